This design comes from an exercise in tuning for small area on the open sky130 flow, not from production work. RTL that was checked went through simulation tests only; none was proved equivalent to the original. The runs stand in the order in which they began. Some may have run side by side, so a run need not build on the results above it, and the first need not be the original design. Some runs may be left out. An edit can pass the tests and still lose a function that they never use. For runs 4 to 6 and 16, only the layout was checked, not whether the RTL still works. Power and IR drop assume default switching activity.

==> flow/design.v <==
module swuart_bt (
    input  wire        clk,
    input  wire        rst,             
    input  wire        tick,            
    input  wire        rx_in,           
    input  wire        state_in,        
    input  wire        req_valid,
    input  wire [15:0] req_word,
    output wire        req_ready,       
    output wire [31:0] resp_data,
    output wire        resp_fault,
    output wire [1:0]  resp_code,
    output wire        tx_out,
    output reg         evt_connect,
    output reg         evt_disconnect
);
    localparam integer RB_CAP          = 32;
    localparam integer RB_AW           = 5;       
    localparam integer NMD_LIMIT       = 60;
    localparam integer TICKS_PER_MS    = 29;
    localparam integer TICKS_PER_EPOCH = 7200;
    localparam integer HIST_WIDTH      = 4;
    localparam integer INIT_EPOCHS     = HIST_WIDTH;
    localparam [3:0] OP_INIT        = 4'h1;
    localparam [3:0] OP_WAIT_READY  = 4'h2;
    localparam [3:0] OP_STATUS      = 4'h3;
    localparam [3:0] OP_WRITE       = 4'h4;
    localparam [3:0] OP_AVAILABLE   = 4'h5;
    localparam [3:0] OP_READ        = 4'h6;
    localparam [3:0] OP_CLOCK_RESET = 4'h7;
    localparam [3:0] OP_CLOCK_READ  = 4'h8;
    localparam [3:0] OP_CLOCK_PRESET= 4'h9;
    localparam [1:0] F_NONE            = 2'd0;
    localparam [1:0] F_ILLEGAL_REQUEST = 2'd1;
    localparam [1:0] F_NOT_ENABLED     = 2'd2;
    localparam [1:0] F_ALREADY_ENABLED = 2'd3;
    localparam [1:0] RX_IDLE = 2'd0;
    localparam [1:0] RX_RECV = 2'd1;
    localparam [1:0] RX_STOP = 2'd2;
    reg         enabled;
    reg  [1:0]  rx_phase;
    reg  [2:0]  rx_bit;
    reg  [2:0]  rx_sub;
    reg  [7:0]  rx_shift;
    reg         tx_busy;
    reg  [3:0]  tx_rem;           
    reg  [1:0]  tx_sub;
    reg  [9:0]  tx_shift;       
    reg         tx_line;
    reg  [7:0]  rb_mem [0:RB_CAP-1];
    reg  [RB_AW-1:0] rb_head;
    reg  [RB_AW:0]   rb_count;
    reg  [5:0]  nmd;
    reg  [31:0] ms_clock;
    reg  [4:0]  ms_sub;
    reg  [12:0] epoch_sub;
    reg  [HIST_WIDTH-1:0] hist;
    reg         connected;
    reg  [2:0]  init_cd;
    wire [3:0] op   = req_word[15:12];
    wire [3:0] rsv  = req_word[11:8];
    wire [7:0] imm8 = req_word[7:0];
    wire illegal = (op == 4'h0) || (op > OP_CLOCK_PRESET) || (rsv != 4'h0) ||
                   (op != OP_WRITE && op != OP_CLOCK_PRESET && imm8 != 8'h00);
    reg [1:0] fault_code;
    always @* begin
        if (illegal)
            fault_code = F_ILLEGAL_REQUEST;
        else if (op == OP_INIT)
            fault_code = enabled ? F_ALREADY_ENABLED : F_NONE;
        else if (op != OP_STATUS && !enabled)
            fault_code = F_NOT_ENABLED;
        else
            fault_code = F_NONE;
    end
    wire rb_empty    = (rb_count == 0);
    wire nmd_expired = (nmd == NMD_LIMIT);
    wire ready_flag  = (init_cd == 0);
    wire rx_active   = (rx_phase != RX_IDLE);
    wire hold = (fault_code == F_NONE) &&
                ((op == OP_WAIT_READY && !ready_flag) ||
                 (op == OP_WRITE      && tx_busy)     ||
                 (op == OP_READ       && rb_empty && !nmd_expired));
    assign req_ready  = !hold;
    assign resp_fault = (fault_code != F_NONE);
    assign resp_code  = fault_code;
    wire [31:0] status_word = {25'd0, tx_line, nmd_expired, rx_active, tx_busy,
                               connected, ready_flag, enabled};
    reg [31:0] result;
    always @* begin
        case (op)
            OP_STATUS:     result = status_word;
            OP_AVAILABLE:  result = {{(31-RB_AW){1'b0}}, rb_count};
            OP_READ:       result = rb_empty ? 32'd0 : {23'd0, 1'b1, rb_mem[rb_head]};
            OP_CLOCK_READ: result = ms_clock;
            default:       result = 32'd0;
        endcase
    end
    assign resp_data = resp_fault ? 32'd0 : result;
    wire do_req = req_valid && !hold && (fault_code == F_NONE);
    reg         n_enabled;
    reg  [1:0]  n_rx_phase;
    reg  [2:0]  n_rx_bit;
    reg  [2:0]  n_rx_sub;
    reg  [7:0]  n_rx_shift;
    reg         n_tx_busy;
    reg  [3:0]  n_tx_rem;
    reg  [1:0]  n_tx_sub;
    reg  [9:0]  n_tx_shift;
    reg         n_tx_line;
    reg  [RB_AW-1:0] n_rb_head;
    reg  [RB_AW:0]   n_rb_count;
    reg         rb_we;
    reg  [RB_AW-1:0] rb_waddr;
    reg  [5:0]  n_nmd;
    reg  [31:0] n_ms_clock;
    reg  [4:0]  n_ms_sub;
    reg  [12:0] n_epoch_sub;
    reg  [HIST_WIDTH-1:0] n_hist;
    reg         n_connected;
    reg  [2:0]  n_init_cd;
    reg         n_evt_connect;
    reg         n_evt_disconnect;
    reg         new_c;
    always @* begin
        n_enabled   = enabled;
        n_rx_phase  = rx_phase;
        n_rx_bit    = rx_bit;
        n_rx_sub    = rx_sub;
        n_rx_shift  = rx_shift;
        n_tx_busy   = tx_busy;
        n_tx_rem    = tx_rem;
        n_tx_sub    = tx_sub;
        n_tx_shift  = tx_shift;
        n_tx_line   = tx_line;
        n_rb_head   = rb_head;
        n_rb_count  = rb_count;
        rb_we       = 1'b0;
        rb_waddr    = {RB_AW{1'b0}};
        n_nmd       = nmd;
        n_ms_clock  = ms_clock;
        n_ms_sub    = ms_sub;
        n_epoch_sub = epoch_sub;
        n_hist      = hist;
        n_connected = connected;
        n_init_cd   = init_cd;
        n_evt_connect    = 1'b0;
        n_evt_disconnect = 1'b0;
        new_c       = 1'b0;
        if (do_req) begin
            case (op)
                OP_INIT: n_enabled = 1'b1;
                OP_WRITE: begin
                    n_tx_shift = {1'b1, imm8, 1'b0};
                    n_tx_sub   = 2'd0;
                    n_tx_rem   = 4'd10;
                    n_tx_busy  = 1'b1;
                end
                OP_READ: begin
                    if (!rb_empty) begin
                        n_rb_head  = rb_head + 1'b1;
                        n_rb_count = rb_count - 1'b1;
                    end
                end
                OP_CLOCK_RESET:  n_ms_clock = 32'd0;
                OP_CLOCK_PRESET: n_ms_clock = {4{imm8}};
                default: ;
            endcase
        end
        if (tick && n_enabled) begin
            case (n_rx_phase)
                RX_IDLE: begin
                    if (!rx_in) begin
                        n_rx_shift = 8'h00;
                        n_rx_sub   = 3'd4;
                        n_rx_bit   = 3'd0;
                        n_rx_phase = RX_RECV;
                    end else if (n_nmd != NMD_LIMIT) begin
                        n_nmd = n_nmd + 1'b1;
                    end
                end
                RX_RECV: begin
                    n_rx_sub = n_rx_sub - 1'b1;
                    if (n_rx_sub == 3'd0) begin
                        if (rx_in)
                            n_rx_shift[n_rx_bit] = 1'b1;
                        n_rx_sub = 3'd3;
                        if (n_rx_bit == 3'd7)
                            n_rx_phase = RX_STOP;
                        else
                            n_rx_bit = n_rx_bit + 1'b1;
                    end
                end
                RX_STOP: begin
                    n_rx_sub = n_rx_sub - 1'b1;
                    if (n_rx_sub == 3'd0) begin
                        rb_we    = 1'b1;
                        rb_waddr = n_rb_head + n_rb_count[RB_AW-1:0];
                        if (n_rb_count == RB_CAP)
                            n_rb_head = n_rb_head + 1'b1;
                        else
                            n_rb_count = n_rb_count + 1'b1;
                        n_nmd      = 6'd0;
                        n_rx_phase = RX_IDLE;
                    end
                end
                default: n_rx_phase = RX_IDLE;
            endcase
            if (n_tx_busy) begin
                if (n_tx_sub != 2'd0) begin
                    n_tx_sub = n_tx_sub - 1'b1;
                end else if (n_tx_rem == 4'd0) begin
                    n_tx_busy = 1'b0;
                end else begin
                    n_tx_line  = n_tx_shift[0];
                    n_tx_shift = n_tx_shift >> 1;
                    n_tx_sub   = 2'd2;
                    n_tx_rem   = n_tx_rem - 1'b1;
                end
            end
            if (n_ms_sub == TICKS_PER_MS - 1) begin
                n_ms_sub   = 5'd0;
                n_ms_clock = n_ms_clock + 1'b1;
            end else begin
                n_ms_sub   = n_ms_sub + 1'b1;
            end
            if (n_epoch_sub == TICKS_PER_EPOCH - 1) begin
                n_epoch_sub = 13'd0;
                n_hist = {n_hist[HIST_WIDTH-2:0], state_in};
                if (n_init_cd != 0)
                    n_init_cd = n_init_cd - 1'b1;
                new_c = (n_hist == {HIST_WIDTH{1'b1}});
                if (new_c != n_connected) begin
                    n_connected      = new_c;
                    n_evt_connect    = new_c;
                    n_evt_disconnect = !new_c;
                end
            end else begin
                n_epoch_sub = n_epoch_sub + 1'b1;
            end
        end
    end
    always @(posedge clk) begin
        if (rst) begin
            enabled        <= 1'b0;
            rx_phase       <= RX_IDLE;
            rx_bit         <= 3'd0;
            rx_sub         <= 3'd0;
            rx_shift       <= 8'h00;
            tx_busy        <= 1'b0;
            tx_rem         <= 4'd0;
            tx_sub         <= 2'd0;
            tx_shift       <= 10'h000;
            tx_line        <= 1'b1;
            rb_head        <= {RB_AW{1'b0}};
            rb_count       <= {(RB_AW+1){1'b0}};
            nmd            <= 6'd0;
            ms_clock       <= 32'd0;
            ms_sub         <= 5'd0;
            epoch_sub      <= 13'd0;
            hist           <= {HIST_WIDTH{1'b0}};
            connected      <= 1'b0;
            init_cd        <= INIT_EPOCHS[2:0];
            evt_connect    <= 1'b0;
            evt_disconnect <= 1'b0;
        end else begin
            enabled        <= n_enabled;
            rx_phase       <= n_rx_phase;
            rx_bit         <= n_rx_bit;
            rx_sub         <= n_rx_sub;
            rx_shift       <= n_rx_shift;
            tx_busy        <= n_tx_busy;
            tx_rem         <= n_tx_rem;
            tx_sub         <= n_tx_sub;
            tx_shift       <= n_tx_shift;
            tx_line        <= n_tx_line;
            rb_head        <= n_rb_head;
            rb_count       <= n_rb_count;
            nmd            <= n_nmd;
            ms_clock       <= n_ms_clock;
            ms_sub         <= n_ms_sub;
            epoch_sub      <= n_epoch_sub;
            hist           <= n_hist;
            connected      <= n_connected;
            init_cd        <= n_init_cd;
            evt_connect    <= n_evt_connect;
            evt_disconnect <= n_evt_disconnect;
        end
    end
    always @(posedge clk) begin
        if (!rst && rb_we)
            rb_mem[rb_waddr] <= n_rx_shift;
    end
    assign tx_out = tx_line;
endmodule
==> flow/run.sh <==
#!/bin/bash
# synth_recipe.tcl (not shown) runs the flow's synth.tcl, then flattens the netlist and writes it again
# the make line also repeats each setting of config.mk as NAME=value (left out here)
make -C /OpenROAD-flow-scripts/flow DESIGN_CONFIG=/design/flow/config.mk WORK_HOME=/design/flow/orfs CLKGATE_MAP_FILE= SYNTH_SCRIPT=/design/flow/synth_recipe.tcl finish
==> flow/config.mk <==
export PLATFORM = sky130hd
export DESIGN_NAME = swuart_bt
export DESIGN_NICKNAME = swuart_bt
export VERILOG_FILES = /design/flow/design.v
export SDC_FILE = /design/flow/constraint.sdc
export NUM_CORES = 4
export LEC_CHECK = 0
export CAP_MARGIN = 20
export CORE_MARGIN = 2
export CORE_UTILIZATION = 40
export PLACE_DENSITY = 0.6
export SLEW_MARGIN = 20
==> flow/constraint.sdc <==
create_clock -name core_clock -period 10.0 [get_ports {clk}]
set_input_delay 2.0000 -clock core_clock [delete_from_list [all_inputs] [get_ports {clk}]]
set_output_delay 2.0000 -clock core_clock [all_outputs]
set_load 0.01 [all_outputs]
==> results of run 1 <==
[cells by family (layout without fill, tap and decap cells)]
group	after synthesis	after routing
DFF	367	367
buffers and inverters	111	184
muxes	113	113
adders and majority gates	31	31
and+or+nand+nor	432	432
AOI/OAI and AO/OA	185	185
xor gates and xnor gates	60	60
[Yosys cell counts, drive strengths merged, types with 5 or more instances]
master,n
clkbuf,56
nand4,22
a22o,7
a21o,9
mux4,80
mux2i,22
dfxtp,111
nand2b,5
nor2b,5
xor2,29
nor2,100
nand2,82
nor3b,8
a22oi,13
and2,29
a21oi,51
buf,26
o21ai,24
nor4,16
ha,28
a32o,7
o31ai,6
inv,29
edfxtp,256
a211oi,18
or3,9
xnor2,30
mux2,11
or4,5
and3,41
nand3,28
nor4b,5
nor3,57
[how the worst max path moves through the flow]
stage                       from             to  slack, ns  cells after the start
finish              req_word[13]   resp_data[6]       2.13                      8
floorplan            req_word[9]  rb_mem[24][0]       3.21                     15
CTS                 req_word[13]   resp_data[6]       2.22                      8
global route        req_word[13]   rb_mem[3][0]       1.80                     14
global placement    req_word[13]  rb_mem[28][3]       1.91                     14
detailed placement  req_word[13]  rb_mem[24][4]       1.73                     14
[routing by layer]
layer,up-vias,share of wire
met5,-,0
met4,0,0.028
met3,87,0.060
met2,378,0.46
met1,5509,0.45
li1,5092,-
[critical path, cell delays in order]
cell,delay (ns)
clkdlybuf4s50_1,0.80
nor4b_1,1.07
a211oi_4,0.30
nor3_2,0.40
buf_4,0.30
o21ai_1,0.24
nor2_1,0.19
clkdlybuf4s50_1,0.56
[per-stage QoR]
step,area (um^2),setup slack [ns],utilization,std cells
CTS,19500,2.22,0.464,1908
global placement,18100,1.91,0.432,1837
finish,19500,2.13,0.466,1911
global route,19500,1.80,0.466,1911
detailed placement,18100,1.73,0.432,1837
floorplan,17000,3.21,-,1299
[cell usage in the layout, fill, tap and decap left out, types with 28 or more instances in the layout]
cell type | synthesis | layout
and3_1 | 41 | 41
nand3_1 | 28 | 28
nand2_1 | 82 | 82
xor2_1 | 29 | 29
nor3_1 | 56 | 40
xnor2_1 | 30 | 29
mux4_2 | 80 | 80
clkbuf_16 | 0 | 39
a21oi_1 | 51 | 51
nor2_1 | 99 | 99
edfxtp_1 | 256 | 256
and2_1 | 28 | 28
ha_1 | 28 | 28
inv_1 | 29 | 29
clkdlybuf4s50_1 | 0 | 59
dfxtp_1 | 111 | 109
[cell type report]
class	instances	area share
flip-flops and latches	367	0.507
multi-input cells	821	0.345
clock buffers	46	0.0530
repair buffers	84	0.0393
well taps	539	0.0345
clock inverters	25	0.0154
inverters	29	0.00557
[flip-flops by register name, summed over array words and instances, names as in the netlist, 4 cells and up]
register / cells
tx_rem: 4
nmd: 6
rx_shift: 8
rb_count: 6
rb_mem: 256
ms_clock: 32
epoch_sub: 13
ms_sub: 5
tx_shift: 10
rb_head: 5
[power groups by stage]
stage,Sequential [mW],Clock (mW),Combinational [mW]
after floorplan,1.64,0,0.0185
after global placement,1.64,0,0.0380
after detailed placement,1.64,0,0.0383
after CTS,1.60,1.53,0.0385
after global routing,1.60,1.60,0.0414
final,1.60,1.50,0.0386
==> results.txt, run 1 <==
- Status: no timing/DRC/antenna violations
- # port buffers: 60
- Power per cell area: 161 nW/um^2
- VDD IR max: 0.000134 V
- Initial antenna violation count: 0
- Num rows: 75
- GR Util met2: 0.305
- Total CTS buffers: 39
- Initial core utilization: 0.405
- Data arrival, critical path: 5.87 ns
- Post-Route WL: 41400 um
- Worst-path maximum fanout: 25
- Dpl hpwl: about 27000 um
- XOR/XNOR Fraction of Synth Area: 0.0318
- Pre-antenna DRT Iters: 5
- CP Launch Type: primary input
- Most used routing layer: met2
- DRT antenna net count: 0
- Remaining global-route overflow: 0
- Reg2Reg Depth: 13
- Post-synth ARST share: 0
- Worst slew margin: 0.151
- Ys Warns: 1
- Clock transition at path regs: 0.06 ns
- Syn Inst Count: 1299
- Hold Path Depth: 2
- Final Power: ~3.1 mW
- Crit. End Element: output port
- Max clock buf depth: 3
- Min Hold Slack: 0.457 ns
- Hold Fails Final Rpt: 0
- Final Max Tran Viols: 0
- GP Congestion: 0.892
- LEAKAGE: 6.11 nW
- Sequential fraction of the synthesis area: 0.584
- Filler cell count: between 3000 and 4000
- Post-CTS Setup Repair Bufs: 0
- GR Layer Usage met3: 0.0334
- Die Width: between 200 and 250 um
- Fin crit share: 0.787
- Hold_sp: rx_sub[1]
- Ratio of cells with drive above 1 in the final layout: 0.160
- Final Setup Violations: 0
- Max-Cap Viols: 0
- Hold worst-path end: rx_sub[1]
- Prevailing post-synth register cell: edfxtp_1
- Drt initial violations: just over 900
- Final setup TNS: 0 ns
- Hold Buf Count CTS: 0
- Clk Latency, worst-skew pair: 0.55 ns
- Largest net degree at the start of global routing: 72
- Post-synth top area cell: edfxtp_1
- Syn nets: ~1300
- DRC violations left: 0
- Register Area: 9910 um^2
- Reg2reg setup slack: about 4.8 ns
- DIE AREA: 44100 um^2
- RR Endpoint: rb_mem[28][6]
- Root buffer cell: clkbuf_16
- Core Box Area: roughly 42000 um^2
- CTS H-tree lvls: 2
- Largest family of logic cells by synthesized area: simple AND/OR/NAND/NOR gates
- Post-synthesis simple-gate area fraction: 0.131
- Synth cell types: 75
- Via density: 5.79
- CTS Sinks: 367
- Area of the multi-input gates: 6740 um^2
- Overall routing resource usage: 0.190
- First-pass GRT wire length: between 60000 and 70000 um
- IO Count: 61
- Cell-internal power: 2.52 mW
- Switching pwr: 0.623 mW
- Via Count: 11100
- TritonCTS clock tree: built
- Global routing usage on met1: 0.263
- Combinational Power Share: 0.012
- Post-synthesis mux area share: 0.126
- Reg-to-Reg Start: rb_count[3]
- Top cells by area, synth: edfxtp_1 45%, dfxtp_1 13%, mux4_2 11%
- Avg Inst Size Synth: 13.1 um^2
- Fmax: around 130 MHz
- Crit Path Category: in2out
- Switching power share of the total: 0.198
- WL per Instance: about 22 um
- Clk_skew: 0.0185 ns
- Share of the synthesized area in the top cell type: 0.453
- Compound-cell area share of the yosys netlist: 0.0784
- Nets: between 1000 and 1500
- Vias in the first global route: 10900
- Adder-Cell Fraction of Synth Area: 0.0225
- Unrepaired setup endpoints after global routing: false
- EDFF count, synth: 256
- Synth Cell Area: 17000 um^2
- Seq cells post-synth: about 370
- Area growth, synth to finish: 15.1%
- Clock share of power: 0.477
- Tmin final: between 7 and 8 ns
- Die Span Y: approximately 210 um
- Tightest Pin Transition: 1.26 ns
- Antenna cells: 0
- Worst path required time: 8.00 ns
- Post-CTS Resized: 0
- Hold crit path type: reg2reg
- Sequential power share: 0.511
==> run 2, diff against run 1 <==
==> flow/design.v (replaced) <==
module swuart_bt (
    input  wire        clk,
    input  wire        rst,             
    input  wire        tick,            
    input  wire        rx_in,           
    input  wire        state_in,        
    input  wire        req_valid,
    input  wire [15:0] req_word,
    output wire        req_ready,       
    output wire [31:0] resp_data,
    output wire        resp_fault,
    output wire [1:0]  resp_code,
    output wire        tx_out,
    output reg         evt_connect,
    output reg         evt_disconnect
);
    localparam integer NMD_LIMIT       = 60;
    localparam integer TICKS_PER_MS    = 29;
    localparam integer TICKS_PER_EPOCH = 7200;
    localparam [3:0] OP_INIT        = 4'h1;
    localparam [3:0] OP_WAIT_READY  = 4'h2;
    localparam [3:0] OP_STATUS      = 4'h3;
    localparam [3:0] OP_WRITE       = 4'h4;
    localparam [3:0] OP_AVAILABLE   = 4'h5;
    localparam [3:0] OP_READ        = 4'h6;
    localparam [3:0] OP_CLOCK_RESET = 4'h7;
    localparam [3:0] OP_CLOCK_READ  = 4'h8;
    localparam [3:0] OP_CLOCK_PRESET= 4'h9;
    reg         enabled;
    reg         rx_act;           
    reg  [2:0]  rx_sub;
    reg  [8:0]  rx_sr;            
    reg         tx_busy;
    reg  [1:0]  tx_sub;
    reg  [9:0]  tx_sr;            
    reg         tx_line;
    reg  [7:0]  ring [0:31];
    reg  [4:0]  rb_hp;            
    reg  [5:0]  rb_cnt;
    reg         rb_pv;            
    reg  [7:0]  rb_pend;
    reg  [5:0]  nmd;
    reg  [31:0] ms_clock;
    reg  [4:0]  ms_sub;
    reg  [12:0] epoch_sub;
    reg  [3:0]  hist;
    reg         connected;
    reg  [2:0]  init_cd;
    wire [3:0] op   = req_word[15:12];
    wire [3:0] rsv  = req_word[11:8];
    wire [7:0] imm8 = req_word[7:0];
    wire illegal = (op == 4'h0) || (op > OP_CLOCK_PRESET) || (rsv != 4'h0) ||
                   (op != OP_WRITE && op != OP_CLOCK_PRESET && imm8 != 8'h00);
    wire f_already = !illegal && op == OP_INIT && enabled;
    wire f_noten   = !illegal && op != OP_INIT && op != OP_STATUS && !enabled;
    wire fault     = illegal || f_already || f_noten;
    wire rb_empty    = (rb_cnt == 6'd0);
    wire nmd_expired = (nmd == NMD_LIMIT);
    wire ready_flag  = (init_cd == 3'd0);
    wire hold = !fault &&
                ((op == OP_WAIT_READY && !ready_flag) ||
                 (op == OP_WRITE      && tx_busy)     ||
                 (op == OP_READ       && rb_empty && !nmd_expired));
    assign req_ready  = !hold;
    assign resp_fault = fault;
    assign resp_code  = {f_already | f_noten, illegal | f_already};
    wire [7:0] rd_byte = (rb_pv && rb_cnt == 6'd1) ? rb_pend : ring[rb_hp];
    reg [31:0] result;
    always @* begin
        case (op)
            OP_STATUS:     result = {25'd0, tx_line, nmd_expired, rx_act, tx_busy,
                                     connected, ready_flag, enabled};
            OP_AVAILABLE:  result = {26'd0, rb_cnt};
            OP_READ:       result = rb_empty ? 32'd0 : {23'd0, 1'b1, rd_byte};
            OP_CLOCK_READ: result = ms_clock;
            default:       result = 32'd0;
        endcase
    end
    assign resp_data = fault ? 32'd0 : result;
    wire do_req = req_valid && !hold && !fault;
    wire n_enabled = enabled | (do_req && op == OP_INIT);
    wire tk = tick && n_enabled;
    wire pop = do_req && op == OP_READ && !rb_empty;
    wire [5:0] cnt1 = rb_cnt - pop;
    wire       rx_done = tk && rx_act && rx_sr[0] && rx_sub == 3'd1;
    wire       full1 = cnt1[5];
    wire [5:0] n_cnt = cnt1 + (rx_done && !full1);
    wire [4:0] n_hp  = rb_hp + 5'd1 + pop + (rx_done && full1);
    wire [4:0] pend_pos = rb_hp + rb_cnt[4:0] - 5'd1;
    wire       wr   = rb_pv && pend_pos[3:0] == 4'hf;
    wire       wr0  = wr && pend_pos[4];
    wire       wr16 = wr && !pend_pos[4];
    integer i;
    always @(posedge clk) begin
        ring[0]  <= wr0  ? rb_pend : ring[31];
        ring[16] <= wr16 ? rb_pend : ring[15];
        for (i = 1; i < 32; i = i + 1)
            if (i != 16) ring[i] <= ring[i-1];
    end
    always @(posedge clk) begin
        rb_hp <= rst ? 5'd0 : n_hp;
        if (rx_done) rb_pend <= rx_sr[8:1];
    end
    wire ms_wrap    = (ms_sub == TICKS_PER_MS - 1);
    wire epoch_wrap = (epoch_sub == TICKS_PER_EPOCH - 1);
    wire [3:0] n_hist = {hist[2:0], state_in};
    wire new_c = (n_hist == 4'hf);
    always @(posedge clk) begin
        if (rst) begin
            enabled        <= 1'b0;
            rx_act         <= 1'b0;
            tx_busy        <= 1'b0;
            tx_line        <= 1'b1;
            rb_cnt         <= 6'd0;
            rb_pv          <= 1'b0;
            nmd            <= 6'd0;
            ms_clock       <= 32'd0;
            ms_sub         <= 5'd0;
            epoch_sub      <= 13'd0;
            hist           <= 4'd0;
            connected      <= 1'b0;
            init_cd        <= 3'd4;
            evt_connect    <= 1'b0;
            evt_disconnect <= 1'b0;
        end else begin
            enabled <= n_enabled;
            rb_cnt  <= n_cnt;
            if (rx_done) rb_pv <= 1'b1;
            else if (wr) rb_pv <= 1'b0;
            if (do_req && op == OP_WRITE) begin
                tx_sr   <= {1'b1, imm8, 1'b0};
                tx_sub  <= 2'd0;
                tx_busy <= 1'b1;
            end
            begin : msblk
                reg [31:0] base;
                base = ms_clock;
                if (do_req && op == OP_CLOCK_RESET)  base = 32'd0;
                if (do_req && op == OP_CLOCK_PRESET) base = {4{imm8}};
                ms_clock <= base + (tk && ms_wrap);
            end
            evt_connect    <= 1'b0;
            evt_disconnect <= 1'b0;
            if (tk) begin
                if (!rx_act) begin
                    if (!rx_in) begin
                        rx_sr  <= 9'h100;
                        rx_sub <= 3'd4;
                        rx_act <= 1'b1;
                    end else if (!nmd_expired) begin
                        nmd <= nmd + 6'd1;
                    end
                end else if (rx_sub == 3'd1) begin
                    rx_sub <= 3'd3;
                    if (!rx_sr[0]) begin
                        rx_sr <= {rx_in, rx_sr[8:1]};
                    end else begin
                        nmd    <= 6'd0;
                        rx_act <= 1'b0;
                    end
                end else begin
                    rx_sub <= rx_sub - 3'd1;
                end
                if (tx_busy || (do_req && op == OP_WRITE)) begin
                    if (do_req && op == OP_WRITE) begin
                        tx_line <= 1'b0;
                        tx_sr   <= {2'b01, imm8};
                        tx_sub  <= 2'd2;
                    end else if (tx_sub != 2'd0) begin
                        tx_sub <= tx_sub - 2'd1;
                    end else if (tx_sr == 10'd0) begin
                        tx_busy <= 1'b0;
                    end else begin
                        tx_line <= tx_sr[0];
                        tx_sr   <= {1'b0, tx_sr[9:1]};
                        tx_sub  <= 2'd2;
                    end
                end
                ms_sub <= ms_wrap ? 5'd0 : ms_sub + 5'd1;
                if (epoch_wrap) begin
                    epoch_sub <= 13'd0;
                    hist      <= n_hist;
                    if (init_cd != 3'd0) init_cd <= init_cd - 3'd1;
                    if (new_c != connected) begin
                        connected      <= new_c;
                        evt_connect    <= new_c;
                        evt_disconnect <= !new_c;
                    end
                end else begin
                    epoch_sub <= epoch_sub + 13'd1;
                end
            end
        end
    end
    assign tx_out = tx_line;
endmodule
==> results.txt, run 2 <==
- Tightest Pin Transition: 1.12 ns
- Final Setup Violations: 0
- Dpl cell area: 15200 um^2
- Die Span Y: 193 um
- Via Count: approximately 11000
- Max FFs per register: 256
- DRT antenna net count: 0
- Data arrival, critical path: 5.43 ns
- Clock transition at path regs: 0.06 ns
- Crit path buf inv count: 2
- Syn nets: approximately 1500
- Hold Path Depth: 0
- Status: no timing/DRC/antenna violations
- Area growth, synth to finish: 16.8%
- Die Width: between 150 and 200 um
- Antenna cells: 0
- Drt initial violations: 1049
- CP startpoint: req_word[13]
- Post-Layout Inst Area: 16700 um^2
- GR Util met2: 0.317
- Seq cells post-synth: 369
- Crit path top cell by count: clkdlybuf4s50_1
- Syn Inst Count: approximately 1500
- Sequential fraction of the synthesis area: 0.540
- Share of the synthesized area in the top cell type: 0.473
- Hold_sp: ring[0][7]
- Crit-path cells: clkdlybuf4s50_1, nor4b_1, a211oi_2, nor3_2, o21ai_1, a21oi_1, clkdlybuf4s50_1
- First-pass GRT wire length: 59500 um
- Post-synth ARST share: 0
- Initial core utilization: 0.404
- Unrepaired setup endpoints after global routing: false
- VDD IR max: 0.000119 V
- Core Box Area: about 35000 um^2
- Power per cell area: 189 nW/um^2
- Worst slew margin: 0.253
- Worst-path maximum fanout: 14
- Fmax: between 100 and 150 MHz
- Hold Fails Final Rpt: 0
- Largest Register: ring
- Num rows: 69
- Initial antenna violation count: 0
- Slowest Stage Delay on Critical Path: 0.75 ns
- Worst setup margin: roughly 2.6 ns
- Core Util, Final: 0.472
- Filler cell count: 3256
- Post-synth top cells: 337 x dfxtp_1, 271 x nand3_1, 100 x nor2_1
- Remaining global-route overflow: 0
- CTS Sinks: 369
- Crit path max-delay family: buffers and inverters
- Dpl hpwl: between 20000 and 25000 um
- Post-Route WL: 37100 um
- Prevailing post-synth register cell: dfxtp_1
- Root buffer cell: clkbuf_16
- Worst path required time: 8.00 ns
- GR Layer Usage met3: 0.0382
- WP depth: 7
- Crit Path Category: in2out
- DIE AREA: ~37000 um^2
- CP Launch Type: primary input
- Crit. End Element: output port
- IO Count: 61
- CP max-delay cell: nor4b_1
- Clk Latency, worst-skew pair: roughly 0.54 ns
- Overall routing resource usage: 0.202
- Pre-antenna DRT Iters: 7
- Clk_skew: 0.0154 ns
- Tmin final: 7.43 ns
- CTS H-tree lvls: 2
- Max clock buf depth: 3
- WL per Instance: 18.7 um
- Nets: about 1500
- Global routing usage on met1: 0.280
- Ys Warns: 2
- Synth cell types: between 70 and 80
- LEAKAGE: just over 6 nW
- Max-Cap Viols: 0
- Reg-to-Reg Start: rb_cnt[2]
- Via density: 5.63
- Largest net degree at the start of global routing: 69
- Hold crit path type: reg2reg
- DRC violations left: 0
- Total CTS buffers: 40
- Most frequent cells in the layout: 337 x dfxtp_1, 271 x nand3_1, 99 x nor2_1, 87 x nand4_1, 59 x clkdlybuf4s50_1
- Synth Cell Area: 14300 um^2
- EDFF count, synth: 32
- Commonest non-fill, non-tap cell in the layout: dfxtp_1
- GP Congestion: 0.871
- Top cells by area, synth: dfxtp_1 47%, nand3_1 9.5%, edfxtp_1 6.7%
- Final Max Tran Viols: 0
- Avg Inst Size Synth: 9.69 um^2
- TritonCTS clock tree: built
- Top-count cell post-synth: dfxtp_1
- Most used routing layer: met2
- Fin crit share: 0.743
- Ratio of cells with drive above 1 in the final layout: 0.0944
- Post-CTS Resized: 0
- Post-synth top area cell: dfxtp_1
- # port buffers: 60
- Regs by FF count: ring x256, ms_clock x32, epoch_sub x13
- Post-Place Setup Slack: 2.64 ns
- Post-CTS Setup Repair Bufs: 0
- Hold Buf Count CTS: 0
- Reg2Reg Depth: 14
- Vias in the first global route: 10900
- Final setup TNS: 0 ns
==> run 2: layout make-up <==
class / instances / area, um^2 / area share
multi-input combinational: 966 / 6070 / 0.365
clock buffer: 49 / 1110 / 0.0664
inverter: 37 / 139 / 0.00834
sequential: 369 / 7710 / 0.463
timing repair buffer: 81 / 753 / 0.0452
clock inverter: 24 / 299 / 0.0180
tap: 461 / 577 / 0.0346
==> run 2: cells by family after synthesis <==
family                     Yosys count  synth area share
and+or+nand+nor                    697             0.264
DFF                                369             0.540
AOI/OAI and AO/OA                  153            0.0729
buffers and inverters              137            0.0376
xor gates and xnor gates            52            0.0319
muxes                               37            0.0284
adders and majority gates           27            0.0247
==> run 2: worst paths after layout <==
check        slack [ns]           end
min reg2reg        0.34    ring[1][7]
max                2.57  resp_data[4]
max reg2reg        5.46   ms_clock[6]
min                0.34    ring[1][7]
==> run 2: metal layers <==
metal / up-vias / routed length, um
met3: 60 / 2450
met2: 366 / 16900
met1: 5376 / 16900
li1: 5383 / -
met5: - / 0
met4: 0 / 806
==> run 2: worst reg2reg max path: cells and delay by family (launching register included) <==
kind	cells	cell delay (ns)
AOI/OAI and AO/OA	4	0.96
adders and majority gates	2	0.53
DFF	1	0.36
and+or+nand+nor	8	2.58
==> run 2: where the power goes <==
group          leakage (nW)  internal [mW]  switching (mW)
combinational          2.47         0.0343          0.0785
clock                 0.681          0.926           0.618
sequential             3.02           1.49         0.00508
total                  6.17           2.45           0.701
==> run 2: through the flow <==
step                std cells  hold slack (ns)  power, mW
finish                   1987            0.339       3.15
global route             1987            0.345       3.26
CTS                      1987            0.335       3.19
detailed placement       1914            0.334       1.64
global placement         1914            0.333       1.64
floorplan                1472            0.330       1.60
==> run 3, diff against run 2 <==
--- a/flow/config.mk
+++ b/flow/config.mk
@@ -7,6 +7,7 @@
 export LEC_CHECK = 0
 export CAP_MARGIN = 20
 export CORE_MARGIN = 2
-export CORE_UTILIZATION = 40
-export PLACE_DENSITY = 0.6
+export CORE_UTILIZATION = 60
+export CTS_BUF_LIST = sky130_fd_sc_hd__clkbuf_4
+export PLACE_DENSITY = 0.7
 export SLEW_MARGIN = 20
==> results.txt, run 3 <==
- Data arrival, critical path: between 5 and 6 ns
- Vias in the first global route: roughly 11000
- Initial antenna violation count: 1
- WL per Instance: 18.2 um
- Syn Inst Count: between 1000 and 1500
- Drt initial violations: 1009
- Num rows: 56
- Share of the synthesized area in the top cell type: 0.473
- Remaining global-route overflow: 0
- Max clock buf depth: 3
- Crit Path Category: in2out
- CP Launch Type: primary input
- Die Span Y: 158 um
- Power per cell area: 174 nW/um^2
- Tightest Pin Transition: 1.07 ns
- Root buffer cell: clkbuf_4
- Core Box Area: approximately 23000 um^2
- Prevailing post-synth register cell: dfxtp_1
- Post-CTS Resized: 0
- Top cells by area, synth: dfxtp_1 47%, nand3_1 9.5%, edfxtp_1 6.7%
- Final setup TNS: 0 ns
- GP Congestion: 0.902
- First-pass GRT wire length: 56600 um
- Top-count cell post-synth: dfxtp_1
- Clock transition at path regs: 0.07 ns
- Ratio of cells with drive above 1 in the final layout: 0.131
- Post-synth ARST share: 0
- Initial core utilization: 0.609
- Crit-path cells: clkdlybuf4s50_1, nor4b_1, a211oi_2, nor3_2, buf_4, o21ai_1, a21oi_1, clkdlybuf4s50_1
- Slowest Stage Delay on Critical Path: 0.70 ns
- Via Count: about 12000
- Overall routing resource usage: 0.285
- DIE AREA: around 25000 um^2
- GR Layer Usage met3: 0.0575
- Post-Route WL: 35200 um
- Most frequent cells in the layout: 337 x dfxtp_1, 271 x nand3_1, 128 x clkbuf_4, 98 x nor2_1, 87 x nand4_1
- Reg2reg setup slack: 5.49 ns
- Max-Cap Viols: 0
- LEAKAGE: 6.15 nW
- Min Hold Slack: 0.303 ns
- Sequential fraction of the synthesis area: 0.540
- Final Max Tran Viols: 0
- Crit. End Element: output port
- Pre-antenna DRT Iters: 5
- Total CTS buffers: 91
- Worst path required time: 8.00 ns
- Seq cells post-synth: 369
- Fin crit share: 0.755
- DRT antenna net count: 0
- Post-synth top area cell: dfxtp_1
- Filler cell count: around 2000
- Area growth, synth to finish: 13.6%
- Area of the multi-input gates: 6080 um^2
- DRC violations left: 0
- VDD IR max: 0.0000960 V
- Die Width: 158 um
- Hold crit path type: reg2reg
- Worst-path maximum fanout: 26
- Core Util, Final: 0.692
- Global routing usage on met1: 0.363
- Clk_skew: a little under 0.08 ns
- Unrepaired setup endpoints after global routing: false
- Fmax: 132 MHz
- GR Util met2: 0.473
- Register Area: 7710 um^2
- Final Power: 2.82 mW
- Tmin final: 7.55 ns
- Most used routing layer: met2
- Synth Cell Area: 14300 um^2
- Largest Register: ring
- EDFF count, synth: 32
- Post-synth top cells: 337 x dfxtp_1, 271 x nand3_1, 100 x nor2_1
- Via density: around 6.0
- Hold Buf Count CTS: 0
- Avg Inst Size Synth: 9.69 um^2
- Worst slew margin: 0.287
- Largest net degree at the start of global routing: 70
- CTS Sinks: 369
- Commonest non-fill, non-tap cell in the layout: dfxtp_1
- Dpl hpwl: 22200 um
- IO Count: between 60 and 70
- TritonCTS clock tree: built
- Post-CTS Setup Repair Bufs: 0
- Synth cell types: between 70 and 80
- CP max-delay cell: nor4b_1
- Nets: between 1500 and 2000
- CTS H-tree lvls: 3
- Crit path top cell by count: clkdlybuf4s50_1
- Regs by FF count: ring x256, ms_clock x32, epoch_sub x13
- Max FFs per register: 256
- Ys Warns: 2
- Syn nets: 1521
- # port buffers: 60
- Clk Latency, worst-skew pair: 0.75 ns
- Status: no timing/DRC/antenna violations
- Final Setup Violations: 0
- Hold Fails Final Rpt: 0
==> run 3: cell counts after synthesis <==
Identical to the previous run, type by type.
==> run 3: per-stage QoR <==
stage	setup slack, ns	std cells	cell area (um^2)
floorplan	3.99	1472	14300
finish	2.45	1929	16200
CTS	2.50	1928	16200
global placement	2.64	1770	15100
detailed placement	2.52	1770	15100
global route	2.20	1929	16200
==> run 3: per-layer routing <==
metal  vias to the layer above  share of wire
met3                        81          0.068
met2                       446           0.47
met4                         0          0.023
met1                      5535           0.43
met5                         -              0
li1                       5544              -
==> run 3: area by class of cell <==
type                    instances  area share
multi-input cells             966       0.375
clock buffers                 128      0.0593
well taps                     319      0.0246
clock inverters                30      0.0107
repair buffers                 79      0.0456
flip-flops and latches        369       0.476
diodes                          1    0.000154
inverters                      37     0.00857
==> run 3: path summary, 6_finish.rpt <==
| check | start | to | depth (start not counted) |
|---|---|---|---|
| min reg2reg | ring[14][6] | ring[15][6] | 0 |
| min | ring[14][6] | ring[15][6] | 0 |
| max | req_word[13] | resp_data[4] | 8 |
| max reg2reg | rb_cnt[2] | ms_clock[6] | 14 |
==> run 3: cells by family (layout without fill, tap and decap cells) <==
family / Yosys count / in the layout / synth area share
AND/OR/NAND/NOR: 697 / 697 / 0.264
flip-flops: 369 / 369 / 0.540
AO/OA/AOI/OAI: 153 / 153 / 0.0729
buffers and inverters: 137 / 274 / 0.0376
XOR/XNOR: 52 / 52 / 0.0319
multiplexers: 37 / 37 / 0.0284
adder cells (fa/ha/maj): 27 / 27 / 0.0247
other: 0 / 1 / 0
==> run 3: power breakdown <==
part	internal (mW)	switching (mW)
Combinational	0.0343	0.0756
Sequential	1.49	0.00534
Clock	0.622	0.594
==> run 3: worst max-delay path, delay by kind of cell <==
kind	cells	cell delay, ns
buffers and inverters	3	1.53
AND/OR/NAND/NOR	2	1.14
AO/OA/AOI/OAI	3	0.85
==> run 4, diff against run 3 <==
--- a/flow/design.v
+++ b/flow/design.v
@@ -32,7 +32,7 @@
     reg  [8:0]  rx_sr;            
     reg         tx_busy;
     reg  [1:0]  tx_sub;
-    reg  [9:0]  tx_sr;            
+    reg  [8:0]  tx_sr;            
     reg         tx_line;
     reg  [7:0]  ring [0:31];
     reg  [4:0]  rb_hp;            
@@ -55,7 +55,7 @@
     wire f_noten   = !illegal && op != OP_INIT && op != OP_STATUS && !enabled;
     wire fault     = illegal || f_already || f_noten;
     wire rb_empty    = (rb_cnt == 6'd0);
-    wire nmd_expired = (nmd == NMD_LIMIT);
+    wire nmd_expired = nmd[0] == 1'b0 && nmd[1] == 1'b0 && nmd[2] == 1'b0 && nmd[4] && nmd[5];
     wire ready_flag  = (init_cd == 3'd0);
     wire hold = !fault &&
                 ((op == OP_WAIT_READY && !ready_flag) ||
@@ -64,7 +64,15 @@
     assign req_ready  = !hold;
     assign resp_fault = fault;
     assign resp_code  = {f_already | f_noten, illegal | f_already};
-    wire [7:0] rd_byte = (rb_pv && rb_cnt == 6'd1) ? rb_pend : ring[rb_hp];
+    wire [31:0] rsel = 32'd1 << rb_hp;
+    reg  [7:0] rd_ring;
+    integer j;
+    always @* begin
+        rd_ring = 8'd0;
+        for (j = 0; j < 32; j = j + 1)
+            rd_ring = rd_ring | (ring[j] & {8{rsel[j]}});
+    end
+    wire [7:0] rd_byte = (rb_pv && rb_cnt == 6'd1) ? rb_pend : rd_ring;
     reg [31:0] result;
     always @* begin
         case (op)
@@ -101,8 +109,11 @@
         rb_hp <= rst ? 5'd0 : n_hp;
         if (rx_done) rb_pend <= rx_sr[8:1];
     end
-    wire ms_wrap    = (ms_sub == TICKS_PER_MS - 1);
-    wire epoch_wrap = (epoch_sub == TICKS_PER_EPOCH - 1);
+    wire ms_wrap    = ms_sub[0] == 1'b0 && ms_sub[1] == 1'b0 && ms_sub[3] && ms_sub[4];
+    wire epoch_wrap = epoch_sub[12:2] == 11'b11110110100 && epoch_sub[0] == 1'b0;
+    wire [4:0]  ms_next    = {ms_sub[3:0], ~(ms_sub[4] ^ ms_sub[1])};
+    wire [12:0] epoch_next = {epoch_sub[11:0], ~(epoch_sub[12] ^ epoch_sub[0])};
+    wire [5:0]  nmd_next   = {nmd[4:0], ~(nmd[5] ^ nmd[0])};
     wire [3:0] n_hist = {hist[2:0], state_in};
     wire new_c = (n_hist == 4'hf);
     always @(posedge clk) begin
@@ -128,15 +139,15 @@
             if (rx_done) rb_pv <= 1'b1;
             else if (wr) rb_pv <= 1'b0;
             if (do_req && op == OP_WRITE) begin
-                tx_sr   <= {1'b1, imm8, 1'b0};
-                tx_sub  <= 2'd0;
+                tx_sr   <= {1'b1, imm8};
+                tx_sub  <= 2'd3;       
                 tx_busy <= 1'b1;
             end
             begin : msblk
                 reg [31:0] base;
                 base = ms_clock;
-                if (do_req && op == OP_CLOCK_RESET)  base = 32'd0;
-                if (do_req && op == OP_CLOCK_PRESET) base = {4{imm8}};
+                if (do_req && (op == OP_CLOCK_RESET || op == OP_CLOCK_PRESET))
+                    base = {4{imm8}};
                 ms_clock <= base + (tk && ms_wrap);
             end
             evt_connect    <= 1'b0;
@@ -148,7 +159,7 @@
                         rx_sub <= 3'd4;
                         rx_act <= 1'b1;
                     end else if (!nmd_expired) begin
-                        nmd <= nmd + 6'd1;
+                        nmd <= nmd_next;
                     end
                 end else if (rx_sub == 3'd1) begin
                     rx_sub <= 3'd3;
@@ -162,21 +173,20 @@
                     rx_sub <= rx_sub - 3'd1;
                 end
                 if (tx_busy || (do_req && op == OP_WRITE)) begin
-                    if (do_req && op == OP_WRITE) begin
+                    if ((do_req && op == OP_WRITE) || tx_sub == 2'd3) begin
                         tx_line <= 1'b0;
-                        tx_sr   <= {2'b01, imm8};
                         tx_sub  <= 2'd2;
                     end else if (tx_sub != 2'd0) begin
                         tx_sub <= tx_sub - 2'd1;
-                    end else if (tx_sr == 10'd0) begin
+                    end else if (tx_sr == 9'd0) begin
                         tx_busy <= 1'b0;
                     end else begin
                         tx_line <= tx_sr[0];
-                        tx_sr   <= {1'b0, tx_sr[9:1]};
+                        tx_sr   <= {1'b0, tx_sr[8:1]};
                         tx_sub  <= 2'd2;
                     end
                 end
-                ms_sub <= ms_wrap ? 5'd0 : ms_sub + 5'd1;
+                ms_sub <= ms_wrap ? 5'd0 : ms_next;
                 if (epoch_wrap) begin
                     epoch_sub <= 13'd0;
                     hist      <= n_hist;
@@ -187,7 +197,7 @@
                         evt_disconnect <= !new_c;
                     end
                 end else begin
-                    epoch_sub <= epoch_sub + 13'd1;
+                    epoch_sub <= epoch_next;
                 end
             end
         end
--- a/flow/config.mk
+++ b/flow/config.mk
@@ -8,6 +8,8 @@
 export CAP_MARGIN = 20
 export CORE_MARGIN = 2
 export CORE_UTILIZATION = 60
-export CTS_BUF_LIST = sky130_fd_sc_hd__clkbuf_4
+export CTS_BUF_LIST = sky130_fd_sc_hd__clkbuf_8
+export CTS_CLUSTER_DIAMETER = 60
+export CTS_CLUSTER_SIZE = 16
 export PLACE_DENSITY = 0.7
 export SLEW_MARGIN = 20
==> results.txt, run 4 <==
- Status: no timing/DRC/antenna violations
- Largest Register: ring
- Hold worst-path end: ring[9][6]
- Post-Route WL: approximately 37000 um
- Clk_skew: 0.0378 ns
- CTS H-tree lvls: 1
- Seq cells post-synth: 368
- Dpl hpwl: 25400 um
- Ratio of cells with drive above 1 in the final layout: 0.0688
- CP Launch Type: primary input
- CTS Sinks: between 300 and 400
- Max-Cap Viols: 0
- Initial core utilization: 0.612
- Post-CTS Resized: 0
- Root buffer cell: clkbuf_8
- Worst-path maximum fanout: 13
- Regs by FF count: ring x256, ms_clock x32, epoch_sub x13
- Top-count cell post-synth: dfxtp_1
- Remaining global-route overflow: 0
- Final setup TNS: 0 ns
- Area growth, synth to finish: 9.98%
- Max clock buf depth: 3
- Unrepaired setup endpoints after global routing: false
- Post-synth ARST share: 0
- Hold_sp: ring[8][6]
- WL per Instance: 22.7 um
- Antenna cells: 0
- Share of the synthesized area in the top cell type: 0.506
- Reg-to-Reg Start: enabled
- Syn nets: 1321
- Synth Cell Area: about 13000 um^2
- Sequential fraction of the synthesis area: 0.575
- Syn Inst Count: 1277
- Filler cell count: 1758
- RR Endpoint: ms_clock[28]
- Top cells by area, synth: dfxtp_1 51%, edfxtp_1 7.0%, a22oi_1 5.9%
- Synth cell types: 69
- Clock transition at path regs: 0.09 ns
- Post-Place Setup Slack: 2.52 ns
- Cell-internal power: around 1.8 mW
- # port buffers: 60
- Max FFs per register: between 200 and 300
- Post-synth top area cell: dfxtp_1
- Nets: roughly 1400
- DIE AREA: 23500 um^2
- VDD IR max: around 0.00014 V
- Initial antenna violation count: 1
- Crit Path Category: in2out
- Via Count: 10100
- Commonest non-fill, non-tap cell in the layout: dfxtp_1
- Die Span Y: 153 um
- Via density: approximately 6.2
- EDFF count, synth: 31
- Tmin final: 7.24 ns
- Hold crit path type: reg2reg
- Tightest Pin Transition: 1.19 ns
- Final Power: 2.35 mW
- Vias in the first global route: 9794
- Post-synth top cells: 337 x dfxtp_1, 109 x nor2_1, 105 x a22oi_1
- GP Congestion: 0.913
- Power per cell area: 160 nW/um^2
- DRC violations left: 0
- Post-CTS Setup Repair Bufs: 0
- Data arrival, critical path: 5.24 ns
- Clock share of power: 0.336
- Drt initial violations: 987
- Overall routing resource usage: 0.307
- Worst setup margin: 2.76 ns
- Largest net degree at the start of global routing: 78
- Most frequent cells in the layout: 337 x dfxtp_1, 108 x nor2_1, 105 x a22oi_1, 96 x nand2_1, 74 x a21oi_1
- Hold Fails Final Rpt: 0
- Core Box Area: 21800 um^2
- Reg2reg setup slack: 5.23 ns
- Sequential power share: 0.636
- Final Max Tran Viols: 0
- Total CTS buffers: 28
- LEAKAGE: 5.38 nW
- Core Util, Final: 0.673
- Pre-antenna DRT Iters: 5
- Avg Inst Size Synth: between 10 and 15 um^2
- Prevailing post-synth register cell: dfxtp_1
- Combinational Power Share: 0.028
- Dpl cell area: 14200 um^2
- Clk Latency, worst-skew pair: ~0.63 ns
- Ys Warns: 2
- Fin crit share: 0.724
- Switching pwr: 0.525 mW
- Hold Path Depth: 0
- TritonCTS clock tree: built
- First-pass GRT wire length: between 50000 and 60000 um
- Crit. End Element: output port
- DRT antenna net count: 0
- Final Setup Violations: 0
- Worst slew margin: 0.205
- Hold Buf Count CTS: 0
- Switching power share of the total: 0.223
- Die Width: approximately 150 um
- Fmax: 138 MHz
- Worst path required time: around 8 ns
- Post-Layout Inst Area: around 15000 um^2
- IO Count: 61
- Reg2Reg Depth: 14
- Num rows: 54
run 4: cell count changes after synthesis, moves of 38 or more:
cell / before / now
clkbuf_1: 77 / 33
nand3_1: 271 / 42
a22oi_1: 11 / 105
nand2_1: 58 / 96
nand4_1: 87 / 26
run 4: worst max path at each step:
stage | start | end | slack [ns] | cells past startpoint
global route | req_word[13] | resp_data[19] | 2.62 | 7
CTS | req_word[13] | resp_data[30] | 2.80 | 7
detailed placement | req_word[13] | ms_clock[28] | 2.52 | 16
global placement | req_word[13] | ms_clock[28] | 2.70 | 16
floorplan | req_word[0] | ms_clock[28] | 3.93 | 16
finish | req_word[14] | resp_data[7] | 2.76 | 8
run 4: logic make-up after synthesis:
kind of cell	Yosys count	synth area share
simple gates	432	0.167
flops	368	0.575
compound gates	280	0.145
buf+inv	87	0.0277
xor+xnor	44	0.0289
mux	44	0.0349
fa+ha+maj	22	0.0218
run 4: power by group through the flow:
stage / Sequential, mW / Clock, mW / Combinational, mW
after floorplan: 1.52 / 0 / 0.0428
after global placement: 1.53 / 0 / 0.0634
after detailed placement: 1.53 / 0 / 0.0651
after CTS: 1.49 / 0.803 / 0.0653
after global routing: 1.49 / 0.849 / 0.0718
final: 1.49 / 0.789 / 0.0666
run 4: cell type report:
class,count,area (um^2),area share
inverter,35,131,0.00895
tap,280,350,0.0239
sequential,368,7680,0.523
timing repair buffer,73,697,0.0475
multi-input combinational,822,5310,0.362
clock inverter,12,125,0.00853
clock buffer,28,385,0.0263
run 4: worst max-delay path, stage by stage:
cell             delay, ns
clkdlybuf4s50_1       0.71
nor2b_1               0.27
nand3b_1              0.13
nor2b_1               0.71
o21ai_0               0.32
a21o_1                0.28
a21oi_1               0.22
clkdlybuf4s50_1       0.60
run 4: per-layer routing:
layer | global-route usage | wire, um | part of all wire
met1 | 0.413 | 15200 | 0.41
met2 | 0.500 | 17100 | 0.47
met3 | 0.0553 | 3040 | 0.083
met4 | 0.112 | 1320 | 0.036
met5 | 0 | 0 | 0
run 4: through the flow:
| step | hold slack (ns) | std cells |
|---|---|---|
| after floorplan | 0.323 | 1277 |
| after global placement | 0.332 | 1576 |
| after detailed placement | 0.335 | 1577 |
| after CTS | 0.347 | 1617 |
| after global routing | 0.351 | 1618 |
| final | 0.328 | 1618 |
==> run 5, diff against run 4 <==
--- a/flow/config.mk
+++ b/flow/config.mk
@@ -8,8 +8,8 @@
 export CAP_MARGIN = 20
 export CORE_MARGIN = 2
 export CORE_UTILIZATION = 60
-export CTS_BUF_LIST = sky130_fd_sc_hd__clkbuf_8
-export CTS_CLUSTER_DIAMETER = 60
-export CTS_CLUSTER_SIZE = 16
+export CTS_BUF_LIST = sky130_fd_sc_hd__clkbuf_16
+export CTS_CLUSTER_DIAMETER = 80
+export CTS_CLUSTER_SIZE = 24
 export PLACE_DENSITY = 0.7
 export SLEW_MARGIN = 20
==> results.txt, run 5 <==
- Status: no timing/DRC/antenna violations
- DRT antenna net count: 0
- Core Util, Final: 0.673
- Unrepaired setup endpoints after global routing: false
- Post-synth top cells: 337 x dfxtp_1, 109 x nor2_1, 105 x a22oi_1
- Clock transition at path regs: 0.10 ns
- Share of the synthesized area in the top cell type: 0.506
- Tmin final: 7.24 ns
- Total CTS buffers: 19
- Pre-antenna DRT Iters: 8
- Dpl hpwl: 25400 um
- Avg Inst Size Synth: 10.5 um^2
- Final setup TNS: 0 ns
- Cell-internal power: 1.86 mW
- Worst setup margin: 2.76 ns
- Fmax: 138 MHz
- Crit. End Element: output port
- Core Box Area: 21800 um^2
- Worst-path maximum fanout: 23
- Prevailing post-synth register cell: dfxtp_1
- Post-synth top area cell: dfxtp_1
- Syn Inst Count: 1277
- Post-Route WL: 36600 um
- Largest net degree at the start of global routing: 78
- Setup crit end: resp_data[30]
- Final Power: 2.36 mW
- EDFF count, synth: 31
- Hold crit path type: reg2reg
- Syn nets: between 1000 and 1500
- First-pass GRT wire length: 56000 um
- Initial antenna violation count: 0
- Switching pwr: 0.505 mW
- Area growth, synth to finish: 10.0%
- Top cells by area, synth: dfxtp_1 51%, edfxtp_1 7.0%, a22oi_1 5.9%
- Switching power share of the total: 0.214
- Ratio of cells with drive above 1 in the final layout: 0.0581
- VDD IR max: between 0.0001 and 0.00015 V
- WL per Instance: 22.8 um
- Clk Latency, worst-skew pair: 0.52 ns
- Synth Cell Area: between 10000 and 15000 um^2
- Die Width: roughly 150 um
- Via Count: 10100
- Root buffer cell: clkbuf_16
- Drt initial violations: just over 1000
- Tightest Pin Transition: between 1 and 1.5 ns
- Ys Warns: 2
- DIE AREA: 23500 um^2
- Top-count cell post-synth: dfxtp_1
- Post-synth ARST share: 0
- Crit Path Category: in2out
- Reg-to-Reg Start: enabled
- Sequential power share: 0.632
- TritonCTS clock tree: built
- Max-Cap Viols: 0
- Nets: 1363
- GR Util met2: 0.503
- Antenna cells: 0
- Largest Register: ring
- Fin crit share: 0.724
- Most used routing layer: met2
- Combinational Power Share: 0.028
- Commonest non-fill, non-tap cell in the layout: dfxtp_1
- Worst path required time: 8.00 ns
- Num rows: 54
- Seq cells post-synth: 368
- LEAKAGE: 5.39 nW
- Post-CTS Resized: 0
- Clock share of power: 0.340
- Post-CTS Setup Repair Bufs: 0
- Hold Fails Final Rpt: 0
- Synth cell types: 69
- CP startpoint: req_word[13]
- Clk_skew: 0.0170 ns
- Overall routing resource usage: 0.305
- CP Launch Type: primary input
- Global routing usage on met1: 0.408
- GR Layer Usage met3: 0.0570
- Worst slew margin: 0.175
- Vias in the first global route: 9732
- Hold Buf Count CTS: 0
- Most frequent cells in the layout: 337 x dfxtp_1, 108 x nor2_1, 105 x a22oi_1, 96 x nand2_1, 74 x a21oi_1
- Final Setup Violations: 0
- Die Span Y: 153 um
- Max clock buf depth: 3
- Reg2Reg Depth: 14
- # port buffers: 60
- Data arrival, critical path: 5.24 ns
- Initial core utilization: 0.612
- CTS Sinks: 368
- DRC violations left: 0
- Regs by FF count: ring x256, ms_clock x32, epoch_sub x13
- Min Hold Slack: 0.350 ns
- Sequential fraction of the synthesis area: 0.575
- CTS H-tree lvls: 1
- Remaining global-route overflow: 0
- IO Count: 61
- Post-Place Setup Slack: 2.52 ns
- Power per cell area: 161 nW/um^2
- Final Max Tran Viols: 0
- Max FFs per register: 256
- GP Congestion: 0.913
- Reg2reg setup slack: 5.22 ns
- RR Endpoint: ms_clock[28]
- Via density: around 6.3
## run 5: cell counts after synthesis
Identical to the previous run, type by type.
## run 5: layout make-up
cell class | instances | area (um^2)
repair buffers | 73 | 701
well taps | 280 | 350
fillers | 1744 | 7140
multi-input cells | 822 | 5310
flip-flops and latches | 368 | 7680
clock inverters | 8 | 40.0
inverters | 35 | 131
clock buffers | 19 | 475
## run 5: worst min path at each step
stage | cells past startpoint | endpoint | from
2_1_floorplan | 0 | ring[13][6] | ring[12][6]
3_3_place_gp | 0 | ring[1][6] | ring[0][6]
3_5_place_dp | 0 | ring[5][3] | ring[4][3]
4_1_cts | 0 | ring[31][5] | ring[30][5]
5_1_grt | 0 | ring[2][6] | ring[1][6]
6_report | 0 | ring[2][6] | ring[1][6]
## run 5: power by group through the flow
stage	combinational (mW)	sequential [mW]	clock, mW
after floorplan	0.0428	1.52	0
after global placement	0.0634	1.53	0
after detailed placement	0.0651	1.53	0
after CTS	0.0654	1.49	0.816
after global routing	0.0722	1.49	0.861
final	0.0670	1.49	0.803
## run 5: logic make-up after synthesis
logic type	synth area share
AND/OR/NAND/NOR	0.167
buffers and inverters	0.0277
multiplexers	0.0349
XOR/XNOR	0.0289
adder cells (fa/ha/maj)	0.0218
AO/OA/AOI/OAI	0.145
flip-flops	0.575
## run 5: critical path: stages
cell and delay, ns:
clkdlybuf4s50_1 0.87, and4bb_2 0.33, a211oi_1 0.59, nor2_1 0.24
and3_1 0.44, and2_1 0.28, clkdlybuf4s50_1 0.48
## run 5: through the flow
step                      cells  cell area, um^2
after global routing       1605            14700
after CTS                  1604            14700
after global placement     1576            14100
after floorplan            1277            13300
final                      1605            14700
after detailed placement   1577            14200
## run 5: per-layer routing
| layer | vias to the layer above | wire length [um] |
|---|---|---|
| met5 | - | 0 |
| met4 | 0 | 1260 |
| met3 | 91 | 3250 |
| met2 | 491 | 17200 |
| met1 | 4796 | 14900 |
| li1 | 4688 | - |
==> run 6, diff against run 5 <==
==> flow/flow/run.sh (new file) <==
#!/bin/bash
# Standard ORFS layout (standard.sh: standard synthesis, floorplan,
# power grid, tap cells, placement, CTS, routing), with two knobs changed:
#  - the port buffers are sky130_fd_sc_hd__buf_1 (one per port, as usual);
#  - CTS uses larger clusters and no dummy loads.
# Full make output goes to flow_make.log in the work folder.
set -euo pipefail
cd "$(dirname "$0")/.."
bash standard.sh \
  "BUFFER_PORTS_ARGS=-buffer_cell sky130_fd_sc_hd__buf_1" \
  "CTS_ARGS=-sink_clustering_enable -repair_clock_nets -dont_use_dummy_load -buf_list sky130_fd_sc_hd__clkbuf_16 -sink_clustering_size 24 -sink_clustering_max_diameter 80" \
  finish > flow_make.log 2>&1
==> flow/standard.sh (new file) <==
#!/bin/bash
# synth_recipe.tcl (not shown) runs the flow's synth.tcl, then flattens the netlist and writes it again
# the make line also repeats each setting of config.mk as NAME=value (left out here)
make -C /OpenROAD-flow-scripts/flow DESIGN_CONFIG=/design/flow/config.mk WORK_HOME=/design/flow/orfs CLKGATE_MAP_FILE= SYNTH_SCRIPT=/design/flow/synth_recipe.tcl "${@:-finish}"
--- a/flow/config.mk
+++ b/flow/config.mk
@@ -8,8 +8,5 @@
 export CAP_MARGIN = 20
 export CORE_MARGIN = 2
 export CORE_UTILIZATION = 60
-export CTS_BUF_LIST = sky130_fd_sc_hd__clkbuf_16
-export CTS_CLUSTER_DIAMETER = 80
-export CTS_CLUSTER_SIZE = 24
 export PLACE_DENSITY = 0.7
 export SLEW_MARGIN = 20
removed: flow/run.sh
==> results.txt, run 6 <==
- Status: no timing/DRC/antenna violations
- Filler cell count: 1817
- VDD IR max: around 0.00013 V
- Regs by FF count: ring x256, ms_clock x32, epoch_sub x13
- Combinational Power Share: 0.026
- Ys Warns: 2
- Num rows: 54
- Post-synth ARST share: 0
- Crit Path Category: in2out
- Final setup TNS: 0 ns
- Total CTS buffers: 19
- Reg2reg setup slack: 5.41 ns
- Syn nets: 1321
- IO Count: 61
- Post-synth top cells: 337 x dfxtp_1, 109 x nor2_1, 105 x a22oi_1
- Register Area: 7680 um^2
- Hold_sp: ring[21][6]
- Dpl cell area: around 14000 um^2
- Power per cell area: ~160 nW/um^2
- Clock share of power: 0.335
- Remaining global-route overflow: 0
- DIE AREA: 23500 um^2
- RR Endpoint: ms_clock[28]
- Final Setup Violations: 0
- Hold Buf Count CTS: 0
- Max clock buf depth: 3
- Switching pwr: 0.492 mW
- Syn Inst Count: 1277
- Hold crit path type: reg2reg
- Overall routing resource usage: 0.300
- Clock transition at path regs: 0.09 ns
- DRC violations left: 0
- Slowest Stage Delay on Critical Path: 0.59 ns
- Fmax: roughly 150 MHz
- Tightest Pin Transition: 1.18 ns
- Synth cell types: 69
- Final Max Tran Viols: 0
- EDFF count, synth: 31
- Area of the multi-input gates: 5320 um^2
- Tmin final: 6.61 ns
- CTS Sinks: 368
- Die Width: 153 um
- Root buffer cell: clkbuf_16
- # port buffers: 60
- Post-CTS Setup Repair Bufs: 0
- Switching power share of the total: 0.211
- Crit path top cell by count: buf_1
- Drt initial violations: between 900 and 1000
- GP Congestion: 0.916
- Initial antenna violation count: 0
- Top cells by area, synth: dfxtp_1 51%, edfxtp_1 7.0%, a22oi_1 5.9%
- Core Util, Final: 0.656
- Clk Latency, worst-skew pair: between 0.5 and 0.6 ns
- Cell-internal power: ~1.8 mW
- Via density: 6.27
- Area growth, synth to finish: 7.24%
- TritonCTS clock tree: built
- Antenna cells: 0
- Initial core utilization: 0.612
- Post-Route WL: 36100 um
- LEAKAGE: 5.23 nW
- Post-CTS Resized: 0
- Max-Cap Viols: 0
- Top-count cell post-synth: dfxtp_1
- Worst-path maximum fanout: 23
- Worst path required time: ~8.0 ns
- Die Span Y: 153 um
- Largest Register: ring
- Pre-antenna DRT Iters: 8
- Share of the synthesized area in the top cell type: 0.506
- Hold worst-path end: ring[22][6]
- Unrepaired setup endpoints after global routing: false
- Hold Path Depth: 0
- Clk_skew: 0.0311 ns
- Avg Inst Size Synth: 10.5 um^2
- Post-Layout Inst Area: 14300 um^2
- Reg-to-Reg Start: enabled
- Vias in the first global route: 9435
- Crit. End Element: output port
- Largest net degree at the start of global routing: 78
- CP Launch Type: primary input
- First-pass GRT wire length: 54700 um
- Seq cells post-synth: 368
- Sequential fraction of the synthesis area: 0.575
- Dpl hpwl: 25400 um
- Min Hold Slack: 0.339 ns
- Max FFs per register: 256
- Crit-path cells: buf_1, and4bb_2, a211oi_1, nor2_1, and3_1, and2_1, buf_1
- Hold Fails Final Rpt: 0
- CP max-delay cell: a211oi_1
- Commonest non-fill, non-tap cell in the layout: dfxtp_1
- Most frequent cells in the layout: 337 x dfxtp_1, 106 x nor2_1, 105 x a22oi_1, 96 x nand2_1, 74 x a21oi_1
- Post-synth top area cell: dfxtp_1
- Synth Cell Area: 13300 um^2
- Via Count: ~10000
- Sequential power share: 0.639
- Core Box Area: 21800 um^2
- Worst slew margin: 0.209
- CTS H-tree lvls: 1
- Ratio of cells with drive above 1 in the final layout: 0.0620
- Data arrival, critical path: 4.61 ns
- Fin crit share: 0.661
- Reg2Reg Depth: 14
- DRT antenna net count: 0
- Prevailing post-synth register cell: dfxtp_1
- Nets: 1368
- WL per Instance: 22.5 um
run 6: cell counts after synthesis:
Identical to the previous run, type by type.
run 6: cell type report:
type / instances / area share
sequential: 368 / 0.536
multi-input combinational: 822 / 0.371
clock buffer: 19 / 0.0332
timing repair buffer: 78 / 0.0253
tap: 280 / 0.0245
inverter: 35 / 0.00918
run 6: logic make-up (layout without fill, tap and decap cells):
family / Yosys count / after routing / synth area share
muxes: 44 / 44 / 0.0349
and+or+nand+nor: 432 / 432 / 0.167
adders and majority gates: 22 / 22 / 0.0218
buffers and inverters: 87 / 132 / 0.0277
DFF: 368 / 368 / 0.575
AOI/OAI and AO/OA: 280 / 280 / 0.145
xor gates and xnor gates: 44 / 44 / 0.0289
run 6: worst max-delay path by stage:
stage,start,endpoint,slack (ns),cells after the start
floorplan,req_word[0],ms_clock[28],3.93,16
global placement,req_word[13],ms_clock[28],3.31,16
detailed placement,req_word[13],ms_clock[28],3.12,16
CTS,req_word[13],resp_data[19],3.43,7
global route,req_word[13],resp_data[27],3.13,7
finish,req_word[13],resp_data[12],3.39,7
run 6: critical path, delay by kind of cell:
kind | cells | cell delay [ns]
AND/OR/NAND/NOR | 4 | 1.31
buffers and inverters | 2 | 0.70
AO/OA/AOI/OAI | 1 | 0.59
run 6: stage by stage:
stage | setup WS (ns) | total power, mW | cells
after global routing | 3.13 | 2.40 | 1602
final | 3.39 | 2.34 | 1602
after CTS | 3.43 | 2.35 | 1602
after detailed placement | 3.12 | 1.59 | 1583
after global placement | 3.31 | 1.59 | 1583
after floorplan | 3.93 | 1.57 | 1277
run 6: power groups by stage:
| stage | clock network (mW) | registers [mW] | logic [mW] |
|---|---|---|---|
| floorplan | 0 | 1.52 | 0.0428 |
| global placement | 0 | 1.53 | 0.0591 |
| detailed placement | 0 | 1.53 | 0.0601 |
| CTS | 0.793 | 1.49 | 0.0602 |
| global route | 0.844 | 1.49 | 0.0664 |
| finish | 0.783 | 1.49 | 0.0613 |
run 6: per-layer routing:
metal | global-route usage | vias up | routed length (um)
met1 | 0.400 | 4804 | 14700
met5 | 0 | - | 0
met4 | 0.119 | 0 | 1550
met3 | 0.0539 | 91 | 3220
li1 | - | 4674 | -
met2 | 0.487 | 481 | 16600
==> run 7, diff against run 6 <==
--- a/flow/design.v
+++ b/flow/design.v
@@ -11,8 +11,8 @@
     output wire        resp_fault,
     output wire [1:0]  resp_code,
     output wire        tx_out,
-    output reg         evt_connect,
-    output reg         evt_disconnect
+    output wire        evt_connect,
+    output wire        evt_disconnect
 );
     localparam integer NMD_LIMIT       = 60;
     localparam integer TICKS_PER_MS    = 29;
@@ -43,9 +43,13 @@
     reg  [31:0] ms_clock;
     reg  [4:0]  ms_sub;
     reg  [12:0] epoch_sub;
-    reg  [3:0]  hist;
-    reg         connected;
+    reg  [4:0]  hist;             
+    reg         epoch_evt;        
     reg  [2:0]  init_cd;
+    wire connected = &hist[3:0];
+    wire was_connected = &hist[4:1];
+    assign evt_connect    = epoch_evt && connected && !hist[4];
+    assign evt_disconnect = epoch_evt && was_connected && !hist[0];
     wire [3:0] op   = req_word[15:12];
     wire [3:0] rsv  = req_word[11:8];
     wire [7:0] imm8 = req_word[7:0];
@@ -114,8 +118,10 @@
     wire [4:0]  ms_next    = {ms_sub[3:0], ~(ms_sub[4] ^ ms_sub[1])};
     wire [12:0] epoch_next = {epoch_sub[11:0], ~(epoch_sub[12] ^ epoch_sub[0])};
     wire [5:0]  nmd_next   = {nmd[4:0], ~(nmd[5] ^ nmd[0])};
-    wire [3:0] n_hist = {hist[2:0], state_in};
-    wire new_c = (n_hist == 4'hf);
+    wire        ms_load = rst || (do_req && (op == OP_CLOCK_RESET || op == OP_CLOCK_PRESET));
+    wire [7:0]  ms_imm  = rst ? 8'd0 : imm8;
+    always @(posedge clk)
+        ms_clock <= (ms_load ? {4{ms_imm}} : ms_clock) + (!rst && tk && ms_wrap);
     always @(posedge clk) begin
         if (rst) begin
             enabled        <= 1'b0;
@@ -125,14 +131,11 @@
             rb_cnt         <= 6'd0;
             rb_pv          <= 1'b0;
             nmd            <= 6'd0;
-            ms_clock       <= 32'd0;
             ms_sub         <= 5'd0;
             epoch_sub      <= 13'd0;
-            hist           <= 4'd0;
-            connected      <= 1'b0;
+            hist           <= 5'd0;
             init_cd        <= 3'd4;
-            evt_connect    <= 1'b0;
-            evt_disconnect <= 1'b0;
+            epoch_evt      <= 1'b0;
         end else begin
             enabled <= n_enabled;
             rb_cnt  <= n_cnt;
@@ -143,15 +146,7 @@
                 tx_sub  <= 2'd3;       
                 tx_busy <= 1'b1;
             end
-            begin : msblk
-                reg [31:0] base;
-                base = ms_clock;
-                if (do_req && (op == OP_CLOCK_RESET || op == OP_CLOCK_PRESET))
-                    base = {4{imm8}};
-                ms_clock <= base + (tk && ms_wrap);
-            end
-            evt_connect    <= 1'b0;
-            evt_disconnect <= 1'b0;
+            epoch_evt <= tk && epoch_wrap;
             if (tk) begin
                 if (!rx_act) begin
                     if (!rx_in) begin
@@ -189,13 +184,8 @@
                 ms_sub <= ms_wrap ? 5'd0 : ms_next;
                 if (epoch_wrap) begin
                     epoch_sub <= 13'd0;
-                    hist      <= n_hist;
+                    hist      <= {hist[3:0], state_in};
                     if (init_cd != 3'd0) init_cd <= init_cd - 3'd1;
-                    if (new_c != connected) begin
-                        connected      <= new_c;
-                        evt_connect    <= new_c;
-                        evt_disconnect <= !new_c;
-                    end
                 end else begin
                     epoch_sub <= epoch_next;
                 end
==> flow/flow/run.sh (replaced) <==
#!/bin/bash
# Own layout flow: the standard ORFS flow (standard.sh) with these changes:
#  - synthesis is the standard synthesis script (synth_recipe.tcl, unchanged),
#    except that the ABC call that maps the combinational logic uses the
#    area-oriented script flow/area.abc with a 10 ns delay target instead of
#    ORFS's speed script (registers are mapped before ABC and are unchanged);
#  - the port buffers are sky130_fd_sc_hd__buf_1 (still one per port);
#  - CTS uses clkbuf_8 with larger sink clusters and no dummy loads.
# Each step's full output is in orfs/logs/...; make's own output in flow_make.log.
set -euo pipefail
W=$(pwd)
cat > "$W/flow_synth.tcl" <<EOT
proc abc {args} {
  set i [lsearch \$args -script]
  if {\$i >= 0} { set args [lreplace \$args \$i [expr {\$i+1}] -script $W/flow/area.abc] }
  set j [lsearch \$args -D]
  if {\$j >= 0} { set args [lreplace \$args \$j [expr {\$j+1}] -D 10000] }
  puts "flow_synth.tcl: abc \$args"
  yosys abc {*}\$args
}
source $W/synth_recipe.tcl
EOT
sed "s#SYNTH_SCRIPT=[^ ]*#SYNTH_SCRIPT=$W/flow_synth.tcl#" standard.sh > flow_standard.sh
grep -q "SYNTH_SCRIPT=$W/flow_synth.tcl" flow_standard.sh
bash flow_standard.sh \
  "BUFFER_PORTS_ARGS=-buffer_cell sky130_fd_sc_hd__buf_1" \
  "CTS_ARGS=-sink_clustering_enable -repair_clock_nets -dont_use_dummy_load -buf_list sky130_fd_sc_hd__clkbuf_8 -sink_clustering_size 16 -sink_clustering_max_diameter 60" \
  finish > flow_make.log 2>&1
==> flow/flow/area.abc (new file) <==
strash
&get -n
&fraig -x
&put
scorr
dc2
dretime
strash
&get -n
&dch -f
&nf -R 1000
&put
--- a/flow/config.mk
+++ b/flow/config.mk
@@ -8,5 +8,6 @@
 export CAP_MARGIN = 20
 export CORE_MARGIN = 2
 export CORE_UTILIZATION = 60
+export GPL_TIMING_DRIVEN = 0
 export PLACE_DENSITY = 0.7
 export SLEW_MARGIN = 20
==> results.txt, run 7 <==
- Status: no timing/DRC/antenna violations
- LEAKAGE: 5.03 nW
- Root buffer cell: clkbuf_8
- Regs by FF count: ring x256, ms_clock x32, epoch_sub x13
- Min Hold Slack: 0.316 ns
- CP max-delay cell: nor2_2
- Final setup TNS: 0 ns
- Clock share of power: 0.306
- Clk Latency, worst-skew pair: 0.61 ns
- CP Launch Type: primary input
- Die Width: around 150 um
- Prevailing post-synth register cell: dfxtp_1
- # port buffers: 60
- GP Congestion: 0.914
- Worst slew margin: 0.192
- Remaining global-route overflow: 0
- Fmax: 124 MHz
- Antenna cells: 0
- First-pass GRT wire length: approximately 50000 um
- Fin crit share: 0.810
- Max FFs per register: 256
- Die Span Y: between 100 and 150 um
- Post-synth top cells: 337 x dfxtp_1, 89 x nand2_1, 88 x nor2_1
- Ys Warns: 2
- WL per Instance: 21.7 um
- Data arrival, critical path: 8.56 ns
- Crit-path cells: buf_1, nand2b_1, nor3_1, a211o_1, nand4_1, a21o_1, nor2_2, and3_1, a21oi_1, nand2b_1, nor3_1, ha_1, ha_1, nand2_1, nor2_1, nand2_1, or4_1, nor3_1, and3_1, nand3_1, nor4_1, nand3b_1, xor2_1
- Hold crit path type: reg2reg
- Tmin final: approximately 8.1 ns
- Slowest Stage Delay on Critical Path: 0.68 ns
- Overall routing resource usage: 0.299
- Switching pwr: roughly 0.48 mW
- Crit path buf inv count: 1
- Seq cells post-synth: 368
- Largest Register: ring
- Hold Buf Count CTS: 0
- Crit. End Element: flop
- Post-Place Setup Slack: 1.41 ns
- Max-Cap Viols: 0
- Post-synth ARST share: 0
- Initial antenna violation count: 2
- Share of the synthesized area in the top cell type: 0.550
- Synth Cell Area: 12300 um^2
- Worst path required time: 10.47 ns
- Top cells by area, synth: dfxtp_1 55%, edfxtp_1 7.6%, a222oi_1 4.3%
- Worst setup margin: 1.90 ns
- Most frequent cells in the layout: 337 x dfxtp_1, 89 x nand2_1, 84 x nor2_1, 59 x buf_1, 57 x a21oi_1
- Switching power share of the total: 0.217
- Post-CTS Setup Repair Bufs: 0
- Unrepaired setup endpoints after global routing: false
- DRC violations left: 0
- Crit path max-delay family: simple AND/OR/NAND/NOR gates
- Worst-path maximum fanout: 25
- CTS H-tree lvls: 1
- Area growth, synth to finish: 11.2%
- Largest net degree at the start of global routing: 39
- Power per cell area: 164 nW/um^2
- Final Setup Violations: 0
- DRT antenna net count: 0
- Clock transition at path regs: approximately 0.1 ns
- Hold Fails Final Rpt: 0
- Dpl hpwl: 22700 um
- Commonest non-fill, non-tap cell in the layout: dfxtp_1
- VDD IR max: 0.000121 V
- CTS Sinks: 368
- Tightest Pin Transition: 1.21 ns
- Initial core utilization: 0.608
- Top-count cell post-synth: dfxtp_1
- Nets: 1271
- Total CTS buffers: 27
- TritonCTS clock tree: built
- Syn Inst Count: between 1000 and 1500
- Sequential fraction of the synthesis area: 0.626
- Via density: 6.27
- Crit path top cell by count: nor3_1
- Core Box Area: 20200 um^2
- Post-Route WL: 32500 um
- Post-synth top area cell: dfxtp_1
- Vias in the first global route: between 8000 and 9000
- DIE AREA: 21600 um^2
- Pre-antenna DRT Iters: 6
- Crit Path Category: in2reg
- Final Max Tran Viols: 0
- EDFF count, synth: 31
- Via Count: approximately 9400
- Filler cell count: ~1600
- Max clock buf depth: 3
- Combinational Power Share: 0.025
- Post-CTS Resized: 0
- Ratio of cells with drive above 1 in the final layout: 0.0776
- Clk_skew: ~0.047 ns
- Cell-internal power: 1.75 mW
- Syn nets: between 1000 and 1500
- Synth cell types: 48
- Sequential power share: 0.669
- Avg Inst Size Synth: 11.1 um^2
- IO Count: 61
- Num rows: 52
- Drt initial violations: 1170
run 7: changes by cell type after synthesis, moves of 16 or more:
cell	before	now
a22oi_1	105	35
a222oi_1	3	53
and2_1	44	0
inv_1	35	0
clkbuf_1	33	0
clkinv_1	0	31
and3_1	9	36
nor2_1	109	88
mux2_2	20	0
mux2i_1	24	4
nor3_1	25	44
a21oi_1	74	57
mux2_1	0	16
run 7: stage by stage:
step / power (mW) / instance area [um^2] / utilization / cells
after floorplan: 1.55 / 12300 / - / 1103
after global placement: 1.58 / 12800 / 0.636 / 1433
after detailed placement: 1.58 / 13200 / 0.657 / 1467
after CTS: 2.24 / 13600 / 0.675 / 1494
after global routing: 2.29 / 13600 / 0.676 / 1495
final: 2.23 / 13600 / 0.676 / 1495
run 7: logic make-up after synthesis:
logic type	after synthesis	synth area share
adders and majority gates	22	0.0237
muxes	20	0.0180
xor gates and xnor gates	38	0.0271
and+or+nand+nor	385	0.155
AOI/OAI and AO/OA	239	0.141
DFF	368	0.626
buffers and inverters	31	0.00949
run 7: worst paths after layout:
| path | depth (start not counted) | slack, ns | start | to |
|---|---|---|---|---|
| max | 23 | 1.90 | req_word[15] | ms_clock[30] |
| max reg2reg | 18 | 3.86 | enabled | ms_clock[30] |
| min | 0 | 0.32 | ring[0][5] | ring[1][5] |
| min reg2reg | 0 | 0.32 | ring[0][5] | ring[1][5] |
run 7: final cells by class:
cell class	instances	area, um^2	area share
multi-input combinational	704	4630	0.340
timing repair buffer	95	502	0.0368
sequential	368	7680	0.563
tap	270	338	0.0248
clock buffer	27	372	0.0272
inverter	31	116	0.00853
run 7: power groups by stage:
stage               Sequential (mW)  Combinational, mW  Clock, mW
floorplan                      1.52             0.0287          0
global placement               1.53             0.0495          0
detailed placement             1.53             0.0549          0
CTS                            1.49             0.0554      0.690
global route                   1.49             0.0611      0.738
finish                         1.49             0.0562      0.682
run 7: routing by layer:
| metal | track usage | wire length [um] |
|---|---|---|
| met5 | 0 | 13 |
| met1 | 0.398 | 13300 |
| met2 | 0.483 | 15000 |
| met3 | 0.0522 | 2690 |
| met4 | 0.132 | 1460 |
==> run 8, diff against run 7 <==
--- a/flow/config.mk
+++ b/flow/config.mk
@@ -8,6 +8,5 @@
 export CAP_MARGIN = 20
 export CORE_MARGIN = 2
 export CORE_UTILIZATION = 60
-export GPL_TIMING_DRIVEN = 0
 export PLACE_DENSITY = 0.7
 export SLEW_MARGIN = 20
==> results.txt, run 8 <==
- Status: no timing/DRC/antenna violations
- Commonest non-fill, non-tap cell in the layout: dfxtp_1
- Switching power share of the total: 0.214
- EDFF count, synth: 31
- Post-synth top cells: 337 x dfxtp_1, 89 x nand2_1, 88 x nor2_1
- DRT antenna net count: 0
- Die Span Y: 147 um
- Clock transition at path regs: ~0.11 ns
- Clock share of power: 0.304
- Largest net degree at the start of global routing: 49
- Worst path required time: 10.46 ns
- Sequential fraction of the synthesis area: 0.626
- Crit Path Category: in2reg
- Filler cell count: 1634
- Max-Cap Viols: 0
- DIE AREA: 21600 um^2
- Top-count cell post-synth: dfxtp_1
- Vias in the first global route: 9032
- GP Congestion: between 0.9 and 1
- Final Power: 2.22 mW
- Final setup TNS: 0 ns
- Nets: 1267
- Overall routing resource usage: 0.296
- Crit. End Element: flop
- Antenna cells: 0
- Power per cell area: 164 nW/um^2
- Post-synth top area cell: dfxtp_1
- Fin crit share: 0.716
- Switching pwr: approximately 0.47 mW
- Hold_sp: ring[17][0]
- Drt initial violations: 994
- Reg2reg setup slack: 4.24 ns
- Num rows: 52
- Hold Fails Final Rpt: 0
- Largest Register: ring
- Core Box Area: 20200 um^2
- IO Count: 61
- Sequential power share: 0.672
- Share of the synthesized area in the top cell type: 0.550
- WL per Instance: 21.5 um
- Root buffer cell: clkbuf_8
- Area growth, synth to finish: 10.1%
- Worst slew margin: 0.233
- Regs by FF count: ring x256, ms_clock x32, epoch_sub x13
- Initial core utilization: 0.608
- Die Width: 147 um
- Fmax: 140 MHz
- # port buffers: 60
- Most frequent cells in the layout: 337 x dfxtp_1, 89 x nand2_1, 87 x nor2_1, 59 x buf_1, 57 x a21oi_1
- Synth Cell Area: 12300 um^2
- Via density: 6.20
- Top cells by area, synth: dfxtp_1 55%, edfxtp_1 7.6%, a222oi_1 4.3%
- Combinational Power Share: 0.024
- Register Area: 7680 um^2
- Post-CTS Setup Repair Bufs: 0
- Avg Inst Size Synth: 11.1 um^2
- Max clock buf depth: 3
- Hold crit path type: reg2reg
- Cell-internal power: 1.75 mW
- Total CTS buffers: 27
- Data arrival, critical path: 7.62 ns
- Tightest Pin Transition: 1.15 ns
- CTS Sinks: 368
- Worst-path maximum fanout: 30
- Initial antenna violation count: 0
- Ratio of cells with drive above 1 in the final layout: 0.0606
- LEAKAGE: 4.98 nW
- Clk_skew: about 0.026 ns
- Prevailing post-synth register cell: dfxtp_1
- Tmin final: around 7.2 ns
- RR Endpoint: ms_clock[30]
- Unrepaired setup endpoints after global routing: false
- CP startpoint: req_word[13]
- Hold Buf Count CTS: 0
- TritonCTS clock tree: built
- Max FFs per register: 256
- Hold Path Depth: 0
- Hold worst-path end: ring[18][0]
- Syn Inst Count: 1103
- Post-Route WL: 32100 um
- Final Setup Violations: 0
- Pre-antenna DRT Iters: 6
- Clk Latency, worst-skew pair: around 0.58 ns
- Ys Warns: 2
- First-pass GRT wire length: 49800 um
- DRC violations left: 0
- CTS H-tree lvls: 1
- Dpl hpwl: 21900 um
- Reg2Reg Depth: 23
- Seq cells post-synth: 368
- Syn nets: approximately 1100
- Final Max Tran Viols: 0
- Post-synth ARST share: 0
- CP Launch Type: primary input
- Post-CTS Resized: 0
- Synth cell types: between 40 and 50
- Area of the multi-input gates: 4540 um^2
- VDD IR max: approximately 0.00012 V
- Remaining global-route overflow: 0
- Via Count: between 9000 and 10000
- Reg-to-Reg Start: rb_cnt[3]
-- run 8: cell counts after synthesis --
No cell type changed its count.
-- run 8: stage by stage --
stage	utilization	setup WS, ns	cell area [um^2]	hold slack [ns]	std cells
floorplan	-	2.59	12300	0.327	1103
global placement	0.651	2.31	13100	0.333	1464
detailed placement	0.651	1.99	13100	0.336	1464
CTS	0.669	2.60	13500	0.345	1491
global route	0.670	2.37	13500	0.349	1491
finish	0.670	2.84	13500	0.341	1491
-- run 8: worst max path at each step --
stage	to	slack (ns)
after floorplan	ms_clock[30]	2.59
after global placement	ms_clock[30]	2.31
after detailed placement	ms_clock[30]	1.99
after CTS	ms_clock[30]	2.60
after global routing	ms_clock[30]	2.37
final	ms_clock[30]	2.84
-- run 8: kinds of logic (layout without fill, tap and decap cells) --
family                   after synthesis  after routing  share of synthesized area
multiplexers                          20             20                     0.0180
AO/OA/AOI/OAI                        239            239                      0.141
AND/OR/NAND/NOR                      385            385                      0.155
XOR/XNOR                              38             38                     0.0271
flip-flops                           368            368                      0.626
buffers and inverters                 31            149                    0.00949
adder cells (fa/ha/maj)               22             22                     0.0237
-- run 8: power by group through the flow --
| stage | Clock (mW) | Combinational (mW) | Sequential [mW] |
|---|---|---|---|
| global route | 0.735 | 0.0589 | 1.49 |
| detailed placement | 0 | 0.0523 | 1.53 |
| floorplan | 0 | 0.0287 | 1.52 |
| CTS | 0.681 | 0.0527 | 1.49 |
| finish | 0.674 | 0.0534 | 1.49 |
| global placement | 0 | 0.0514 | 1.53 |
-- run 8: area by class of cell --
class	count	share of cell area
Clock buffer	27	0.0275
Timing Repair Buffer	91	0.0340
Multi-Input combinational cell	704	0.336
Sequential cell	368	0.568
Inverter	31	0.00862
Tap cell	270	0.0250
-- run 8: worst max-delay path, stage by stage --
cell,delay [ns]
buf_1,0.24
nand2b_1,0.20
nor2_1,0.08
a211o_1,0.22
nand4_1,0.10
a21o_1,0.13
nor2_1,0.05
buf_4,0.20
and3_1,0.23
nor2b_2,0.16
buf_4,0.22
nor2_2,0.58
a21o_1,0.20
o21a_1,0.13
ha_1,0.16
ha_1,0.18
nand2_1,0.06
nor2_1,0.16
nand2_1,0.12
or4_1,0.48
nor3_1,0.53
and3_1,0.30
nand3_1,0.13
nor4_1,0.41
nand3b_1,0.16
xor2_1,0.16
-- run 8: layer usage --
| metal | GRT usage | wire, um | share of wire |
|---|---|---|---|
| met3 | 0.0407 | 2780 | 0.087 |
| met5 | 0 | 0 | 0 |
| met1 | 0.400 | 13200 | 0.41 |
| met2 | 0.492 | 15000 | 0.47 |
| met4 | 0.106 | 1110 | 0.035 |
==> run 9, diff against run 8 <==
--- a/flow/flow/run.sh
+++ b/flow/flow/run.sh
@@ -24,5 +24,5 @@
 grep -q "SYNTH_SCRIPT=$W/flow_synth.tcl" flow_standard.sh
 bash flow_standard.sh \
   "BUFFER_PORTS_ARGS=-buffer_cell sky130_fd_sc_hd__buf_1" \
-  "CTS_ARGS=-sink_clustering_enable -repair_clock_nets -dont_use_dummy_load -buf_list sky130_fd_sc_hd__clkbuf_8 -sink_clustering_size 16 -sink_clustering_max_diameter 60" \
+  "CTS_ARGS=-sink_clustering_enable -repair_clock_nets -dont_use_dummy_load -buf_list sky130_fd_sc_hd__clkbuf_8 -sink_clustering_size 20 -sink_clustering_max_diameter 50" \
   finish > flow_make.log 2>&1
==> flow/config.mk (replaced) <==
export PLATFORM = sky130hd
export DESIGN_NAME = swuart_bt
export DESIGN_NICKNAME = swuart_bt
export VERILOG_FILES = /design/flow/design.v
export SDC_FILE = /design/flow/constraint.sdc
export NUM_CORES = 4
export LEC_CHECK = 0
export CAP_MARGIN = 0
export CORE_MARGIN = 2
export CORE_UTILIZATION = 70
export PLACE_DENSITY = 0.8
export SLEW_MARGIN = 0
==> results.txt, run 9 <==
- Status: no timing/DRC/antenna violations
- DIE AREA: approximately 19000 um^2
- CP max-delay cell: nor2_1
- Max FFs per register: roughly 260
- Avg Inst Size Synth: 11.1 um^2
- Via density: 6.49
- Syn Inst Count: roughly 1100
- Post-Place Setup Slack: between 1.5 and 2 ns
- Largest Register: ring
- LEAKAGE: 4.94 nW
- Nets: 1258
- Ratio of cells with drive above 1 in the final layout: 0.0528
- Tmin final: 7.58 ns
- Share of the synthesized area in the top cell type: 0.550
- Vias in the first global route: 8878
- Switching pwr: 0.475 mW
- Final Max Tran Viols: 0
- Combinational Power Share: 0.024
- Post-synth top area cell: dfxtp_1
- Crit path max-delay family: simple AND/OR/NAND/NOR gates
- Post-CTS Setup Repair Bufs: 0
- Worst slew margin: 0.145
- WL per Instance: 21.9 um
- Top cells by area, synth: dfxtp_1 55%, edfxtp_1 7.6%, a222oi_1 4.3%
- CTS H-tree lvls: 1
- Most frequent cells in the layout: 337 x dfxtp_1, 89 x nand2_1, 88 x nor2_1, 59 x buf_1, 57 x a21oi_1
- First-pass GRT wire length: 48100 um
- Post-synth ARST share: 0
- Core Box Area: 17200 um^2
- Antenna cells: 0
- Ys Warns: 2
- WP depth: 23
- Worst path required time: 10.42 ns
- Clk_skew: 0.0768 ns
- TritonCTS clock tree: built
- DRC violations left: 0
- IO Count: 61
- Crit Path Category: in2reg
- Power per cell area: 165 nW/um^2
- Setup crit end: ms_clock[30]
- Data arrival, critical path: 8.01 ns
- Sequential power share: 0.675
- Max clock buf depth: 3
- Cell-internal power: 1.74 mW
- Post-synth top cells: 337 x dfxtp_1, 89 x nand2_1, 88 x nor2_1
- Max-Cap Viols: 0
- Drt initial violations: 1168
- Commonest non-fill, non-tap cell in the layout: dfxtp_1
- Clk Latency, worst-skew pair: 0.60 ns
- Syn nets: 1147
- Seq cells post-synth: 368
- Remaining global-route overflow: 0
- DRT antenna net count: 0
- Dpl hpwl: 21200 um
- Regs by FF count: ring x256, ms_clock x32, epoch_sub x13
- GP Congestion: 0.911
- Placed insts: 1411
- Die Width: 136 um
- Overall routing resource usage: 0.340
- Synth Cell Area: ~12000 um^2
- Pre-antenna DRT Iters: 9
- Total CTS buffers: 26
- Fin crit share: 0.758
- Area growth, synth to finish: 9.02%
- # port buffers: 60
- Clock transition at path regs: 0.11 ns
- Die Span Y: 136 um
- Fmax: 132 MHz
- Switching power share of the total: 0.215
- Slowest Stage Delay on Critical Path: approximately 0.84 ns
- Initial antenna violation count: 0
- CP Launch Type: primary input
- Final Power: 2.21 mW
- Hold Fails Final Rpt: 0
- Hold Path Depth: 0
- Layout Cells excl Fill: 1437
- Final setup TNS: 0 ns
- CP startpoint: req_word[0]
- Post-CTS Resized: 0
- Reg-to-Reg Start: rb_cnt[3]
- Num rows: 48
- RR Endpoint: ms_clock[30]
- Crit-path cells: buf_1, nor4_1, a211o_1, nand4_1, a21o_1, nor2_1, and3_1, a21oi_1, nand2b_1, buf_4, nor3_1, ha_1, ha_1, nand2_1, nor2_1, nand2_1, or4_1, nor3_1, and3_1, nand3_1, nor4_1, nand3b_1, xor2_1
- Crit. End Element: flop
- Final Setup Violations: 0
- Clock share of power: 0.301
- Crit path buf inv count: 2
- Synth cell types: 48
- Initial core utilization: 0.712
- Prevailing post-synth register cell: dfxtp_1
- Root buffer cell: clkbuf_8
- Reg2Reg Depth: 23
- CTS Sinks: roughly 370
- Tightest Pin Transition: 1.27 ns
- VDD IR max: 0.000168 V
- Sequential fraction of the synthesis area: 0.626
- Reg2reg setup slack: ~4.4 ns
- Unrepaired setup endpoints after global routing: false
- Worst-path maximum fanout: 25
- Largest net degree at the start of global routing: 49
- Worst setup margin: approximately 2.4 ns
- Hold Buf Count CTS: 0
- Via Count: 9328
- Top-count cell post-synth: dfxtp_1
- Post-Route WL: 31500 um
- EDFF count, synth: 31
- Hold crit path type: reg2reg
[run 9: cell counts after synthesis]
No cell type changed its count.
[run 9: layout make-up]
class / instances / area, um^2
fillers: 1173 / 3870
repair buffers: 83 / 399
inverters: 31 / 116
clock buffers: 26 / 358
flip-flops and latches: 368 / 7680
multi-input cells: 704 / 4540
well taps: 225 / 282
[run 9: through the flow]
step / utilization / hold slack (ns) / instance area (um^2)
after CTS: 0.776 / 0.325 / 13400
after detailed placement: 0.755 / 0.335 / 13000
final: 0.776 / 0.330 / 13400
after floorplan: - / 0.327 / 12300
after global routing: 0.776 / 0.325 / 13400
after global placement: 0.755 / 0.333 / 13000
[run 9: worst min path at each step]
stage / from / to / slack [ns]
after global placement: ring[20][2] / ring[21][2] / 0.33
after global routing: ring[8][6] / ring[9][6] / 0.32
after detailed placement: ring[12][4] / ring[13][4] / 0.34
after floorplan: ring[13][3] / ring[14][3] / 0.33
after CTS: ring[8][6] / ring[9][6] / 0.33
final: ring[8][6] / ring[9][6] / 0.33
[run 9: power groups by stage]
stage	sequential, mW	combinational [mW]	clock, mW
after floorplan	1.52	0.0287	0
after global placement	1.53	0.0508	0
after detailed placement	1.53	0.0520	0
after CTS	1.49	0.0523	0.666
after global routing	1.49	0.0579	0.718
final	1.49	0.0536	0.666
[run 9: logic make-up after synthesis]
family | after synthesis | share of synthesized area
multiplexers | 20 | 0.0180
flip-flops | 368 | 0.626
adder cells (fa/ha/maj) | 22 | 0.0237
buffers and inverters | 31 | 0.00949
XOR/XNOR | 38 | 0.0271
AND/OR/NAND/NOR | 385 | 0.155
AO/OA/AOI/OAI | 239 | 0.141
[run 9: layer usage]
layer	GRT usage	part of all wire	vias to the layer above
li1	-	-	4332
met1	0.471	0.42	4395
met2	0.531	0.44	499
met3	0.0570	0.097	102
met4	0.144	0.045	0
met5	0	0	-
[run 9: worst reg2reg max path: stages (launching register included)]
cell and delay [ns]:
dfxtp_1 0.37, nor4_1 0.36, and3_1 0.25, nand4_1 0.09, o21ai_0 0.09, a21oi_1 0.09
and3_1 0.26, nor2b_2 0.16, buf_4 0.22, nor2_1 0.40, a21o_1 0.24, o21a_1 0.15
ha_1 0.16, ha_1 0.19, nand2_1 0.06, nor2_1 0.16, nand2_1 0.13, or4_1 0.49
nor3_1 0.51, and3_1 0.30, nand3_1 0.15, nor4_1 0.36, nand3b_1 0.14, xor2_1 0.16
==> run 10, diff against run 9 <==
--- a/flow/design.v
+++ b/flow/design.v
@@ -68,13 +68,19 @@
     assign req_ready  = !hold;
     assign resp_fault = fault;
     assign resp_code  = {f_already | f_noten, illegal | f_already};
-    wire [31:0] rsel = 32'd1 << rb_hp;
+    wire [3:0] rsel_lo = 4'd1 << rb_hp[1:0];
+    wire [7:0] rsel_hi = 8'd1 << rb_hp[4:2];
     reg  [7:0] rd_ring;
-    integer j;
+    reg  [7:0] rd_cls;
+    integer j, k;
     always @* begin
         rd_ring = 8'd0;
-        for (j = 0; j < 32; j = j + 1)
-            rd_ring = rd_ring | (ring[j] & {8{rsel[j]}});
+        for (k = 0; k < 4; k = k + 1) begin
+            rd_cls = 8'd0;
+            for (j = 0; j < 8; j = j + 1)
+                rd_cls = rd_cls | (ring[4*j+k] & {8{rsel_hi[j]}});
+            rd_ring = rd_ring | (rd_cls & {8{rsel_lo[k]}});
+        end
     end
     wire [7:0] rd_byte = (rb_pv && rb_cnt == 6'd1) ? rb_pend : rd_ring;
     reg [31:0] result;
@@ -93,11 +99,12 @@
     wire n_enabled = enabled | (do_req && op == OP_INIT);
     wire tk = tick && n_enabled;
     wire pop = do_req && op == OP_READ && !rb_empty;
-    wire [5:0] cnt1 = rb_cnt - pop;
     wire       rx_done = tk && rx_act && rx_sr[0] && rx_sub == 3'd1;
-    wire       full1 = cnt1[5];
-    wire [5:0] n_cnt = cnt1 + (rx_done && !full1);
-    wire [4:0] n_hp  = rb_hp + 5'd1 + pop + (rx_done && full1);
+    wire       full1 = rb_cnt[5] && !pop;    
+    wire       push_nf = rx_done && !full1;
+    wire [5:0] n_cnt = (pop && !push_nf) ? rb_cnt - 6'd1 :
+                       (!pop && push_nf) ? rb_cnt + 6'd1 : rb_cnt;
+    wire [4:0] n_hp  = rb_hp + ((pop || (rx_done && full1)) ? 5'd2 : 5'd1);
     wire [4:0] pend_pos = rb_hp + rb_cnt[4:0] - 5'd1;
     wire       wr   = rb_pv && pend_pos[3:0] == 4'hf;
     wire       wr0  = wr && pend_pos[4];
--- a/flow/flow/run.sh
+++ b/flow/flow/run.sh
@@ -24,5 +24,5 @@
 grep -q "SYNTH_SCRIPT=$W/flow_synth.tcl" flow_standard.sh
 bash flow_standard.sh \
   "BUFFER_PORTS_ARGS=-buffer_cell sky130_fd_sc_hd__buf_1" \
-  "CTS_ARGS=-sink_clustering_enable -repair_clock_nets -dont_use_dummy_load -buf_list sky130_fd_sc_hd__clkbuf_8 -sink_clustering_size 20 -sink_clustering_max_diameter 50" \
+  "CTS_ARGS=-sink_clustering_enable -repair_clock_nets -dont_use_dummy_load -buf_list sky130_fd_sc_hd__clkbuf_8 -sink_clustering_size 16 -sink_clustering_max_diameter 60" \
   finish > flow_make.log 2>&1
==> flow/config.mk (replaced) <==
export PLATFORM = sky130hd
export DESIGN_NAME = swuart_bt
export DESIGN_NICKNAME = swuart_bt
export VERILOG_FILES = /design/flow/design.v
export SDC_FILE = /design/flow/constraint.sdc
export NUM_CORES = 4
export LEC_CHECK = 0
export CAP_MARGIN = 20
export CORE_MARGIN = 2
export CORE_UTILIZATION = 60
export PLACE_DENSITY = 0.7
export SLEW_MARGIN = 20
==> results.txt, run 10 <==
- Crit Path Category: in2reg
- Area of the multi-input gates: 4400 um^2
- Initial core utilization: 0.606
- CTS H-tree lvls: 1
- Commonest non-fill, non-tap cell in the layout: dfxtp_1
- Seq cells post-synth: 368
- Via Count: 8790
- Clk_skew: 0.0805 ns
- Syn nets: 1119
- TritonCTS clock tree: built
- Worst slew margin: 0.262
- Data arrival, critical path: 7.64 ns
- GP Congestion: a little over 0.9
- Total CTS buffers: 28
- Met3 routed WL: ~1900 um
- EDFF count, synth: 31
- VDD IR max: 0.0000962 V
- Clk Latency, worst-skew pair: 0.60 ns
- Synth Cell Area: roughly 12000 um^2
- Tightest Pin Transition: 1.10 ns
- IO Count: just over 60
- WL per Instance: 19.2 um
- Fin crit share: 0.723
- Worst-path maximum fanout: 32
- Sequential fraction of the synthesis area: 0.632
- Largest net degree at the start of global routing: 48
- Area growth, synth to finish: 9.23%
- Clock transition at path regs: 0.10 ns
- Drt initial violations: 1091
- Core Box Area: 20000 um^2
- Max clock buf depth: 3
- Num rows: between 50 and 60
- Nets: between 1000 and 1500
- Final Max Tran Viols: 0
- Layout Cells excl Fill: 1452
- Final Power: 2.23 mW
- Synth cell types: 46
- Die Span Y: 146 um
- Antenna cells: 0
- Largest Register: ring
- Post-CTS Setup Repair Bufs: 0
- Top cells by area, synth: dfxtp_1 56%, edfxtp_1 7.7%, a222oi_1 5.3%
- Initial antenna violation count: 0
- Tmin final: ~7.2 ns
- CTS Sinks: 368
- Worst path required time: between 10 and 15 ns
- Register Area: about 7700 um^2
- Most frequent cells in the layout: 337 x dfxtp_1, 101 x nor2_1, 73 x nand2_1, 64 x a222oi_1, 59 x buf_1
- Post-synth ARST share: 0
- Max-Cap Viols: 0
- First-pass GRT wire length: 44600 um
- Crit. End Element: flop
- Hold Fails Final Rpt: 0
- Post-Route WL: 27800 um
- Post-Place Setup Slack: 2.35 ns
- Regs by FF count: ring x256, ms_clock x32, epoch_sub x13
- Share of the synthesized area in the top cell type: 0.556
- Worst setup margin: ~2.8 ns
- Met2 wire len: 13100 um
- Max FFs per register: 256
- Status: no timing/DRC/antenna violations
- Met1 WL: about 12000 um
- Die Width: around 150 um
- Top-count cell post-synth: dfxtp_1
- Avg Inst Size Synth: 11.3 um^2
- Placed insts: 1423
- Final Setup Violations: 0
- Ratio of cells with drive above 1 in the final layout: 0.0465
- Prevailing post-synth register cell: dfxtp_1
- Unrepaired setup endpoints after global routing: false
- # port buffers: 60
- Max Used Layer: met4
- Hold crit path type: reg2reg
- Power per cell area: 168 nW/um^2
- Pre-antenna DRT Iters: 7
- Post-synth top area cell: dfxtp_1
- Post-synth top cells: 337 x dfxtp_1, 103 x nor2_1, 73 x nand2_1
- Ys Warns: 2
- Filler cell count: between 1500 and 2000
- Reg2reg setup slack: 3.82 ns
- Vias in the first global route: between 8000 and 9000
- DRT antenna net count: 0
- Remaining global-route overflow: 0
- LEAKAGE: 4.72 nW
- DIE AREA: roughly 21000 um^2
- Dpl hpwl: 18400 um
- Fmax: 138 MHz
- Final setup TNS: 0 ns
- Via density: 6.05
- Overall routing resource usage: 0.258
- Root buffer cell: clkbuf_8
- CP Launch Type: primary input
- DRC violations left: 0
- Hold Buf Count CTS: 0
- Syn Inst Count: ~1100
- Post-CTS Resized: 0
-- run 10: area by class of cell --
cell class                 instances  share of cell area
clock buffer                      28              0.0291
sequential                       368               0.579
inverter                          26             0.00736
timing repair buffer              78              0.0273
multi-input combinational        682               0.332
tap                              270              0.0255
-- run 10: routing by layer --
layer | global-route usage | vias to the layer above
met4 | 0.0568 | 0
met1 | 0.367 | 4165
met3 | 0.0341 | 35
met5 | 0 | -
met2 | 0.425 | 337
li1 | - | 4253
-- run 10: power by group --
part           internal (mW)  total (mW)  switching (mW)
clock                  0.250       0.682           0.432
combinational         0.0160      0.0541          0.0381
sequential              1.49        1.49         0.00395
-- run 10: kinds of logic (layout without fill, tap and decap cells) --
| kind of cell | after synthesis | count (layout) | synth area share |
|---|---|---|---|
| simple gates | 343 | 343 | 0.136 |
| fa+ha+maj | 21 | 21 | 0.0229 |
| compound gates | 259 | 259 | 0.154 |
| mux | 25 | 25 | 0.0223 |
| buf+inv | 26 | 132 | 0.00804 |
| flops | 368 | 368 | 0.632 |
| xor+xnor | 34 | 34 | 0.0245 |
-- run 10: path summary, 6_finish.rpt --
check / from / endpoint / cells after the start
setup / recovery: req_word[13] / ms_clock[30] / 26
hold / removal: ring[18][6] / ring[19][6] / 0
setup reg to reg: rb_cnt[2] / ms_clock[30] / 23
hold reg to reg: ring[18][6] / ring[19][6] / 0
-- run 10: worst max-delay path, cell delays in order --
cell	delay [ns]
buf_1	0.31
nand2b_1	0.22
nor2_1	0.09
a211o_1	0.26
and4_1	0.16
nand2_1	0.07
nor2_1	0.06
nand3_1	0.17
nor2_2	0.06
buf_4	0.22
nor2_1	0.83
nor2_1	0.21
nor2_1	0.15
ha_1	0.17
ha_1	0.18
nand3_1	0.15
nor3_1	0.31
nand3_1	0.19
nor3_1	0.29
nand3_1	0.24
nor4_1	0.31
nand2_1	0.16
nor3_1	0.30
and3_1	0.26
nand3_1	0.10
xor2_1	0.15
-- run 10: per-stage QoR --
step	hold WS, ns	area (um^2)	utilization
2_1_floorplan	0.330	12100	-
3_3_place_gp	0.332	12900	0.642
3_5_place_dp	0.335	12900	0.642
4_1_cts	0.282	13300	0.661
5_1_grt	0.293	13300	0.662
6_report	0.286	13300	0.662
==> run 11, diff against run 10 <==
--- a/flow/flow/run.sh
+++ b/flow/flow/run.sh
@@ -24,5 +24,6 @@
 grep -q "SYNTH_SCRIPT=$W/flow_synth.tcl" flow_standard.sh
 bash flow_standard.sh \
   "BUFFER_PORTS_ARGS=-buffer_cell sky130_fd_sc_hd__buf_1" \
-  "CTS_ARGS=-sink_clustering_enable -repair_clock_nets -dont_use_dummy_load -buf_list sky130_fd_sc_hd__clkbuf_8 -sink_clustering_size 16 -sink_clustering_max_diameter 60" \
+  "CTS_ARGS=-sink_clustering_enable -repair_clock_nets -dont_use_dummy_load -buf_list sky130_fd_sc_hd__clkbuf_8 -sink_clustering_size 20 -sink_clustering_max_diameter 50" \
+  MATCH_CELL_FOOTPRINT=0 \
   finish > flow_make.log 2>&1
==> flow/config.mk (replaced) <==
export PLATFORM = sky130hd
export DESIGN_NAME = swuart_bt
export DESIGN_NICKNAME = swuart_bt
export VERILOG_FILES = /design/flow/design.v
export SDC_FILE = /design/flow/constraint.sdc
export NUM_CORES = 4
export LEC_CHECK = 0
export CAP_MARGIN = 0
export CORE_MARGIN = 2
export CORE_UTILIZATION = 70
export PLACE_DENSITY = 0.8
export SLEW_MARGIN = 0
==> results.txt, run 11 <==
- DRT antenna net count: 0
- Placed insts: 1376
- Worst-path maximum fanout: 32
- Post-synth ARST share: 0
- Hold Buf Count CTS: 0
- Ratio of cells with drive above 1 in the final layout: 0.0441
- Min Hold Slack: 0.297 ns
- Die Width: 136 um
- Data arrival, critical path: 7.63 ns
- Area of the multi-input gates: roughly 4400 um^2
- Register Area: 7680 um^2
- Area growth, synth to finish: 8.58%
- Die Span Y: 136 um
- VDD IR max: 0.000165 V
- Syn nets: between 1000 and 1500
- Power per cell area: between 150 and 200 nW/um^2
- Synth cell types: 46
- Ys Warns: 2
- Status: no timing/DRC/antenna violations
- # port buffers: 60
- Crit Path Category: in2reg
- Initial core utilization: 0.709
- Worst path required time: 10.43 ns
- Syn Inst Count: 1076
- TritonCTS clock tree: built
- Clock transition at path regs: 0.11 ns
- Overall routing resource usage: 0.305
- Num rows: 48
- Post-CTS Resized: 0
- Crit. End Element: flop
- First-pass GRT wire length: 44100 um
- Core Util, Final: 0.770
- Max clock buf depth: 3
- Unrepaired setup endpoints after global routing: false
- Post-CTS Setup Repair Bufs: 0
- Antenna cells: 0
- Post-Route WL: 28100 um
- Layout Cells excl Fill: 1404
- Nets: between 1000 and 1500
- Final Setup Violations: 0
- Pre-antenna DRT Iters: 9
- Tightest Pin Transition: 1.12 ns
- Hold crit path type: reg2reg
- EDFF count, synth: 31
- Final Max Tran Viols: 0
- Commonest non-fill, non-tap cell in the layout: dfxtp_1
- LEAKAGE: roughly 4.7 nW
- Root buffer cell: clkbuf_8
- Most frequent cells in the layout: 337 x dfxtp_1, 101 x nor2_1, 73 x nand2_1, 64 x a222oi_1, 59 x buf_1
- Core Box Area: approximately 17000 um^2
- Fin crit share: 0.719
- Drt initial violations: 970
- DIE AREA: 18400 um^2
- Regs by FF count: ring x256, ms_clock x32, epoch_sub x13
- WL per Instance: 20.0 um
- DRC violations left: 0
- Share of the synthesized area in the top cell type: 0.556
- Total CTS buffers: 28
- Worst slew margin: 0.248
- Prevailing post-synth register cell: dfxtp_1
- Dpl hpwl: 18800 um
- Via density: ~6.4
- Seq cells post-synth: 368
- Largest Register: ring
- Tmin final: 7.19 ns
- Final setup TNS: 0 ns
- Vias in the first global route: 8583
- GP Congestion: between 0.9 and 1
- Filler cell count: 1161
- Largest net degree at the start of global routing: 48
- Via Count: 8920
- CP Launch Type: primary input
- Hold Fails Final Rpt: 0
- CTS Sinks: 368
- Max FFs per register: between 200 and 300
- Avg Inst Size Synth: 11.3 um^2
- IO Count: 61
- Fmax: 139 MHz
- Sequential fraction of the synthesis area: 0.632
- Remaining global-route overflow: 0
- Synth Cell Area: roughly 12000 um^2
- Post-synth top area cell: dfxtp_1
- Max-Cap Viols: 0
- Clk_skew: 0.0700 ns
- Post-synth top cells: 337 x dfxtp_1, 103 x nor2_1, 73 x nand2_1
- Top cells by area, synth: dfxtp_1 56%, edfxtp_1 7.7%, a222oi_1 5.3%
- Initial antenna violation count: 0
- Clk Latency, worst-skew pair: between 0.6 and 0.7 ns
- Top-count cell post-synth: dfxtp_1
- CTS H-tree lvls: 1
-- run 11: cell counts after synthesis --
Identical to the previous run, type by type.
-- run 11: cell type report --
class	count	share of cell area
clock buffers	28	0.0292
inverters	26	0.00740
flip-flops and latches	368	0.582
repair buffers	75	0.0257
multi-input cells	682	0.334
well taps	225	0.0214
-- run 11: logic make-up (layout without fill, tap and decap cells) --
group | after synthesis | count (layout) | synth area share
AO/OA/AOI/OAI | 259 | 259 | 0.154
XOR/XNOR | 34 | 34 | 0.0245
adder cells (fa/ha/maj) | 21 | 21 | 0.0229
buffers and inverters | 26 | 129 | 0.00804
flip-flops | 368 | 368 | 0.632
multiplexers | 25 | 25 | 0.0223
AND/OR/NAND/NOR | 343 | 343 | 0.136
-- run 11: layer usage --
metal,wire (um),global-route usage,vias up,share of wire
met5,0,0,-,0
met1,11900,0.411,4195,0.42
met3,2170,0.0527,68,0.077
met4,749,0.104,0,0.027
li1,-,-,4253,-
met2,13300,0.501,404,0.47
-- run 11: critical path, stage by stage --
cell and delay (ns):
buf_1 0.33, nand2b_1 0.23, nor2_1 0.08, a211o_1 0.25
and4_1 0.16, nand2_1 0.08, nor2_1 0.05, nand3_1 0.17
nor2_2 0.06, buf_4 0.22, nor2_1 0.80, a21oi_1 0.28
nor2_1 0.28, and3_1 0.25, nand2_1 0.09, nor3_1 0.31
nand3_1 0.23, nor4_1 0.46, and3_1 0.26, nand2_1 0.06
or4_1 0.38, or4_1 0.42, xnor2_1 0.14
-- run 11: final timing paths --
| path | startpoint | end | slack, ns | cells after the start |
|---|---|---|---|---|
| setup / recovery | req_word[13] | ms_clock[25] | 2.81 | 23 |
| hold / removal | ring[19][6] | ring[20][6] | 0.30 | 0 |
| setup reg to reg | rb_cnt[2] | ms_clock[25] | 3.92 | 20 |
| hold reg to reg | ring[19][6] | ring[20][6] | 0.30 | 0 |
-- run 11: through the flow --
| step | setup slack, ns | area (um^2) | power (mW) |
|---|---|---|---|
| 2_1_floorplan | 3.25 | 12100 | 1.55 |
| 3_3_place_gp | 2.62 | 12800 | 1.58 |
| 3_5_place_dp | 2.38 | 12800 | 1.58 |
| 4_1_cts | 2.94 | 13200 | 2.23 |
| 5_1_grt | 2.35 | 13200 | 2.28 |
| 6_report | 2.81 | 13200 | 2.22 |
-- run 11: power breakdown --
group	leakage [nW]	internal [mW]	switching, mW	total, mW
Combinational	1.49	0.0161	0.0393	0.0553
Clock	0.201	0.250	0.426	0.675
Sequential	3.01	1.49	0.00403	1.49
Total	4.70	1.75	0.469	2.22
==> run 12, diff against run 11 <==
--- a/flow/flow/run.sh
+++ b/flow/flow/run.sh
@@ -25,5 +25,5 @@
 bash flow_standard.sh \
   "BUFFER_PORTS_ARGS=-buffer_cell sky130_fd_sc_hd__buf_1" \
   "CTS_ARGS=-sink_clustering_enable -repair_clock_nets -dont_use_dummy_load -buf_list sky130_fd_sc_hd__clkbuf_8 -sink_clustering_size 20 -sink_clustering_max_diameter 50" \
-  MATCH_CELL_FOOTPRINT=0 \
+  MATCH_CELL_FOOTPRINT=0 RECOVER_POWER=100 \
   finish > flow_make.log 2>&1
==> results.txt, run 12 <==
- Clk_skew: 0.0675 ns
- Initial antenna violation count: 0
- Remaining global-route overflow: 0
- Largest net degree at the start of global routing: 48
- # port buffers: 60
- Final setup TNS: 0 ns
- Drt initial violations: roughly 950
- Avg Inst Size Synth: roughly 11 um^2
- Dpl cell area: 12800 um^2
- Syn Inst Count: 1076
- Power per cell area: between 150 and 200 nW/um^2
- Fin crit share: 0.769
- Share of the synthesized area in the top cell type: 0.556
- Hold Buf Count CTS: 0
- Hold_sp: ring[19][6]
- Crit. End Element: flop
- CTS H-tree lvls: 1
- Commonest non-fill, non-tap cell in the layout: dfxtp_1
- Post-Layout Inst Area: 13200 um^2
- Via Count: 8949
- Clock transition at path regs: 0.11 ns
- EDFF count, synth: 31
- Hold Path Depth: 0
- Final Max Tran Viols: 63
- Worst slew margin: -0.431
- Syn nets: 1119
- DIE AREA: 18400 um^2
- Regs by FF count: ring x256, ms_clock x32, epoch_sub x13
- Ratio of cells with drive above 1 in the final layout: 0.0399
- DRT antenna net count: 0
- DRC violations left: 0
- Status: finished with violations
- Hold Fails Final Rpt: 0
- Core Util, Final: 0.769
- Clk Latency, worst-skew pair: 0.60 ns
- LEAKAGE: 4.68 nW
- Post-CTS Setup Repair Bufs: 0
- Total CTS buffers: 28
- VDD IR max: between 0.00015 and 0.0002 V
- Prevailing post-synth register cell: dfxtp_1
- Synth Cell Area: 12100 um^2
- CP Launch Type: primary input
- Final Setup Violations: 0
- Worst path required time: 10.43 ns
- Root buffer cell: clkbuf_8
- Reg-to-Reg Start: rb_cnt[2]
- Antenna cells: 0
- Dpl hpwl: 18800 um
- Post-Route WL: 28200 um
- GP Congestion: 0.922
- RR Endpoint: ms_clock[25]
- Synth cell types: 46
- Data arrival, critical path: 8.12 ns
- Seq cells post-synth: 368
- Crit Path Category: in2reg
- Vias in the first global route: 8583
- Tmin final: 7.69 ns
- TritonCTS clock tree: built
- Die Span Y: 136 um
- Max FFs per register: 256
- WL per Instance: around 20 um
- Post-CTS Resized: 0
- Worst-path maximum fanout: 32
- Hold worst-path end: ring[20][6]
- Min Hold Slack: ~0.3 ns
- Area growth, synth to finish: 8.42%
- Layout Check Fails: capacitance limit, slew limit
- Top cells by area, synth: dfxtp_1 56%, edfxtp_1 7.7%, a222oi_1 5.3%
- Post-synth top cells: 337 x dfxtp_1, 103 x nor2_1, 73 x nand2_1
- Num rows: 48
- Filler cell count: between 1000 and 1500
- Fmax: ~130 MHz
- Unrepaired setup endpoints after global routing: false
- First-pass GRT wire length: 44100 um
- Max-Cap Viols: 2
- CTS Sinks: between 300 and 400
- Sequential fraction of the synthesis area: 0.632
- Post-synth ARST share: 0
- IO Count: 61
- Core Box Area: 17100 um^2
- Initial core utilization: 0.709
- Via density: 6.37
- Pre-antenna DRT Iters: 7
- Most frequent cells in the layout: 337 x dfxtp_1, 101 x nor2_1, 73 x nand2_1, 64 x a222oi_1, 57 x buf_1
- Ys Warns: 2
- CP startpoint: req_word[13]
- Post-synth top area cell: dfxtp_1
- Top-count cell post-synth: dfxtp_1
- Die Width: between 100 and 150 um
- Nets: between 1000 and 1500
- Overall routing resource usage: 0.305
- Hold crit path type: reg2reg
- Reg2reg setup slack: approximately 3.5 ns
- Largest Register: ring
- Tightest Pin Transition: 2.15 ns
- Max clock buf depth: 3
- Reg2Reg Depth: 20
==> run 12: cells by family after synthesis <==
group / Yosys count / synth area share
muxes: 25 / 0.0223
and+or+nand+nor: 343 / 0.136
AOI/OAI and AO/OA: 259 / 0.154
buffers and inverters: 26 / 0.00804
DFF: 368 / 0.632
adders and majority gates: 21 / 0.0229
xor gates and xnor gates: 34 / 0.0245
==> run 12: cell type report <==
type / instances / area (um^2) / area share
Tap cell: 225 / 282 / 0.0214
Inverter: 26 / 97.6 / 0.00741
Sequential cell: 368 / 7680 / 0.583
Clock buffer: 28 / 385 / 0.0293
Timing Repair Buffer: 75 / 324 / 0.0246
Multi-Input combinational cell: 682 / 4400 / 0.334
==> run 12: per-layer routing <==
| metal | routed length [um] | track usage | share of wire | up-vias |
|---|---|---|---|---|
| li1 | - | - | - | 4246 |
| met1 | 12000 | 0.411 | 0.42 | 4254 |
| met3 | 2120 | 0.0527 | 0.075 | 58 |
| met2 | 13500 | 0.501 | 0.48 | 391 |
| met4 | 633 | 0.104 | 0.022 | 0 |
| met5 | 0 | 0 | 0 | - |
==> run 12: stage by stage <==
step	worst slack [ns]	instances	total power [mW]
after floorplan	3.25	1076	1.55
after detailed placement	2.38	1376	1.58
after CTS	2.94	1404	2.23
final	2.31	1404	2.22
after global routing	1.81	1404	2.28
after global placement	2.62	1376	1.58
==> run 12: worst max-delay path, cell delays in order <==
cell      delay (ns)
clkbuf_1        0.34
nand2b_1        0.23
nor2_1          0.08
a211o_1         0.25
and4_1          0.16
nand2_1         0.08
nor2_1          0.06
nand3_1         0.17
nor2_2          0.06
clkbuf_1        0.51
nor2_1          0.99
a21oi_1         0.28
nor2_1          0.29
and3_1          0.25
nand2_1         0.09
nor3_1          0.31
nand3_1         0.23
nor4_1          0.47
and3_1          0.26
nand2_1         0.06
or4_1           0.39
or4_1           0.42
xnor2_1         0.14
==> run 12: where the power goes <==
group	leakage, nW	switching (mW)	internal [mW]
registers	3.01	0.00395	1.49
clock network	0.201	0.425	0.250
logic	1.47	0.0393	0.0159
==> run 12: how the worst max path moves through the flow <==
| stage | end | depth (start not counted) |
|---|---|---|
| 2_1_floorplan | ms_clock[25] | 21 |
| 3_3_place_gp | ms_clock[25] | 23 |
| 3_5_place_dp | ms_clock[25] | 23 |
| 4_1_cts | ms_clock[25] | 23 |
| 5_1_grt | ms_clock[31] | 27 |
| 6_report | ms_clock[25] | 23 |
==> run 13, diff against run 12 <==
--- a/flow/flow/run.sh
+++ b/flow/flow/run.sh
@@ -25,5 +25,5 @@
 bash flow_standard.sh \
   "BUFFER_PORTS_ARGS=-buffer_cell sky130_fd_sc_hd__buf_1" \
   "CTS_ARGS=-sink_clustering_enable -repair_clock_nets -dont_use_dummy_load -buf_list sky130_fd_sc_hd__clkbuf_8 -sink_clustering_size 20 -sink_clustering_max_diameter 50" \
-  MATCH_CELL_FOOTPRINT=0 RECOVER_POWER=100 \
+  MATCH_CELL_FOOTPRINT=0 \
   finish > flow_make.log 2>&1
--- a/flow/config.mk
+++ b/flow/config.mk
@@ -8,5 +8,6 @@
 export CAP_MARGIN = 0
 export CORE_MARGIN = 2
 export CORE_UTILIZATION = 70
+export GPL_TIMING_DRIVEN = 0
 export PLACE_DENSITY = 0.8
 export SLEW_MARGIN = 0
==> results.txt, run 13 <==
- Core Box Area: 17100 um^2
- Nets: around 1200
- Ratio of cells with drive above 1 in the final layout: 0.0475
- Area growth, synth to finish: 9.31%
- Largest Register: ring
- Ys Warns: 2
- Tmin final: ~7.4 ns
- Max-Cap Viols: 0
- DRC violations left: 0
- Seq cells post-synth: 368
- Hold Buf Count CTS: 0
- Total CTS buffers: 27
- Syn Inst Count: 1076
- Regs by FF count: ring x256, ms_clock x32, epoch_sub x13
- First-pass GRT wire length: 43100 um
- CTS H-tree lvls: 1
- # port buffers: 60
- Final Power: 2.22 mW
- VDD IR max: 0.000143 V
- Via density: 6.48
- Antenna cells: 0
- Power per cell area: between 150 and 200 nW/um^2
- Max FFs per register: 256
- Max clock buf depth: 3
- Sequential power share: 0.672
- Initial antenna violation count: 0
- Hold Fails Final Rpt: 0
- Clk_skew: between 0.09 and 0.1 ns
- Data arrival, critical path: 7.82 ns
- DIE AREA: about 18000 um^2
- Syn nets: 1119
- Via Count: 9094
- Slowest Stage Delay on Critical Path: 0.77 ns
- Switching power share of the total: 0.213
- Die Span Y: between 100 and 150 um
- Top-count cell post-synth: dfxtp_1
- DRT antenna net count: 0
- Pre-antenna DRT Iters: 8
- Fin crit share: 0.737
- Post-Route WL: 28000 um
- Clk Latency, worst-skew pair: 0.61 ns
- Worst-path maximum fanout: 20
- Synth cell types: 46
- Num rows: 48
- TritonCTS clock tree: built
- Top cells by area, synth: dfxtp_1 56%, edfxtp_1 7.7%, a222oi_1 5.3%
- Tightest Pin Transition: 1.25 ns
- CTS Sinks: around 370
- Post-synth top area cell: dfxtp_1
- Vias in the first global route: 8469
- Largest net degree at the start of global routing: 34
- Dpl hpwl: 18900 um
- Final setup TNS: 0 ns
- Root buffer cell: clkbuf_8
- Post-synth top cells: 337 x dfxtp_1, 103 x nor2_1, 73 x nand2_1
- Crit Path Category: in2reg
- Prevailing post-synth register cell: dfxtp_1
- IO Count: 61
- Post-synth ARST share: 0
- Crit. End Element: flop
- Final Max Tran Viols: 0
- Status: no timing/DRC/antenna violations
- Drt initial violations: just over 1000
- CP max-delay cell: nor2_1
- Hold crit path type: reg2reg
- Synth Cell Area: roughly 12000 um^2
- Switching pwr: 0.472 mW
- Cell-internal power: around 1.7 mW
- LEAKAGE: 4.72 nW
- EDFF count, synth: 31
- Worst path required time: 10.45 ns
- Post-CTS Resized: 0
- Initial core utilization: 0.709
- Final Setup Violations: 0
- Clock transition at path regs: 0.11 ns
- Fmax: 136 MHz
- Unrepaired setup endpoints after global routing: false
- WL per Instance: approximately 20 um
- Worst slew margin: 0.168
- Overall routing resource usage: 0.298
- Filler cell count: 1176
- Commonest non-fill, non-tap cell in the layout: dfxtp_1
- Avg Inst Size Synth: ~11 um^2
- CP Launch Type: primary input
- Most frequent cells in the layout: 337 x dfxtp_1, 101 x nor2_1, 73 x nand2_1, 64 x a222oi_1, 59 x buf_1
- Die Width: 136 um
- Post-CTS Setup Repair Bufs: 0
- Remaining global-route overflow: 0
- GP Congestion: 0.897
- Combinational Power Share: 0.027
- Sequential fraction of the synthesis area: 0.632
- Clock share of power: 0.301
- Share of the synthesized area in the top cell type: 0.556
[run 13: critical path: cells and delay by family]
| kind | cells | cell delay, ns |
|---|---|---|
| buf+inv | 2 | 0.50 |
| compound gates | 1 | 0.26 |
| xor+xnor | 1 | 0.15 |
| fa+ha+maj | 2 | 0.39 |
| simple gates | 20 | 4.50 |
[run 13: metal layers]
metal	part of all wire	GRT usage	vias up	wire length (um)
li1	-	-	4241	-
met1	0.43	0.414	4361	12000
met2	0.47	0.485	415	13100
met3	0.070	0.0382	77	1960
met4	0.033	0.102	0	922
met5	0	0	-	0
[run 13: final cells by class]
| type | instances | area (um^2) | share of cell area |
|---|---|---|---|
| Clock buffer | 27 | 372 | 0.0280 |
| Inverter | 26 | 97.6 | 0.00735 |
| Multi-Input combinational cell | 682 | 4420 | 0.333 |
| Sequential cell | 368 | 7680 | 0.579 |
| Tap cell | 225 | 282 | 0.0212 |
| Timing Repair Buffer | 75 | 425 | 0.0321 |
[run 13: power groups by stage]
stage / Combinational [mW] / Sequential, mW / Clock [mW]
floorplan: 0.0296 / 1.52 / 0
global route: 0.0647 / 1.49 / 0.724
global placement: 0.0515 / 1.52 / 0
CTS: 0.0591 / 1.49 / 0.672
detailed placement: 0.0588 / 1.52 / 0
finish: 0.0602 / 1.49 / 0.669
[run 13: path summary, 6_finish.rpt]
path | startpoint | endpoint | slack, ns | cells after the start
setup reg to reg | rb_cnt[2] | ms_clock[30] | 3.73 | 23
hold reg to reg | ring[20][2] | ring[21][2] | 0.30 | 0
setup / recovery | req_word[13] | ms_clock[30] | 2.63 | 26
hold / removal | ring[20][2] | ring[21][2] | 0.30 | 0
[run 13: cells by family after synthesis]
kind of cell    synth area share
flops                      0.632
xor+xnor                  0.0245
simple gates               0.136
fa+ha+maj                 0.0229
compound gates             0.154
mux                       0.0223
buf+inv                  0.00804
[run 13: through the flow]
step	utilization	worst slack, ns	instance area (um^2)	cells	hold slack (ns)
after floorplan	-	3.25	12100	1076	0.330
after global placement	0.739	1.90	12600	1361	0.332
after detailed placement	0.753	2.13	12900	1376	0.336
after CTS	0.775	2.71	13300	1403	0.306
after global routing	0.775	2.15	13300	1403	0.302
final	0.775	2.63	13300	1403	0.302
==> run 14, diff against run 13 <==
--- a/flow/flow/run.sh
+++ b/flow/flow/run.sh
@@ -25,5 +25,4 @@
 bash flow_standard.sh \
   "BUFFER_PORTS_ARGS=-buffer_cell sky130_fd_sc_hd__buf_1" \
   "CTS_ARGS=-sink_clustering_enable -repair_clock_nets -dont_use_dummy_load -buf_list sky130_fd_sc_hd__clkbuf_8 -sink_clustering_size 20 -sink_clustering_max_diameter 50" \
-  MATCH_CELL_FOOTPRINT=0 \
   finish > flow_make.log 2>&1
--- a/flow/config.mk
+++ b/flow/config.mk
@@ -8,6 +8,5 @@
 export CAP_MARGIN = 0
 export CORE_MARGIN = 2
 export CORE_UTILIZATION = 70
-export GPL_TIMING_DRIVEN = 0
 export PLACE_DENSITY = 0.8
 export SLEW_MARGIN = 0
==> results.txt, run 14 <==
- Unrepaired setup endpoints after global routing: false
- Vias in the first global route: roughly 8600
- Post-synth top area cell: dfxtp_1
- LEAKAGE: 4.70 nW
- Prevailing post-synth register cell: dfxtp_1
- CTS Sinks: 368
- Area growth, synth to finish: 8.58%
- Post-synth ARST share: 0
- Fmax: 139 MHz
- TritonCTS clock tree: built
- Avg Inst Size Synth: about 11 um^2
- Dpl hpwl: 18800 um
- Ys Warns: 2
- Final setup TNS: 0 ns
- Crit-path cells: buf_1, nand2b_1, nor2_1, a211o_1, and4_1, nand2_1, nor2_1, nand3_1, nor2_2, buf_4, nor2_1, a21oi_1, nor2_1, and3_1, nand2_1, nor3_1, nand3_1, nor4_1, and3_1, nand2_1, or4_1, or4_1, xnor2_1
- CP max-delay cell: nor2_1
- Regs by FF count: ring x256, ms_clock x32, epoch_sub x13
- Largest net degree at the start of global routing: 48
- Crit path max-delay family: simple AND/OR/NAND/NOR gates
- Cell-internal power: 1.75 mW
- Hold Fails Final Rpt: 0
- Max-Cap Viols: 0
- Commonest non-fill, non-tap cell in the layout: dfxtp_1
- Num rows: 48
- Ratio of cells with drive above 1 in the final layout: 0.0441
- GR Layer Usage met3: 0.0527
- Total CTS buffers: 28
- Status: no timing/DRC/antenna violations
- EDFF count, synth: 31
- Synth Cell Area: 12100 um^2
- Root buffer cell: clkbuf_8
- Clock transition at path regs: 0.11 ns
- Power per cell area: 168 nW/um^2
- Seq cells post-synth: 368
- Max clock buf depth: 3
- Crit Path Category: in2reg
- First-pass GRT wire length: 44100 um
- Initial core utilization: 0.709
- WL per Instance: 20.0 um
- Via density: 6.35
- DRC violations left: 0
- Syn nets: 1119
- Synth cell types: 46
- Worst slew margin: 0.248
- Fin crit share: 0.719
- Max FFs per register: 256
- DRT antenna net count: 0
- Initial antenna violation count: 0
- Switching pwr: 0.469 mW
- Clk_skew: ~0.070 ns
- Top-count cell post-synth: dfxtp_1
- Via Count: 8920
- Most used routing layer: met2
- Sequential fraction of the synthesis area: 0.632
- Antenna cells: 0
- Die Span Y: 136 um
- Data arrival, critical path: 7.63 ns
- Hold crit path type: reg2reg
- Hold Buf Count CTS: 0
- Crit. End Element: flop
- GR Util met2: 0.501
- Post-Route WL: 28100 um
- CP Launch Type: primary input
- Crit path buf inv count: 2
- Core Box Area: 17100 um^2
- Share of the synthesized area in the top cell type: 0.556
- Post-CTS Resized: 0
- Clock share of power: 0.304
- # port buffers: 60
- Crit path top cell by count: nor2_1
- Post-synth top cells: 337 x dfxtp_1, 103 x nor2_1, 73 x nand2_1
- VDD IR max: 0.000165 V
- Clk Latency, worst-skew pair: between 0.6 and 0.7 ns
- Remaining global-route overflow: 0
- IO Count: 61
- Tightest Pin Transition: 1.12 ns
- Sequential power share: 0.671
- Nets: 1224
- Final Max Tran Viols: 0
- Final Setup Violations: 0
- Largest Register: ring
- Pre-antenna DRT Iters: 9
- Worst path required time: ~10 ns
- Global routing usage on met1: 0.411
- Slowest Stage Delay on Critical Path: 0.80 ns
- Tmin final: just over 7 ns
- DIE AREA: 18400 um^2
- Overall routing resource usage: 0.305
- Switching power share of the total: 0.211
- GP Congestion: ~0.92
- Post-CTS Setup Repair Bufs: 0
- Drt initial violations: 970
- Final Power: 2.22 mW
- Die Width: 136 um
- Most frequent cells in the layout: 337 x dfxtp_1, 101 x nor2_1, 73 x nand2_1, 64 x a222oi_1, 59 x buf_1
- Combinational Power Share: 0.025
- Syn Inst Count: roughly 1100
- Filler cell count: 1161
- Top cells by area, synth: dfxtp_1 56%, edfxtp_1 7.7%, a222oi_1 5.3%
- Worst-path maximum fanout: 32
- CTS H-tree lvls: 1
## run 14: cell counts after synthesis
Identical to the previous run, type by type.
## run 14: kinds of logic after synthesis
family                     Yosys count  share of synthesized area
buffers and inverters               26                    0.00804
adders and majority gates           21                     0.0229
xor gates and xnor gates            34                     0.0245
DFF                                368                      0.632
AOI/OAI and AO/OA                  259                      0.154
and+or+nand+nor                    343                      0.136
muxes                               25                     0.0223
## run 14: worst paths after layout
check / from / slack (ns) / to / cells after the start
worst max-delay path: req_word[13] / 2.81 / ms_clock[25] / 23
worst min-delay path: ring[19][6] / 0.30 / ring[20][6] / 0
worst max register to register: rb_cnt[2] / 3.92 / ms_clock[25] / 20
worst min register to register: ring[19][6] / 0.30 / ring[20][6] / 0
## run 14: per-layer routing
metal / part of all wire / wire, um / up-vias
li1: - / - / 4253
met1: 0.42 / 11900 / 4195
met2: 0.47 / 13300 / 404
met3: 0.077 / 2170 / 68
met4: 0.027 / 749 / 0
met5: 0 / 0 / -
## run 14: final cells by class
cell class	count	area, um^2	share of cell area
clock buffers	28	385	0.0292
multi-input cells	682	4400	0.334
flip-flops and latches	368	7680	0.582
well taps	225	282	0.0214
inverters	26	97.6	0.00740
repair buffers	75	339	0.0257
## run 14: power groups by stage
stage	registers [mW]	logic, mW	clock network, mW
6_report	1.49	0.0553	0.675
5_1_grt	1.49	0.0597	0.733
4_1_cts	1.49	0.0539	0.683
3_5_place_dp	1.52	0.0535	0
3_3_place_gp	1.52	0.0517	0
2_1_floorplan	1.52	0.0296	0
## run 14: worst register-to-register path: stages (launching register included)
cell	delay (ns)
dfxtp_1	0.40
nor4_1	0.70
nand2_1	0.11
nor3_1	0.18
a221oi_1	0.11
nand3_1	0.21
nor2_2	0.06
buf_4	0.22
nor2_1	0.82
a21oi_1	0.28
nor2_1	0.29
and3_1	0.25
nand2_1	0.09
nor3_1	0.31
nand3_1	0.23
nor4_1	0.46
and3_1	0.26
nand2_1	0.06
or4_1	0.38
or4_1	0.42
xnor2_1	0.14
## run 14: through the flow
step | hold slack (ns) | instances | instance area, um^2 | setup WS [ns] | utilization
final | 0.297 | 1404 | 13200 | 2.81 | 0.770
after global routing | 0.315 | 1404 | 13200 | 2.35 | 0.770
after CTS | 0.301 | 1404 | 13200 | 2.94 | 0.770
after detailed placement | 0.336 | 1376 | 12800 | 2.38 | 0.748
after global placement | 0.331 | 1376 | 12800 | 2.62 | 0.748
after floorplan | 0.330 | 1076 | 12100 | 3.25 | -
==> run 15, diff against run 14 <==
--- a/flow/flow/run.sh
+++ b/flow/flow/run.sh
@@ -24,5 +24,5 @@
 grep -q "SYNTH_SCRIPT=$W/flow_synth.tcl" flow_standard.sh
 bash flow_standard.sh \
   "BUFFER_PORTS_ARGS=-buffer_cell sky130_fd_sc_hd__buf_1" \
-  "CTS_ARGS=-sink_clustering_enable -repair_clock_nets -dont_use_dummy_load -buf_list sky130_fd_sc_hd__clkbuf_8 -sink_clustering_size 20 -sink_clustering_max_diameter 50" \
+  "CTS_ARGS=-sink_clustering_enable -repair_clock_nets -dont_use_dummy_load -buf_list sky130_fd_sc_hd__clkbuf_16 -sink_clustering_size 30 -sink_clustering_max_diameter 60" \
   finish > flow_make.log 2>&1
==> results.txt, run 15 <==
- Hold Fails Final Rpt: 0
- Clock transition at path regs: 0.10 ns
- Overall routing resource usage: 0.308
- Total CTS buffers: 19
- Hold Buf Count CTS: 0
- Final setup TNS: 0 ns
- Regs by FF count: ring x256, ms_clock x32, epoch_sub x13
- Crit-path cells: buf_1, nand2b_1, nor2_1, a211o_1, and4_1, nand2_1, nor2_1, nand3_1, nor2_2, buf_4, nor2_1, a21oi_1, nor2_1, and3_1, nand2_1, nor3_1, nand3_1, nor4_1, and3_1, nand2_1, or4_1, or4_1, xnor2_1
- Commonest non-fill, non-tap cell in the layout: dfxtp_1
- DIE AREA: 18400 um^2
- Met2 wire len: 13500 um
- Pre-antenna DRT Iters: 7
- Prevailing post-synth register cell: dfxtp_1
- Worst-path maximum fanout: 32
- IO Count: between 60 and 70
- Post-synth top area cell: dfxtp_1
- Remaining global-route overflow: 0
- Met1 WL: ~12000 um
- Clk Latency, worst-skew pair: 0.53 ns
- Power per cell area: about 170 nW/um^2
- Tightest Pin Transition: 1.14 ns
- LEAKAGE: 4.73 nW
- Post-synth ARST share: 0
- First-pass GRT wire length: between 40000 and 50000 um
- Share of the synthesized area in the top cell type: 0.556
- Crit path buf inv count: 2
- Syn Inst Count: 1076
- Root buffer cell: clkbuf_16
- Clk_skew: between 0.05 and 0.06 ns
- Max clock buf depth: 3
- Post-CTS Resized: 0
- Via Count: 9010
- Post-CTS Setup Repair Bufs: 0
- # port buffers: 60
- Largest net degree at the start of global routing: 48
- Via density: 6.46
- Crit path top cell by count: nor2_1
- Crit path max-delay family: simple AND/OR/NAND/NOR gates
- Seq cells post-synth: 368
- Dpl hpwl: 18800 um
- Met3 routed WL: between 2000 and 2500 um
- Top cells by area, synth: dfxtp_1 56%, edfxtp_1 7.7%, a222oi_1 5.3%
- Max-Cap Viols: 0
- Data arrival, critical path: 7.62 ns
- Ratio of cells with drive above 1 in the final layout: 0.0368
- Ys Warns: 2
- WL per Instance: 20.3 um
- Final Max Tran Viols: 0
- Fin crit share: 0.726
- Area growth, synth to finish: 9.33%
- GP Congestion: approximately 0.92
- CP max-delay cell: nor2_1
- Most frequent cells in the layout: 337 x dfxtp_1, 101 x nor2_1, 73 x nand2_1, 64 x a222oi_1, 59 x buf_1
- Worst slew margin: 0.240
- Post-Route WL: 28400 um
- Largest Register: ring
- DRT antenna net count: 0
- Die Width: between 100 and 150 um
- CTS H-tree lvls: 1
- Crit. End Element: flop
- CTS Sinks: 368
- Hold crit path type: reg2reg
- Core Box Area: 17100 um^2
- VDD IR max: 0.000162 V
- Unrepaired setup endpoints after global routing: false
- Final Power: 2.31 mW
- Initial antenna violation count: 0
- Top-count cell post-synth: dfxtp_1
- EDFF count, synth: 31
- Max Used Layer: met4
- CP Launch Type: primary input
- Sequential fraction of the synthesis area: 0.632
- Placed insts: 1376
- Final Setup Violations: 0
- Max FFs per register: roughly 260
- Status: no timing/DRC/antenna violations
- Synth cell types: 46
- Avg Inst Size Synth: 11.3 um^2
- Crit Path Category: in2reg
- Post-synth top cells: 337 x dfxtp_1, 103 x nor2_1, 73 x nand2_1
- Tmin final: ~7.3 ns
- Die Span Y: 136 um
- Vias in the first global route: around 8600
- Worst path required time: 10.36 ns
- Fmax: around 140 MHz
- Slowest Stage Delay on Critical Path: 0.81 ns
- Num rows: 48
- DRC violations left: 0
- Nets: 1215
- Layout Cells excl Fill: approximately 1400
- Synth Cell Area: 12100 um^2
- TritonCTS clock tree: built
- Antenna cells: 0
- Initial core utilization: 0.709
- Syn nets: 1119
- Drt initial violations: 1074
[run 15: cell types whose count changed in the layout (fill, tap and decap cells not counted)]
cell / before / now
clkbuf_8: 28 / 0
clkbuf_16: 0 / 19
[run 15: cells by family after synthesis]
kind of cell,count (synthesis),share of synthesized area
fa+ha+maj,21,0.0229
flops,368,0.632
compound gates,259,0.154
buf+inv,26,0.00804
mux,25,0.0223
simple gates,343,0.136
xor+xnor,34,0.0245
[run 15: area by class of cell]
type	count	area, um^2
timing repair buffer	75	339
inverter	26	97.6
sequential	368	7680
tap	225	282
fill	1123	3840
clock buffer	19	475
multi-input combinational	682	4400
[run 15: report_power, final]
group | leakage (nW) | internal [mW] | total (mW) | switching (mW)
Combinational | 1.49 | 0.0161 | 0.0548 | 0.0387
Sequential | 3.01 | 1.49 | 1.49 | 0.00399
Clock | 0.234 | 0.341 | 0.764 | 0.423
Total | 4.73 | 1.84 | 2.31 | 0.466
[run 15: per-stage QoR]
stage	cell area, um^2	setup slack [ns]	util	hold slack [ns]
finish	13300	2.74	0.775	0.332
global route	13300	2.28	0.775	0.335
CTS	13300	2.85	0.775	0.327
detailed placement	12800	2.38	0.748	0.336
global placement	12800	2.62	0.748	0.331
floorplan	12100	3.25	-	0.330
[run 15: layer usage]
layer,global-route usage,vias to the layer above
met5,0,-
met3,0.0498,74
li1,-,4242
met4,0.115,0
met2,0.506,420
met1,0.415,4274
[run 15: worst reg2reg max path, stage by stage (launching register included)]
cell and delay [ns]:
dfxtp_1 0.39, nor4_1 0.67, nand2_1 0.11, nor3_1 0.18, a221oi_1 0.11, nand3_1 0.21
nor2_2 0.06, buf_4 0.23, nor2_1 0.81, a21oi_1 0.27, nor2_1 0.28, and3_1 0.25
nand2_1 0.09, nor3_1 0.31, nand3_1 0.23, nor4_1 0.47, and3_1 0.25, nand2_1 0.06
or4_1 0.39, or4_1 0.42, xnor2_1 0.14
[run 15: worst paths after layout]
kind	start	end	slack, ns	cells past startpoint
worst max-delay path	req_word[13]	ms_clock[25]	2.74	23
worst min-delay path	ring[29][5]	ring[30][5]	0.33	0
worst max register to register	rb_cnt[2]	ms_clock[25]	3.94	20
worst min register to register	ring[29][5]	ring[30][5]	0.33	0
==> run 16, diff against run 15 <==
--- a/flow/design.v
+++ b/flow/design.v
@@ -28,8 +28,9 @@
     localparam [3:0] OP_CLOCK_PRESET= 4'h9;
     reg         enabled;
     reg         rx_act;           
-    reg  [2:0]  rx_sub;
-    reg  [8:0]  rx_sr;            
+    reg  [1:0]  rx_sub;           
+    reg  [8:0]  rx_sr;
+    reg         nmd_f;
     reg         tx_busy;
     reg  [1:0]  tx_sub;
     reg  [8:0]  tx_sr;            
@@ -39,7 +40,6 @@
     reg  [5:0]  rb_cnt;
     reg         rb_pv;            
     reg  [7:0]  rb_pend;
-    reg  [5:0]  nmd;
     reg  [31:0] ms_clock;
     reg  [4:0]  ms_sub;
     reg  [12:0] epoch_sub;
@@ -59,7 +59,8 @@
     wire f_noten   = !illegal && op != OP_INIT && op != OP_STATUS && !enabled;
     wire fault     = illegal || f_already || f_noten;
     wire rb_empty    = (rb_cnt == 6'd0);
-    wire nmd_expired = nmd[0] == 1'b0 && nmd[1] == 1'b0 && nmd[2] == 1'b0 && nmd[4] && nmd[5];
+    wire nmd_lim     = rx_sr[0] && !rx_sr[1] && !rx_sr[3] && !rx_sr[4] && !rx_sr[5];
+    wire nmd_expired = rx_act ? nmd_f : nmd_lim;
     wire ready_flag  = (init_cd == 3'd0);
     wire hold = !fault &&
                 ((op == OP_WAIT_READY && !ready_flag) ||
@@ -99,7 +100,7 @@
     wire n_enabled = enabled | (do_req && op == OP_INIT);
     wire tk = tick && n_enabled;
     wire pop = do_req && op == OP_READ && !rb_empty;
-    wire       rx_done = tk && rx_act && rx_sr[0] && rx_sub == 3'd1;
+    wire       rx_done = tk && rx_act && rx_sr[0] && rx_sub == 2'd1;
     wire       full1 = rb_cnt[5] && !pop;    
     wire       push_nf = rx_done && !full1;
     wire [5:0] n_cnt = (pop && !push_nf) ? rb_cnt - 6'd1 :
@@ -124,7 +125,7 @@
     wire epoch_wrap = epoch_sub[12:2] == 11'b11110110100 && epoch_sub[0] == 1'b0;
     wire [4:0]  ms_next    = {ms_sub[3:0], ~(ms_sub[4] ^ ms_sub[1])};
     wire [12:0] epoch_next = {epoch_sub[11:0], ~(epoch_sub[12] ^ epoch_sub[0])};
-    wire [5:0]  nmd_next   = {nmd[4:0], ~(nmd[5] ^ nmd[0])};
+    wire [5:0]  nmd_next   = {~(rx_sr[0] ^ rx_sr[1]), rx_sr[5:1]};
     wire        ms_load = rst || (do_req && (op == OP_CLOCK_RESET || op == OP_CLOCK_PRESET));
     wire [7:0]  ms_imm  = rst ? 8'd0 : imm8;
     always @(posedge clk)
@@ -137,7 +138,7 @@
             tx_line        <= 1'b1;
             rb_cnt         <= 6'd0;
             rb_pv          <= 1'b0;
-            nmd            <= 6'd0;
+            rx_sr[5:0]     <= 6'd0;
             ms_sub         <= 5'd0;
             epoch_sub      <= 13'd0;
             hist           <= 5'd0;
@@ -158,21 +159,22 @@
                 if (!rx_act) begin
                     if (!rx_in) begin
                         rx_sr  <= 9'h100;
-                        rx_sub <= 3'd4;
+                        rx_sub <= 2'd0;
                         rx_act <= 1'b1;
-                    end else if (!nmd_expired) begin
-                        nmd <= nmd_next;
+                        nmd_f  <= nmd_lim;
+                    end else if (!nmd_lim) begin
+                        rx_sr[5:0] <= nmd_next;
                     end
-                end else if (rx_sub == 3'd1) begin
-                    rx_sub <= 3'd3;
+                end else if (rx_sub == 2'd1) begin
+                    rx_sub <= 2'd3;
                     if (!rx_sr[0]) begin
                         rx_sr <= {rx_in, rx_sr[8:1]};
                     end else begin
-                        nmd    <= 6'd0;
+                        rx_sr  <= 9'd0;        
                         rx_act <= 1'b0;
                     end
                 end else begin
-                    rx_sub <= rx_sub - 3'd1;
+                    rx_sub <= rx_sub - 2'd1;
                 end
                 if (tx_busy || (do_req && op == OP_WRITE)) begin
                     if ((do_req && op == OP_WRITE) || tx_sub == 2'd3) begin
--- a/flow/flow/run.sh
+++ b/flow/flow/run.sh
@@ -24,5 +24,5 @@
 grep -q "SYNTH_SCRIPT=$W/flow_synth.tcl" flow_standard.sh
 bash flow_standard.sh \
   "BUFFER_PORTS_ARGS=-buffer_cell sky130_fd_sc_hd__buf_1" \
-  "CTS_ARGS=-sink_clustering_enable -repair_clock_nets -dont_use_dummy_load -buf_list sky130_fd_sc_hd__clkbuf_16 -sink_clustering_size 30 -sink_clustering_max_diameter 60" \
+  "CTS_ARGS=-sink_clustering_enable -repair_clock_nets -dont_use_dummy_load -buf_list sky130_fd_sc_hd__clkbuf_8 -sink_clustering_size 20 -sink_clustering_max_diameter 50" \
   finish > flow_make.log 2>&1
==> results.txt, run 16 <==
- Met1 WL: 11800 um
- Post-synth ARST share: 0
- Clk Latency, worst-skew pair: approximately 0.59 ns
- Largest net degree at the start of global routing: 34
- Nets: around 1200
- Slowest Stage Delay on Critical Path: 0.45 ns
- Synth Cell Area: between 10000 and 15000 um^2
- Post-CTS Resized: 0
- Hold crit path type: reg2reg
- DRC violations left: 0
- Total CTS buffers: 27
- Sequential fraction of the synthesis area: 0.630
- Max clock buf depth: 3
- Commonest non-fill, non-tap cell in the layout: dfxtp_1
- Final setup TNS: 0 ns
- Die Width: 134 um
- Via density: about 6.5
- Fin crit share: 0.787
- Initial core utilization: 0.717
- Crit path max-delay family: simple AND/OR/NAND/NOR gates
- Syn nets: 1091
- CP Launch Type: primary input
- Synth cell types: 53
- Hold Buf Count CTS: 0
- Fmax: 127 MHz
- Worst slew margin: 0.268
- Clock transition at path regs: 0.11 ns
- VDD IR max: 0.000146 V
- Unrepaired setup endpoints after global routing: false
- CTS Sinks: 362
- Seq cells post-synth: 362
- Met2 wire len: 12800 um
- WL per Instance: about 20 um
- Dpl hpwl: 18300 um
- Hold Fails Final Rpt: 0
- Ratio of cells with drive above 1 in the final layout: 0.0409
- Clk_skew: between 0.08 and 0.09 ns
- DRT antenna net count: 0
- Largest Register: ring
- Avg Inst Size Synth: around 11 um^2
- Post-CTS Setup Repair Bufs: 0
- Initial antenna violation count: 0
- Top cells by area, synth: dfxtp_1 57%, edfxtp_1 6.3%, a222oi_1 5.0%
- Core Box Area: 16600 um^2
- Prevailing post-synth register cell: dfxtp_1
- Status: no timing/DRC/antenna violations
- IO Count: 61
- Root buffer cell: clkbuf_8
- Tightest Pin Transition: approximately 1.1 ns
- Antenna cells: 0
- Power per cell area: 169 nW/um^2
- Post-synth top area cell: dfxtp_1
- Crit. End Element: flop
- Drt initial violations: around 980
- Top-count cell post-synth: dfxtp_1
- Tmin final: 7.87 ns
- Remaining global-route overflow: 0
- Pre-antenna DRT Iters: 6
- Final Setup Violations: 0
- Num rows: 47
- DIE AREA: approximately 18000 um^2
- CTS H-tree lvls: 1
- Max-Cap Viols: 0
- Data arrival, critical path: 8.27 ns
- First-pass GRT wire length: 44500 um
- Share of the synthesized area in the top cell type: 0.567
- Min Hold Slack: 0.315 ns
- TritonCTS clock tree: built
- # port buffers: 60
- Worst-path maximum fanout: 32
- Via Count: 8841
- Vias in the first global route: between 8000 and 9000
- Crit path top cell by count: nor2_1
- CP max-delay cell: o21a_1
- Regs by FF count: ring x256, ms_clock x32, epoch_sub x13
- Ys Warns: 2
- Max FFs per register: about 260
- Post-synth top cells: 337 x dfxtp_1, 103 x nor2_1, 59 x a222oi_1
- GP Congestion: 0.944
- Final Max Tran Viols: 0
- Overall routing resource usage: 0.308
- EDFF count, synth: 25
- Filler cell count: 1139
- Syn Inst Count: 1048
- Die Span Y: 134 um
- Max Used Layer: met4
- Worst path required time: 10.40 ns
- Most frequent cells in the layout: 337 x dfxtp_1, 102 x nor2_1, 60 x buf_1, 59 x a222oi_1, 57 x nand2_1
- Area growth, synth to finish: 8.45%
- Post-Route WL: roughly 28000 um
- Met3 routed WL: 2270 um
- LEAKAGE: 4.63 nW
- Crit path buf inv count: 3
- Crit Path Category: in2reg
==> run 16: final timing paths <==
path	start	to	slack (ns)	depth (start not counted)
max reg2reg	rb_cnt[2]	ms_clock[26]	3.29	25
min reg2reg	ring[6][1]	ring[7][1]	0.31	0
min	ring[6][1]	ring[7][1]	0.31	0
max	req_word[15]	ms_clock[26]	2.13	29
==> run 16: where the power goes <==
part           total (mW)  internal (mW)  switching [mW]
Combinational      0.0591         0.0175          0.0416
Sequential           1.46           1.46         0.00423
Clock               0.657          0.242           0.415
Total                2.18           1.72           0.461
==> run 16: area by class of cell <==
cell class              instances  area, um^2  share of cell area
clock buffers                  27         372              0.0288
well taps                     220         275              0.0213
flip-flops and latches        362        7500               0.581
repair buffers                 75         335              0.0260
inverters                      31         116             0.00902
multi-input cells             655        4300               0.334
==> run 16: layer usage <==
| layer | global-route usage | vias to the layer above |
|---|---|---|
| met5 | 0 | - |
| met4 | 0.107 | 0 |
| met3 | 0.0435 | 68 |
| met2 | 0.508 | 451 |
| met1 | 0.421 | 4168 |
| li1 | - | 4154 |
==> run 16: kinds of logic (layout without fill, tap and decap cells) <==
| family | count (synthesis) | in the layout | share of synthesized area |
|---|---|---|---|
| AND/OR/NAND/NOR | 302 | 302 | 0.122 |
| multiplexers | 22 | 22 | 0.0203 |
| buffers and inverters | 31 | 133 | 0.00978 |
| adder cells (fa/ha/maj) | 21 | 21 | 0.0234 |
| AO/OA/AOI/OAI | 277 | 277 | 0.170 |
| XOR/XNOR | 33 | 33 | 0.0243 |
| flip-flops | 362 | 362 | 0.630 |
==> run 16: per-stage QoR <==
stage	worst slack [ns]	cell area [um^2]	util	std cells	power (mW)
6_report	2.13	12900	0.778	1370	2.18
5_1_grt	1.33	12900	0.778	1370	2.25
4_1_cts	2.25	12900	0.778	1369	2.19
3_5_place_dp	1.68	12500	0.755	1342	1.56
3_3_place_gp	1.85	12500	0.755	1342	1.55
2_1_floorplan	1.95	11900	-	1048	1.53
==> run 17, diff against run 16 <==
--- a/flow/design.v
+++ b/flow/design.v
@@ -38,7 +38,6 @@
     reg  [7:0]  ring [0:31];
     reg  [4:0]  rb_hp;            
     reg  [5:0]  rb_cnt;
-    reg         rb_pv;            
     reg  [7:0]  rb_pend;
     reg  [31:0] ms_clock;
     reg  [4:0]  ms_sub;
@@ -83,7 +82,7 @@
             rd_ring = rd_ring | (rd_cls & {8{rsel_lo[k]}});
         end
     end
-    wire [7:0] rd_byte = (rb_pv && rb_cnt == 6'd1) ? rb_pend : rd_ring;
+    wire [7:0] rd_byte = (rb_cnt == 6'd1) ? rb_pend : rd_ring;
     reg [31:0] result;
     always @* begin
         case (op)
@@ -107,7 +106,7 @@
                        (!pop && push_nf) ? rb_cnt + 6'd1 : rb_cnt;
     wire [4:0] n_hp  = rb_hp + ((pop || (rx_done && full1)) ? 5'd2 : 5'd1);
     wire [4:0] pend_pos = rb_hp + rb_cnt[4:0] - 5'd1;
-    wire       wr   = rb_pv && pend_pos[3:0] == 4'hf;
+    wire       wr   = pend_pos[3:0] == 4'hf;
     wire       wr0  = wr && pend_pos[4];
     wire       wr16 = wr && !pend_pos[4];
     integer i;
@@ -137,7 +136,6 @@
             tx_busy        <= 1'b0;
             tx_line        <= 1'b1;
             rb_cnt         <= 6'd0;
-            rb_pv          <= 1'b0;
             rx_sr[5:0]     <= 6'd0;
             ms_sub         <= 5'd0;
             epoch_sub      <= 13'd0;
@@ -147,8 +145,6 @@
         end else begin
             enabled <= n_enabled;
             rb_cnt  <= n_cnt;
-            if (rx_done) rb_pv <= 1'b1;
-            else if (wr) rb_pv <= 1'b0;
             if (do_req && op == OP_WRITE) begin
                 tx_sr   <= {1'b1, imm8};
                 tx_sub  <= 2'd3;       
--- a/flow/config.mk
+++ b/flow/config.mk
@@ -7,6 +7,6 @@
 export LEC_CHECK = 0
 export CAP_MARGIN = 0
 export CORE_MARGIN = 2
-export CORE_UTILIZATION = 70
-export PLACE_DENSITY = 0.8
+export CORE_UTILIZATION = 80
+export PLACE_DENSITY = 0.9
 export SLEW_MARGIN = 0
==> results.txt, run 17 <==
- Unrepaired setup endpoints after global routing: false
- First-pass GRT wire length: 47500 um
- LEAKAGE: 4.57 nW
- Ratio of cells with drive above 1 in the final layout: 0.0402
- Share of the synthesized area in the top cell type: 0.569
- Clk Latency, worst-skew pair: 0.59 ns
- DRC violations left: 0
- Combinational Power Share: 0.048
- Tmin final: 8.16 ns
- Crit. End Element: flop
- Layout Cells excl Fill: 1304
- Syn nets: 1063
- CTS H-tree lvls: 1
- Core Box Area: about 14000 um^2
- Adder-Cell Fraction of Synth Area: 0.0235
- Antenna cells: 0
- Fmax: 123 MHz
- Cell-internal power: about 1.9 mW
- Seq cells post-synth: 361
- Die Span Y: 126 um
- Syn Inst Count: 1020
- Synth cell types: around 50
- TritonCTS clock tree: built
- Sequential fraction of the synthesis area: 0.632
- Regs by FF count: ring x256, ms_clock x32, epoch_sub x13
- Sequential power share: 0.703
- Pre-antenna DRT Iters: 8
- WL per Instance: 23.2 um
- Top cells by area, synth: dfxtp_1 57%, edfxtp_1 6.3%, a222oi_1 5.2%
- Most frequent cells in the layout: 336 x dfxtp_1, 88 x nor2_1, 62 x a222oi_1, 60 x buf_1, 52 x nand2_1
- Dpl hpwl: 19800 um
- Max clock buf depth: 3
- Remaining global-route overflow: 0
- Clock share of power: 0.250
- Initial antenna violation count: 0
- VDD IR max: 0.000128 V
- Slowest Stage Delay on Critical Path: 0.77 ns
- Final setup TNS: 0 ns
- Post-synth top area cell: dfxtp_1
- Area growth, synth to finish: 7.85%
- EDFF count, synth: 25
- Overall routing resource usage: 0.380
- Crit Path Category: in2reg
- Clk_skew: 0.0545 ns
- Max-Cap Viols: 0
- Post-CTS Setup Repair Bufs: 0
- Filler cell count: 726
- Worst-path maximum fanout: 31
- Compound-cell area share of the yosys netlist: 0.164
- CTS Sinks: 361
- # port buffers: 60
- Top-count cell post-synth: dfxtp_1
- Hold Buf Count CTS: 0
- CP Launch Type: primary input
- Final Setup Violations: 0
- Status: no timing/DRC/antenna violations
- Hold Fails Final Rpt: 0
- Commonest non-fill, non-tap cell in the layout: dfxtp_1
- Largest family of logic cells by synthesized area: compound AO/OA/AOI/OAI gates
- Power per cell area: roughly 200 nW/um^2
- Switching power share of the total: 0.239
- Post-CTS Resized: 0
- Post-synth top cells: 336 x dfxtp_1, 89 x nor2_1, 62 x a222oi_1
- XOR/XNOR Fraction of Synth Area: 0.0304
- Prevailing post-synth register cell: dfxtp_1
- Post-synthesis mux area share: 0.0230
- Largest Register: ring
- Fin crit share: 0.816
- Vias in the first global route: 8825
- Avg Inst Size Synth: about 12 um^2
- Largest net degree at the start of global routing: 33
- Ys Warns: 2
- Worst path required time: 10.48 ns
- DRT antenna net count: 0
- Synth Cell Area: between 10000 and 15000 um^2
- Tightest Pin Transition: between 1 and 1.5 ns
- Data arrival, critical path: 8.64 ns
- GP Congestion: about 0.90
- Post-Route WL: 30200 um
- Nets: 1165
- Post-synthesis simple-gate area fraction: 0.118
- Post-synth ARST share: 0
- Clock transition at path regs: 0.12 ns
- Switching pwr: 0.598 mW
- CP max-delay cell: o21a_1
- IO Count: between 60 and 70
- Max FFs per register: between 200 and 300
- Final Max Tran Viols: 0
- DIE AREA: 15800 um^2
- Num rows: 44
- Drt initial violations: 1442
- Via density: roughly 7
- Initial core utilization: 0.817
- Worst slew margin: 0.146
- Die Width: 126 um
- Hold crit path type: reg2reg
- Root buffer cell: clkbuf_8
- Total CTS buffers: 24
- Via Count: 9135
- Placed insts: 1280
==> run 17: cell count changes in the layout (fill, tap and decap cells not counted), moves of 6 or more <==
cell / delta
a21oi_1: -16
a22oi_1: -6
and2_0: +7
nand3_1: -6
nor2_1: -14
o21ai_0: +6
xnor2_1: +9
==> run 17: power groups by stage <==
stage | combinational [mW] | sequential (mW) | clock [mW]
after floorplan | 0.0736 | 1.73 | 0
after global placement | 0.105 | 1.76 | 0
after detailed placement | 0.112 | 1.78 | 0
after CTS | 0.116 | 1.75 | 0.623
after global routing | 0.127 | 1.77 | 0.672
final | 0.120 | 1.76 | 0.624
==> run 17: logic make-up after synthesis <==
kind of cell    count (synthesis)
fa+ha+maj                      21
xor+xnor                       41
mux                            25
simple gates                  281
flops                         361
buf+inv                        28
compound gates                263
==> run 17: layer usage <==
layer / part of all wire / vias to the layer above / global-route usage
met4: 0.042 / 0 / 0.136
met2: 0.47 / 619 / 0.628
met3: 0.10 / 129 / 0.0852
met5: 0 / - / 0
met1: 0.38 / 4325 / 0.497
li1: - / 4062 / -
==> run 17: path summary, 6_finish.rpt <==
kind / endpoint / depth (start not counted) / slack (ns) / from
max: ms_clock[31] / 27 / 1.84 / req_word[14]
min: ring[30][1] / 0 / 0.30 / ring[29][1]
max reg2reg: ms_clock[31] / 28 / 3.01 / rx_sr[1]
min reg2reg: ring[30][1] / 0 / 0.30 / ring[29][1]
==> run 17: cell type report <==
type,instances,area (um^2),share of cell area
clock buffer,24,330,0.0259
inverter,28,105,0.00824
timing repair buffer,76,345,0.0271
sequential,361,7480,0.586
tap,184,230,0.0181
multi-input combinational,631,4260,0.334
==> run 17: through the flow <==
| stage | util | hold slack [ns] | setup WS, ns | area (um^2) | power, mW |
|---|---|---|---|---|---|
| floorplan | - | 0.330 | 1.98 | 11800 | 1.80 |
| detailed placement | 0.858 | 0.337 | 1.40 | 12400 | 1.89 |
| global route | 0.881 | 0.306 | 1.37 | 12800 | 2.57 |
| CTS | 0.881 | 0.304 | 1.96 | 12800 | 2.49 |
| global placement | 0.858 | 0.333 | 1.77 | 12400 | 1.87 |
| finish | 0.881 | 0.298 | 1.84 | 12800 | 2.50 |
==> run 17: critical path, delay by kind of cell <==
kind	cells	cell delay (ns)
AND/OR/NAND/NOR	20	4.86
AO/OA/AOI/OAI	2	0.89
buffers and inverters	3	0.54
adder cells (fa/ha/maj)	1	0.19
XOR/XNOR	1	0.17
==> run 18, diff against run 17 <==
--- a/flow/config.mk
+++ b/flow/config.mk
@@ -7,6 +7,6 @@
 export LEC_CHECK = 0
 export CAP_MARGIN = 0
 export CORE_MARGIN = 2
-export CORE_UTILIZATION = 80
-export PLACE_DENSITY = 0.9
+export CORE_UTILIZATION = 70
+export PLACE_DENSITY = 0.8
 export SLEW_MARGIN = 0
==> results.txt, run 18 <==
- Overall routing resource usage: 0.309
- CTS Sinks: roughly 360
- Final Max Tran Viols: 0
- Clk Latency, worst-skew pair: roughly 0.60 ns
- Die Width: 134 um
- Ys Warns: 2
- Switching pwr: around 0.59 mW
- Fin crit share: 0.814
- Remaining global-route overflow: 0
- Status: no timing/DRC/antenna violations
- VDD IR max: 0.000123 V
- Hold worst-path end: ring[25][6]
- Regs by FF count: ring x256, ms_clock x32, epoch_sub x13
- Sequential power share: 0.693
- DRC violations left: 0
- Prevailing post-synth register cell: dfxtp_1
- TritonCTS clock tree: built
- Reg2Reg Depth: 29
- EDFF count, synth: 25
- Clock transition at path regs: 0.10 ns
- Num rows: 47
- Hold Buf Count CTS: 0
- Post-CTS Setup Repair Bufs: 0
- Ratio of cells with drive above 1 in the final layout: 0.0436
- Min Hold Slack: 0.299 ns
- Root buffer cell: clkbuf_8
- WL per Instance: 20.7 um
- Commonest non-fill, non-tap cell in the layout: dfxtp_1
- DRT antenna net count: 0
- Seq cells post-synth: 361
- Post-CTS Resized: 0
- Vias in the first global route: 8411
- Hold_sp: ring[24][6]
- Top-count cell post-synth: dfxtp_1
- Largest Register: ring
- Max FFs per register: roughly 260
- CP max-delay cell: or4_1
- Cell-internal power: 1.93 mW
- Post-synth ARST share: 0
- Dpl cell area: 12500 um^2
- Tightest Pin Transition: 1.27 ns
- Crit path buf inv count: 5
- Nets: 1169
- Share of the synthesized area in the top cell type: 0.569
- Worst slew margin: 0.148
- Hold Path Depth: 0
- Final setup TNS: 0 ns
- Fmax: 123 MHz
- Crit path max-delay family: simple AND/OR/NAND/NOR gates
- Post-Route WL: 27800 um
- DIE AREA: 17900 um^2
- Synth Cell Area: 11800 um^2
- Post-synth top area cell: dfxtp_1
- CP Launch Type: primary input
- Reg-to-Reg Start: rx_sr[1]
- Core Box Area: roughly 17000 um^2
- Combinational Power Share: 0.045
- Data arrival, critical path: 8.67 ns
- CTS H-tree lvls: 1
- Crit Path Category: in2reg
- Slowest Stage Delay on Critical Path: approximately 0.57 ns
- Antenna cells: 0
- Syn Inst Count: 1020
- Max clock buf depth: 3
- Post-synth top cells: 336 x dfxtp_1, 89 x nor2_1, 62 x a222oi_1
- Max-Cap Viols: 0
- # port buffers: 60
- Top cells by area, synth: dfxtp_1 57%, edfxtp_1 6.3%, a222oi_1 5.2%
- Avg Inst Size Synth: 11.6 um^2
- Clock share of power: 0.262
- Reg2reg setup slack: approximately 3.1 ns
- Via density: 6.52
- Area growth, synth to finish: 8.65%
- Post-Layout Inst Area: 12800 um^2
- LEAKAGE: 4.60 nW
- Crit. End Element: flop
- IO Count: 61
- Switching power share of the total: 0.234
- Die Span Y: between 100 and 150 um
- Hold crit path type: reg2reg
- Synth cell types: 49
- Sequential fraction of the synthesis area: 0.632
- Power per cell area: slightly below 200 nW/um^2
- GP Congestion: about 0.99
- Clk_skew: a little over 0.08 ns
- Pre-antenna DRT Iters: 8
- Via Count: 8759
- RR Endpoint: ms_clock[31]
- Largest net degree at the start of global routing: 33
- Most frequent cells in the layout: 336 x dfxtp_1, 88 x nor2_1, 62 x a222oi_1, 60 x buf_1, 52 x nand2_1
- Initial antenna violation count: 0
- Crit path top cell by count: nor2_1
- Syn nets: 1063
- First-pass GRT wire length: 43900 um
- Worst path required time: 10.53 ns
- Drt initial violations: 1089
- Initial core utilization: 0.716
- Total CTS buffers: 27
- Unrepaired setup endpoints after global routing: false
- Tmin final: 8.14 ns
- Worst-path maximum fanout: 31
- Hold Fails Final Rpt: 0
- Final Setup Violations: 0
- Dpl hpwl: 18600 um
## run 18: cell types whose count changed in the layout (fill, tap and decap cells not counted)
cell	change
buf_4	+1
clkbuf_8	+3
and2_1	+1
and2_0	-1
## run 18: power groups by stage
stage                     sequential (mW)  clock, mW  combinational, mW
final                                1.74      0.658              0.113
after floorplan                      1.73          0             0.0736
after detailed placement             1.77          0              0.110
after CTS                            1.74      0.668              0.111
after global placement               1.76          0              0.107
after global routing                 1.76      0.720              0.122
## run 18: layer usage
layer / routed length [um] / vias up / global-route usage
met5: 0 / - / 0
met2: 12900 / 446 / 0.501
met1: 11800 / 4153 / 0.429
li1: - / 4078 / -
met3: 2310 / 82 / 0.0461
met4: 753 / 0 / 0.107
## run 18: through the flow
step	cells	setup WS, ns	utilization	power [mW]
finish	1344	1.86	0.777	2.51
floorplan	1020	1.98	-	1.80
global placement	1317	1.63	0.755	1.87
global route	1344	1.36	0.777	2.60
detailed placement	1317	1.38	0.755	1.88
CTS	1344	2.00	0.777	2.52
## run 18: logic make-up (layout without fill, tap and decap cells)
family,Yosys count,in the layout,synth area share
adder cells (fa/ha/maj),21,21,0.0235
buffers and inverters,28,132,0.00889
multiplexers,25,25,0.0230
XOR/XNOR,41,41,0.0304
flip-flops,361,361,0.632
AND/OR/NAND/NOR,281,281,0.118
AO/OA/AOI/OAI,263,263,0.164
## run 18: cell type report
type	count	area [um^2]
Clock buffer	27	372
Tap cell	220	275
Timing Repair Buffer	77	353
Sequential cell	361	7480
Inverter	28	105
Fill cell	1108	3680
Multi-Input combinational cell	631	4260
## run 18: worst register-to-register path, delay by kind of cell (launching register included)
| kind | cells | cell delay (ns) |
|---|---|---|
| AO/OA/AOI/OAI | 2 | 0.21 |
| XOR/XNOR | 1 | 0.15 |
| adder cells (fa/ha/maj) | 2 | 0.36 |
| buffers and inverters | 4 | 0.70 |
| flip-flops | 1 | 0.43 |
| multiplexers | 1 | 0.33 |
| AND/OR/NAND/NOR | 19 | 4.72 |
## run 18: worst max-delay path by stage
stage | start | to | slack, ns | cells after the start
global placement | req_word[15] | ms_clock[31] | 1.63 | 30
detailed placement | req_word[15] | ms_clock[31] | 1.38 | 30
global route | req_word[15] | ms_clock[31] | 1.36 | 30
floorplan | req_word[15] | ms_clock[31] | 1.98 | 26
finish | req_word[15] | ms_clock[31] | 1.86 | 30
CTS | req_word[15] | ms_clock[31] | 2.00 | 30
==> run 19, diff against run 18 <==
--- a/flow/flow/run.sh
+++ b/flow/flow/run.sh
@@ -24,5 +24,5 @@
 grep -q "SYNTH_SCRIPT=$W/flow_synth.tcl" flow_standard.sh
 bash flow_standard.sh \
   "BUFFER_PORTS_ARGS=-buffer_cell sky130_fd_sc_hd__buf_1" \
-  "CTS_ARGS=-sink_clustering_enable -repair_clock_nets -dont_use_dummy_load -buf_list sky130_fd_sc_hd__clkbuf_8 -sink_clustering_size 20 -sink_clustering_max_diameter 50" \
+  "CTS_ARGS=-sink_clustering_enable -repair_clock_nets -dont_use_dummy_load -buf_list sky130_fd_sc_hd__clkbuf_8 -sink_clustering_size 20 -sink_clustering_max_diameter 100" \
   finish > flow_make.log 2>&1
==> results.txt, run 19 <==
- Post-synth top cells: 336 x dfxtp_1, 89 x nor2_1, 62 x a222oi_1
- Hold_sp: ring[24][1]
- Final Max Tran Viols: 0
- DRC violations left: 0
- Worst-path maximum fanout: 31
- Clk_skew: 0.0949 ns
- Seq cells post-synth: about 360
- Worst path required time: 10.52 ns
- Post-CTS Setup Repair Bufs: 0
- Post-Route WL: 27700 um
- CP max-delay cell: or4_1
- Fin crit share: 0.817
- Largest net degree at the start of global routing: 33
- Final setup TNS: 0 ns
- Top-count cell post-synth: dfxtp_1
- DIE AREA: 17900 um^2
- Reg2Reg Depth: 29
- Drt initial violations: 1046
- Max FFs per register: 256
- Layout Cells excl Fill: 1339
- Post-CTS Resized: 0
- Via density: 6.47
- Nets: 1164
- GP Congestion: 0.987
- EDFF count, synth: 25
- Crit Path Category: in2reg
- Dpl hpwl: between 15000 and 20000 um
- Clock share of power: 0.245
- Crit path max-delay family: simple AND/OR/NAND/NOR gates
- # port buffers: 60
- IO Count: 61
- Prevailing post-synth register cell: dfxtp_1
- Overall routing resource usage: 0.309
- RR Endpoint: ms_clock[31]
- Sequential power share: 0.709
- Final Power: approximately 2.5 mW
- Most frequent cells in the layout: 336 x dfxtp_1, 88 x nor2_1, 62 x a222oi_1, 60 x buf_1, 52 x nand2_1
- Dpl cell area: 12500 um^2
- Core Box Area: around 17000 um^2
- Vias in the first global route: 8367
- Synth cell types: 49
- Top cells by area, synth: dfxtp_1 57%, edfxtp_1 6.3%, a222oi_1 5.2%
- Sequential fraction of the synthesis area: 0.632
- Max-Cap Viols: 0
- Reg2reg setup slack: ~3.1 ns
- Initial antenna violation count: 0
- Clk Latency, worst-skew pair: 0.57 ns
- Post-Layout Inst Area: 12800 um^2
- WL per Instance: 20.7 um
- Share of the synthesized area in the top cell type: 0.569
- Commonest non-fill, non-tap cell in the layout: dfxtp_1
- Avg Inst Size Synth: 11.6 um^2
- Post-synth top area cell: dfxtp_1
- Switching power share of the total: 0.234
- DRT antenna net count: 0
- First-pass GRT wire length: 43800 um
- Tightest Pin Transition: 1.25 ns
- Crit. End Element: flop
- Ratio of cells with drive above 1 in the final layout: 0.0393
- Hold worst-path end: ring[25][1]
- Clock transition at path regs: 0.12 ns
- Worst slew margin: 0.161
- Via Count: 8657
- Power per cell area: 193 nW/um^2
- LEAKAGE: 4.56 nW
- CTS Sinks: 361
- Hold Fails Final Rpt: 0
- VDD IR max: between 0.0001 and 0.00015 V
- Root buffer cell: clkbuf_8
- Largest Register: ring
- TritonCTS clock tree: built
- Syn Inst Count: just over 1000
- Tmin final: 8.17 ns
- Post-synth ARST share: 0
- Initial core utilization: 0.716
- Placed insts: about 1300
- Filler cell count: 1121
- Switching pwr: 0.575 mW
- Regs by FF count: ring x256, ms_clock x32, epoch_sub x13
- Pre-antenna DRT Iters: 7
- CP Launch Type: primary input
- CTS H-tree lvls: 1
- Slowest Stage Delay on Critical Path: 0.57 ns
- Min Hold Slack: about 0.33 ns
- Die Span Y: 134 um
- Synth Cell Area: 11800 um^2
- Status: no timing/DRC/antenna violations
- Fmax: between 100 and 150 MHz
- Hold Path Depth: 0
- Unrepaired setup endpoints after global routing: false
- Cell-internal power: 1.88 mW
- Crit path buf inv count: 5
- Final Setup Violations: 0
- Max clock buf depth: 3
- Reg-to-Reg Start: rx_sr[1]
- Remaining global-route overflow: 0
- Num rows: 47
- Crit path top cell by count: nor2_1
- Ys Warns: 2
- Combinational Power Share: 0.046
- Total CTS buffers: 22
- Hold crit path type: reg2reg
- Data arrival, critical path: 8.68 ns
- Antenna cells: 0
- Hold Buf Count CTS: 0
- Syn nets: between 1000 and 1500
- Area growth, synth to finish: 8.06%
- Die Width: 134 um
-- run 19: layout make-up --
type                            instances  area [um^2]  share of cell area
Sequential cell                       361         7480               0.585
Multi-Input combinational cell        631         4260               0.334
Tap cell                              220          275              0.0215
Timing Repair Buffer                   77          353              0.0276
Clock buffer                           22          303              0.0237
Inverter                               28          105             0.00823
-- run 19: kinds of logic after synthesis --
group | synth area share
compound gates | 0.164
xor+xnor | 0.0304
fa+ha+maj | 0.0235
buf+inv | 0.00889
flops | 0.632
mux | 0.0230
simple gates | 0.118
-- run 19: metal layers --
| metal | wire [um] | global-route usage |
|---|---|---|
| met4 | 932 | 0.123 |
| met5 | 0 | 0 |
| met1 | 11700 | 0.425 |
| met2 | 12800 | 0.500 |
| met3 | 2260 | 0.0442 |
-- run 19: power groups by stage --
stage	clock network (mW)	logic (mW)	registers [mW]
2_1_floorplan	0	0.0736	1.73
3_3_place_gp	0	0.107	1.76
3_5_place_dp	0	0.110	1.77
4_1_cts	0.615	0.111	1.74
5_1_grt	0.668	0.122	1.76
6_report	0.603	0.114	1.74
-- run 19: worst max path at each step --
stage                      start           end  slack, ns  depth (start not counted)
detailed placement  req_word[15]  ms_clock[31]       1.38                         30
floorplan           req_word[15]  ms_clock[31]       1.98                         26
finish              req_word[15]  ms_clock[31]       1.83                         30
CTS                 req_word[15]  ms_clock[31]       1.97                         30
global route        req_word[15]  ms_clock[31]       1.33                         30
global placement    req_word[15]  ms_clock[31]       1.63                         30
-- run 19: metrics by stage --
step / utilization / setup WS, ns
2_1_floorplan: - / 1.98
3_3_place_gp: 0.755 / 1.63
3_5_place_dp: 0.755 / 1.38
4_1_cts: 0.773 / 1.97
5_1_grt: 0.773 / 1.33
6_report: 0.773 / 1.83
==> run 20, diff against run 19 <==
--- a/flow/design.v
+++ b/flow/design.v
@@ -42,13 +42,13 @@
     reg  [31:0] ms_clock;
     reg  [4:0]  ms_sub;
     reg  [12:0] epoch_sub;
-    reg  [4:0]  hist;             
+    reg  [5:0]  mon;
     reg         epoch_evt;        
-    reg  [2:0]  init_cd;
-    wire connected = &hist[3:0];
-    wire was_connected = &hist[4:1];
-    assign evt_connect    = epoch_evt && connected && !hist[4];
-    assign evt_disconnect = epoch_evt && was_connected && !hist[0];
+    wire        ready_flag = mon[5] | mon[4];
+    wire connected     = ready_flag && (&mon[3:0]);
+    wire was_connected = mon[5] && (&mon[4:1]);
+    assign evt_connect    = epoch_evt && connected && !was_connected;
+    assign evt_disconnect = epoch_evt && was_connected && !connected;
     wire [3:0] op   = req_word[15:12];
     wire [3:0] rsv  = req_word[11:8];
     wire [7:0] imm8 = req_word[7:0];
@@ -60,7 +60,6 @@
     wire rb_empty    = (rb_cnt == 6'd0);
     wire nmd_lim     = rx_sr[0] && !rx_sr[1] && !rx_sr[3] && !rx_sr[4] && !rx_sr[5];
     wire nmd_expired = rx_act ? nmd_f : nmd_lim;
-    wire ready_flag  = (init_cd == 3'd0);
     wire hold = !fault &&
                 ((op == OP_WAIT_READY && !ready_flag) ||
                  (op == OP_WRITE      && tx_busy)     ||
@@ -139,8 +138,7 @@
             rx_sr[5:0]     <= 6'd0;
             ms_sub         <= 5'd0;
             epoch_sub      <= 13'd0;
-            hist           <= 5'd0;
-            init_cd        <= 3'd4;
+            mon            <= 6'd1;
             epoch_evt      <= 1'b0;
         end else begin
             enabled <= n_enabled;
@@ -189,8 +187,7 @@
                 ms_sub <= ms_wrap ? 5'd0 : ms_next;
                 if (epoch_wrap) begin
                     epoch_sub <= 13'd0;
-                    hist      <= {hist[3:0], state_in};
-                    if (init_cd != 3'd0) init_cd <= init_cd - 3'd1;
+                    mon       <= {mon[5] | mon[4], mon[3:0], state_in};
                 end else begin
                     epoch_sub <= epoch_next;
                 end
--- a/flow/flow/run.sh
+++ b/flow/flow/run.sh
@@ -24,5 +24,5 @@
 grep -q "SYNTH_SCRIPT=$W/flow_synth.tcl" flow_standard.sh
 bash flow_standard.sh \
   "BUFFER_PORTS_ARGS=-buffer_cell sky130_fd_sc_hd__buf_1" \
-  "CTS_ARGS=-sink_clustering_enable -repair_clock_nets -dont_use_dummy_load -buf_list sky130_fd_sc_hd__clkbuf_8 -sink_clustering_size 20 -sink_clustering_max_diameter 100" \
+  "CTS_ARGS=-sink_clustering_enable -repair_clock_nets -dont_use_dummy_load -buf_list sky130_fd_sc_hd__clkbuf_8 -sink_clustering_size 20 -sink_clustering_max_diameter 50" \
   finish > flow_make.log 2>&1
==> results.txt, run 20 <==
- Dpl hpwl: 18500 um
- Share of the synthesized area in the top cell type: 0.572
- Avg Inst Size Synth: around 12 um^2
- Post-Place Setup Slack: 1.42 ns
- Final Setup Violations: 0
- Worst setup margin: 1.91 ns
- Max FFs per register: approximately 260
- Initial antenna violation count: 0
- Synth Cell Area: 11700 um^2
- Reg2reg setup slack: 3.18 ns
- CP startpoint: req_word[15]
- Post-CTS Setup Repair Bufs: 0
- Max-Cap Viols: 0
- XOR/XNOR Fraction of Synth Area: 0.0285
- IO Count: 61
- Post-CTS Resized: 0
- Crit path buf inv count: 2
- Area growth, synth to finish: 8.57%
- Post-synthesis simple-gate area fraction: 0.117
- Ratio of cells with drive above 1 in the final layout: 0.0423
- Data arrival, critical path: 8.55 ns
- VDD IR max: 0.000152 V
- Sequential fraction of the synthesis area: 0.636
- Top-count cell post-synth: dfxtp_1
- Clk_skew: 0.0613 ns
- Core Box Area: 16500 um^2
- Worst-path maximum fanout: 31
- Regs by FF count: ring x256, ms_clock x32, epoch_sub x13
- CTS H-tree lvls: 1
- Overall routing resource usage: 0.306
- Die Width: 133 um
- Hold_sp: ring[26][0]
- Post-synth top area cell: dfxtp_1
- Crit path top cell by count: nand2_1
- Remaining global-route overflow: 0
- Hold crit path type: reg2reg
- LEAKAGE: approximately 4.6 nW
- Die Span Y: 133 um
- Synth cell types: 49
- Area of the multi-input gates: ~4200 um^2
- Crit Path Category: in2reg
- CTS Sinks: 359
- Initial core utilization: 0.710
- Max clock buf depth: 3
- Power per cell area: roughly 190 nW/um^2
- Seq cells post-synth: 359
- Commonest non-fill, non-tap cell in the layout: dfxtp_1
- Filler cell count: 1123
- Antenna cells: 0
- First-pass GRT wire length: about 43000 um
- Reg-to-Reg Start: rx_sr[1]
- GP Congestion: about 0.9
- DRC violations left: 0
- Worst slew margin: 0.314
- EDFF count, synth: 25
- Final Max Tran Viols: 0
- Num rows: 47
- Ys Warns: 2
- Status: no timing/DRC/antenna violations
- Post-synth ARST share: 0
- Vias in the first global route: 8320
- Final setup TNS: 0 ns
- CP Launch Type: primary input
- Crit. End Element: flop
- Clk Latency, worst-skew pair: 0.59 ns
- Pre-antenna DRT Iters: 6
- Unrepaired setup endpoints after global routing: false
- Post-synth top cells: 334 x dfxtp_1, 75 x nor2_1, 70 x nand2_1
- Drt initial violations: 891
- Largest family of logic cells by synthesized area: compound AO/OA/AOI/OAI gates
- Nets: 1153
- Via Count: 8649
- Via density: ~6.5
- Syn Inst Count: between 1000 and 1500
- Prevailing post-synth register cell: dfxtp_1
- Register Area: 7440 um^2
- WL per Instance: 20.7 um
- Compound-cell area share of the yosys netlist: 0.167
- Top cells by area, synth: dfxtp_1 57%, edfxtp_1 6.4%, a222oi_1 5.4%
- DRT antenna net count: 0
- TritonCTS clock tree: built
- Syn nets: 1050
- Slowest Stage Delay on Critical Path: 0.77 ns
- Worst path required time: 10.46 ns
- Post-synthesis mux area share: 0.0215
- Crit path max-delay family: simple AND/OR/NAND/NOR gates
- Tightest Pin Transition: 1.02 ns
- Clock transition at path regs: 0.12 ns
- Adder-Cell Fraction of Synth Area: 0.0216
- Most frequent cells in the layout: 334 x dfxtp_1, 74 x nor2_1, 70 x nand2_1, 63 x a222oi_1, 60 x buf_1
- CP max-delay cell: nor2_1
- Hold Fails Final Rpt: 0
- Root buffer cell: clkbuf_8
- Tmin final: between 8 and 9 ns
- Post-Route WL: 27500 um
- # port buffers: 60
- Largest Register: ring
- Largest net degree at the start of global routing: 33
- Fmax: 124 MHz
- Hold Buf Count CTS: 0
- Fin crit share: 0.809
- Total CTS buffers: 27
- DIE AREA: 17800 um^2
[run 20: cell count changes after synthesis, sizes merged, moves of 4 or more]
cell / before / now
a21oi: 33 / 25
nand2: 52 / 70
nand3b: 4 / 0
nor2: 89 / 75
nor3: 27 / 34
nor4: 20 / 15
o21ai: 38 / 44
o22ai: 9 / 5
[run 20: final timing paths]
check,endpoint,cells after the start
worst max-delay path,ms_clock[31],27
worst min-delay path,ring[27][0],0
worst max register to register,ms_clock[31],24
worst min register to register,ring[27][0],0
[run 20: cell families (layout without fill, tap and decap cells)]
family,Yosys count,in the layout
DFF,359,359
and+or+nand+nor,281,281
AOI/OAI and AO/OA,263,263
xor gates and xnor gates,38,38
buffers and inverters,26,127
muxes,23,23
adders and majority gates,19,19
[run 20: cell type report]
type / instances / share of cell area
Sequential cell: 359 / 0.586
Inverter: 26 / 0.00769
Timing Repair Buffer: 74 / 0.0260
Multi-Input combinational cell: 624 / 0.330
Clock buffer: 27 / 0.0293
Tap cell: 220 / 0.0217
[run 20: through the flow]
step / utilization / total power [mW] / hold slack, ns / instance area (um^2) / std cells
final: 0.771 / 2.46 / 0.322 / 12700 / 1330
after global routing: 0.771 / 2.53 / 0.331 / 12700 / 1330
after CTS: 0.771 / 2.46 / 0.320 / 12700 / 1330
after detailed placement: 0.749 / 1.83 / 0.335 / 12300 / 1303
after global placement: 0.749 / 1.82 / 0.334 / 12300 / 1303
after floorplan: - / 1.76 / 0.330 / 11700 / 1009
[run 20: where the power goes]
| group | switching, mW | internal, mW | leakage (nW) | total, mW |
|---|---|---|---|---|
| logic | 0.0612 | 0.0442 | 1.47 | 0.105 |
| clock network | 0.414 | 0.241 | 0.194 | 0.655 |
| registers | 0.0898 | 1.61 | 2.95 | 1.70 |
[run 20: routing by layer]
layer / vias up / wire, um / global-route usage
li1: 4037 / - / -
met1: 4094 / 11800 / 0.432
met2: 444 / 12400 / 0.483
met3: 74 / 2510 / 0.0537
met4: 0 / 838 / 0.105
met5: - / 0 / 0
==> run 21, diff against run 20 <==
--- a/flow/config.mk
+++ b/flow/config.mk
@@ -7,6 +7,6 @@
 export LEC_CHECK = 0
 export CAP_MARGIN = 0
 export CORE_MARGIN = 2
-export CORE_UTILIZATION = 70
-export PLACE_DENSITY = 0.8
+export CORE_UTILIZATION = 75
+export PLACE_DENSITY = 0.85
 export SLEW_MARGIN = 0
==> results.txt, run 21 <==
- Status: no timing/DRC/antenna violations
- Crit. End Element: flop
- Final Max Tran Viols: 0
- Hold crit path type: reg2reg
- Crit path top cell by count: nand2_1
- Cell-internal power: approximately 1.9 mW
- Area growth, synth to finish: 8.16%
- Clk_skew: 0.0548 ns
- DRT antenna net count: 0
- Switching power share of the total: 0.231
- Total CTS buffers: 25
- Unrepaired setup endpoints after global routing: false
- Hold Buf Count CTS: 0
- Filler cell count: a little over 900
- Drt initial violations: 945
- Final setup TNS: 0 ns
- Hold Fails Final Rpt: 0
- Via Count: between 8000 and 9000
- Avg Inst Size Synth: 11.6 um^2
- Final Setup Violations: 0
- Worst path required time: 10.45 ns
- Final Power: about 2.4 mW
- Core Box Area: 15200 um^2
- Post-CTS Resized: 0
- Power per cell area: 193 nW/um^2
- Max-Cap Viols: 0
- Clock share of power: 0.259
- Post-synth top area cell: dfxtp_1
- Initial core utilization: 0.769
- Prevailing post-synth register cell: dfxtp_1
- Sequential power share: 0.697
- Reg2Reg Depth: 25
- Synth Cell Area: between 10000 and 15000 um^2
- Clk Latency, worst-skew pair: approximately 0.58 ns
- Post-synth top cells: 334 x dfxtp_1, 75 x nor2_1, 70 x nand2_1
- Crit path buf inv count: 3
- First-pass GRT wire length: ~44000 um
- Combinational Power Share: 0.044
- LEAKAGE: 4.61 nW
- Syn nets: 1050
- Tightest Pin Transition: 1.25 ns
- Tmin final: 7.64 ns
- WP depth: 28
- Min Hold Slack: 0.324 ns
- VDD IR max: 0.000131 V
- Sequential fraction of the synthesis area: 0.636
- Setup crit end: ms_clock[31]
- Crit path max-delay family: simple AND/OR/NAND/NOR gates
- Post-synth ARST share: 0
- CTS H-tree lvls: 1
- Overall routing resource usage: 0.337
- IO Count: 61
- Nets: 1154
- Crit Path Category: in2reg
- CTS Sinks: approximately 360
- Pre-antenna DRT Iters: 7
- GP Congestion: 0.940
- Num rows: 45
- RR Endpoint: ms_clock[31]
- Slowest Stage Delay on Critical Path: 0.57 ns
- Synth cell types: approximately 50
- Data arrival, critical path: 8.09 ns
- Remaining global-route overflow: 0
- Die Span Y: roughly 130 um
- DIE AREA: 16600 um^2
- Most frequent cells in the layout: 334 x dfxtp_1, 74 x nor2_1, 70 x nand2_1, 63 x a222oi_1, 60 x buf_1
- Commonest non-fill, non-tap cell in the layout: dfxtp_1
- DRC violations left: 0
- Post-Route WL: 27900 um
- Dpl hpwl: 19100 um
- Fmax: 131 MHz
- Share of the synthesized area in the top cell type: 0.572
- EDFF count, synth: 25
- Die Width: 129 um
- Top-count cell post-synth: dfxtp_1
- Root buffer cell: clkbuf_8
- Max clock buf depth: 3
- Worst-path maximum fanout: 31
- Fin crit share: 0.764
- CP Launch Type: primary input
- Syn Inst Count: ~1000
- TritonCTS clock tree: built
- Post-CTS Setup Repair Bufs: 0
- Ratio of cells with drive above 1 in the final layout: 0.0423
- Seq cells post-synth: 359
- Regs by FF count: ring x256, ms_clock x32, epoch_sub x13
- Initial antenna violation count: 0
- Ys Warns: 2
- CP max-delay cell: or4_1
- CP startpoint: req_word[15]
- Reg-to-Reg Start: rx_sr[1]
- Max FFs per register: 256
- Largest Register: ring
- Reg2reg setup slack: 3.63 ns
- Switching pwr: approximately 0.56 mW
- Largest net degree at the start of global routing: 33
- Antenna cells: 0
- Via density: a little under 7
- Vias in the first global route: 8568
- Worst slew margin: 0.167
- Clock transition at path regs: 0.11 ns
- WL per Instance: approximately 21 um
- Top cells by area, synth: dfxtp_1 57%, edfxtp_1 6.4%, a222oi_1 5.4%
- # port buffers: 60
run 21: cell counts after synthesis:
Identical to the previous run, type by type.
run 21: layout make-up:
cell class                      count  area [um^2]  area share
Multi-Input combinational cell    624         4180       0.331
Timing Repair Buffer               77          353      0.0279
Sequential cell                   359         7440       0.588
Tap cell                          188          235      0.0186
Clock buffer                       25          344      0.0272
Inverter                           26         97.6     0.00772
run 21: through the flow:
stage | cell area (um^2) | setup WS, ns | util | cells
2_1_floorplan | 11700 | 2.23 | - | 1009
3_3_place_gp | 12300 | 2.10 | 0.809 | 1274
3_5_place_dp | 12300 | 1.87 | 0.809 | 1274
4_1_cts | 12600 | 2.46 | 0.832 | 1299
5_1_grt | 12600 | 1.83 | 0.832 | 1299
6_report | 12600 | 2.36 | 0.832 | 1299
run 21: worst min path at each step:
stage / start / endpoint / slack, ns / cells past startpoint
6_report: ring[1][4] / ring[2][4] / 0.32 / 0
5_1_grt: ring[1][4] / ring[2][4] / 0.34 / 0
4_1_cts: ring[1][4] / ring[2][4] / 0.32 / 0
3_5_place_dp: ring[10][3] / ring[11][3] / 0.34 / 0
3_3_place_gp: ring[14][5] / ring[15][5] / 0.33 / 0
2_1_floorplan: ring[9][0] / ring[10][0] / 0.33 / 0
run 21: cells by family (layout without fill, tap and decap cells):
| group | after synthesis | in the layout | share of synthesized area |
|---|---|---|---|
| xor+xnor | 38 | 38 | 0.0285 |
| compound gates | 263 | 263 | 0.167 |
| mux | 23 | 23 | 0.0215 |
| flops | 359 | 359 | 0.636 |
| fa+ha+maj | 19 | 19 | 0.0216 |
| buf+inv | 26 | 128 | 0.00834 |
| simple gates | 281 | 281 | 0.117 |
run 21: layer usage:
layer | vias to the layer above | share of wire | track usage
li1 | 4031 | - | -
met1 | 4210 | 0.41 | 0.446
met2 | 452 | 0.47 | 0.560
met3 | 84 | 0.086 | 0.0582
met4 | 0 | 0.036 | 0.125
met5 | - | 0 | 0
run 21: worst reg2reg max path, delay by kind of cell (launching register included):
family                   cells  cell delay (ns)
AO/OA/AOI/OAI                3             0.65
XOR/XNOR                     1             0.14
adder cells (fa/ha/maj)      2             0.35
buffers and inverters        2             0.31
flip-flops                   1             0.42
multiplexers                 1             0.35
AND/OR/NAND/NOR             16             4.03
run 21: power by group through the flow:
| stage | logic [mW] | registers, mW | clock network (mW) |
|---|---|---|---|
| after floorplan | 0.0693 | 1.69 | 0 |
| after global placement | 0.100 | 1.72 | 0 |
| after detailed placement | 0.106 | 1.73 | 0 |
| after CTS | 0.106 | 1.70 | 0.631 |
| after global routing | 0.116 | 1.71 | 0.686 |
| final | 0.108 | 1.70 | 0.631 |
==> run 22, diff against run 21 <==
==> flow/flow/area.abc (replaced) <==
strash
&get -n
&fraig -x
&put
scorr
dc2
dretime
strash
&get -n
&dch -f
&nf -R 1000 -p -F 8 -A 4 -a
&put
--- a/flow/config.mk
+++ b/flow/config.mk
@@ -7,6 +7,6 @@
 export LEC_CHECK = 0
 export CAP_MARGIN = 0
 export CORE_MARGIN = 2
-export CORE_UTILIZATION = 75
-export PLACE_DENSITY = 0.85
+export CORE_UTILIZATION = 70
+export PLACE_DENSITY = 0.8
 export SLEW_MARGIN = 0
==> results.txt, run 22 <==
- Crit path max-delay family: simple AND/OR/NAND/NOR gates
- Status: no timing/DRC/antenna violations
- DIE AREA: 17700 um^2
- Switching power share of the total: 0.233
- TritonCTS clock tree: built
- Clock transition at path regs: 0.11 ns
- Prevailing post-synth register cell: dfxtp_1
- Remaining global-route overflow: 0
- Ys Warns: 2
- Clk Latency, worst-skew pair: approximately 0.58 ns
- Crit path buf inv count: 2
- Pre-antenna DRT Iters: 6
- Initial antenna violation count: 0
- Max-Cap Viols: 0
- GR Layer Usage met3: 0.0536
- Max clock buf depth: 3
- Final Power: 2.50 mW
- Top cells by area, synth: dfxtp_1 57%, edfxtp_1 6.4%, a222oi_1 5.4%
- Switching pwr: 0.582 mW
- Layout Cells excl Fill: approximately 1300
- Share of the synthesized area in the top cell type: 0.573
- First-pass GRT wire length: 42300 um
- WL per Instance: between 20 and 25 um
- Core Box Area: around 16000 um^2
- Worst slew margin: 0.184
- Synth cell types: 49
- Initial core utilization: 0.711
- Clock share of power: 0.259
- Syn nets: 1041
- Num rows: 47
- Cell-internal power: 1.91 mW
- Post-CTS Resized: 0
- EDFF count, synth: 25
- DRC violations left: 0
- Via density: 6.45
- Most frequent cells in the layout: 334 x dfxtp_1, 69 x nand2_1, 68 x nor2_1, 63 x a222oi_1, 60 x buf_1
- Area growth, synth to finish: 8.56%
- Fmax: ~120 MHz
- CP max-delay cell: and2_0
- Top-count cell post-synth: dfxtp_1
- Hold Fails Final Rpt: 0
- Worst setup margin: 1.76 ns
- Post-Route WL: 26700 um
- Worst-path maximum fanout: 26
- Data arrival, critical path: 8.68 ns
- IO Count: 61
- Tightest Pin Transition: 1.22 ns
- Post-CTS Setup Repair Bufs: 0
- CTS H-tree lvls: 1
- Nets: 1144
- Slowest Stage Delay on Critical Path: 0.58 ns
- Max FFs per register: around 260
- Largest net degree at the start of global routing: 33
- Post-synth top cells: 334 x dfxtp_1, 69 x nand2_1, 69 x nor2_1
- Tmin final: 8.24 ns
- Overall routing resource usage: 0.300
- Sequential power share: 0.696
- Sequential fraction of the synthesis area: 0.638
- Crit. End Element: flop
- Dpl hpwl: 17900 um
- LEAKAGE: around 4.5 nW
- GP Congestion: 0.876
- Power per cell area: 197 nW/um^2
- Fin crit share: 0.824
- Die Width: 133 um
- Ratio of cells with drive above 1 in the final layout: 0.0427
- Unrepaired setup endpoints after global routing: false
- DRT antenna net count: 0
- Crit Path Category: in2reg
- CTS Sinks: 359
- Crit path top cell by count: nand2_1
- Hold Buf Count CTS: 0
- # port buffers: 60
- Post-synth top area cell: dfxtp_1
- Commonest non-fill, non-tap cell in the layout: dfxtp_1
- Drt initial violations: 950
- Hold crit path type: reg2reg
- Syn Inst Count: 1000
- Most used routing layer: met2
- Synth Cell Area: ~12000 um^2
- Root buffer cell: clkbuf_8
- Clk_skew: approximately 0.04 ns
- GR Util met2: 0.492
- Vias in the first global route: 8173
- Global routing usage on met1: 0.411
- Seq cells post-synth: 359
- VDD IR max: ~0.00012 V
- Via Count: 8515
- Placed insts: between 1000 and 1500
- Final Setup Violations: 0
- Largest Register: ring
- Regs by FF count: ring x256, ms_clock x32, epoch_sub x13
- Combinational Power Share: 0.045
- Post-synth ARST share: 0
- CP Launch Type: primary input
- Antenna cells: 0
- Final Max Tran Viols: 0
- Avg Inst Size Synth: between 10 and 15 um^2
- Final setup TNS: 0 ns
- Post-Place Setup Slack: 1.26 ns
- Total CTS buffers: 26
- Worst path required time: 10.44 ns
- Die Span Y: ~130 um
==> run 22: cell count changes in the layout (fill, tap and decap cells not counted), sizes merged, moves of 3 or more <==
| cell | delta |
|---|---|
| a21boi | -3 |
| a21oi | +3 |
| nand4 | -3 |
| nor2 | -6 |
| nor3b | +3 |
| o21a | -3 |
| o21ai | -3 |
| or3 | -4 |
==> run 22: final timing paths <==
check | startpoint | endpoint | slack (ns) | cells past startpoint
setup reg to reg | rx_sr[0] | ms_clock[30] | 3.14 | 28
setup / recovery | req_word[15] | ms_clock[30] | 1.76 | 32
hold / removal | ring[1][5] | ring[2][5] | 0.32 | 0
hold reg to reg | ring[1][5] | ring[2][5] | 0.32 | 0
==> run 22: area by class of cell <==
type	count	area, um^2
Clock buffer	26	358
Fill cell	1104	3750
Inverter	28	105
Multi-Input combinational cell	613	4150
Sequential cell	359	7440
Tap cell	220	275
Timing Repair Buffer	75	338
==> run 22: power by group through the flow <==
stage / logic [mW] / registers (mW) / clock network, mW
floorplan: 0.0749 / 1.72 / 0
global placement: 0.108 / 1.76 / 0
detailed placement: 0.110 / 1.76 / 0
CTS: 0.110 / 1.73 / 0.651
global route: 0.123 / 1.75 / 0.704
finish: 0.112 / 1.74 / 0.647
==> run 22: worst register-to-register path: cells and delay by family (launching register included) <==
family | cells | cell delay [ns]
AO/OA/AOI/OAI | 2 | 0.31
XOR/XNOR | 1 | 0.14
adder cells (fa/ha/maj) | 3 | 0.56
flip-flops | 1 | 0.44
multiplexers | 1 | 0.29
AND/OR/NAND/NOR | 21 | 5.03
==> run 22: per-layer routing <==
metal | wire [um] | vias up
li1 | - | 4001
met1 | 11300 | 4063
met4 | 571 | 0
met2 | 12400 | 397
met3 | 2430 | 54
met5 | 0 | -
==> run 22: cells by family after synthesis <==
group                      after synthesis  synth area share
xor gates and xnor gates                40            0.0300
muxes                                   25            0.0233
AOI/OAI and AO/OA                      260             0.165
and+or+nand+nor                        269             0.113
DFF                                    359             0.638
buffers and inverters                   28           0.00901
adders and majority gates               19            0.0217
==> run 22: stage by stage <==
stage / utilization / hold slack [ns] / area (um^2)
after floorplan: - / 0.330 / 11700
after global placement: 0.750 / 0.331 / 12300
after detailed placement: 0.750 / 0.336 / 12300
after CTS: 0.772 / 0.322 / 12700
after global routing: 0.772 / 0.329 / 12700
final: 0.772 / 0.318 / 12700
==> run 23, diff against run 22 <==
--- a/flow/flow/run.sh
+++ b/flow/flow/run.sh
@@ -15,6 +15,9 @@
   if {\$i >= 0} { set args [lreplace \$args \$i [expr {\$i+1}] -script $W/flow/area.abc] }
   set j [lsearch \$args -D]
   if {\$j >= 0} { set args [lreplace \$args \$j [expr {\$j+1}] -D 10000] }
+  # keep ABC off the weakest wide NOR gates, which cannot drive the read
+  # mux's select lines without extra buffers in the layout
+  lappend args -dont_use sky130_fd_sc_hd__nor4_1 -dont_use sky130_fd_sc_hd__nor3_1
   puts "flow_synth.tcl: abc \$args"
   yosys abc {*}\$args
 }
==> results.txt, run 23 <==
- Clk Latency, worst-skew pair: about 0.59 ns
- Slowest Stage Delay on Critical Path: 0.56 ns
- Dpl hpwl: between 15000 and 20000 um
- Share of the synthesized area in the top cell type: 0.569
- Root buffer cell: clkbuf_8
- VDD IR max: 0.000117 V
- WL per Instance: 20.5 um
- Min Hold Slack: 0.294 ns
- Most frequent cells in the layout: 334 x dfxtp_1, 77 x nor2_1, 63 x a222oi_1, 60 x buf_1, 49 x nand2_1
- LEAKAGE: roughly 4.7 nW
- Pre-antenna DRT Iters: 7
- Unrepaired setup endpoints after global routing: false
- Syn nets: 1045
- CP max-delay cell: nor2_1
- First-pass GRT wire length: 42500 um
- CTS H-tree lvls: 1
- Tightest Pin Transition: around 1.2 ns
- Via density: 6.45
- Hold_sp: ring[16][6]
- Synth cell types: 51
- Power per cell area: roughly 190 nW/um^2
- Reg2Reg Depth: 24
- Avg Inst Size Synth: approximately 12 um^2
- Ratio of cells with drive above 1 in the final layout: 0.0443
- Post-Route WL: 27100 um
- Ys Warns: 2
- Post-synthesis mux area share: 0.0222
- Hold Fails Final Rpt: 0
- CP Launch Type: primary input
- Sequential fraction of the synthesis area: 0.632
- Clk_skew: 0.0742 ns
- Nets: 1149
- Vias in the first global route: 8049
- Regs by FF count: ring x256, ms_clock x32, epoch_sub x13
- Crit path buf inv count: 2
- Largest family of logic cells by synthesized area: compound AO/OA/AOI/OAI gates
- Die Width: roughly 130 um
- Final setup TNS: 0 ns
- Worst-path maximum fanout: 26
- Seq cells post-synth: 359
- Area growth, synth to finish: 8.60%
- Post-synth top area cell: dfxtp_1
- Num rows: 47
- Clock transition at path regs: ~0.11 ns
- Worst path required time: 10.47 ns
- Total CTS buffers: 27
- Fin crit share: 0.824
- Hold Path Depth: 0
- Final Max Tran Viols: 0
- Data arrival, critical path: 8.71 ns
- Overall routing resource usage: 0.302
- EDFF count, synth: 25
- RR Endpoint: ms_clock[31]
- Top cells by area, synth: dfxtp_1 57%, edfxtp_1 6.4%, a222oi_1 5.4%
- Largest Register: ring
- Die Span Y: 134 um
- Commonest non-fill, non-tap cell in the layout: dfxtp_1
- Crit path top cell by count: nor3b_1
- Post-synthesis simple-gate area fraction: 0.121
- Crit path max-delay family: simple AND/OR/NAND/NOR gates
- Tmin final: 8.24 ns
- Syn Inst Count: 1004
- DRC violations left: 0
- Hold worst-path end: ring[17][6]
- Reg2reg setup slack: 3.08 ns
- Crit Path Category: in2reg
- Initial antenna violation count: 0
- Post-CTS Resized: 0
- Initial core utilization: 0.712
- Prevailing post-synth register cell: dfxtp_1
- # port buffers: 60
- Status: no timing/DRC/antenna violations
- IO Count: 61
- DIE AREA: 17900 um^2
- TritonCTS clock tree: built
- Largest net degree at the start of global routing: 33
- CTS Sinks: roughly 360
- Max FFs per register: 256
- Final Setup Violations: 0
- XOR/XNOR Fraction of Synth Area: 0.0290
- Max-Cap Viols: 0
- Remaining global-route overflow: 0
- Max clock buf depth: 3
- Adder-Cell Fraction of Synth Area: 0.0215
- Synth Cell Area: 11800 um^2
- Antenna cells: 0
- Post-synth top cells: 334 x dfxtp_1, 78 x nor2_1, 63 x a222oi_1
- GP Congestion: between 0.8 and 0.9
- Core Box Area: 16500 um^2
- Fmax: 121 MHz
- Via Count: 8548
- Hold crit path type: reg2reg
- Post-synth ARST share: 0
- Post-CTS Setup Repair Bufs: 0
- Worst slew margin: 0.220
- Drt initial violations: 962
- Crit. End Element: flop
- Top-count cell post-synth: dfxtp_1
- Hold Buf Count CTS: 0
- Reg-to-Reg Start: rx_sr[0]
- Compound-cell area share of the yosys netlist: 0.165
- DRT antenna net count: 0
==> run 23: worst max-delay path by stage <==
stage / cells past startpoint / end / start / slack [ns]
2_1_floorplan: 20 / ms_clock[31] / req_word[4] / 1.07
3_3_place_gp: 27 / ms_clock[31] / req_word[4] / 1.29
6_report: 27 / ms_clock[31] / req_word[4] / 1.76
3_5_place_dp: 27 / ms_clock[31] / req_word[4] / 1.14
5_1_grt: 27 / ms_clock[31] / req_word[4] / 1.01
4_1_cts: 27 / ms_clock[31] / req_word[4] / 1.76
==> run 23: cells by family (layout without fill, tap and decap cells) <==
| kind of cell | Yosys count | count (layout) |
|---|---|---|
| xor gates and xnor gates | 39 | 39 |
| DFF | 359 | 359 |
| and+or+nand+nor | 272 | 272 |
| buffers and inverters | 29 | 131 |
| AOI/OAI and AO/OA | 262 | 262 |
| muxes | 24 | 24 |
| adders and majority gates | 19 | 19 |
==> run 23: metrics by stage <==
step           utilization  std cells  power, mW  area (um^2)  worst slack (ns)
6_report             0.773       1326       2.44        12800              1.76
5_1_grt              0.773       1326       2.52        12800              1.01
4_1_cts              0.773       1326       2.45        12800              1.76
3_5_place_dp         0.750       1299       1.82        12400              1.14
3_3_place_gp         0.750       1299       1.81        12400              1.29
2_1_floorplan            -       1004       1.75        11800              1.07
==> run 23: final cells by class <==
class                      instances  area, um^2
sequential                       359        7440
timing repair buffer              75         338
tap                              220         275
clock buffer                      27         372
inverter                          29         109
fill                            1126        3750
multi-input combinational        616        4240
==> run 23: routing by layer <==
| layer | track usage | vias to the layer above | part of all wire |
|---|---|---|---|
| met5 | 0 | - | 0 |
| met4 | 0.0845 | 0 | 0.022 |
| met3 | 0.0377 | 49 | 0.077 |
| met2 | 0.486 | 394 | 0.46 |
| met1 | 0.434 | 4097 | 0.44 |
| li1 | - | 4008 | - |
==> run 23: power by group <==
part | switching (mW) | total [mW] | internal [mW]
sequential | 0.0879 | 1.69 | 1.60
combinational | 0.0597 | 0.102 | 0.0418
clock | 0.409 | 0.650 | 0.241
total | 0.556 | 2.44 | 1.88
==> run 24, diff against run 23 <==
--- a/flow/flow/run.sh
+++ b/flow/flow/run.sh
@@ -15,9 +15,6 @@
   if {\$i >= 0} { set args [lreplace \$args \$i [expr {\$i+1}] -script $W/flow/area.abc] }
   set j [lsearch \$args -D]
   if {\$j >= 0} { set args [lreplace \$args \$j [expr {\$j+1}] -D 10000] }
-  # keep ABC off the weakest wide NOR gates, which cannot drive the read
-  # mux's select lines without extra buffers in the layout
-  lappend args -dont_use sky130_fd_sc_hd__nor4_1 -dont_use sky130_fd_sc_hd__nor3_1
   puts "flow_synth.tcl: abc \$args"
   yosys abc {*}\$args
 }
@@ -27,5 +24,5 @@
 grep -q "SYNTH_SCRIPT=$W/flow_synth.tcl" flow_standard.sh
 bash flow_standard.sh \
   "BUFFER_PORTS_ARGS=-buffer_cell sky130_fd_sc_hd__buf_1" \
-  "CTS_ARGS=-sink_clustering_enable -repair_clock_nets -dont_use_dummy_load -buf_list sky130_fd_sc_hd__clkbuf_8 -sink_clustering_size 20 -sink_clustering_max_diameter 50" \
+  "CTS_ARGS=-sink_clustering_enable -repair_clock_nets -dont_use_dummy_load -buf_list {sky130_fd_sc_hd__clkbuf_4 sky130_fd_sc_hd__clkbuf_8} -sink_clustering_size 16 -sink_clustering_max_diameter 50" \
   finish > flow_make.log 2>&1
==> results.txt, run 24 <==
- Avg Inst Size Synth: 11.7 um^2
- Drt initial violations: 934
- Tmin final: 8.22 ns
- Area growth, synth to finish: 8.80%
- Hold Fails Final Rpt: 0
- Hold Buf Count CTS: 0
- Syn nets: 1041
- Num rows: 47
- Initial antenna violation count: 0
- Initial core utilization: 0.711
- Top cells by area, synth: dfxtp_1 57%, edfxtp_1 6.4%, a222oi_1 5.4%
- Largest Register: ring
- Synth cell types: 49
- Ratio of cells with drive above 1 in the final layout: 0.0444
- Slowest Stage Delay on Critical Path: a little under 0.6 ns
- Seq cells post-synth: 359
- DIE AREA: about 18000 um^2
- Via density: 6.45
- Final Power: 2.51 mW
- Power per cell area: 198 nW/um^2
- Worst path required time: between 10 and 15 ns
- Prevailing post-synth register cell: dfxtp_1
- Post-synth ARST share: 0
- GP Congestion: 0.876
- Clock transition at path regs: 0.09 ns
- Worst-path maximum fanout: 26
- Core Box Area: 16400 um^2
- Unrepaired setup endpoints after global routing: false
- Hold crit path type: reg2reg
- DRT antenna net count: 0
- Crit path top cell by count: nand2_1
- Regs by FF count: ring x256, ms_clock x32, epoch_sub x13
- Nets: ~1100
- Final setup TNS: 0 ns
- Synth Cell Area: 11700 um^2
- Crit path max-delay family: simple AND/OR/NAND/NOR gates
- EDFF count, synth: 25
- Crit. End Element: flop
- Final Setup Violations: 0
- Clk Latency, worst-skew pair: 0.57 ns
- Post-synth top area cell: dfxtp_1
- Most frequent cells in the layout: 334 x dfxtp_1, 69 x nand2_1, 68 x nor2_1, 63 x a222oi_1, 60 x buf_1
- Max-Cap Viols: 0
- Sequential fraction of the synthesis area: 0.638
- Via Count: roughly 8500
- Commonest non-fill, non-tap cell in the layout: dfxtp_1
- Die Width: 133 um
- Post-CTS Setup Repair Bufs: 0
- Final Max Tran Viols: 0
- Dpl hpwl: 17900 um
- First-pass GRT wire length: 42300 um
- IO Count: 61
- Post-CTS Resized: 0
- Area of the multi-input gates: 4150 um^2
- Fin crit share: 0.822
- Largest net degree at the start of global routing: 33
- Top-count cell post-synth: dfxtp_1
- Crit Path Category: in2reg
- CP Launch Type: primary input
- Die Span Y: roughly 130 um
- Antenna cells: 0
- Dpl cell area: ~12000 um^2
- Post-synth top cells: 334 x dfxtp_1, 69 x nand2_1, 69 x nor2_1
- Max FFs per register: 256
- Register Area: between 7000 and 8000 um^2
- Tightest Pin Transition: 1.25 ns
- Status: no timing/DRC/antenna violations
- Total CTS buffers: 28
- Vias in the first global route: between 8000 and 9000
- WL per Instance: 20.3 um
- LEAKAGE: 4.55 nW
- # port buffers: 60
- Syn Inst Count: 1000
- Worst slew margin: 0.164
- Remaining global-route overflow: 0
- VDD IR max: ~0.00013 V
- CP max-delay cell: and2_0
- Ys Warns: 2
- Pre-antenna DRT Iters: 7
- DRC violations left: 0
- Post-Route WL: 26800 um
- TritonCTS clock tree: built
- Filler cell count: 1093
- Clk_skew: ~0.024 ns
- Max clock buf depth: 3
- CTS H-tree lvls: 1
- Fmax: 122 MHz
- Data arrival, critical path: 8.67 ns
- Share of the synthesized area in the top cell type: 0.573
- Crit path buf inv count: 2
- CTS Sinks: 359
- Root buffer cell: clkbuf_8
- Overall routing resource usage: 0.300
- Post-Layout Inst Area: about 13000 um^2
run 24: cell types whose count changed after synthesis, moves of 5 or more:
cell,delta
a22oi_1,-5
a31oi_1,+17
nand2_1,+20
nand3_1,-26
nor2_1,-9
nor3_1,+33
nor3b_1,-13
nor4_1,+17
or3_1,-6
run 24: worst paths after layout:
kind | from | endpoint | slack [ns] | cells after the start
setup / recovery | req_word[15] | ms_clock[30] | 1.78 | 32
hold / removal | ring[22][6] | ring[23][6] | 0.33 | 0
setup reg to reg | rx_sr[0] | ms_clock[30] | 3.17 | 28
hold reg to reg | ring[22][6] | ring[23][6] | 0.33 | 0
run 24: cells by family (layout without fill, tap and decap cells):
family | Yosys count | after routing | synth area share
AO/OA/AOI/OAI | 260 | 260 | 0.165
adder cells (fa/ha/maj) | 19 | 19 | 0.0217
XOR/XNOR | 40 | 40 | 0.0300
AND/OR/NAND/NOR | 269 | 269 | 0.113
buffers and inverters | 28 | 131 | 0.00901
flip-flops | 359 | 359 | 0.638
multiplexers | 25 | 25 | 0.0233
run 24: area by class of cell:
class,instances,share of cell area
Tap cell,220,0.0217
Sequential cell,359,0.586
Timing Repair Buffer,75,0.0266
Multi-Input combinational cell,613,0.327
Clock buffer,28,0.0304
Inverter,28,0.00828
run 24: worst reg2reg max path: cells and delay by family (launching register included):
family | cells | cell delay, ns
AO/OA/AOI/OAI | 2 | 0.31
XOR/XNOR | 1 | 0.14
adder cells (fa/ha/maj) | 3 | 0.56
flip-flops | 1 | 0.44
multiplexers | 1 | 0.28
AND/OR/NAND/NOR | 21 | 4.99
run 24: per-layer routing:
layer,track usage,wire length [um]
met3,0.0586,2470
met5,0,0
met4,0.0884,552
met1,0.410,11400
met2,0.490,12400
run 24: power by group:
group          leakage [nW]  total (mW)  internal (mW)  switching, mW
sequential             2.96        1.74           1.63          0.106
clock                 0.201       0.664          0.250          0.414
combinational          1.39       0.111         0.0483         0.0631
run 24: per-stage QoR:
stage / setup slack (ns) / std cells / util / hold slack, ns
detailed placement: 1.26 / 1295 / 0.750 / 0.336
finish: 1.78 / 1323 / 0.773 / 0.333
floorplan: 1.68 / 1000 / - / 0.330
CTS: 1.84 / 1323 / 0.773 / 0.337
global placement: 1.64 / 1295 / 0.750 / 0.331
global route: 1.10 / 1323 / 0.773 / 0.338
==> run 25, diff against run 24 <==
--- a/flow/flow/run.sh
+++ b/flow/flow/run.sh
@@ -24,5 +24,5 @@
 grep -q "SYNTH_SCRIPT=$W/flow_synth.tcl" flow_standard.sh
 bash flow_standard.sh \
   "BUFFER_PORTS_ARGS=-buffer_cell sky130_fd_sc_hd__buf_1" \
-  "CTS_ARGS=-sink_clustering_enable -repair_clock_nets -dont_use_dummy_load -buf_list {sky130_fd_sc_hd__clkbuf_4 sky130_fd_sc_hd__clkbuf_8} -sink_clustering_size 16 -sink_clustering_max_diameter 50" \
+  "CTS_ARGS=-sink_clustering_enable -repair_clock_nets -dont_use_dummy_load -buf_list sky130_fd_sc_hd__clkbuf_4 -sink_clustering_size 12 -sink_clustering_max_diameter 35" \
   finish > flow_make.log 2>&1
==> results.txt, run 25 <==
- Area growth, synth to finish: 8.22%
- Data arrival, critical path: 8.66 ns
- Status: no timing/DRC/antenna violations
- Via Count: 8586
- Max FFs per register: between 200 and 300
- Die Width: roughly 130 um
- Tmin final: 8.14 ns
- Share of the synthesized area in the top cell type: 0.573
- Hold worst-path end: ring[18][3]
- Reg-to-Reg Start: rx_sr[0]
- Commonest non-fill, non-tap cell in the layout: dfxtp_1
- Fmax: 123 MHz
- Unrepaired setup endpoints after global routing: false
- Avg Inst Size Synth: 11.7 um^2
- Pre-antenna DRT Iters: 6
- Crit path top cell by count: nand2_1
- Sequential fraction of the synthesis area: 0.638
- Clk_skew: between 0.06 and 0.07 ns
- Hold Fails Final Rpt: 0
- Initial antenna violation count: 1
- Clk Latency, worst-skew pair: approximately 0.66 ns
- Worst path required time: 10.52 ns
- Syn Inst Count: 1000
- LEAKAGE: 4.54 nW
- WL per Instance: between 20 and 25 um
- Post-CTS Setup Repair Bufs: 0
- Post-synth top cells: 334 x dfxtp_1, 69 x nand2_1, 69 x nor2_1
- Post-synth ARST share: 0
- Seq cells post-synth: about 360
- EDFF count, synth: 25
- Core Box Area: approximately 16000 um^2
- Post-CTS Resized: 0
- TritonCTS clock tree: built
- Final Max Tran Viols: 0
- Regs by FF count: ring x256, ms_clock x32, epoch_sub x13
- Reg2reg setup slack: around 3.1 ns
- Power per cell area: 195 nW/um^2
- VDD IR max: roughly 0.00011 V
- IO Count: between 60 and 70
- Ys Warns: 2
- Max clock buf depth: 3
- Largest Register: ring
- Max-Cap Viols: 0
- Crit. End Element: flop
- Top cells by area, synth: dfxtp_1 57%, edfxtp_1 6.4%, a222oi_1 5.4%
- Tightest Pin Transition: 1.25 ns
- Post-Place Setup Slack: approximately 1.3 ns
- CTS Sinks: 359
- Num rows: 47
- Nets: 1160
- Initial core utilization: 0.711
- Final setup TNS: 0 ns
- Fin crit share: 0.814
- Hold Path Depth: 0
- Most frequent cells in the layout: 334 x dfxtp_1, 69 x nand2_1, 68 x nor2_1, 63 x a222oi_1, 60 x buf_1
- DRT antenna net count: 0
- DIE AREA: 17700 um^2
- Hold crit path type: reg2reg
- Die Span Y: roughly 130 um
- Root buffer cell: clkbuf_4
- Synth cell types: 49
- RR Endpoint: ms_clock[30]
- Largest net degree at the start of global routing: 33
- Remaining global-route overflow: 0
- Worst-path maximum fanout: 26
- Post-synth top area cell: dfxtp_1
- Synth Cell Area: around 12000 um^2
- Via density: 6.42
- Top-count cell post-synth: dfxtp_1
- Worst setup margin: ~1.9 ns
- GP Congestion: around 0.88
- Vias in the first global route: between 8000 and 9000
- Syn nets: 1041
- Ratio of cells with drive above 1 in the final layout: 0.0564
- Total CTS buffers: 42
- Hold_sp: ring[17][3]
- CP Launch Type: primary input
- # port buffers: 60
- Overall routing resource usage: 0.304
- Slowest Stage Delay on Critical Path: roughly 0.57 ns
- Drt initial violations: 928
- Hold Buf Count CTS: 0
- Dpl hpwl: approximately 18000 um
- CP max-delay cell: and2_0
- Final Setup Violations: 0
- Worst slew margin: 0.167
- CTS H-tree lvls: 2
- Prevailing post-synth register cell: dfxtp_1
- Reg2Reg Depth: 28
- Crit Path Category: in2reg
- First-pass GRT wire length: 42600 um
- Clock transition at path regs: 0.11 ns
- DRC violations left: 0
- Post-Route WL: 26800 um
run 25: cell counts after synthesis:
Identical to the previous run, type by type.
run 25: logic make-up (layout without fill, tap and decap cells):
logic type | after synthesis | after routing | synth area share
compound gates | 260 | 260 | 0.165
xor+xnor | 40 | 40 | 0.0300
fa+ha+maj | 19 | 19 | 0.0217
buf+inv | 28 | 145 | 0.00901
flops | 359 | 359 | 0.638
mux | 25 | 25 | 0.0233
other cells | 0 | 1 | 0
simple gates | 269 | 269 | 0.113
run 25: where the power goes:
part / internal (mW) / switching [mW] / total (mW)
sequential: 1.63 / 0.105 / 1.74
combinational: 0.0483 / 0.0635 / 0.112
clock: 0.194 / 0.418 / 0.612
total: 1.87 / 0.587 / 2.46
run 25: cell type report:
cell class,instances,area (um^2)
repair buffers,75,338
fillers,1106,3790
diodes,1,2.50
well taps,220,275
clock buffers,42,315
multi-input cells,613,4150
inverters,28,105
flip-flops and latches,359,7440
run 25: per-stage QoR:
| stage | instances | cell area (um^2) | hold slack, ns | power (mW) | utilization |
|---|---|---|---|---|---|
| after floorplan | 1000 | 11700 | 0.330 | 1.80 | - |
| after global placement | 1295 | 12300 | 0.331 | 1.87 | 0.750 |
| after detailed placement | 1295 | 12300 | 0.336 | 1.87 | 0.750 |
| after CTS | 1337 | 12600 | 0.302 | 2.47 | 0.769 |
| after global routing | 1338 | 12600 | 0.313 | 2.55 | 0.769 |
| final | 1338 | 12600 | 0.310 | 2.46 | 0.769 |
run 25: worst max-delay path, delay by kind of cell:
family	cells	cell delay, ns
buffers and inverters	2	0.38
XOR/XNOR	1	0.14
AO/OA/AOI/OAI	2	0.26
adder cells (fa/ha/maj)	2	0.38
AND/OR/NAND/NOR	25	5.51
run 25: worst max path at each step:
stage / start / end / slack, ns / cells after the start
final: req_word[15] / ms_clock[30] / 1.86 / 32
after global routing: req_word[15] / ms_clock[31] / 1.17 / 29
after CTS: req_word[15] / ms_clock[30] / 1.91 / 32
after detailed placement: req_word[15] / ms_clock[30] / 1.26 / 32
after global placement: req_word[15] / ms_clock[30] / 1.64 / 32
after floorplan: req_word[15] / ms_clock[30] / 1.68 / 27
run 25: metal layers:
layer	track usage	part of all wire
met1	0.409	0.42
met5	0	0
met4	0.101	0.021
met3	0.0598	0.088
met2	0.499	0.47
==> run 26, diff against run 25 <==
--- a/flow/flow/run.sh
+++ b/flow/flow/run.sh
@@ -24,5 +24,5 @@
 grep -q "SYNTH_SCRIPT=$W/flow_synth.tcl" flow_standard.sh
 bash flow_standard.sh \
   "BUFFER_PORTS_ARGS=-buffer_cell sky130_fd_sc_hd__buf_1" \
-  "CTS_ARGS=-sink_clustering_enable -repair_clock_nets -dont_use_dummy_load -buf_list sky130_fd_sc_hd__clkbuf_4 -sink_clustering_size 12 -sink_clustering_max_diameter 35" \
+  "CTS_ARGS=-sink_clustering_enable -repair_clock_nets -dont_use_dummy_load -buf_list sky130_fd_sc_hd__clkbuf_4 -sink_clustering_size 10 -sink_clustering_max_diameter 40" \
   finish > flow_make.log 2>&1
==> results.txt, run 26 <==
- Drt initial violations: 929
- Data arrival, critical path: 8.67 ns
- Largest net degree at the start of global routing: 33
- Register Area: 7440 um^2
- Synth cell types: 49
- Met3 routed WL: 2360 um
- Worst-path maximum fanout: 26
- Worst setup margin: 1.83 ns
- Crit Path Category: in2reg
- Final Setup Violations: 0
- Fin crit share: 0.817
- Layout Cells excl Fill: ~1300
- Top-count cell post-synth: dfxtp_1
- Ratio of cells with drive above 1 in the final layout: 0.0581
- TritonCTS clock tree: built
- Max-Cap Viols: 0
- LEAKAGE: between 4 and 5 nW
- Die Width: approximately 130 um
- # port buffers: 60
- Vias in the first global route: between 8000 and 9000
- Remaining global-route overflow: 0
- Avg Inst Size Synth: 11.7 um^2
- Post-synth top cells: 334 x dfxtp_1, 69 x nand2_1, 69 x nor2_1
- Crit path buf inv count: 2
- Prevailing post-synth register cell: dfxtp_1
- CTS Sinks: between 300 and 400
- Num rows: 47
- CTS H-tree lvls: 2
- First-pass GRT wire length: around 43000 um
- DRT antenna net count: 0
- Clk Latency, worst-skew pair: roughly 0.67 ns
- DRC violations left: 0
- EDFF count, synth: 25
- Post-synth ARST share: 0
- Worst slew margin: 0.181
- Seq cells post-synth: between 300 and 400
- Crit path top cell by count: nand2_1
- Hold Buf Count CTS: 0
- Pre-antenna DRT Iters: 6
- Max clock buf depth: 3
- Syn Inst Count: 1000
- Syn nets: about 1000
- Dpl hpwl: between 15000 and 20000 um
- Post-Layout Inst Area: about 13000 um^2
- Synth Cell Area: 11700 um^2
- Top cells by area, synth: dfxtp_1 57%, edfxtp_1 6.4%, a222oi_1 5.4%
- Largest Register: ring
- Tightest Pin Transition: 1.23 ns
- Min Hold Slack: around 0.30 ns
- Final setup TNS: 0 ns
- Post-Place Setup Slack: between 1 and 1.5 ns
- Most frequent cells in the layout: 334 x dfxtp_1, 69 x nand2_1, 68 x nor2_1, 63 x a222oi_1, 60 x buf_1
- Via density: between 6 and 7
- Commonest non-fill, non-tap cell in the layout: dfxtp_1
- Crit. End Element: flop
- Area growth, synth to finish: 8.35%
- Post-CTS Resized: 0
- Hold crit path type: reg2reg
- Area of the multi-input gates: 4150 um^2
- DIE AREA: 17700 um^2
- Status: no timing/DRC/antenna violations
- Total CTS buffers: 44
- Unrepaired setup endpoints after global routing: false
- Clk_skew: 0.0949 ns
- Post-CTS Setup Repair Bufs: 0
- CP max-delay cell: and2_0
- Share of the synthesized area in the top cell type: 0.573
- Initial core utilization: 0.711
- Filler cell count: 1103
- Max Used Layer: met4
- WL per Instance: roughly 20 um
- CP Launch Type: primary input
- Final Max Tran Viols: 0
- Max FFs per register: 256
- Post-synth top area cell: dfxtp_1
- Regs by FF count: ring x256, ms_clock x32, epoch_sub x13
- Nets: 1162
- Met2 wire len: about 13000 um
- Tmin final: 8.17 ns
- Crit path max-delay family: simple AND/OR/NAND/NOR gates
- Fmax: 122 MHz
- Power per cell area: slightly below 200 nW/um^2
- GP Congestion: 0.876
- Hold Fails Final Rpt: 0
- Via Count: between 8000 and 9000
- Post-Route WL: roughly 27000 um
- Met1 WL: 11200 um
- Placed insts: 1295
- Die Span Y: 133 um
- Sequential fraction of the synthesis area: 0.638
- Core Box Area: 16400 um^2
- Ys Warns: 2
- Clock transition at path regs: 0.10 ns
- IO Count: 61
- VDD IR max: 0.000114 V
- Overall routing resource usage: 0.304
- Worst path required time: 10.50 ns
- Root buffer cell: clkbuf_4
- Initial antenna violation count: 1
- Slowest Stage Delay on Critical Path: 0.58 ns
- Dpl cell area: approximately 12000 um^2
[run 26: final timing paths]
| path | start | to | depth (start not counted) | slack (ns) |
|---|---|---|---|---|
| max | req_word[15] | ms_clock[30] | 32 | 1.83 |
| min | ring[24][6] | ring[25][6] | 0 | 0.30 |
| max reg2reg | rx_sr[0] | ms_clock[30] | 28 | 3.17 |
| min reg2reg | ring[24][6] | ring[25][6] | 0 | 0.30 |
[run 26: cells by family after synthesis]
family,share of synthesized area
XOR/XNOR,0.0300
AND/OR/NAND/NOR,0.113
multiplexers,0.0233
adder cells (fa/ha/maj),0.0217
flip-flops,0.638
buffers and inverters,0.00901
AO/OA/AOI/OAI,0.165
[run 26: where the power goes]
part	internal [mW]	switching, mW
logic	0.0483	0.0633
registers	1.63	0.106
clock network	0.203	0.414
total	1.88	0.583
[run 26: through the flow]
step                      power (mW)   util
after global placement          1.87  0.750
after floorplan                 1.80      -
final                           2.47  0.770
after detailed placement        1.87  0.750
after CTS                       2.48  0.770
after global routing            2.56  0.770
[run 26: cell type report]
class                           instances  area share
Sequential cell                       359       0.589
Multi-Input combinational cell        613       0.328
Timing Repair Buffer                   75      0.0267
Clock buffer                           44      0.0261
Tap cell                              220      0.0218
Inverter                               28     0.00832
Antenna cell                            1    0.000198
[run 26: per-layer routing]
layer / global-route usage / up-vias
met5: 0 / -
met4: 0.113 / 0
met3: 0.0693 / 61
met2: 0.488 / 388
met1: 0.404 / 4102
li1: - / 4060

==> afterwards: timing with drivers on the ports <==
In the flow no input, the clock included, has a driving cell. The finished layouts below were timed again as built, in two steps.
Step 1, drivers: a clkbuf_16 drives clk and a buf_2 each remaining input, both assumed.
Step 2 also shifts input and output timing later by t, the mid clock arrival at the registers, as if the neighbouring blocks saw the same clock.
Three values: no drivers, after step 1, after step 2; two values: the first two.
| run | t, ns | setup WS [ns] | hold slack, ns | worst slew at a driven data input, ns | pins driven straight from the clock port |
|---|---|---|---|---|---|
| run 1 | 0.591 | 2.132 / 2.101 / 1.601 | 0.457 / 0.457 / 0.457 | 0.04 | 1 |
| run 2 | 0.587 | 2.572 / 2.551 / 2.551 | 0.339 / 0.339 / 0.339 | 0.04 | 1 |
| run 3 | 0.760 | 2.451 / 2.429 / 2.429 | 0.303 / 0.303 / 0.303 | 0.03 | 1 |
| run 4 | 0.651 | 2.762 / 2.740 / 2.412 | 0.328 / 0.328 / 0.328 | 0.04 | 1 |
| run 5 | 0.561 | 2.758 / 2.735 / 2.410 | 0.350 / 0.350 / 0.350 | 0.04 | 1 |
| run 6 | 0.547 | 3.392 / 3.368 / 3.069 | 0.339 / 0.339 / 0.339 | 0.03 | 1 |
| run 7 | 0.627 | 1.903 / 1.929 / 1.301 | 0.316 / 0.316 / 0.316 | 0.03 | 1 |
| run 8 | 0.615 | 2.839 / 2.863 / 2.248 | 0.341 / 0.341 / 0.341 | 0.04 | 1 |
| run 9 | 0.607 | 2.419 / 2.436 / 1.829 | 0.330 / 0.330 / 0.330 | 0.04 | 1 |
| run 10 | 0.606 | 2.767 / 2.785 / 2.180 | 0.286 / 0.286 / 0.286 | 0.03 | 1 |
| run 11 | 0.603 | 2.806 / 2.828 / 2.226 | 0.297 / 0.297 / 0.297 | 0.03 | 1 |
| run 12 | 0.598 | 2.315 / 2.335 / 1.737 | 0.294 / 0.294 / 0.294 | 0.03 | 1 |
| run 13 | 0.599 | 2.628 / 2.646 / 2.047 | 0.302 / 0.302 / 0.302 | 0.03 | 1 |
| run 14 | 0.603 | 2.806 / 2.828 / 2.226 | 0.297 / 0.297 / 0.297 | 0.03 | 1 |
| run 15 | 0.545 | 2.739 / 2.765 / 2.219 | 0.332 / 0.332 / 0.332 | 0.03 | 1 |
| run 16 | 0.595 | 2.129 / 2.146 / 1.551 | 0.315 / 0.315 / 0.315 | 0.05 | 1 |
| run 17 | 0.594 | 1.837 / 1.858 / 1.264 | 0.298 / 0.298 / 0.298 | 0.04 | 1 |
| run 18 | 0.598 | 1.863 / 1.879 / 1.281 | 0.299 / 0.299 / 0.299 | 0.04 | 1 |
| run 19 | 0.572 | 1.834 / 1.856 / 1.285 | 0.332 / 0.332 / 0.332 | 0.04 | 1 |
| run 20 | 0.601 | 1.912 / 1.935 / 1.334 | 0.322 / 0.322 / 0.322 | 0.04 | 1 |
| run 21 | 0.591 | 2.364 / 2.381 / 1.790 | 0.324 / 0.324 / 0.324 | 0.03 | 1 |
| run 22 | 0.601 | 1.764 / 1.785 / 1.184 | 0.318 / 0.318 / 0.318 | 0.03 | 1 |
| run 23 | 0.589 | 1.759 / 1.779 / 1.190 | 0.294 / 0.294 / 0.294 | 0.03 | 1 |
| run 24 | 0.599 | 1.779 / 1.799 / 1.201 | 0.333 / 0.333 / 0.333 | 0.03 | 1 |
| run 25 | 0.671 | 1.863 / 1.884 / 1.213 | 0.310 / 0.310 / 0.310 | 0.03 | 1 |
| run 26 | 0.665 | 1.832 / 1.851 / 1.186 | 0.298 / 0.298 / 0.298 | 0.03 | 1 |
The setup slack of run 25, which loses most, moves by +0.021 ns with the drivers and by -0.650 ns with both steps.
